This design comes from an exercise in tuning for small area, a short achievable clock period and few clock cycles per item on the open sky130 flow, not from production work. Where RTL was checked, it was by simulation tests only, not by an equivalence proof against the original. Order is by start time. A run may have started before the one above it ended, and the first run may already hold edits. Some runs may be left out. An edit can pass the tests and still lose a function that they never use. Only the layout flow was run in runs 1 to 4, 6 to 10 and 15; the RTL was not checked for function there. Power figures rest on the tool's default switching activity, not on a simulated workload.

## flow/run.sh

```bash
#!/bin/bash
# synth_recipe.tcl (not shown) runs the flow's synth.tcl, then flattens the netlist and writes it again
# the make line also repeats each setting of config.mk as NAME=value (left out here)
make -C /OpenROAD-flow-scripts/flow DESIGN_CONFIG=/design/flow/config.mk WORK_HOME=/design/flow/orfs CLKGATE_MAP_FILE= SYNTH_SCRIPT=/design/flow/synth_recipe.tcl finish
```

## flow/config.mk

```make
export PLATFORM = sky130hd
export DESIGN_NAME = csa20_alu
export DESIGN_NICKNAME = csa20_alu
export VERILOG_FILES = /design/flow/design.v
export SDC_FILE = /design/flow/constraint.sdc
export NUM_CORES = 4
export LEC_CHECK = 0
export CAP_MARGIN = 20
export CORE_MARGIN = 2
export CORE_UTILIZATION = 40
export SLEW_MARGIN = 20
```

## flow/constraint.sdc

```tcl
create_clock -name core_clock -period 12.0 [get_ports {clk}]
set_input_delay 2.4000 -clock core_clock [delete_from_list [all_inputs] [get_ports {clk}]]
set_output_delay 2.4000 -clock core_clock [all_outputs]
set_load 0.01 [all_outputs]
```

## flow/design.v

```verilog
module csa20_alu (
    input  wire        clk,
    input  wire        rst,           
    input  wire        in_valid,
    output wire        in_ready,
    input  wire [3:0]  in_ctl,
    input  wire [19:0] in_a,
    input  wire [19:0] in_b,
    output reg         out_valid,
    output reg  [39:0] out_result,
    output reg         cc_ov,
    output reg         cc_uf,
    output reg         cc_dz
);
    localparam [3:0] OP_ADD = 4'd0,  OP_SUB = 4'd1,  OP_MUL = 4'd2,  OP_DIV = 4'd3,
                     OP_AND = 4'd4,  OP_OR  = 4'd5,  OP_NOT = 4'd6,  OP_SLL = 4'd7,
                     OP_SRL = 4'd8,  OP_SRA = 4'd9,  OP_SLA = 4'd10, OP_ROL = 4'd11,
                     OP_ROR = 4'd12;
    localparam signed [21:0] MIN_SIGNED_20 = -22'sd524287;
    wire signed [21:0] sa = {{2{in_a[19]}}, in_a};
    wire signed [21:0] sb = {{2{in_b[19]}}, in_b};
    wire [20:0]        add_sum  = {1'b0, in_a} + {1'b0, in_b};
    wire signed [21:0] add_true = sa + sb;
    wire [19:0]        sub_nb   = ~in_b + 20'd1;
    wire [20:0]        sub_sum  = {1'b0, in_a} + {1'b0, sub_nb};
    wire signed [21:0] sub_true = sa - sb;
    wire signed [39:0] mul_p = $signed(in_a) * $signed(in_b);
    wire [19:0] rot_k = in_b % 20'd20;
    wire [39:0] rol_w = {in_a, in_a} << rot_k;
    wire [39:0] ror_w = {in_a, in_a} >> rot_k;
    reg  [39:0] s_result;
    reg         s_ov_we, s_ov, s_uf_we, s_uf;
    always @(*) begin
        s_result = 40'd0;
        s_ov_we  = 1'b0;
        s_ov     = 1'b0;
        s_uf_we  = 1'b0;
        s_uf     = 1'b0;
        case (in_ctl)
            OP_ADD: begin
                s_result = {20'd0, add_sum[19:0]};
                s_ov_we  = 1'b1;
                s_ov     = add_sum[20];
                s_uf_we  = 1'b1;
                s_uf     = add_true < MIN_SIGNED_20;
            end
            OP_SUB: begin
                s_result = {20'd0, sub_sum[19:0]};
                s_ov_we  = 1'b1;
                s_ov     = sub_sum[20];
                s_uf_we  = 1'b1;
                s_uf     = sub_true < MIN_SIGNED_20;
            end
            OP_MUL: begin
                s_result = mul_p;
                s_ov_we  = 1'b1;
                s_ov     = 1'b0;
            end
            OP_AND: s_result = {20'd0, in_a & in_b};
            OP_OR:  s_result = {20'd0, in_a | in_b};
            OP_NOT: s_result = {20'd0, ~in_a};
            OP_SLL, OP_SLA: s_result = {20'd0, in_a << in_b};
            OP_SRL: s_result = {20'd0, in_a >> in_b};
            OP_SRA: s_result = {20'd0, $signed(in_a) >>> in_b};
            OP_ROL: s_result = {20'd0, rol_w[39:20]};
            OP_ROR: s_result = {20'd0, ror_w[19:0]};
            default: s_result = 40'd0;    
        endcase
    end
    reg        div_busy;
    reg [4:0]  div_cnt;
    reg [19:0] div_q;        
    reg [19:0] div_r;        
    reg [19:0] div_d;        
    reg [19:0] div_b;        
    reg        div_sa;       
    reg        div_sb;       
    reg        div_zero;     
    wire [19:0] abs_a = in_a[19] ? (~in_a + 20'd1) : in_a;
    wire [19:0] abs_b = in_b[19] ? (~in_b + 20'd1) : in_b;
    wire [20:0] div_shift = {div_r, div_q[19]};
    wire [21:0] div_trial = {1'b0, div_shift} - {2'b00, div_d};
    wire        div_take  = ~div_trial[21];
    wire [19:0] div_r_nx  = div_take ? div_trial[19:0] : div_shift[19:0];
    wire [19:0] div_q_nx  = {div_q[18:0], div_take};
    wire [19:0] q_trunc = (div_sa ^ div_sb) ? (~div_q_nx + 20'd1) : div_q_nx;
    wire [19:0] r_trunc = div_sa ? (~div_r_nx + 20'd1) : div_r_nx;
    wire        fix     = (div_r_nx != 20'd0) && (div_sa != div_sb);
    wire [19:0] q_floor = fix ? (q_trunc - 20'd1) : q_trunc;
    wire [19:0] r_floor = fix ? (r_trunc + div_b) : r_trunc;
    assign in_ready = ~div_busy;
    wire accept = in_valid & in_ready;
    always @(posedge clk) begin
        if (rst) begin
            div_busy   <= 1'b0;
            div_cnt    <= 5'd0;
            out_valid  <= 1'b0;
            out_result <= 40'd0;
            cc_ov      <= 1'b0;
            cc_uf      <= 1'b0;
            cc_dz      <= 1'b0;
        end else begin
            out_valid <= 1'b0;
            if (accept) begin
                if (in_ctl == OP_DIV) begin
                    div_busy <= 1'b1;
                    div_cnt  <= 5'd0;
                    div_q    <= abs_a;
                    div_r    <= 20'd0;
                    div_d    <= abs_b;
                    div_b    <= in_b;
                    div_sa   <= in_a[19];
                    div_sb   <= in_b[19];
                    div_zero <= (in_b == 20'd0);
                end else begin
                    out_valid  <= 1'b1;
                    out_result <= s_result;
                    if (s_ov_we) cc_ov <= s_ov;
                    if (s_uf_we) cc_uf <= s_uf;
                end
            end else if (div_busy) begin
                div_q   <= div_q_nx;
                div_r   <= div_r_nx;
                div_cnt <= div_cnt + 5'd1;
                if (div_cnt == 5'd19) begin
                    div_busy  <= 1'b0;
                    out_valid <= 1'b1;
                    if (div_zero) begin
                        out_result <= 40'd0;
                        cc_dz      <= 1'b1;
                    end else begin
                        out_result <= {q_floor, r_floor};
                        cc_dz      <= 1'b0;
                    end
                end
            end
        end
    end
endmodule
```

==> qor.yml, run 1 <==
outcome: "finished clean"
cts-resized-gates: 0
min-delay-start: "cc_dz"
final.setup.tns_ns: 0
crit_type: "in2reg"
ys_seq_area_share_pct: 10.1
worst_path_largest_cell_delay_ns: 0.63
cp_common_cell: "o21ai_0"
synth.area.mux_share_pct: 2.05
core_um2: 84900
synth-seq-cells: 131
rows: 107
initial_core_util_pct: 40.2
required_ns: 12.35
viasPerCell: 6.19
power_leakage_nw: 16.3
min_to: "cc_dz"
syn_to_final_growth_pct: 9.22
die_h_um: 296
drtIter0Drc: 4321
dpl.hpwl_um: 120000
maxSlewHeadroom_pct: 14.3
cp_slowest_cell: "clkdlybuf4s50_1"
syn_nets: 5067
cts_sinks: 131
hold_violations: 0
die_x_um: 296
vias: 34200
fin_crit_sh_pct: 90.1
grt_pass1_vias: 32700
pin_count: 92
avgSynthCellArea_um2: 7.83
grt_setup_unrepaired: "false"
wl_per_cell_um: 27.2
n_antenna_cell: 0
die_area_um2: 87700
netlist_area_um2: 34100
synthArstFlopShare_pct: 0
place.gp.congestion: 1.03
finClkSkew_ns: 0.0173
clkTransAtPathRegs_ns: 0.07
synth.distinct_cells: 116
synth-edff-count: 81
cts_root_buf: "clkbuf_16"
io_buffers: 91
postCtsSetupBuffers: 0
drt_pass1_iterations: 7
route.detailed.drc: 0
worst_hold_slack_ns: 0.497
synthCells: 4363
whs_path_depth: 2
worst_pin_slew_ns: 1.28
power_density_nw_per_um2: 345
synthAdderAreaFrac_pct: 33.4
worst-path-max-fanout: 5
worstReg2RegEnd: "out_result[18]"
drv_cap: 0
place_area_um2: 36700
htree_levels: 4
hp-class: "reg2reg"
grt_remaining_overflow: 0
design_area_um2: 37300
end_kind: "flip-flop"
finalWirelength_um: 151000
worst_setup_path_start_kind: "primary input"
antenna_left: 0
grt_max_degree: 79
antenna_found_initial: 9
ys.flop_type: "edfxtp_1"
grt_pass1_wl_um: 221000
r2r_slack_ns: 1.99
cts_buffers: 17
tritoncts: "done"
clock_latency_ns: 0.46
synth_compound_area_share_pct: 22.4
synth_comb_area_leader: "adder cells"
drive_gt1_share_pct: 7.05
grtUsageTotal_pct: 34.2
clock_path_buffers: 2
synth-simple-area-share_pct: 17.3
ir_drop_mv: 0.598
reg2reg_depth: 42
layout_min_cycle_time_ns: 10.81
ys_warn_count: 1
holdBufCountCts: 0
regToRegStartpoint: "div_r[0]"
maxSlewViolCount: 0
arrival_ns: 11.15
setup_viol: 0
synth-xor-area-share_pct: 5.62
fmax_mhz: 92.5
final_nets: 5077
[worst max-delay path by stage]
stage / endpoint / start / cells past startpoint / slack (ns)
5_1_grt: out_result[39] / in_a[0] / 36 / 0.77
3_3_place_gp: out_result[39] / in_a[4] / 32 / 1.14
3_5_place_dp: out_result[39] / in_a[4] / 32 / 0.93
2_1_floorplan: out_result[39] / in_b[2] / 39 / 0.68
6_report: out_result[39] / in_a[0] / 36 / 1.19
4_1_cts: out_result[39] / in_a[0] / 36 / 1.36
[synth_stat cells (13+ instances only)]
cell type,count,area [um^2]
nor3_1,86,430
a21boi_0,22,165
nand2b_1,27,169
nor2b_1,13,81.3
buf_2,28,140
o21ai_0,266,1330
o21a_1,26,195
and3_1,17,106
o211ai_1,29,218
mux2i_1,52,521
o21bai_1,28,210
ha_1,232,2900
a221oi_1,40,350
and2_1,17,106
a211o_1,15,131
a211oi_1,31,233
xor2_1,61,534
xnor2_1,158,1380
or2_2,18,113
o221ai_1,45,394
nand2_1,531,1990
nand3_1,74,370
a21o_1,37,278
nor4_1,24,150
a2111oi_0,13,114
dfxtp_1,50,1000
a221o_1,13,130
o31ai_1,33,248
nand4_1,20,125
o22ai_1,42,263
or3_1,21,131
edfxtp_1,81,2430
a31oi_1,52,325
fa_1,425,8510
nor2_1,439,1650
a22oi_1,23,173
buf_1,53,199
a21oi_1,253,1270
inv_1,530,1990
clkbuf_1,179,672
o22a_1,13,114
o21ai_1,18,90.1
[cells by family (layout without fill, tap and decap cells)]
family          after synthesis  count (layout)
flops                       131             131
simple gates               1337            1337
mux                          65              65
xor+xnor                    219             219
compound gates             1139            1139
buf+inv                     815             838
fa+ha+maj                   657             657
[sequential cells by signal (all words and copies together) (netlist names)]
| signal | flops |
|---|---|
| div_busy | 1 |
| cc_ov | 1 |
| out_result | 40 |
| div_sa | 1 |
| div_r | 20 |
| cc_dz | 1 |
| div_d | 20 |
| cc_uf | 1 |
| div_zero | 1 |
| div_b | 19 |
| div_cnt | 5 |
| out_valid | 1 |
| div_q | 20 |
[report_power, final]
part | internal [mW] | leakage (nW) | switching (mW)
sequential | 0.504 | 1.14 | 0.0220
combinational | 4.66 | 14.8 | 7.14
clock | 0.318 | 0.292 | 0.235
total | 5.48 | 16.3 | 7.40
[per-stage QoR]
| step | power (mW) | std cells | setup WS (ns) | util, % |
|---|---|---|---|---|
| final | 12.9 | 5530 | 1.19 | 43.9 |
| after global routing | 14.0 | 5530 | 0.772 | 43.9 |
| after CTS | 12.6 | 5530 | 1.36 | 43.9 |
| after detailed placement | 12.0 | 5498 | 0.934 | 43.2 |
| after global placement | 11.9 | 5498 | 1.14 | 43.2 |
| after floorplan | 8.64 | 4363 | 0.680 | - |
[final cells by class]
class | instances | area [um^2]
Clock buffer | 18 | 439
Clock inverter | 14 | 168
Fill cell | 8654 | 47600
Inverter | 549 | 2060
Multi-Input combinational cell | 3417 | 27600
Sequential cell | 131 | 3430
Tap cell | 1144 | 1430
Timing Repair Buffer | 257 | 2120
[cells in the final DEF (no fill, tap or decap), types with 84 or more instances in the layout]
| master | count |
|---|---|
| a21oi_1 | 253 |
| xnor2_1 | 158 |
| o21ai_0 | 264 |
| nor3_1 | 86 |
| ha_1 | 232 |
| fa_1 | 425 |
| nor2_1 | 436 |
| clkdlybuf4s50_1 | 84 |
| nand2_1 | 531 |
| inv_1 | 528 |
| buf_4 | 167 |
[critical path, delay by kind of cell]
family	cells	cell delay, ns
compound gates	17	3.85
fa+ha+maj	8	2.96
buf+inv	6	1.28
simple gates	4	0.50
xor+xnor	1	0.14
[metal layers]
layer / up-vias / global-route usage (%) / wire [um] / part of all wire, %
li1: 15000 / - / - / -
met1: 16800 / 47.3 / 62600 / 42
met2: 2132 / 50.2 / 63100 / 42
met3: 356 / 9.28 / 17700 / 12
met4: 14 / 14.0 / 7160 / 4.8
met5: - / 0 / 124 / 0.082
==> inputs of run 2 (changes only) <==
==> flow/design.v (replaced) <==
module csa20_alu (
    input  wire        clk,
    input  wire        rst,           
    input  wire        in_valid,
    output wire        in_ready,
    input  wire [3:0]  in_ctl,
    input  wire [19:0] in_a,
    input  wire [19:0] in_b,
    output reg         out_valid,
    output reg  [39:0] out_result,
    output reg         cc_ov,
    output reg         cc_uf,
    output reg         cc_dz
);
    localparam [3:0] OP_ADD = 4'd0,  OP_SUB = 4'd1,  OP_MUL = 4'd2,  OP_DIV = 4'd3,
                     OP_AND = 4'd4,  OP_OR  = 4'd5,  OP_NOT = 4'd6,  OP_SLL = 4'd7,
                     OP_SRL = 4'd8,  OP_SRA = 4'd9,  OP_SLA = 4'd10, OP_ROL = 4'd11,
                     OP_ROR = 4'd12;
    reg        ready;        
    reg        pend;         
    reg        mrun;         
    reg        drun;         
    reg        dfix;         
    reg        first;        
    reg [3:0]  cnt;          
    reg [3:0]  octl;         
    reg        f_sub;        
    reg        f_cin;        
    reg        f_as;         
    reg [19:0] oa;           
    reg [19:0] ob;           
    reg        bprev;        
    reg        r0;           
    reg        sa, sb;       
    reg        dzero;        
    reg        rred;         
    assign in_ready = ready;
    wire in_mul = (in_ctl == OP_MUL);
    wire in_div = (in_ctl == OP_DIV);
    wire in_sub = (in_ctl == OP_SUB);
    wire in_rot = (in_ctl == OP_ROL) | (in_ctl == OP_ROR);
    wire in_big = (|in_b[19:5]) | (in_b[4] & (in_b[3] | in_b[2]));
    wire [19:0] dx     = in_a ^ {20{in_a[19]}};                  
    wire        m_is1  = (in_b == 20'h00001) | (in_b == 20'hFFFFF);
    wire        q18    = dx[18] & m_is1;                         
    wire [19:0] oa_ld  = in_b ^ {20{in_div & ~in_b[19]}};
    wire [19:0] ob_ld  = in_div ? {dx[17:0], 1'b0, q18} : in_a;
    wire [19:0] hi   = out_result[39:20];
    wire [21:0] oa22 = {{2{oa[19]}}, oa};
    wire        dcin = f_cin;                                    
    wire [18:0] rg = first ? {18'd0, r0} : hi[18:0];
    wire [21:0] w  = {1'b0, rg, ob[19], ob[18]};
    reg  [21:0] ax;
    always @(*) begin
        if (drun)      ax = w;
        else if (dfix) ax = {3'b000, hi[18:0]};
        else           ax = {{2{ob[19]}}, ob};
    end
    wire [21:0] bx = oa22 ^ {22{f_sub}};
    wire [21:0] sx = ax + bx + {21'd0, f_cin};
    wire [21:0] sy = w + {oa22[20:0], dcin} + {21'd0, dcin};
    wire bo0_one = ob[0] ^ bprev;
    wire bo0_two = (ob[1] & ~ob[0] & ~bprev) | (~ob[1] & ob[0] & bprev);
    wire bo0_neg = ob[1];
    wire bo1_one = ob[2] ^ ob[1];
    wire bo1_two = (ob[3] & ~ob[2] & ~ob[1]) | (~ob[3] & ob[2] & ob[1]);
    wire bo1_neg = ob[3];
    wire [21:0] pp0 = (({22{bo0_one}} & oa22) | ({22{bo0_two}} & {oa22[20:0], 1'b0})) ^ {22{bo0_neg}};
    wire [21:0] pp1 = (({22{bo1_one}} & oa22) | ({22{bo1_two}} & {oa22[20:0], 1'b0})) ^ {22{bo1_neg}};
    wire [19:0] acc = first ? 20'd0 : hi;
    wire [23:0] z0 = mrun ? {{4{acc[19]}}, acc}           : {2'b00, w};
    wire [23:0] z1 = mrun ? {{2{pp0[21]}}, pp0}           : {{2{oa22[21]}}, oa22};
    wire [23:0] z2 = mrun ? {pp1, bo1_neg, bo1_neg}        : {oa22[21], oa22, dcin};
    wire        zc = mrun ? bo1_neg : dcin;                  
    wire        zi = mrun ? bo0_neg : dcin;                  
    wire [23:0] zs = z0 ^ z1 ^ z2;
    wire [23:0] zk = {(z0[22:0] & z1[22:0]) | (z0[22:0] & z2[22:0]) | (z1[22:0] & z2[22:0]), zc};
    wire [23:0] sz = zs + zk + {23'd0, zi};
    wire        qh = ~sy[21];
    wire        ql = qh ? ~sz[21] : ~sx[21];
    reg  [18:0] rn;
    always @(*) begin
        case ({qh, ql})
            2'b00:   rn = w[18:0];
            2'b01:   rn = sx[18:0];
            2'b10:   rn = sy[18:0];
            default: rn = sz[18:0];
        endcase
    end
    wire [19:0] rx    = {1'b0, hi[18:0]};
    wire        rx0   = (hi[18:0] == 19'd0);
    wire        tm1   = ((rx ^ oa) == 20'hFFFFF);        
    wire        inv_q = sa ^ sb;
    wire        inc_q = sb & (sa ? tm1 : rx0);
    wire [19:0] q_fix = (ob ^ {20{inv_q}}) + {19'd0, inc_q};
    wire [19:0] r_fix = inc_q ? 20'd0 : ((inv_q ? sx[19:0] : rx) ^ {20{sa}});
    wire c20    = sx[20] ^ ax[20] ^ bx[20];                
    wire b_nz   = |oa;
    wire add_ov = f_sub ? (c20 & b_nz) : c20;
    wire add_uf = $signed(sx) < -22'sd524287;
    wire [5:0]  nsum  = oa[5:2] + oa[9:6] + oa[13:10] + oa[17:14] + {4'd0, oa[19:18]};
    wire [4:0]  nsum2 = nsum[3:0] + {3'd0, nsum[5:4]};
    reg  [2:0]  bj;
    always @(*) begin
        case (nsum2)
            5'd0, 5'd5, 5'd10, 5'd15: bj = 3'd0;
            5'd1, 5'd6, 5'd11, 5'd16: bj = 3'd1;
            5'd2, 5'd7, 5'd12, 5'd17: bj = 3'd2;
            5'd3, 5'd8, 5'd13, 5'd18: bj = 3'd3;
            default:                  bj = 3'd4;
        endcase
    end
    wire [19:0] oa_red = {15'd0, bj, oa[1:0]};             
    wire        sh_left = (octl == OP_SLL) | (octl == OP_SLA) | (octl == OP_ROL);
    wire        sh_big  = (|oa[19:5]) | (oa[4] & (oa[3] | oa[2]));    
    wire [1:0]  sc      = oa[1:0];
    wire [2:0]  sj      = oa[4:2];                           
    wire [1:0]  rc = sh_left ? sc : (2'd0 - sc);
    reg  [2:0]  rj;
    always @(*) begin
        if (sh_left)
            rj = sj;
        else if (sc != 2'd0)
            rj = 3'd4 - sj;
        else
            rj = (sj == 3'd0) ? 3'd0 : (3'd5 - sj);
    end
    reg  [19:0] rot1, rot2;
    always @(*) begin
        case (rc)
            2'd0: rot1 = ob;
            2'd1: rot1 = {ob[18:0], ob[19]};
            2'd2: rot1 = {ob[17:0], ob[19:18]};
            default: rot1 = {ob[16:0], ob[19:17]};
        endcase
        case (rj)
            3'd0: rot2 = rot1;
            3'd1: rot2 = {rot1[15:0], rot1[19:16]};
            3'd2: rot2 = {rot1[11:0], rot1[19:12]};
            3'd3: rot2 = {rot1[7:0],  rot1[19:8]};
            default: rot2 = {rot1[3:0], rot1[19:4]};
        endcase
    end
    reg [19:0] mask_l, mask_r;
    integer i;
    always @(*) begin
        for (i = 0; i < 20; i = i + 1) begin
            mask_l[i] = (i[4:0] >= oa[4:0]);
            mask_r[i] = ({1'b0, i[4:0]} + {1'b0, oa[4:0]} <= 6'd19);
        end
    end
    wire [19:0] sll_r = sh_big ? 20'd0 : (rot2 & mask_l);
    wire [19:0] srl_r = sh_big ? 20'd0 : (rot2 & mask_r);
    wire [19:0] sra_r = sh_big ? {20{ob[19]}} : ((rot2 & mask_r) | (~mask_r & {20{ob[19]}}));
    reg [19:0] sres;
    always @(*) begin
        case (octl)
            OP_ADD, OP_SUB: sres = sx[19:0];
            OP_AND:         sres = ob & oa;
            OP_OR:          sres = ob | oa;
            OP_NOT:         sres = ~ob;
            OP_SLL, OP_SLA: sres = sll_r;
            OP_SRL:         sres = srl_r;
            OP_SRA:         sres = sra_r;
            OP_ROL, OP_ROR: sres = rot2;
            default:        sres = 20'd0;
        endcase
    end
    always @(posedge clk) begin
        if (mrun)
            out_result <= {sz[23:4], sz[3:0], ob[19:4]};
        else if (drun)
            out_result <= {1'b0, rn, sz[3:0], ob[19:4]};
        else if (dfix)
            out_result <= dzero ? 40'd0 : {q_fix, r_fix};
        else
            out_result <= {20'd0, sres};
        if (ready)
            ob <= ob_ld;
        else if (mrun)
            ob <= {sz[3:0], ob[19:4]};
        else if (drun)
            ob <= {ob[17:0], qh, ql};
    end
    always @(posedge clk) begin
        if (rst) begin
            ready     <= 1'b1;
            pend      <= 1'b0;
            mrun      <= 1'b0;
            drun      <= 1'b0;
            dfix      <= 1'b0;
            out_valid <= 1'b0;
            cc_ov     <= 1'b0;
            cc_uf     <= 1'b0;
            cc_dz     <= 1'b0;
        end else begin
            out_valid <= 1'b0;
            pend      <= 1'b0;
            dfix      <= 1'b0;
            if (pend & rred) begin
                rred  <= 1'b0;
                pend  <= 1'b1;
                ready <= 1'b1;
                oa    <= oa_red;
            end else if (pend) begin
                out_valid <= 1'b1;
                if (f_as) begin
                    cc_ov <= add_ov;
                    cc_uf <= add_uf;
                end
            end
            if (mrun) begin
                first <= 1'b0;
                cnt   <= cnt + 4'd1;
                bprev <= ob[3];
                if (cnt == 4'd3) ready <= 1'b1;
                if (cnt == 4'd4) begin
                    mrun      <= 1'b0;
                    out_valid <= 1'b1;
                    cc_ov     <= 1'b0;
                end
            end
            if (drun) begin
                first <= 1'b0;
                cnt   <= cnt + 4'd1;
                if (cnt == 4'd8) begin
                    ready <= 1'b1;
                    drun  <= 1'b0;
                    dfix  <= 1'b1;
                end
            end
            if (dfix) begin
                out_valid <= 1'b1;
                cc_dz     <= dzero;
            end
            if (ready) begin
                oa    <= oa_ld;
                octl  <= in_ctl;
                f_sub <= in_sub;
                f_cin <= in_sub | (in_div & ~in_b[19]);
                f_as  <= (in_ctl == OP_ADD) | in_sub;
                r0    <= dx[18] & ~m_is1;
                sa    <= in_a[19];
                sb    <= in_b[19];
                dzero <= (in_b == 20'd0);
                bprev <= 1'b0;
                first <= 1'b1;
                cnt   <= 4'd0;
                rred  <= in_rot & in_big;
                if (in_valid) begin
                    pend  <= ~in_mul & ~in_div;
                    mrun  <= in_mul;
                    drun  <= in_div;
                    ready <= ~in_mul & ~in_div & ~(in_rot & in_big);
                end
            end
        end
    end
endmodule
==> qor.yml, run 2 <==
initial_core_util_pct: 40.6  # +0.36 points
yosys.area.top_type: "edfxtp_1"
route.detailed.drc: 0  # unchanged
required_ns: 12.33  # -0.02 ns
multiInputGateArea_um2: 14500  # -48%
setup_viol: 0  # unchanged
final_nets: 2614  # -49%
clkTransAtPathRegs_ns: 0.11  # +0.04 ns
synth_most_common_cell: "a21oi_1"
final_cell_mix: "a21oi_1 (242), nand2_1 (199), nor2_1 (180)"
r2r_slack_ns: 5.98  # +3.99 ns
synth-xor-area-share_pct: 8.54  # +2.9 points
maxSlewHeadroom_pct: 16.8  # +2.5 points
min-delay-start: "cc_ov"
largest_reg_flops: 40  # unchanged
die_area_um2: 47900  # -45%
n_antenna_cell: 0  # unchanged
cts_sinks: 107  # -18%
syn_nets: 2663  # -47%
drt_pass1_iterations: 8  # +1
regToRegStartpoint: "oa[0]"
synth-seq-cells: 107  # -18%
synth_commonest_cells: "a21oi_1 (242), nand2_1 (199), nor2_1 (182)"
grt_setup_unrepaired: "false"
avgSynthCellArea_um2: 7.45  # -4.8%
ir_drop_mv: 0.274  # -54%
netlist_area_um2: 18500  # -46%
synth_comb_area_leader: "compound AO/OA/AOI/OAI gates"
final_core_utilization_pct: 44.2  # +0.31 points
cts_buffers: 9  # -8
antenna_left: 0  # unchanged
worst_pin_slew_ns: 1.24  # -0.0402 ns
finClkSkew_ns: 0.0290  # +0.0117 ns
holdBufCountCts: 0  # unchanged
grt_pass1_wl_um: 124000  # -44%
power_leakage_nw: 7.81  # -52%
grt_pass1_vias: 18600  # -43%
synth_compound_area_share_pct: 29.5  # +7.1 points
clock_path_buffers: 2  # unchanged
synthTopCellsByArea: "edfxtp_1 (9.4%), mux2i_1 (8.0%), ha_1 (6.8%)"
dp_slack_ns: 6.15  # +5.21 ns
synthCells: 2478  # -43%
synth.top_cell.area_share_pct: 9.44  # -15 points
drive_gt1_share_pct: 6.78  # -0.27 points
drtIter0Drc: 2878  # -33%
drv_cap: 0  # unchanged
postCtsSetupBuffers: 0  # unchanged
top_regs: "out_result x40, oa x20, ob x20"
ys_warn_count: 1  # unchanged
antenna_found_initial: 2  # -7
hold_violations: 0  # unchanged
final_common_cell: "a21oi_1"
end_kind: "flip-flop"
synth.area.mux_share_pct: 10.8  # +8.8 points
worst-path-max-fanout: 41  # +36
tritoncts: "done"
htree_levels: 3  # -1
die_h_um: 219  # -26%
pin_count: 92  # unchanged
synthAdderAreaFrac_pct: 11.8  # -22 points
crit_type: "reg2reg"
synth-simple-area-share_pct: 17.2  # -0.029 points
seqCellArea_um2: 2730  # -21%
fmax_mhz: 166  # +80%
grt_remaining_overflow: 0  # unchanged
cts-resized-gates: 0  # unchanged
outcome: "finished clean"
cts_root_buf: "clkbuf_16"
design_area_um2: 20100  # -46%
core_um2: 45500  # -46%
dpl.hpwl_um: 60500  # -50%
ys_seq_area_share_pct: 14.7  # +4.7 points
n_fill_cell: 4682  # -46%
dp_cells: 3018  # -45%
grtUsageTotal_pct: 34.4  # +0.26 points
final.setup.tns_ns: 0  # unchanged
startpoint: "oa[0]"
io_buffers: 91  # unchanged
fin_cells: 3034  # -45%
die_x_um: 219  # -26%
finalWirelength_um: 83600  # -45%
setup_ws_ns: 5.98  # +4.79 ns
vias: 20300  # -41%
clock_latency_ns: 0.42  # -0.04 ns
synth-edff-count: 58  # -28%
place_area_um2: 19800  # -46%
maxSlewViolCount: 0  # unchanged
rows: 78  # -27%
synthArstFlopShare_pct: 0  # unchanged
synth.distinct_cells: 91  # -22%
layout_min_cycle_time_ns: 6.02  # -4.79 ns
hp-class: "reg2reg"
arrival_ns: 6.34  # -4.81 ns
regMostFlops: "out_result"
place.gp.congestion: 1.04  # +1.3%
viasPerCell: 6.69  # +8.1%
wl_per_cell_um: 27.6  # +1.1%
ys.flop_type: "edfxtp_1"
worst_setup_path_start_kind: "flip-flop"
power_density_nw_per_um2: 160  # -54%
grt_max_degree: 78  # -1.3%
fin_crit_sh_pct: 50.1  # -40 points
syn_to_final_growth_pct: 9.01
==> run 2: worst paths after layout <==
check                         to  depth (start not counted)
hold / removal             cc_ov                          2
setup reg to reg  out_result[32]                         17
setup / recovery  out_result[32]                         17
hold reg to reg            cc_ov                          2
==> run 2: logic make-up after synthesis <==
logic type | count (synthesis)
XOR/XNOR | 180
buffers and inverters | 338
AO/OA/AOI/OAI | 835
adder cells (fa/ha/maj) | 156
flip-flops | 107
multiplexers | 191
AND/OR/NAND/NOR | 671
==> run 2: area by class of cell <==
| type | instances | share of cell area, % |
|---|---|---|
| timing repair buffer | 160 | 7.08 |
| clock inverter | 7 | 0.504 |
| inverter | 118 | 2.20 |
| multi-input combinational | 2033 | 71.8 |
| tap | 600 | 3.73 |
| clock buffer | 9 | 1.12 |
| sequential | 107 | 13.6 |
==> run 2: critical path, stage by stage, from the launching register on <==
cell      delay (ns)
edfxtp_1        0.34
buf_4           0.49
clkinv_1        0.76
nor3_1          0.37
o32ai_1         0.14
ha_1            0.53
mux2i_1         0.26
o21ai_0         0.13
fa_1            0.47
a211oi_1        0.34
o21ai_0         0.16
a31oi_1         0.43
o21ai_0         0.33
a31o_2          0.32
a21oi_1         0.19
xor2_1          0.33
a221oi_1        0.15
a21o_1          0.20
==> run 2: routing by layer <==
layer / part of all wire (%) / global-route usage, % / vias up
met4: 5.6 / 16.3 / 2
li1: - / - / 9034
met2: 40 / 49.4 / 1330
met3: 12 / 9.95 / 275
met1: 42 / 47.2 / 9647
met5: 0.016 / 0 / -
==> run 2: power by group <==
part | internal [mW] | switching [mW] | total, mW
clock | 0.156 | 0.194 | 0.350
sequential | 0.433 | 0.0603 | 0.493
combinational | 0.885 | 1.48 | 2.37
==> run 2: stage by stage <==
stage	total power [mW]	hold slack, ns
2_1_floorplan	2.08	0.473
3_3_place_gp	2.75	0.492
3_5_place_dp	2.78	0.517
4_1_cts	3.14	0.531
5_1_grt	3.39	0.547
6_report	3.21	0.533
==> inputs of run 3 (changes only) <==
--- a/flow/design.v
+++ b/flow/design.v
@@ -21,4 +21,5 @@
     reg        mrun;         
     reg        drun;         
+    reg        dal;          
     reg        dfix;         
     reg        first;        
@@ -31,5 +32,5 @@
     reg [19:0] ob;           
     reg        bprev;        
-    reg        r0;           
+    reg [2:0]  r0;           
     reg        sa, sb;       
     reg        dzero;        
@@ -42,21 +43,60 @@
     wire in_big = (|in_b[19:5]) | (in_b[4] & (in_b[3] | in_b[2]));
     wire [19:0] dx     = in_a ^ {20{in_a[19]}};                  
-    wire        m_is1  = (in_b == 20'h00001) | (in_b == 20'hFFFFF);
-    wire        q18    = dx[18] & m_is1;                         
+    wire        m_sml  = (in_b[19:3] == 17'd0) | ((&in_b[19:3]) & (in_b[2:0] != 3'd0));
+    wire [2:0]  m3     = in_b[19] ? (3'd0 - in_b[2:0]) : in_b[2:0];
+    reg  [2:0]  q_top, r_top;
+    always @(*) begin
+        q_top = 3'd0;
+        r_top = dx[18:16];
+        if (m_sml) begin
+            case (m3)
+                3'd1: begin q_top = dx[18:16];             r_top = 3'd0; end
+                3'd2: begin q_top = {1'b0, dx[18:17]};     r_top = {2'b00, dx[16]}; end
+                3'd3: begin q_top = (dx[18:16] >= 3'd6) ? 3'd2 : (dx[18:16] >= 3'd3) ? 3'd1 : 3'd0;
+                            r_top = (dx[18:16] >= 3'd6) ? dx[18:16] - 3'd6 :
+                                    (dx[18:16] >= 3'd3) ? dx[18:16] - 3'd3 : dx[18:16]; end
+                3'd4: begin q_top = {2'b00, dx[18]};       r_top = {1'b0, dx[17:16]}; end
+                3'd5: begin q_top = {2'b00, dx[18:16] >= 3'd5};
+                            r_top = (dx[18:16] >= 3'd5) ? dx[18:16] - 3'd5 : dx[18:16]; end
+                3'd6: begin q_top = {2'b00, dx[18:16] >= 3'd6};
+                            r_top = (dx[18:16] >= 3'd6) ? dx[18:16] - 3'd6 : dx[18:16]; end
+                3'd7: begin q_top = {2'b00, dx[18:16] == 3'd7};
+                            r_top = (dx[18:16] == 3'd7) ? 3'd0 : dx[18:16]; end
+                default: ;
+            endcase
+        end
+    end
+    wire [19:0] mm     = in_b ^ {20{in_b[19]}};
+    wire [2:0]  dskip  = (|mm[18:17]) ? 3'd7 : (|mm[18:15]) ? 3'd6 : (|mm[18:13]) ? 3'd5 :
+                         (|mm[18:11]) ? 3'd4 : (|mm[18:9])  ? 3'd3 : (|mm[18:7])  ? 3'd2 :
+                         (|mm[18:5])  ? 3'd1 : 3'd0;
     wire [19:0] oa_ld  = in_b ^ {20{in_div & ~in_b[19]}};
-    wire [19:0] ob_ld  = in_div ? {dx[17:0], 1'b0, q18} : in_a;
+    wire [19:0] ob_ld  = in_div ? {dx[15:0], 1'b0, m_sml ? q_top : dx[18:16]} : in_a;
     wire [19:0] hi   = out_result[39:20];
     wire [21:0] oa22 = {{2{oa[19]}}, oa};
     wire        dcin = f_cin;                                    
-    wire [18:0] rg = first ? {18'd0, r0} : hi[18:0];
+    wire [18:0] rg = first ? {16'd0, r0} : hi[18:0];
     wire [21:0] w  = {1'b0, rg, ob[19], ob[18]};
+    wire [19:0] rx    = {1'b0, hi[18:0]};
+    wire        rx0   = (hi[18:0] == 19'd0);
+    wire        tm1   = ((rx ^ oa) == 20'hFFFFF);        
+    wire        inv_q = sa ^ sb;
+    wire        inc_q = sb & (sa ? tm1 : rx0);
     reg  [21:0] ax;
-    always @(*) begin
-        if (drun)      ax = w;
-        else if (dfix) ax = {3'b000, hi[18:0]};
-        else           ax = {{2{ob[19]}}, ob};
-    end
-    wire [21:0] bx = oa22 ^ {22{f_sub}};
-    wire [21:0] sx = ax + bx + {21'd0, f_cin};
+    reg         bx_en, bx_inv, cx;
+    always @(*) begin
+        if (drun) begin
+            ax = w;                                  bx_en = 1'b1; bx_inv = 1'b0; cx = dcin;
+        end else if (dfix) begin
+            ax = {3'b000, hi[18:0]} ^ {22{sa}};
+            bx_en  = sa ? (~sb | tm1) : (sb & ~rx0);
+            bx_inv = sa & (~sb | tm1);
+            cx     = sa & sb & tm1;
+        end else begin
+            ax = {{2{ob[19]}}, ob};                  bx_en = 1'b1; bx_inv = f_sub; cx = f_cin;
+        end
+    end
+    wire [21:0] bx = (oa22 & {22{bx_en}}) ^ {22{bx_inv}};
+    wire [21:0] sx = ax + bx + {21'd0, cx};
     wire [21:0] sy = w + {oa22[20:0], dcin} + {21'd0, dcin};
     wire bo0_one = ob[0] ^ bprev;
@@ -66,12 +106,19 @@
     wire bo1_two = (ob[3] & ~ob[2] & ~ob[1]) | (~ob[3] & ob[2] & ob[1]);
     wire bo1_neg = ob[3];
-    wire [21:0] pp0 = (({22{bo0_one}} & oa22) | ({22{bo0_two}} & {oa22[20:0], 1'b0})) ^ {22{bo0_neg}};
-    wire [21:0] pp1 = (({22{bo1_one}} & oa22) | ({22{bo1_two}} & {oa22[20:0], 1'b0})) ^ {22{bo1_neg}};
+    wire z1_one = mrun ? bo0_one : 1'b1;
+    wire z1_two = mrun & bo0_two;
+    wire z1_neg = mrun ? bo0_neg : 1'b1;
+    wire z2_one = mrun ? bo1_one : 1'b1;
+    wire z2_two = mrun & bo1_two;
+    wire z2_neg = mrun & bo1_neg;
+    wire z2_low = mrun ? bo1_neg : dcin;
+    wire [21:0] pp0 = (({22{z1_one}} & oa22) | ({22{z1_two}} & {oa22[20:0], 1'b0})) ^ {22{z1_neg}};
+    wire [21:0] pp1 = (({22{z2_one}} & oa22) | ({22{z2_two}} & {oa22[20:0], 1'b0})) ^ {22{z2_neg}};
     wire [19:0] acc = first ? 20'd0 : hi;
-    wire [23:0] z0 = mrun ? {{4{acc[19]}}, acc}           : {2'b00, w};
-    wire [23:0] z1 = mrun ? {{2{pp0[21]}}, pp0}           : {{2{oa22[21]}}, oa22};
-    wire [23:0] z2 = mrun ? {pp1, bo1_neg, bo1_neg}        : {oa22[21], oa22, dcin};
-    wire        zc = mrun ? bo1_neg : dcin;                  
-    wire        zi = mrun ? bo0_neg : dcin;                  
+    wire [23:0] z0 = mrun ? {{4{acc[19]}}, acc} : {2'b00, w};
+    wire [23:0] z1 = {{2{pp0[21]}}, pp0};
+    wire [23:0] z2 = {pp1, z2_low, z2_low};
+    wire        zc = mrun & bo1_neg;                        
+    wire        zi = z1_neg;                                
     wire [23:0] zs = z0 ^ z1 ^ z2;
     wire [23:0] zk = {(z0[22:0] & z1[22:0]) | (z0[22:0] & z2[22:0]) | (z1[22:0] & z2[22:0]), zc};
@@ -88,11 +135,5 @@
         endcase
     end
-    wire [19:0] rx    = {1'b0, hi[18:0]};
-    wire        rx0   = (hi[18:0] == 19'd0);
-    wire        tm1   = ((rx ^ oa) == 20'hFFFFF);        
-    wire        inv_q = sa ^ sb;
-    wire        inc_q = sb & (sa ? tm1 : rx0);
     wire [19:0] q_fix = (ob ^ {20{inv_q}}) + {19'd0, inc_q};
-    wire [19:0] r_fix = inc_q ? 20'd0 : ((inv_q ? sx[19:0] : rx) ^ {20{sa}});
     wire c20    = sx[20] ^ ax[20] ^ bx[20];                
     wire b_nz   = |oa;
@@ -116,8 +157,10 @@
     wire [1:0]  sc      = oa[1:0];
     wire [2:0]  sj      = oa[4:2];                           
-    wire [1:0]  rc = sh_left ? sc : (2'd0 - sc);
+    wire [1:0]  rc = dal ? {cnt[0], 1'b0} : sh_left ? sc : (2'd0 - sc);
     reg  [2:0]  rj;
     always @(*) begin
-        if (sh_left)
+        if (dal)
+            rj = {1'b0, cnt[2:1]};                           
+        else if (sh_left)
             rj = sj;
         else if (sc != 2'd0)
@@ -143,25 +186,28 @@
     end
     reg [19:0] mask_l, mask_r;
+    reg [19:0] amask;                                         
     integer i;
     always @(*) begin
         for (i = 0; i < 20; i = i + 1) begin
             mask_l[i] = (i[4:0] >= oa[4:0]);
+            amask[i]  = ({1'b0, i[4:0]} >= {2'b00, cnt[2:0], 1'b0} + 6'd4);
             mask_r[i] = ({1'b0, i[4:0]} + {1'b0, oa[4:0]} <= 6'd19);
         end
     end
-    wire [19:0] sll_r = sh_big ? 20'd0 : (rot2 & mask_l);
-    wire [19:0] srl_r = sh_big ? 20'd0 : (rot2 & mask_r);
-    wire [19:0] sra_r = sh_big ? {20{ob[19]}} : ((rot2 & mask_r) | (~mask_r & {20{ob[19]}}));
+    wire        sh_rot  = (octl == OP_ROL) | (octl == OP_ROR);
+    wire        sh_fill = (octl == OP_SRA) & ob[19];
+    wire [19:0] mask    = sh_rot ? 20'hFFFFF : (sh_big ? 20'd0 : (sh_left ? mask_l : mask_r));
+    wire [19:0] sh_r    = (rot2 & mask) | ({20{sh_fill}} & ~mask);
     reg [19:0] sres;
     always @(*) begin
         case (octl)
             OP_ADD, OP_SUB: sres = sx[19:0];
+            OP_DIV:         sres = dzero ? 20'd0 : sx[19:0];    
             OP_AND:         sres = ob & oa;
             OP_OR:          sres = ob | oa;
             OP_NOT:         sres = ~ob;
-            OP_SLL, OP_SLA: sres = sll_r;
-            OP_SRL:         sres = srl_r;
-            OP_SRA:         sres = sra_r;
-            OP_ROL, OP_ROR: sres = rot2;
+            OP_SLL, OP_SLA,
+            OP_SRL, OP_SRA,
+            OP_ROL, OP_ROR: sres = sh_r;
             default:        sres = 20'd0;
         endcase
@@ -173,5 +219,7 @@
             out_result <= {1'b0, rn, sz[3:0], ob[19:4]};
         else if (dfix)
-            out_result <= dzero ? 40'd0 : {q_fix, r_fix};
+            out_result <= {dzero ? 20'd0 : q_fix, sres};
+        else if (dal)
+            out_result <= {1'b0, rot2[18:0] & ~amask[18:0], sres};
         else
             out_result <= {20'd0, sres};
@@ -182,4 +230,6 @@
         else if (drun)
             ob <= {ob[17:0], qh, ql};
+        else if (dal)
+            ob <= rot2 & amask;
     end
     always @(posedge clk) begin
@@ -189,4 +239,5 @@
             mrun      <= 1'b0;
             drun      <= 1'b0;
+            dal       <= 1'b0;
             dfix      <= 1'b0;
             out_valid <= 1'b0;
@@ -224,9 +275,14 @@
                 first <= 1'b0;
                 cnt   <= cnt + 4'd1;
-                if (cnt == 4'd8) begin
+                if (cnt == 4'd7) begin
                     ready <= 1'b1;
                     drun  <= 1'b0;
                     dfix  <= 1'b1;
                 end
+            end
+            if (dal) begin
+                dal   <= 1'b0;
+                drun  <= 1'b1;
+                first <= 1'b0;
             end
             if (dfix) begin
@@ -240,5 +296,5 @@
                 f_cin <= in_sub | (in_div & ~in_b[19]);
                 f_as  <= (in_ctl == OP_ADD) | in_sub;
-                r0    <= dx[18] & ~m_is1;
+                r0    <= r_top;
                 sa    <= in_a[19];
                 sb    <= in_b[19];
@@ -246,10 +302,11 @@
                 bprev <= 1'b0;
                 first <= 1'b1;
-                cnt   <= 4'd0;
+                cnt   <= in_div ? {1'b0, dskip} : 4'd0;
                 rred  <= in_rot & in_big;
                 if (in_valid) begin
                     pend  <= ~in_mul & ~in_div;
                     mrun  <= in_mul;
-                    drun  <= in_div;
+                    drun  <= in_div & m_sml;
+                    dal   <= in_div & ~m_sml;
                     ready <= ~in_mul & ~in_div & ~(in_rot & in_big);
                 end
==> flow/flow/run.sh (new file) <==
#!/bin/bash
# The standard layout (standard synthesis unchanged), with timing repair
# aiming at a setup slack of SETUP_SLACK_MARGIN ns at the design's clock
# period, so that it keeps improving paths that already meet it.
set -euo pipefail
export SETUP_SLACK_MARGIN=7.5
bash standard.sh > standard.log 2>&1
==> flow/standard.sh (new file) <==
#!/bin/bash
# synth_recipe.tcl (not shown) runs the flow's synth.tcl, then flattens the netlist and writes it again
# the make line also repeats each setting of config.mk as NAME=value (left out here)
make -C /OpenROAD-flow-scripts/flow DESIGN_CONFIG=/design/flow/config.mk WORK_HOME=/design/flow/orfs CLKGATE_MAP_FILE= SYNTH_SCRIPT=/design/flow/synth_recipe.tcl "${@:-finish}"
--- a/flow/config.mk
+++ b/flow/config.mk
@@ -8,4 +8,5 @@
 export CAP_MARGIN = 20
 export CORE_MARGIN = 2
-export CORE_UTILIZATION = 40
+export CORE_UTILIZATION = 55
 export SLEW_MARGIN = 20
+export TNS_END_PERCENT = 100
removed: flow/run.sh
==> qor.yml, run 3 <==
place_area_um2: 20700  # +4.6%
rows: 68  # -13%
clock_path_buffers: 2  # unchanged
clock_latency_ns: 0.41  # about the same
clkTransAtPathRegs_ns: 0.11  # about the same
wl_per_cell_um: 30.0  # +9.0%
synthCells: 2767  # +12%
synth-seq-cells: 110  # +2.8%
initial_core_util_pct: 56.2  # +16 points
seq_power_share_pct: 11.1  # -4.2 points
final_cell_mix: "nand2_1 (292), nor2_1 (266), o21ai_0 (249)"
maxSlewHeadroom_pct: -10.3  # -27 points
layout_min_cycle_time_ns: 5.19  # -0.822 ns
yosys.area.top_type: "edfxtp_1"
core_um2: 34700  # -24%
regMostFlops: "out_result"
ir_drop_mv: 0.590  # +120%
grt_remaining_overflow: 0  # unchanged
dp_cells: 3152  # +4.4%
antenna_found_initial: 4  # +2
syn_to_final_growth_pct: 27.4
synth_commonest_cells: "nand2_1 (299), nor2_1 (283), o21ai_0 (269)"
ys.flop_type: "edfxtp_1"
arrival_ns: 5.52  # -0.82 ns
fmax_mhz: 193  # +16%
htree_levels: 3  # unchanged
design_area_um2: 24900  # +24%
drive_gt1_share_pct: 20.4  # +14 points
fin_crit_sh_pct: 43.3  # -6.9 points
cp_common_cell: "buf_4"
seqCellArea_um2: 2820  # +3.3%
holdBufCountCts: 0  # unchanged
p_sw_share_pct: 54.3  # +0.17 points
final_common_cell: "nand2_1"
final.setup.tns_ns: 0  # unchanged
synthTopCellsByArea: "edfxtp_1 (9.2%), ha_1 (7.6%), o21ai_0 (6.9%)"
maxSlewViolCount: 2  # +2
finClkSkew_ns: 0.0171  # -0.0119 ns
grtUsageTotal_pct: 49.5  # +15 points
pin_count: 92  # unchanged
cts_root_buf: "clkbuf_16"
ys_warn_count: 1  # unchanged
avgSynthCellArea_um2: 7.05  # -5.3%
drtIter0Drc: 4984  # +73%
die_h_um: 192  # -12%
hp-class: "reg2reg"
n_fill_cell: 2702  # -42%
vias: 25000  # +23%
worst_setup_path_start_kind: "flip-flop"
die_area_um2: 37000  # -23%
cts_buffers: 9  # unchanged
power_leakage_nw: 9.81  # +26%
largest_reg_flops: 40  # unchanged
synth_most_common_cell: "nand2_1"
netlist_area_um2: 19500  # +5.7%
critical_path_buf_inv_count: 5  # +3
viasPerCell: 7.42  # +11%
drt_pass1_iterations: 9  # +1
cts_sinks: 110  # +2.8%
end_kind: "flip-flop"
setup_viol: 0  # unchanged
required_ns: 12.32  # about the same
finalWirelength_um: 101000  # +21%
comb_power_share_pct: 80.5  # +6.7 points
fin_cells: 3362  # +11%
synth-edff-count: 60  # +3.4%
power_density_nw_per_um2: 175  # +9.9%
top_regs: "out_result x40, oa x20, ob x20"
p_int_mw: 1.99  # +35%
place.gp.congestion: 1.03  # -1.3%
grt_pass1_vias: 21600  # +16%
route.detailed.drc: 0  # unchanged
synth.top_cell.area_share_pct: 9.23  # -0.20 points
grt_pass1_wl_um: 136000  # +10%
hold_violations: 0  # unchanged
tritoncts: "done"
syn_nets: 2971  # +12%
worst_path_largest_cell_delay_ns: 1.28  # +0.52 ns
final_core_utilization_pct: 71.6  # +27 points
dpl.hpwl_um: 64700  # +6.9%
clkPwrFrac_pct: 8.4  # -2.5 points
multiInputGateArea_um2: 16900  # +17%
synthArstFlopShare_pct: 0  # unchanged
worst-path-max-fanout: 21  # -49%
outcome: "complete, but fails checks"
p_sw_mw: 2.37  # +36%
io_buffers: 91  # unchanged
crit_chain: "buf_12, buf_4, clkinvlp_4, buf_4, ha_1, ha_1, nand2b_1, o22a_1, a211o_1, and2_1, nand2_1, o21ai_0, a31oi_1, buf_4, nor3_1, a221oi_2, o221ai_2"
cp_slowest_cell: "nor3_1"
antenna_left: 0  # unchanged
drv_cap: 1  # +1
die_x_um: 192  # -12%
synth.distinct_cells: 95  # +4.4%
grt_max_degree: 64  # -18%
total_power_mw: 4.36  # +36%
cp_top_family: "simple AND/OR/NAND/NOR gates"
ys_seq_area_share_pct: 14.4  # -0.39 points
failed_checks: "max-capacitance violations, max-slew violations"
grt_setup_unrepaired: "true"
final_nets: 3106  # +19%
crit_type: "reg2reg"
n_antenna_cell: 0  # unchanged
worst_pin_slew_ns: 1.64  # +0.400 ns
==> run 3: cell count changes in the layout (fill, tap and decap cells not counted), sizes merged, moves of 19 or more <==
cell / change
nand2: +100
a222oi: -19
buf: +169
mux2i: -88
a211oi: -33
a22oi: +22
mux2: -21
o21ai: +112
a31oi: +31
nor2: +103
clkdlybuf4s50: -19
==> run 3: logic make-up after synthesis <==
| logic type | after synthesis | share of synthesized area [%] |
|---|---|---|
| XOR/XNOR | 191 | 8.67 |
| multiplexers | 80 | 4.35 |
| buffers and inverters | 356 | 7.21 |
| AO/OA/AOI/OAI | 964 | 31.4 |
| adder cells (fa/ha/maj) | 187 | 13.1 |
| flip-flops | 110 | 14.4 |
| AND/OR/NAND/NOR | 879 | 20.9 |
==> run 3: worst register-to-register path: stages (launching register included) <==
cell	delay (ns)
edfxtp_1	0.44
buf_12	0.18
buf_4	0.16
clkinvlp_4	0.17
buf_4	0.18
ha_1	0.34
ha_1	0.23
nand2b_1	0.16
o22a_1	0.21
a211o_1	0.56
and2_1	0.40
nand2_1	0.17
o21ai_0	0.18
a31oi_1	0.06
buf_4	0.21
nor3_1	1.29
a221oi_2	0.05
o221ai_2	0.12
==> run 3: final timing paths <==
| kind | depth (start not counted) | from | endpoint | slack, ns |
|---|---|---|---|---|
| hold / removal | 2 | cc_uf | cc_uf | 0.55 |
| hold reg to reg | 2 | cc_uf | cc_uf | 0.55 |
| setup / recovery | 17 | oa[3] | out_result[31] | 6.81 |
| setup reg to reg | 17 | oa[3] | out_result[31] | 6.81 |
==> run 3: stage by stage <==
stage / setup WS (ns) / hold WS, ns
after floorplan: 7.51 / 0.487
after global placement: 6.13 / 0.504
after detailed placement: 6.04 / 0.520
after CTS: 7.10 / 0.533
after global routing: 6.76 / 0.567
final: 6.81 / 0.546
==> run 3: final cells by class <==
class,instances,area share (%)
flip-flops and latches,110,11.3
clock inverters,7,0.367
clock buffers,9,0.906
inverters,129,2.07
multi-input cells,2302,67.8
repair buffers,350,15.3
well taps,455,2.29
==> run 3: per-layer routing <==
layer / vias to the layer above / GRT usage, % / wire [um]
li1: 10300 / - / -
met1: 11500 / 62.3 / 34300
met2: 2349 / 70.7 / 39000
met3: 802 / 17.6 / 17300
met4: 8 / 33.0 / 10400
met5: - / 1.37 / 88
==> run 3: repair_timing <==
item	CTS	global route
setup endpoints to repair	87	58
setup buffers	73	96
gates resized for setup	194	243
gates cloned	12	13
pin swaps	41	75
==> run 3: power by group through the flow <==
stage | registers, mW | logic (mW) | clock network, mW
2_1_floorplan | 0.489 | 1.61 | 0
3_3_place_gp | 0.487 | 2.30 | 0
3_5_place_dp | 0.489 | 2.36 | 0
4_1_cts | 0.480 | 2.83 | 0.353
5_1_grt | 0.486 | 3.60 | 0.368
6_report | 0.486 | 3.51 | 0.365
==> inputs of run 4 (changes only) <==
==> flow/run.sh (new file) <==
#!/bin/bash
# synth_recipe.tcl (not shown) runs the flow's synth.tcl, then flattens the netlist and writes it again
# the make line also repeats each setting of config.mk as NAME=value (left out here)
make -C /OpenROAD-flow-scripts/flow DESIGN_CONFIG=/design/flow/config.mk WORK_HOME=/design/flow/orfs CLKGATE_MAP_FILE= SYNTH_SCRIPT=/design/flow/synth_recipe.tcl finish
--- a/flow/config.mk
+++ b/flow/config.mk
@@ -9,4 +9,5 @@
 export CORE_MARGIN = 2
 export CORE_UTILIZATION = 55
+export SETUP_SLACK_MARGIN = 5
 export SLEW_MARGIN = 20
 export TNS_END_PERCENT = 100
removed: flow/flow/run.sh
removed: flow/standard.sh
==> qor.yml, run 4 <==
die_x_um: 192  # unchanged
die_area_um2: 37000  # unchanged
antenna_left: 0  # unchanged
postCtsSetupBuffers: 0  # -100%
viasPerCell: 7.16  # -3.5%
final_nets: 2915  # -6.1%
syn_nets: 2971  # unchanged
fin_cells: 3180  # -5.4%
worst_pin_slew_ns: 1.17  # -0.470 ns
grt_remaining_overflow: 0  # unchanged
syn_to_final_growth_pct: 7.51
grt_pass1_wl_um: 130000  # -4.6%
final_common_cell: "nand2_1"
layout_min_cycle_time_ns: 6.00  # +0.810 ns
crit_path_end: "cc_uf"
wl_met2_um: 34400  # -12%
initial_core_util_pct: 56.2  # unchanged
htree_levels: 3  # unchanged
holdBufCountCts: 0  # unchanged
setup_viol: 0  # unchanged
synth-edff-count: 60  # unchanged
design_area_um2: 21000  # -16%
worst_setup_path_start_kind: "flip-flop"
route.detailed.drc: 0  # unchanged
yosys.area.top_type: "edfxtp_1"
synth_most_common_cell: "nand2_1"
startpoint: "oa[5]"
drive_gt1_share_pct: 6.08  # -14 points
synth.distinct_cells: 95  # unchanged
maxSlewViolCount: 0  # -2
grt_pass1_vias: 20400  # -5.6%
drt_pass1_iterations: 9  # unchanged
fmax_mhz: 167  # -13%
die_h_um: 192  # unchanged
netlist_area_um2: 19500  # unchanged
core_um2: 34700  # unchanged
final.setup.tns_ns: 0  # unchanged
finalWirelength_um: 88000  # -13%
reg2reg_depth: 19  # +2
fin_crit_sh_pct: 50.0  # +6.7 points
drv_cap: 0  # -1
ys_warn_count: 1  # unchanged
power_leakage_nw: 8.22  # -16%
ir_drop_mv: 0.352  # -40%
crit_type: "reg2reg"
cts_root_buf: "clkbuf_16"
ys_seq_area_share_pct: 14.4  # unchanged
clock_path_buffers: 2  # unchanged
largest_reg_flops: 40  # unchanged
ys.flop_type: "edfxtp_1"
synthTopCellsByArea: "edfxtp_1 (9.2%), ha_1 (7.6%), o21ai_0 (6.9%)"
regMostFlops: "out_result"
grtUsageTotal_pct: 47.1  # -2.4 points
cts-resized-gates: 0  # -100%
cts_buffers: 9  # unchanged
clkTransAtPathRegs_ns: 0.11  # about the same
outcome: "finished clean"
final_cell_mix: "nand2_1 (299), nor2_1 (280), o21ai_0 (268)"
pin_count: 92  # unchanged
io_buffers: 91  # unchanged
tritoncts: "done"
vias: 22800  # -8.7%
power_density_nw_per_um2: 160  # -9.0%
dpl.hpwl_um: 64900  # +0.41%
antenna_found_initial: 4  # unchanged
rows: 68  # unchanged
finClkSkew_ns: 0.0248  # +0.00769 ns
drtIter0Drc: 4289  # -14%
wl_met1_um: 32800  # -4.5%
top_regs: "out_result x40, oa x20, ob x20"
clock_latency_ns: 0.41  # about the same
r2r_slack_ns: 6.00  # -0.81 ns
hold_violations: 0  # unchanged
required_ns: 12.32  # about the same
avgSynthCellArea_um2: 7.05  # unchanged
maxSlewHeadroom_pct: 21.9  # +32 points
place_area_um2: 20600  # -0.23%
synthArstFlopShare_pct: 0  # unchanged
grt_max_degree: 88  # +38%
wl_met3_um: 14000  # -19%
place.gp.congestion: 1.08  # +4.7%
top_layer_used: "met5"
worst-path-max-fanout: 20  # -4.8%
synth-seq-cells: 110  # unchanged
synthCells: 2767  # unchanged
arrival_ns: 6.33  # +0.81 ns
wl_per_cell_um: 27.7  # -7.9%
worstReg2RegEnd: "cc_uf"
synth.top_cell.area_share_pct: 9.23  # unchanged
cts_sinks: 110  # unchanged
hp-class: "reg2reg"
end_kind: "flip-flop"
synth_commonest_cells: "nand2_1 (299), nor2_1 (283), o21ai_0 (269)"
grt_setup_unrepaired: "false"
regToRegStartpoint: "oa[5]"
dp_cells: 3155  # +0.095%
-- run 4: cell counts after synthesis --
No cell type changed its count.
-- run 4: cell families (layout without fill, tap and decap cells) --
family,after synthesis,count (layout),share of synthesized area [%]
buffers and inverters,356,305,7.21
xor gates and xnor gates,191,191,8.67
muxes,80,80,4.35
adders and majority gates,187,187,13.1
DFF,110,110,14.4
and+or+nand+nor,879,879,20.9
other,0,9,0
AOI/OAI and AO/OA,964,964,31.4
-- run 4: worst min path at each step --
stage	start	to	slack, ns	cells past startpoint
finish	cc_dz	cc_dz	0.55	2
global route	pend	pend	0.57	2
CTS	pend	pend	0.54	2
detailed placement	cc_dz	cc_dz	0.52	2
global placement	pend	pend	0.51	2
floorplan	pend	pend	0.49	2
-- run 4: routing by layer --
metal  vias up  global-route usage [%]
met1     10500                    61.2
met3       449                    17.5
met4         2                    29.0
met5         -                    1.65
met2      1897                    65.4
li1       9887                       -
-- run 4: layout make-up --
type                            instances  area, um^2
Clock buffer                            9         225
Timing Repair Buffer                  160        1430
Inverter                              129         484
Clock inverter                          7        87.6
Multi-Input combinational cell       2301       15400
Fill cell                            3352       13700
Antenna cell                            9        22.5
Tap cell                              455         569
Sequential cell                       110        2810
-- run 4: report_power, final --
group	total [mW]	switching [mW]	leakage [nW]	internal, mW
Sequential	0.498	0.0548	1.01	0.443
Clock	0.336	0.186	0.148	0.151
Combinational	2.52	1.67	7.06	0.844
Total	3.35	1.91	8.22	1.44
-- run 4: worst max-delay path: stages (launching register included) --
cell and delay (ns):
edfxtp_1 0.87, xor2_1 0.21, nand4_1 0.15, nor3_2 0.26, nand3_1 0.10, and3b_1 0.46, nor2_1 0.26, a21oi_1 0.12
fa_1 0.46, fa_1 0.41, nand2b_1 0.18, a21o_1 0.17, nor2b_1 0.14, xnor2_1 0.25, or4_1 0.57, nor4b_1 0.62
nand3_1 0.15, nor4_1 0.19, a31oi_1 0.13, o21ai_0 0.20
-- run 4: per-stage QoR --
stage / hold slack [ns] / setup slack [ns] / util (%) / power [mW]
finish: 0.549 / 6.00 / 60.4 / 3.35
global route: 0.573 / 5.79 / 60.4 / 3.48
CTS: 0.542 / 6.18 / 60.4 / 3.20
detailed placement: 0.517 / 6.08 / 59.5 / 2.86
global placement: 0.511 / 6.16 / 59.5 / 2.81
floorplan: 0.487 / 7.05 / - / 2.08
==> inputs of run 5 (changes only) <==
--- a/flow/design.v
+++ b/flow/design.v
@@ -31,6 +31,6 @@
     reg [19:0] oa;           
     reg [19:0] ob;           
-    reg        bprev;        
-    reg [2:0]  r0;           
+    reg        z1_one, z1_two, z1_neg;      
+    reg        z2_one, z2_two, z2_neg, z2_low, zc;
     reg        sa, sb;       
     reg        dzero;        
@@ -43,38 +43,15 @@
     wire in_big = (|in_b[19:5]) | (in_b[4] & (in_b[3] | in_b[2]));
     wire [19:0] dx     = in_a ^ {20{in_a[19]}};                  
-    wire        m_sml  = (in_b[19:3] == 17'd0) | ((&in_b[19:3]) & (in_b[2:0] != 3'd0));
-    wire [2:0]  m3     = in_b[19] ? (3'd0 - in_b[2:0]) : in_b[2:0];
-    reg  [2:0]  q_top, r_top;
-    always @(*) begin
-        q_top = 3'd0;
-        r_top = dx[18:16];
-        if (m_sml) begin
-            case (m3)
-                3'd1: begin q_top = dx[18:16];             r_top = 3'd0; end
-                3'd2: begin q_top = {1'b0, dx[18:17]};     r_top = {2'b00, dx[16]}; end
-                3'd3: begin q_top = (dx[18:16] >= 3'd6) ? 3'd2 : (dx[18:16] >= 3'd3) ? 3'd1 : 3'd0;
-                            r_top = (dx[18:16] >= 3'd6) ? dx[18:16] - 3'd6 :
-                                    (dx[18:16] >= 3'd3) ? dx[18:16] - 3'd3 : dx[18:16]; end
-                3'd4: begin q_top = {2'b00, dx[18]};       r_top = {1'b0, dx[17:16]}; end
-                3'd5: begin q_top = {2'b00, dx[18:16] >= 3'd5};
-                            r_top = (dx[18:16] >= 3'd5) ? dx[18:16] - 3'd5 : dx[18:16]; end
-                3'd6: begin q_top = {2'b00, dx[18:16] >= 3'd6};
-                            r_top = (dx[18:16] >= 3'd6) ? dx[18:16] - 3'd6 : dx[18:16]; end
-                3'd7: begin q_top = {2'b00, dx[18:16] == 3'd7};
-                            r_top = (dx[18:16] == 3'd7) ? 3'd0 : dx[18:16]; end
-                default: ;
-            endcase
-        end
-    end
     wire [19:0] mm     = in_b ^ {20{in_b[19]}};
+    wire        m_sml  = (mm[18:3] == 16'd0);                
     wire [2:0]  dskip  = (|mm[18:17]) ? 3'd7 : (|mm[18:15]) ? 3'd6 : (|mm[18:13]) ? 3'd5 :
                          (|mm[18:11]) ? 3'd4 : (|mm[18:9])  ? 3'd3 : (|mm[18:7])  ? 3'd2 :
                          (|mm[18:5])  ? 3'd1 : 3'd0;
     wire [19:0] oa_ld  = in_b ^ {20{in_div & ~in_b[19]}};
-    wire [19:0] ob_ld  = in_div ? {dx[15:0], 1'b0, m_sml ? q_top : dx[18:16]} : in_a;
+    wire [19:0] ob_ld  = in_div ? dx : in_a;
     wire [19:0] hi   = out_result[39:20];
     wire [21:0] oa22 = {{2{oa[19]}}, oa};
     wire        dcin = f_cin;                                    
-    wire [18:0] rg = first ? {16'd0, r0} : hi[18:0];
+    wire [18:0] rg = first ? 19'd0 : hi[18:0];
     wire [21:0] w  = {1'b0, rg, ob[19], ob[18]};
     wire [19:0] rx    = {1'b0, hi[18:0]};
@@ -90,7 +67,7 @@
         end else if (dfix) begin
             ax = {3'b000, hi[18:0]} ^ {22{sa}};
-            bx_en  = sa ? (~sb | tm1) : (sb & ~rx0);
-            bx_inv = sa & (~sb | tm1);
-            cx     = sa & sb & tm1;
+            bx_en  = sa ^ sb;
+            bx_inv = sa & ~sb;
+            cx     = 1'b0;
         end else begin
             ax = {{2{ob[19]}}, ob};                  bx_en = 1'b1; bx_inv = f_sub; cx = f_cin;
@@ -100,17 +77,11 @@
     wire [21:0] sx = ax + bx + {21'd0, cx};
     wire [21:0] sy = w + {oa22[20:0], dcin} + {21'd0, dcin};
-    wire bo0_one = ob[0] ^ bprev;
-    wire bo0_two = (ob[1] & ~ob[0] & ~bprev) | (~ob[1] & ob[0] & bprev);
-    wire bo0_neg = ob[1];
-    wire bo1_one = ob[2] ^ ob[1];
-    wire bo1_two = (ob[3] & ~ob[2] & ~ob[1]) | (~ob[3] & ob[2] & ob[1]);
-    wire bo1_neg = ob[3];
-    wire z1_one = mrun ? bo0_one : 1'b1;
-    wire z1_two = mrun & bo0_two;
-    wire z1_neg = mrun ? bo0_neg : 1'b1;
-    wire z2_one = mrun ? bo1_one : 1'b1;
-    wire z2_two = mrun & bo1_two;
-    wire z2_neg = mrun & bo1_neg;
-    wire z2_low = mrun ? bo1_neg : dcin;
+    function [2:0] booth(input [2:0] t);                     
+        booth = {t[1] ^ t[0], (t[2] & ~t[1] & ~t[0]) | (~t[2] & t[1] & t[0]), t[2]};
+    endfunction
+    wire [2:0] bn0 = booth(ob[5:3]);
+    wire [2:0] bn1 = booth(ob[7:5]);
+    wire [2:0] bl0 = booth({in_a[1:0], 1'b0});
+    wire [2:0] bl1 = booth(in_a[3:1]);
     wire [21:0] pp0 = (({22{z1_one}} & oa22) | ({22{z1_two}} & {oa22[20:0], 1'b0})) ^ {22{z1_neg}};
     wire [21:0] pp1 = (({22{z2_one}} & oa22) | ({22{z2_two}} & {oa22[20:0], 1'b0})) ^ {22{z2_neg}};
@@ -119,5 +90,4 @@
     wire [23:0] z1 = {{2{pp0[21]}}, pp0};
     wire [23:0] z2 = {pp1, z2_low, z2_low};
-    wire        zc = mrun & bo1_neg;                        
     wire        zi = z1_neg;                                
     wire [23:0] zs = z0 ^ z1 ^ z2;
@@ -161,5 +131,5 @@
     always @(*) begin
         if (dal)
-            rj = {1'b0, cnt[2:1]};                           
+            rj = {1'b0, cnt[2:1]} + 3'd1;                    
         else if (sh_left)
             rj = sj;
@@ -203,5 +173,5 @@
         case (octl)
             OP_ADD, OP_SUB: sres = sx[19:0];
-            OP_DIV:         sres = dzero ? 20'd0 : sx[19:0];    
+            OP_DIV:         sres = (dzero | inc_q) ? 20'd0 : sx[19:0];    
             OP_AND:         sres = ob & oa;
             OP_OR:          sres = ob | oa;
@@ -264,5 +234,8 @@
                 first <= 1'b0;
                 cnt   <= cnt + 4'd1;
-                bprev <= ob[3];
+                {z1_one, z1_two, z1_neg} <= bn0;
+                {z2_one, z2_two, z2_neg} <= bn1;
+                z2_low <= bn1[0];
+                zc     <= bn1[0];
                 if (cnt == 4'd3) ready <= 1'b1;
                 if (cnt == 4'd4) begin
@@ -296,11 +269,20 @@
                 f_cin <= in_sub | (in_div & ~in_b[19]);
                 f_as  <= (in_ctl == OP_ADD) | in_sub;
-                r0    <= r_top;
                 sa    <= in_a[19];
                 sb    <= in_b[19];
                 dzero <= (in_b == 20'd0);
-                bprev <= 1'b0;
+                if (in_mul) begin
+                    {z1_one, z1_two, z1_neg} <= bl0;
+                    {z2_one, z2_two, z2_neg} <= bl1;
+                    z2_low <= bl1[0];
+                    zc     <= bl1[0];
+                end else begin
+                    {z1_one, z1_two, z1_neg} <= 3'b101;
+                    {z2_one, z2_two, z2_neg} <= 3'b100;
+                    z2_low <= in_div & ~in_b[19];
+                    zc     <= 1'b0;
+                end
                 first <= 1'b1;
-                cnt   <= in_div ? {1'b0, dskip} : 4'd0;
+                cnt   <= ~in_div ? 4'd0 : m_sml ? 4'd14 : {1'b0, dskip};
                 rred  <= in_rot & in_big;
                 if (in_valid) begin
==> flow/flow/run.sh (new file) <==
#!/bin/bash
# The standard layout (standard synthesis unchanged), with timing repair
# aiming at a setup slack of SETUP_SLACK_MARGIN ns at the design's clock
# period, so that it keeps improving paths that already meet it.
set -euo pipefail
export SETUP_SLACK_MARGIN=7.5
bash standard.sh > standard.log 2>&1
==> flow/standard.sh (new file) <==
#!/bin/bash
# synth_recipe.tcl (not shown) runs the flow's synth.tcl, then flattens the netlist and writes it again
# the make line also repeats each setting of config.mk as NAME=value (left out here)
make -C /OpenROAD-flow-scripts/flow DESIGN_CONFIG=/design/flow/config.mk WORK_HOME=/design/flow/orfs CLKGATE_MAP_FILE= SYNTH_SCRIPT=/design/flow/synth_recipe.tcl "${@:-finish}"
--- a/flow/config.mk
+++ b/flow/config.mk
@@ -7,7 +7,9 @@
 export LEC_CHECK = 0
 export CAP_MARGIN = 20
+export CELL_PAD_IN_SITES_DETAIL_PLACEMENT = 1
+export CELL_PAD_IN_SITES_GLOBAL_PLACEMENT = 2
 export CORE_MARGIN = 2
-export CORE_UTILIZATION = 55
-export SETUP_SLACK_MARGIN = 5
+export CORE_UTILIZATION = 40
+export PLACE_DENSITY = 0.5
 export SLEW_MARGIN = 20
 export TNS_END_PERCENT = 100
removed: flow/run.sh
==> qor.yml, run 5 <==
regMostFlops: "out_result"
grt_remaining_overflow: 0  # unchanged
ys.flop_type: "edfxtp_1"
netlist_area_um2: 17900  # -8.2%
htree_levels: 4  # +1
finClkSkew_ns: 0.0168  # -0.00803 ns
rows: 77  # +13%
grtUsageTotal_pct: 40.6  # -6.5 points
final_common_cell: "nand2_1"
drt_pass1_iterations: 5  # -4
syn_nets: 2639  # -11%
holdBufCountCts: 0  # unchanged
fmax_mhz: 209  # +25%
drv_cap: 0  # unchanged
drive_gt1_share_pct: 17.2  # +11 points
synthTopCellsByArea: "edfxtp_1 (11%), ha_1 (7.5%), xnor2_1 (6.2%)"
synth.distinct_cells: 89  # -6.3%
setup_ws_ns: 7.21  # +1.21 ns
arrival_ns: 5.11  # -1.22 ns
hp-class: "reg2reg"
grt_pass1_wl_um: 140000  # +7.8%
tritoncts: "done"
r2r_slack_ns: 7.21  # +1.21 ns
cts_buffers: 17  # +8
worst_hold_slack_ns: 0.500  # -0.0492 ns
reg2reg_depth: 18  # -1
vias: 21200  # -7.1%
top_regs: "out_result x40, oa x20, ob x20"
synthArstFlopShare_pct: 0  # unchanged
synth_most_common_cell: "nand2_1"
maxSlewViolCount: 0  # unchanged
final_cell_mix: "nand2_1 (231), a21oi_1 (201), nor2_1 (196)"
largest_reg_flops: 40  # unchanged
core_um2: 44200  # +27%
hold_violations: 0  # unchanged
clock_latency_ns: 0.47  # +0.06 ns
grt_pass1_vias: 20400  # +0.37%
clkTransAtPathRegs_ns: 0.07  # -0.04 ns
min_to: "pend"
die_x_um: 216  # +12%
yosys.area.top_type: "edfxtp_1"
fin_cells: 3153  # -0.85%
synth-edff-count: 63  # +5.0%
end_kind: "flip-flop"
required_ns: 12.32  # about the same
pin_count: 92  # unchanged
viasPerCell: 6.71  # -6.3%
ys_warn_count: 1  # unchanged
syn_to_final_growth_pct: 23.7
total_power_mw: 4.73  # +41%
worst_setup_path_start_kind: "flip-flop"
crit_type: "reg2reg"
wl_per_cell_um: 31.0  # +12%
synth-seq-cells: 113  # +2.7%
finalWirelength_um: 97700  # +11%
route.detailed.drc: 0  # unchanged
dp_cells: 2989  # -5.3%
worst_pin_slew_ns: 1.14  # -0.0265 ns
min-delay-start: "pend"
io_buffers: 91  # unchanged
antenna_found_initial: 7  # +3
worstReg2RegEnd: "oa[2]"
place.gp.congestion: 0.984  # -8.6%
regToRegStartpoint: "oa[2]"
grt_max_degree: 83  # -5.7%
die_h_um: 216  # +12%
ys_seq_area_share_pct: 16.1  # +1.8 points
power_density_nw_per_um2: 213  # +34%
synthCells: 2445  # -12%
fin_crit_sh_pct: 39.9  # -10 points
outcome: "finished clean"
drtIter0Drc: 2576  # -40%
maxSlewHeadroom_pct: 22.7  # +0.77 points
cts_sinks: 113  # +2.7%
whs_path_depth: 2  # unchanged
dpl.hpwl_um: 67800  # +4.4%
initial_core_util_pct: 40.5  # -16 points
worst-path-max-fanout: 3  # -85%
synth_commonest_cells: "nand2_1 (238), a21oi_1 (215), o21ai_0 (205)"
clock_path_buffers: 2  # unchanged
antenna_left: 0  # unchanged
avgSynthCellArea_um2: 7.33  # +3.9%
synth.top_cell.area_share_pct: 10.6  # +1.3 points
dp_slack_ns: 6.21  # +0.128 ns
power_leakage_nw: 8.64  # +5.2%
setup_viol: 0  # unchanged
ir_drop_mv: 0.428  # +22%
final.setup.tns_ns: 0  # unchanged
layout_min_cycle_time_ns: 4.79  # -1.21 ns
grt_setup_unrepaired: "true"
final_nets: 2740  # -6.0%
cts_root_buf: "clkbuf_16"
die_area_um2: 46500  # +26%
## run 5: cell count changes in the layout (fill, tap and decap cells not counted), moves of 16 or more
cell      delta
o22ai_1     -18
a21oi_1     -47
a31oi_1     -34
nand2b_1    -16
buf_4       +85
nor2_1      -84
o21ai_0     -83
maj3_1      -19
inv_1       -38
xor2_1      +43
ha_1        -29
a22oi_1     +30
nand2_1     -68
## run 5: timing repair
item / 4_1_cts / 5_1_grt
pin swaps: 24 / 58
endpoints found under the setup margin: 64 / 54
endpoints found under the hold margin: 0 / 0
gates resized for setup: 109 / 142
gates cloned: 5 / 3
setup buffers: 65 / 57
## run 5: critical path: stages, from the launching register on
cell and delay [ns]:
edfxtp_1 0.44, buf_12 0.16, fa_1 0.49, inv_2 0.05, fa_1 0.45, fa_2 0.37, fa_2 0.36, inv_2 0.05
a21o_1 0.12, a21oi_2 0.06, xnor2_1 0.13, ha_2 0.21, fa_2 0.63, inv_4 0.06, ha_4 0.22, a211oi_2 0.17
a31oi_1 0.06, mux4_2 0.48, o21ai_2 0.13
## run 5: final cells by class
| cell class | count | area (um^2) |
|---|---|---|
| well taps | 592 | 741 |
| clock buffers | 17 | 425 |
| repair buffers | 282 | 2730 |
| clock inverters | 15 | 134 |
| fillers | 5370 | 22100 |
| inverters | 102 | 402 |
| diodes | 2 | 5.00 |
| multi-input cells | 2030 | 14800 |
| flip-flops and latches | 113 | 2900 |
## run 5: how the worst max path moves through the flow
stage,start,endpoint,slack (ns)
final,oa[2],oa[2],7.21
after global routing,oa[4],oa[4],7.06
after CTS,oa[2],oa[3],7.22
after detailed placement,sa,out_result[34],6.21
after global placement,sa,out_result[34],6.43
after floorplan,oa[2],oa[2],7.29
## run 5: per-layer routing
metal  GRT usage, %  wire [um]  vias to the layer above
met3           8.41       9210                      328
li1               -          -                     9069
met1           52.2      38900                    10600
met2           62.0      42300                     1139
met4           25.5       7260                        2
met5              0         14                        -
## run 5: kinds of logic after synthesis
logic type	count (synthesis)	share of synthesized area, %
AOI/OAI and AO/OA	812	28.9
xor gates and xnor gates	242	11.9
adders and majority gates	158	12.5
buffers and inverters	303	6.45
DFF	113	16.1
muxes	81	4.81
and+or+nand+nor	736	19.3
## run 5: power by group
group,internal [mW],switching [mW]
combinational,1.51,2.16
sequential,0.469,0.0808
clock,0.285,0.226
total,2.26,2.46
## run 5: per-stage QoR
step	cell area [um^2]	utilization, %
after global routing	22200	50.1
after global placement	19300	43.7
after detailed placement	19300	43.7
after CTS	21000	47.5
final	22200	50.1
after floorplan	18000	-
Testbench counts for the RTL of run 5, summed over its fixed seeds: cycles 16,273, ops 8,000.
==> inputs of run 6 (changes only) <==
--- a/flow/design.v
+++ b/flow/design.v
@@ -109,5 +109,10 @@
     wire b_nz   = |oa;
     wire add_ov = f_sub ? (c20 & b_nz) : c20;
-    wire add_uf = $signed(sx) < -22'sd524287;
+    wire [18:0] ua   = ob[18:0];
+    wire [18:0] ub   = oa[18:0] ^ {19{f_sub}};
+    wire [18:0] up   = ua ^ ub;
+    wire [18:0] ug   = ua | ub;
+    wire        uz   = (up[0] == f_cin) & (up[18:1] == ug[17:0]);
+    wire add_uf = sx[21] & (~sx[19] | uz);
     wire [5:0]  nsum  = oa[5:2] + oa[9:6] + oa[13:10] + oa[17:14] + {4'd0, oa[19:18]};
     wire [4:0]  nsum2 = nsum[3:0] + {3'd0, nsum[5:4]};
==> qor.yml, run 6 <==
synth_most_common_cell: "nand2_1"
required_ns: 12.22  # -0.10 ns
place.gp.congestion: 1.02  # +3.4%
worst_pin_slew_ns: 1.06  # -0.0847 ns
avgSynthCellArea_um2: 7.50  # +2.4%
largest_reg_flops: 40  # unchanged
vias: 21100  # -0.40%
setup_ws_ns: 7.23  # +0.0173 ns
regToRegStartpoint: "oa[2]"
min-delay-start: "cc_uf"
layout_min_cycle_time_ns: 4.77  # -0.0173 ns
synth.top_cell.area_share_pct: 10.3  # -0.22 points
cp_slowest_cell: "fa_1"
arrival_ns: 4.99  # -0.12 ns
synth-edff-count: 63  # unchanged
cts_root_buf: "clkbuf_16"
core_um2: 45300  # +2.4%
crit_chain: "buf_12, fa_1, inv_1, fa_1, fa_2, fa_2, inv_2, a21o_1, a21oi_2, xnor2_2, ha_2, fa_2, buf_6, buf_4, nor2_1, a21oi_1, nor2_1, nor4_1, a311oi_1, a21oi_1"
clock_path_buffers: 2  # unchanged
synthArstFlopShare_pct: 0  # unchanged
fin_cells: 3136  # -0.54%
dp_cells: 3012  # +0.77%
ys_warn_count: 1  # unchanged
synth-seq-cells: 113  # unchanged
drv_cap: 0  # unchanged
reg2reg_depth: 20  # +2
pin_count: 92  # unchanged
r2r_slack_ns: 7.23  # +0.02 ns
drive_gt1_share_pct: 13.3  # -3.8 points
outcome: "finished clean"
drt_pass1_iterations: 9  # +4
multiInputGateArea_um2: 14800  # -0.24%
initial_core_util_pct: 40.4  # -0.099 points
grt_pass1_vias: 20400  # -0.44%
whs_path_depth: 2  # unchanged
maxSlewHeadroom_pct: 29.3  # +6.6 points
antenna_left: 0  # unchanged
tritoncts: "done"
htree_levels: 4  # unchanged
top_regs: "out_result x40, oa x20, ob x20"
final_cell_mix: "nand2_1 (236), nor2_1 (207), a21oi_1 (192)"
final_common_cell: "nand2_1"
crit_type: "reg2reg"
die_h_um: 218  # +1.1%
cts_buffers: 17  # unchanged
total_power_mw: 4.47  # -5.5%
io_buffers: 91  # unchanged
regMostFlops: "out_result"
ys_seq_area_share_pct: 15.8  # -0.34 points
fin_crit_sh_pct: 39.8  # -0.14 points
drtIter0Drc: 2816  # +9.3%
power_leakage_nw: 8.62  # -0.23%
grt_setup_unrepaired: "true"
grt_pass1_wl_um: 141000  # +0.69%
netlist_area_um2: 18300  # +2.2%
die_x_um: 218  # +1.1%
ir_drop_mv: 0.197  # -54%
syn_nets: 2651  # +0.45%
grt_remaining_overflow: 0  # unchanged
cp_common_cell: "fa_2"
worst_hold_slack_ns: 0.460  # -0.0393 ns
rows: 78  # +1.3%
route.detailed.drc: 0  # unchanged
design_area_um2: 21900  # -1.3%
maxSlewViolCount: 0  # unchanged
syn_to_final_growth_pct: 19.5
clkTransAtPathRegs_ns: 0.07  # about the same
worst-path-max-fanout: 4  # +1
dpl.hpwl_um: 70300  # +3.7%
wl_per_cell_um: 31.4  # +1.4%
synthCells: 2439  # -0.25%
grtUsageTotal_pct: 40.6  # about the same
finClkSkew_ns: 0.0129  # -0.00391 ns
setup_viol: 0  # unchanged
hp-class: "reg2reg"
hold_violations: 0  # unchanged
end_kind: "flip-flop"
clock_latency_ns: 0.48  # about the same
cts_sinks: 113  # unchanged
grt_max_degree: 73  # -12%
final_core_utilization_pct: 48.3  # -1.8 points
viasPerCell: 6.72  # +0.14%
min_to: "cc_uf"
synth.distinct_cells: 97  # +9.0%
antenna_found_initial: 3  # -4
dp_slack_ns: 6.26  # +0.0494 ns
finalWirelength_um: 98600  # +0.88%
fmax_mhz: 209  # +0.36%
synth_commonest_cells: "nand2_1 (241), nor2_1 (214), a21oi_1 (199)"
yosys.area.top_type: "edfxtp_1"
final_nets: 2730  # -0.36%
seqCellArea_um2: 2910  # +0.35%
n_fill_cell: 5516  # +2.7%
ys.flop_type: "edfxtp_1"
final.setup.tns_ns: 0  # unchanged
worst_setup_path_start_kind: "flip-flop"
place_area_um2: 19700  # +2.1%
synthTopCellsByArea: "edfxtp_1 (10%), xnor2_1 (8.8%), ha_1 (8.6%)"
worst_path_largest_cell_delay_ns: 0.53  # -0.10 ns
worstReg2RegEnd: "oa[3]"
power_density_nw_per_um2: 204  # -4.2%
die_area_um2: 47500  # +2.1%
run 6: worst max-delay path by stage:
stage,startpoint,endpoint,slack [ns]
6_report,oa[2],oa[3],7.23
5_1_grt,oa[2],oa[3],7.04
4_1_cts,oa[2],oa[2],7.29
3_5_place_dp,sa,out_result[36],6.26
3_3_place_gp,sa,out_result[36],6.68
2_1_floorplan,oa[0],out_result[35],7.52
run 6: repair_timing:
action	in CTS	in global routing
resized for setup	88	86
setup buffers	42	36
cloned	6	3
endpoints found under the setup margin	61	54
hold buffers	0	0
pin swaps	16	20
run 6: critical path, delay by kind of cell, from the launching register on:
kind	cells	cell delay, ns
AOI/OAI and AO/OA	5	0.55
adders and majority gates	6	2.43
xor gates and xnor gates	1	0.15
buffers and inverters	5	0.56
DFF	1	0.44
and+or+nand+nor	3	0.36
run 6: cells by family after synthesis:
kind of cell,count (synthesis),share of synthesized area (%)
simple gates,720,18.2
flops,113,15.8
xor+xnor,278,13.5
compound gates,782,28.6
mux,68,3.80
buf+inv,298,6.43
fa+ha+maj,180,13.7
run 6: area by class of cell:
class | count | area share [%]
well taps | 600 | 3.43
repair buffers | 240 | 10.8
clock inverters | 15 | 0.749
flip-flops and latches | 113 | 13.3
clock buffers | 17 | 1.94
multi-input cells | 2029 | 67.6
diodes | 5 | 0.0572
repair inverters | 2 | 0.0686
inverters | 115 | 2.03
run 6: metal layers:
metal	wire (um)	global-route usage (%)
met1	41200	55.6
met2	40900	58.2
met3	10900	9.60
met4	5610	22.2
met5	0	0.208
run 6: power by group:
part / switching, mW / internal (mW)
combinational: 2.06 / 1.31
sequential: 0.0819 / 0.469
clock: 0.249 / 0.295
total: 2.39 / 2.08
==> inputs of run 7 (changes only) <==
==> flow/flow/run.sh (replaced) <==
#!/bin/bash
set -euo pipefail
export SETUP_SLACK_MARGIN=7.5
export BUFFER_PORTS_ARGS="-buffer_cell sky130_fd_sc_hd__buf_1"
bash standard.sh > standard.log 2>&1
==> qor.yml, run 7 <==
grt_pass1_vias: 20300  # -0.49%
min-delay-start: "pend"
n_fill_cell: 5574  # +1.1%
worst_setup_path_start_kind: "flip-flop"
syn_to_final_growth_pct: 17.6
reg2reg_depth: 19  # -5.0%
ys_warn_count: 1  # unchanged
required_ns: 12.20  # -0.02 ns
clock_latency_ns: 0.49  # about the same
place.gp.congestion: 0.993  # -2.4%
ir_drop_mv: 0.214  # +9.0%
worstReg2RegEnd: "oa[2]"
drive_gt1_share_pct: 14.6  # +1.2 points
whs_path_depth: 2  # unchanged
regToRegStartpoint: "oa[2]"
antenna_found_initial: 5  # +2
finalWirelength_um: 100000  # +1.8%
fmax_mhz: 207  # -1.1%
die_h_um: 218  # unchanged
grt_remaining_overflow: 0  # unchanged
cts_root_buf: "clkbuf_16"
die_x_um: 218  # unchanged
finClkSkew_ns: 0.0256  # +0.0127 ns
initial_core_util_pct: 40.4  # unchanged
netlist_area_um2: 18300  # unchanged
die_area_um2: 47500  # unchanged
final_nets: 2748  # +0.66%
ys.flop_type: "edfxtp_1"
pin_count: 92  # unchanged
viasPerCell: 6.68  # -0.56%
drt_pass1_iterations: 8  # -1
yosys.area.top_type: "edfxtp_1"
wl_per_cell_um: 31.8  # +1.3%
hold_violations: 0  # unchanged
setup_viol: 0  # unchanged
syn_nets: 2651  # unchanged
core_um2: 45300  # unchanged
crit_type: "reg2reg"
grt_pass1_wl_um: 142000  # +0.80%
maxSlewViolCount: 0  # unchanged
min_to: "pend"
total_power_mw: 4.50  # +0.69%
arrival_ns: 5.03  # +0.04 ns
dpl.hpwl_um: 70500  # +0.34%
layout_min_cycle_time_ns: 4.83  # +0.0540 ns
regMostFlops: "out_result"
r2r_slack_ns: 7.17  # -0.05 ns
fin_cells: 3153  # +0.54%
grt_max_degree: 58  # -21%
dp_cells: 3014  # +0.066%
vias: 21100  # -0.024%
synth_commonest_cells: "nand2_1 (241), nor2_1 (214), a21oi_1 (199)"
tritoncts: "done"
ys_seq_area_share_pct: 15.8  # unchanged
synth-seq-cells: 113  # unchanged
worst_path_largest_cell_delay_ns: 0.57  # +0.04 ns
cts_sinks: 113  # unchanged
final_common_cell: "nand2_1"
cp_slowest_cell: "fa_2"
grt_setup_unrepaired: "true"
clock_path_buffers: 2  # unchanged
route.detailed.drc: 0  # unchanged
io_buffers: 91  # unchanged
synthArstFlopShare_pct: 0  # unchanged
worst-path-max-fanout: 3  # -1
top_regs: "out_result x40, oa x20, ob x20"
synth.distinct_cells: 97  # unchanged
final_cell_mix: "nand2_1 (235), nor2_1 (205), a21oi_1 (189)"
final_core_utilization_pct: 47.5  # -0.79 points
final.setup.tns_ns: 0  # unchanged
synth_most_common_cell: "nand2_1"
synth.top_cell.area_share_pct: 10.3  # unchanged
power_leakage_nw: 8.45  # -2.0%
power_density_nw_per_um2: 209  # +2.4%
avgSynthCellArea_um2: 7.50  # unchanged
synthTopCellsByArea: "edfxtp_1 (10%), xnor2_1 (8.8%), ha_1 (8.6%)"
largest_reg_flops: 40  # unchanged
drv_cap: 0  # unchanged
cts_buffers: 17  # unchanged
synth-edff-count: 63  # unchanged
worst_hold_slack_ns: 0.481  # +0.0205 ns
worst_pin_slew_ns: 1.14  # +0.0757 ns
crit_chain: "buf_12, fa_1, inv_2, fa_1, fa_2, fa_2, inv_2, a21o_1, a21oi_2, xnor2_1, ha_2, fa_2, inv_2, ha_4, mux2i_1, nor2_1, a211oi_1, a311oi_1, a21oi_1"
outcome: "finished clean"
drtIter0Drc: 2874  # +2.1%
holdBufCountCts: 0  # unchanged
maxSlewHeadroom_pct: 24.3  # -5.0 points
end_kind: "flip-flop"
synthCells: 2439  # unchanged
rows: 78  # unchanged
antenna_left: 0  # unchanged
fin_crit_sh_pct: 40.2  # +0.45 points
hp-class: "reg2reg"
htree_levels: 4  # unchanged
grtUsageTotal_pct: 41.1  # +0.55 points
clkTransAtPathRegs_ns: 0.08  # about the same
run 7: cells by family after synthesis:
kind of cell | Yosys count | share of synthesized area [%]
AO/OA/AOI/OAI | 782 | 28.6
XOR/XNOR | 278 | 13.5
adder cells (fa/ha/maj) | 180 | 13.7
buffers and inverters | 298 | 6.43
flip-flops | 113 | 15.8
multiplexers | 68 | 3.80
AND/OR/NAND/NOR | 720 | 18.2
run 7: metrics by stage:
stage          setup slack (ns)  cell area (um^2)
2_1_floorplan              7.52             18300
3_3_place_gp               6.10             19200
3_5_place_dp               5.95             19200
4_1_cts                    7.22             20500
5_1_grt                    7.00             21500
6_report                   7.17             21500
run 7: worst max-delay path: cells and delay by family (launching register included):
kind            cells  cell delay, ns
buf+inv             4            0.32
compound gates      5            0.69
mux                 1            0.07
xor+xnor            1            0.13
flops               1            0.44
fa+ha+maj           7            2.76
simple gates        1            0.13
run 7: layer usage:
metal | track usage [%] | up-vias | wire length (um)
li1 | - | 9086 | -
met4 | 21.8 | 4 | 6380
met5 | 0 | - | 23
met2 | 59.3 | 1278 | 41100
met1 | 56.7 | 10400 | 42500
met3 | 9.26 | 318 | 10400
run 7: how the worst max path moves through the flow:
stage	from	endpoint	slack, ns	cells after the start
after floorplan	oa[0]	out_result[35]	7.52	17
after global placement	sa	out_result[25]	6.10	15
after detailed placement	sa	out_result[36]	5.95	15
after CTS	oa[2]	oa[2]	7.22	19
after global routing	oa[2]	oa[2]	7.00	19
final	oa[2]	oa[2]	7.17	19
run 7: where the power goes:
| group | total (mW) | internal [mW] | switching, mW |
|---|---|---|---|
| registers | 0.561 | 0.469 | 0.0924 |
| clock network | 0.518 | 0.275 | 0.244 |
| logic | 3.42 | 1.33 | 2.09 |
| total | 4.50 | 2.08 | 2.42 |
run 7: layout make-up:
class / instances / area (um^2) / share of cell area [%]
Tap cell: 600 / 751 / 3.49
Inverter: 115 / 437 / 2.03
Antenna cell: 4 / 10.0 / 0.0465
Clock inverter: 14 / 120 / 0.558
Timing Repair Buffer: 260 / 1930 / 8.96
Multi-Input combinational cell: 2029 / 14900 / 69.4
Sequential cell: 113 / 2900 / 13.5
Clock buffer: 18 / 439 / 2.04
run 7: timing repair:
action,4_1_cts,5_1_grt
pin swaps,14,28
setup endpoints to repair,61,46
resized for setup,87,117
gates cloned,4,2
setup buffers,45,52
==> inputs of run 8 (changes only) <==
--- a/flow/design.v
+++ b/flow/design.v
@@ -35,4 +35,6 @@
     reg        sa, sb;       
     reg        dzero;        
+    reg [1:0]  rc;           
+    reg [4:0]  rj;
     reg        rred;         
     assign in_ready = ready;
@@ -40,6 +42,5 @@
     wire in_div = (in_ctl == OP_DIV);
     wire in_sub = (in_ctl == OP_SUB);
-    wire in_rot = (in_ctl == OP_ROL) | (in_ctl == OP_ROR);
-    wire in_big = (|in_b[19:5]) | (in_b[4] & (in_b[3] | in_b[2]));
+    wire in_left = (in_ctl == OP_SLL) | (in_ctl == OP_SLA) | (in_ctl == OP_ROL);
     wire [19:0] dx     = in_a ^ {20{in_a[19]}};                  
     wire [19:0] mm     = in_b ^ {20{in_b[19]}};
@@ -48,4 +49,22 @@
                          (|mm[18:11]) ? 3'd4 : (|mm[18:9])  ? 3'd3 : (|mm[18:7])  ? 3'd2 :
                          (|mm[18:5])  ? 3'd1 : 3'd0;
+    wire in_rot = (in_ctl == OP_ROL) | (in_ctl == OP_ROR);
+    wire in_big = (|in_b[19:5]) | (in_b[4] & (in_b[3] | in_b[2]));
+    wire [1:0]  sc    = in_b[1:0];
+    wire [1:0]  rc_ld = in_div ? {dskip[0], 1'b0} : in_left ? sc : (2'd0 - sc);
+    reg  [4:0]  sjo, rj_ld;
+    always @(*) begin
+        sjo = 5'd0;
+        sjo[in_b[4:2]] = 1'b1;                               
+        if (in_div) begin
+            rj_ld = 5'd0;
+            rj_ld[{1'b0, dskip[2:1]} + 3'd1] = 1'b1;
+        end else if (in_left)
+            rj_ld = sjo;
+        else if (sc != 2'd0)
+            rj_ld = {sjo[0], sjo[1], sjo[2], sjo[3], sjo[4]};
+        else
+            rj_ld = {sjo[1], sjo[2], sjo[3], sjo[4], sjo[0]};
+    end
     wire [19:0] oa_ld  = in_b ^ {20{in_div & ~in_b[19]}};
     wire [19:0] ob_ld  = in_div ? dx : in_a;
@@ -115,32 +134,40 @@
     wire        uz   = (up[0] == f_cin) & (up[18:1] == ug[17:0]);
     wire add_uf = sx[21] & (~sx[19] | uz);
-    wire [5:0]  nsum  = oa[5:2] + oa[9:6] + oa[13:10] + oa[17:14] + {4'd0, oa[19:18]};
-    wire [4:0]  nsum2 = nsum[3:0] + {3'd0, nsum[5:4]};
-    reg  [2:0]  bj;
-    always @(*) begin
-        case (nsum2)
-            5'd0, 5'd5, 5'd10, 5'd15: bj = 3'd0;
-            5'd1, 5'd6, 5'd11, 5'd16: bj = 3'd1;
-            5'd2, 5'd7, 5'd12, 5'd17: bj = 3'd2;
-            5'd3, 5'd8, 5'd13, 5'd18: bj = 3'd3;
-            default:                  bj = 3'd4;
-        endcase
-    end
-    wire [19:0] oa_red = {15'd0, bj, oa[1:0]};             
     wire        sh_left = (octl == OP_SLL) | (octl == OP_SLA) | (octl == OP_ROL);
     wire        sh_big  = (|oa[19:5]) | (oa[4] & (oa[3] | oa[2]));    
-    wire [1:0]  sc      = oa[1:0];
-    wire [2:0]  sj      = oa[4:2];                           
-    wire [1:0]  rc = dal ? {cnt[0], 1'b0} : sh_left ? sc : (2'd0 - sc);
-    reg  [2:0]  rj;
+    reg  [4:0]  res0, res1, res2, res3, res4, js0, js1, js2, jh, rj_red;
+    reg  [3:0]  nib;
+    integer n, a5, b5;
     always @(*) begin
-        if (dal)
-            rj = {1'b0, cnt[2:1]} + 3'd1;                    
-        else if (sh_left)
-            rj = sj;
-        else if (sc != 2'd0)
-            rj = 3'd4 - sj;
+        for (n = 0; n < 5; n = n + 1) begin
+            nib = (n == 4) ? {2'b00, oa[19:18]} : oa[4*n+2 +: 4];
+            for (a5 = 0; a5 < 5; a5 = a5 + 1) begin
+                case (n)
+                    0: res0[a5] = (nib % 5 == a5);
+                    1: res1[a5] = (nib % 5 == a5);
+                    2: res2[a5] = (nib % 5 == a5);
+                    3: res3[a5] = (nib % 5 == a5);
+                    default: res4[a5] = (nib % 5 == a5);
+                endcase
+            end
+        end
+        js0 = 5'd0; js1 = 5'd0; js2 = 5'd0; jh = 5'd0;
+        for (a5 = 0; a5 < 5; a5 = a5 + 1)
+            for (b5 = 0; b5 < 5; b5 = b5 + 1) begin
+                js0[(a5 + b5) % 5] = js0[(a5 + b5) % 5] | (res0[a5] & res1[b5]);
+                js1[(a5 + b5) % 5] = js1[(a5 + b5) % 5] | (res2[a5] & res3[b5]);
+            end
+        for (a5 = 0; a5 < 5; a5 = a5 + 1)
+            for (b5 = 0; b5 < 5; b5 = b5 + 1)
+                js2[(a5 + b5) % 5] = js2[(a5 + b5) % 5] | (js0[a5] & js1[b5]);
+        for (a5 = 0; a5 < 5; a5 = a5 + 1)
+            for (b5 = 0; b5 < 5; b5 = b5 + 1)
+                jh[(a5 + b5) % 5] = jh[(a5 + b5) % 5] | (js2[a5] & res4[b5]);
+        if (sh_left)
+            rj_red = jh;
+        else if (oa[1:0] != 2'd0)
+            rj_red = {jh[0], jh[1], jh[2], jh[3], jh[4]};
         else
-            rj = (sj == 3'd0) ? 3'd0 : (3'd5 - sj);
+            rj_red = {jh[1], jh[2], jh[3], jh[4], jh[0]};
     end
     reg  [19:0] rot1, rot2;
@@ -152,11 +179,9 @@
             default: rot1 = {ob[16:0], ob[19:17]};
         endcase
-        case (rj)
-            3'd0: rot2 = rot1;
-            3'd1: rot2 = {rot1[15:0], rot1[19:16]};
-            3'd2: rot2 = {rot1[11:0], rot1[19:12]};
-            3'd3: rot2 = {rot1[7:0],  rot1[19:8]};
-            default: rot2 = {rot1[3:0], rot1[19:4]};
-        endcase
+        rot2 = ({20{rj[0]}} & rot1)
+             | ({20{rj[1]}} & {rot1[15:0], rot1[19:16]})
+             | ({20{rj[2]}} & {rot1[11:0], rot1[19:12]})
+             | ({20{rj[3]}} & {rot1[7:0],  rot1[19:8]})
+             | ({20{rj[4]}} & {rot1[3:0],  rot1[19:4]});
     end
     reg [19:0] mask_l, mask_r;
@@ -206,5 +231,5 @@
             ob <= {ob[17:0], qh, ql};
         else if (dal)
-            ob <= rot2 & amask;
+            ob <= rot2 & amask;                               
     end
     always @(posedge clk) begin
@@ -228,5 +253,5 @@
                 pend  <= 1'b1;
                 ready <= 1'b1;
-                oa    <= oa_red;
+                rj    <= rj_red;
             end else if (pend) begin
                 out_valid <= 1'b1;
@@ -290,4 +315,6 @@
                 first <= 1'b1;
                 cnt   <= ~in_div ? 4'd0 : m_sml ? 4'd14 : {1'b0, dskip};
+                rc    <= rc_ld;
+                rj    <= rj_ld;
                 rred  <= in_rot & in_big;
                 if (in_valid) begin
==> qor.yml, run 8 <==
power_leakage_nw: 9.26  # +9.5%
r2r_slack_ns: 7.09  # -0.09 ns
fmax_mhz: 203  # -1.8%
grtUsageTotal_pct: 39.1  # -2.0 points
viasPerCell: 6.69  # +0.10%
final_cell_mix: "nand2_1 (224), nor2_1 (223), a21oi_1 (214)"
clock_path_buffers: 2  # unchanged
layout_min_cycle_time_ns: 4.91  # +0.0860 ns
worstReg2RegEnd: "rj[4]"
synth-xor-area-share_pct: 12.4  # -1.1 points
route.detailed.drc: 0  # unchanged
die_area_um2: 50300  # +6.0%
worst_setup_path_start_kind: "flip-flop"
required_ns: 12.23  # +0.03 ns
startpoint: "oa[14]"
worst_pin_slew_ns: 1.12  # -0.0164 ns
top_layer_used: "met5"
total_power_mw: 3.28  # -27%
synth-simple-area-share_pct: 18.1  # -0.18 points
ir_drop_mv: 0.119  # -44%
antenna_left: 0  # unchanged
final.setup.tns_ns: 0  # unchanged
htree_levels: 4  # unchanged
seq_power_share_pct: 17.8  # +5.3 points
synth_most_common_cell: "nand2_1"
grt_pass1_wl_um: 146000  # +2.7%
drtIter0Drc: 2504  # -13%
syn_nets: 2789  # +5.2%
maxSlewViolCount: 0  # unchanged
setup_viol: 0  # unchanged
die_x_um: 224  # +3.0%
finClkSkew_ns: 0.0151  # -0.0105 ns
comb_power_share_pct: 67.1  # -8.9 points
synthArstFlopShare_pct: 0  # unchanged
synth_compound_area_share_pct: 29.3  # +0.79 points
io_buffers: 91  # unchanged
wl_met1_um: 41800  # -1.5%
regToRegStartpoint: "oa[14]"
drive_gt1_share_pct: 18.1  # +3.6 points
ys.flop_type: "edfxtp_1"
die_h_um: 224  # +3.0%
grt_pass1_vias: 21600  # +6.7%
initial_core_util_pct: 40.6  # +0.18 points
end_kind: "flip-flop"
clkTransAtPathRegs_ns: 0.06  # -0.02 ns
drt_pass1_iterations: 9  # +1
top_regs: "out_result x40, oa x20, ob x20"
netlist_area_um2: 19400  # +6.1%
synth-edff-count: 70  # +11%
wl_met3_um: 8860  # -15%
grt_remaining_overflow: 0  # unchanged
vias: 22200  # +5.1%
final_core_utilization_pct: 49.2  # +1.6 points
synth_comb_area_leader: "compound AO/OA/AOI/OAI gates"
regMostFlops: "out_result"
largest_reg_flops: 40  # unchanged
worst-path-max-fanout: 20  # +17
tritoncts: "done"
synthCells: 2582  # +5.9%
crit_path_end: "rj[4]"
wl_per_cell_um: 30.2  # -5.1%
p_sw_share_pct: 50.3  # -3.6 points
hold_violations: 0  # unchanged
synth-seq-cells: 120  # +6.2%
cts_buffers: 17  # unchanged
cts_sinks: 120  # +6.2%
maxSlewHeadroom_pct: 25.1  # +0.86 points
core_um2: 47800  # +5.7%
wl_met2_um: 43700  # +6.3%
dpl.hpwl_um: 70300  # -0.33%
reg2reg_depth: 15  # -4
p_int_mw: 1.63  # -22%
ys_warn_count: 1  # unchanged
grt_max_degree: 79  # +36%
synthAdderAreaFrac_pct: 11.4  # -2.3 points
synth_commonest_cells: "nand2_1 (234), a21oi_1 (232), nor2_1 (230)"
hp-class: "reg2reg"
final_common_cell: "nand2_1"
place.gp.congestion: 0.982  # -1.1%
avgSynthCellArea_um2: 7.52  # +0.25%
p_sw_mw: 1.65  # -32%
syn_to_final_growth_pct: 21.1
synth.top_cell.area_share_pct: 10.8  # +0.49 points
power_density_nw_per_um2: 139  # -33%
synthTopCellsByArea: "edfxtp_1 (11%), ha_1 (8.5%), xnor2_1 (8.0%)"
fin_crit_sh_pct: 41.0  # +0.72 points
drv_cap: 0  # unchanged
antenna_found_initial: 4  # -1
clock_latency_ns: 0.50  # about the same
cts_root_buf: "clkbuf_16"
synth.area.mux_share_pct: 6.33  # +2.5 points
ys_seq_area_share_pct: 16.0  # +0.17 points
crit_type: "reg2reg"
synth.distinct_cells: 91  # -6.2%
final_nets: 2890  # +5.2%
outcome: "finished clean"
grt_setup_unrepaired: "true"
yosys.area.top_type: "edfxtp_1"
arrival_ns: 5.15  # +0.12 ns
rows: 80  # +2.6%
pin_count: 92  # unchanged
finalWirelength_um: 100000  # -0.30%
clkPwrFrac_pct: 15.0  # +3.5 points
-- run 8: cell types whose count changed after synthesis, moves of 11 or more --
| cell | before | now |
|---|---|---|
| a21oi_1 | 199 | 232 |
| and3_1 | 11 | 23 |
| clkbuf_1 | 132 | 150 |
| nand2b_1 | 20 | 31 |
| o22ai_1 | 27 | 49 |
| nor2_1 | 214 | 230 |
| mux4_2 | 0 | 21 |
| a31oi_1 | 34 | 20 |
| o211ai_1 | 30 | 18 |
| fa_1 | 39 | 28 |
| maj3_1 | 15 | 1 |
| o21ai_0 | 146 | 165 |
| a222oi_1 | 18 | 43 |
-- run 8: cell type report --
class	instances	area, um^2
fill	5767	24300
multi-input combinational	2135	16300
sequential	120	3120
timing repair buffer	280	2310
tap	615	769
inverter	129	509
clock buffer	18	429
clock inverter	14	108
antenna	1	2.50
-- run 8: per-layer routing --
metal	up-vias	GRT usage (%)
met1	11100	53.2
met2	1128	59.7
met4	2	20.0
li1	9679	-
met3	238	6.65
met5	-	0
-- run 8: worst min path at each step --
stage	startpoint	end	slack (ns)	cells after the start
after detailed placement	pend	pend	0.49	2
after global routing	cc_ov	cc_ov	0.54	2
final	pend	pend	0.50	2
after CTS	pend	pend	0.50	2
after global placement	pend	pend	0.48	2
after floorplan	pend	pend	0.47	2
-- run 8: metrics by stage --
stage	std cells	setup WS [ns]	hold WS (ns)	instance area [um^2]
detailed placement	3143	6.42	0.485	20400
global route	3311	6.90	0.541	23500
finish	3312	7.09	0.498	23500
floorplan	2582	7.43	0.471	19800
global placement	3143	6.50	0.481	20400
CTS	3269	7.21	0.496	22700
-- run 8: worst max-delay path, stage by stage, from the launching register on --
cell and delay (ns):
edfxtp_1 0.33, buf_4 0.36, inv_1 0.24, o21ai_2 0.19, a21oi_2 0.09, ha_2 0.19, nand2b_4 0.14, a221oi_4 0.30
mux2_4 0.34, and3_4 0.19, a222oi_1 0.50, a221oi_4 0.18, a222oi_1 0.55, a22oi_2 0.21, mux4_2 0.49, a221o_1 0.32
-- run 8: power groups by stage --
stage / clock, mW / combinational (mW) / sequential (mW)
6_report: 0.492 / 2.20 / 0.584
5_1_grt: 0.509 / 2.32 / 0.584
4_1_cts: 0.494 / 2.04 / 0.577
3_5_place_dp: 0 / 1.75 / 0.589
3_3_place_gp: 0 / 1.73 / 0.587
2_1_floorplan: 0 / 1.22 / 0.538
-- run 8: cell families (layout without fill, tap and decap cells) --
logic type                 Yosys count  in the layout
AOI/OAI and AO/OA                  848            849
muxes                               94             94
buffers and inverters              329            441
xor gates and xnor gates           274            274
adders and majority gates          161            161
DFF                                120            120
other                                0              1
and+or+nand+nor                    756            757
-- run 8: repair_timing --
item                                    in CTS  in global routing
resized for setup                          201                119
setup buffers                               84                 41
pin swaps                                   64                 66
endpoints found under the setup margin      44                 40
hold buffers                                 0                  0
cloned                                      10                  1
==> inputs of run 9 (changes only) <==
--- a/flow/design.v
+++ b/flow/design.v
@@ -21,5 +21,4 @@
     reg        mrun;         
     reg        drun;         
-    reg        dal;          
     reg        dfix;         
     reg        first;        
@@ -35,6 +34,4 @@
     reg        sa, sb;       
     reg        dzero;        
-    reg [1:0]  rc;           
-    reg [4:0]  rj;
     reg        rred;         
     assign in_ready = ready;
@@ -42,5 +39,6 @@
     wire in_div = (in_ctl == OP_DIV);
     wire in_sub = (in_ctl == OP_SUB);
-    wire in_left = (in_ctl == OP_SLL) | (in_ctl == OP_SLA) | (in_ctl == OP_ROL);
+    wire in_rot = (in_ctl == OP_ROL) | (in_ctl == OP_ROR);
+    wire in_big = (|in_b[19:5]) | (in_b[4] & (in_b[3] | in_b[2]));
     wire [19:0] dx     = in_a ^ {20{in_a[19]}};                  
     wire [19:0] mm     = in_b ^ {20{in_b[19]}};
@@ -49,28 +47,20 @@
                          (|mm[18:11]) ? 3'd4 : (|mm[18:9])  ? 3'd3 : (|mm[18:7])  ? 3'd2 :
                          (|mm[18:5])  ? 3'd1 : 3'd0;
-    wire in_rot = (in_ctl == OP_ROL) | (in_ctl == OP_ROR);
-    wire in_big = (|in_b[19:5]) | (in_b[4] & (in_b[3] | in_b[2]));
-    wire [1:0]  sc    = in_b[1:0];
-    wire [1:0]  rc_ld = in_div ? {dskip[0], 1'b0} : in_left ? sc : (2'd0 - sc);
-    reg  [4:0]  sjo, rj_ld;
+    wire [19:0] oa_ld  = in_b ^ {20{in_div & ~in_b[19]}};
+    reg  [19:0] dx4, dxr;
     always @(*) begin
-        sjo = 5'd0;
-        sjo[in_b[4:2]] = 1'b1;                               
-        if (in_div) begin
-            rj_ld = 5'd0;
-            rj_ld[{1'b0, dskip[2:1]} + 3'd1] = 1'b1;
-        end else if (in_left)
-            rj_ld = sjo;
-        else if (sc != 2'd0)
-            rj_ld = {sjo[0], sjo[1], sjo[2], sjo[3], sjo[4]};
-        else
-            rj_ld = {sjo[1], sjo[2], sjo[3], sjo[4], sjo[0]};
+        case (dskip[2:1])
+            2'd0: dx4 = {dx[15:0], dx[19:16]};
+            2'd1: dx4 = {dx[11:0], dx[19:12]};
+            2'd2: dx4 = {dx[7:0],  dx[19:8]};
+            default: dx4 = {dx[3:0], dx[19:4]};
+        endcase
+        dxr = dskip[0] ? {dx4[17:0], dx4[19:18]} : dx4;
     end
-    wire [19:0] oa_ld  = in_b ^ {20{in_div & ~in_b[19]}};
-    wire [19:0] ob_ld  = in_div ? dx : in_a;
+    wire [19:0] ob_ld  = ~in_div ? in_a : m_sml ? dx : dxr;
     wire [19:0] hi   = out_result[39:20];
     wire [21:0] oa22 = {{2{oa[19]}}, oa};
     wire        dcin = f_cin;                                    
-    wire [18:0] rg = first ? 19'd0 : hi[18:0];
+    wire [18:0] rg = first ? (ob[18:0] & ~amask[18:0]) : hi[18:0];
     wire [21:0] w  = {1'b0, rg, ob[19], ob[18]};
     wire [19:0] rx    = {1'b0, hi[18:0]};
@@ -134,40 +124,30 @@
     wire        uz   = (up[0] == f_cin) & (up[18:1] == ug[17:0]);
     wire add_uf = sx[21] & (~sx[19] | uz);
+    wire [5:0]  nsum  = oa[5:2] + oa[9:6] + oa[13:10] + oa[17:14] + {4'd0, oa[19:18]};
+    wire [4:0]  nsum2 = nsum[3:0] + {3'd0, nsum[5:4]};
+    reg  [2:0]  bj;
+    always @(*) begin
+        case (nsum2)
+            5'd0, 5'd5, 5'd10, 5'd15: bj = 3'd0;
+            5'd1, 5'd6, 5'd11, 5'd16: bj = 3'd1;
+            5'd2, 5'd7, 5'd12, 5'd17: bj = 3'd2;
+            5'd3, 5'd8, 5'd13, 5'd18: bj = 3'd3;
+            default:                  bj = 3'd4;
+        endcase
+    end
+    wire [19:0] oa_red = {15'd0, bj, oa[1:0]};             
     wire        sh_left = (octl == OP_SLL) | (octl == OP_SLA) | (octl == OP_ROL);
     wire        sh_big  = (|oa[19:5]) | (oa[4] & (oa[3] | oa[2]));    
-    reg  [4:0]  res0, res1, res2, res3, res4, js0, js1, js2, jh, rj_red;
-    reg  [3:0]  nib;
-    integer n, a5, b5;
+    wire [1:0]  sc      = oa[1:0];
+    wire [2:0]  sj      = oa[4:2];                           
+    wire [1:0]  rc = sh_left ? sc : (2'd0 - sc);
+    reg  [2:0]  rj;
     always @(*) begin
-        for (n = 0; n < 5; n = n + 1) begin
-            nib = (n == 4) ? {2'b00, oa[19:18]} : oa[4*n+2 +: 4];
-            for (a5 = 0; a5 < 5; a5 = a5 + 1) begin
-                case (n)
-                    0: res0[a5] = (nib % 5 == a5);
-                    1: res1[a5] = (nib % 5 == a5);
-                    2: res2[a5] = (nib % 5 == a5);
-                    3: res3[a5] = (nib % 5 == a5);
-                    default: res4[a5] = (nib % 5 == a5);
-                endcase
-            end
-        end
-        js0 = 5'd0; js1 = 5'd0; js2 = 5'd0; jh = 5'd0;
-        for (a5 = 0; a5 < 5; a5 = a5 + 1)
-            for (b5 = 0; b5 < 5; b5 = b5 + 1) begin
-                js0[(a5 + b5) % 5] = js0[(a5 + b5) % 5] | (res0[a5] & res1[b5]);
-                js1[(a5 + b5) % 5] = js1[(a5 + b5) % 5] | (res2[a5] & res3[b5]);
-            end
-        for (a5 = 0; a5 < 5; a5 = a5 + 1)
-            for (b5 = 0; b5 < 5; b5 = b5 + 1)
-                js2[(a5 + b5) % 5] = js2[(a5 + b5) % 5] | (js0[a5] & js1[b5]);
-        for (a5 = 0; a5 < 5; a5 = a5 + 1)
-            for (b5 = 0; b5 < 5; b5 = b5 + 1)
-                jh[(a5 + b5) % 5] = jh[(a5 + b5) % 5] | (js2[a5] & res4[b5]);
         if (sh_left)
-            rj_red = jh;
-        else if (oa[1:0] != 2'd0)
-            rj_red = {jh[0], jh[1], jh[2], jh[3], jh[4]};
+            rj = sj;
+        else if (sc != 2'd0)
+            rj = 3'd4 - sj;
         else
-            rj_red = {jh[1], jh[2], jh[3], jh[4], jh[0]};
+            rj = (sj == 3'd0) ? 3'd0 : (3'd5 - sj);
     end
     reg  [19:0] rot1, rot2;
@@ -179,17 +159,19 @@
             default: rot1 = {ob[16:0], ob[19:17]};
         endcase
-        rot2 = ({20{rj[0]}} & rot1)
-             | ({20{rj[1]}} & {rot1[15:0], rot1[19:16]})
-             | ({20{rj[2]}} & {rot1[11:0], rot1[19:12]})
-             | ({20{rj[3]}} & {rot1[7:0],  rot1[19:8]})
-             | ({20{rj[4]}} & {rot1[3:0],  rot1[19:4]});
+        case (rj)
+            3'd0: rot2 = rot1;
+            3'd1: rot2 = {rot1[15:0], rot1[19:16]};
+            3'd2: rot2 = {rot1[11:0], rot1[19:12]};
+            3'd3: rot2 = {rot1[7:0],  rot1[19:8]};
+            default: rot2 = {rot1[3:0], rot1[19:4]};
+        endcase
     end
     reg [19:0] mask_l, mask_r;
-    reg [19:0] amask;                                         
+    reg [19:0] amask;                   
     integer i;
     always @(*) begin
         for (i = 0; i < 20; i = i + 1) begin
             mask_l[i] = (i[4:0] >= oa[4:0]);
-            amask[i]  = ({1'b0, i[4:0]} >= {2'b00, cnt[2:0], 1'b0} + 6'd4);
+            amask[i]  = cnt[3] | ({1'b0, i[4:0]} >= {2'b00, cnt[2:0], 1'b0} + 6'd4);
             mask_r[i] = ({1'b0, i[4:0]} + {1'b0, oa[4:0]} <= 6'd19);
         end
@@ -220,6 +202,4 @@
         else if (dfix)
             out_result <= {dzero ? 20'd0 : q_fix, sres};
-        else if (dal)
-            out_result <= {1'b0, rot2[18:0] & ~amask[18:0], sres};
         else
             out_result <= {20'd0, sres};
@@ -229,7 +209,5 @@
             ob <= {sz[3:0], ob[19:4]};
         else if (drun)
-            ob <= {ob[17:0], qh, ql};
-        else if (dal)
-            ob <= rot2 & amask;                               
+            ob <= {ob[17:0] & (amask[17:0] | {18{~first}}), qh, ql};
     end
     always @(posedge clk) begin
@@ -239,5 +217,4 @@
             mrun      <= 1'b0;
             drun      <= 1'b0;
-            dal       <= 1'b0;
             dfix      <= 1'b0;
             out_valid <= 1'b0;
@@ -253,5 +230,5 @@
                 pend  <= 1'b1;
                 ready <= 1'b1;
-                rj    <= rj_red;
+                oa    <= oa_red;
             end else if (pend) begin
                 out_valid <= 1'b1;
@@ -284,9 +261,4 @@
                 end
             end
-            if (dal) begin
-                dal   <= 1'b0;
-                drun  <= 1'b1;
-                first <= 1'b0;
-            end
             if (dfix) begin
                 out_valid <= 1'b1;
@@ -315,12 +287,9 @@
                 first <= 1'b1;
                 cnt   <= ~in_div ? 4'd0 : m_sml ? 4'd14 : {1'b0, dskip};
-                rc    <= rc_ld;
-                rj    <= rj_ld;
                 rred  <= in_rot & in_big;
                 if (in_valid) begin
                     pend  <= ~in_mul & ~in_div;
                     mrun  <= in_mul;
-                    drun  <= in_div & m_sml;
-                    dal   <= in_div & ~m_sml;
+                    drun  <= in_div;
                     ready <= ~in_mul & ~in_div & ~(in_rot & in_big);
                 end
==> qor.yml, run 9 <==
syn_to_final_growth_pct: 22.5
grt_max_degree: 52  # -34%
reg2reg_depth: 21  # +6
dpl.hpwl_um: 69400  # -1.3%
end_kind: "flip-flop"
cts_root_buf: "clkbuf_16"
grt_setup_unrepaired: "true"
seq_power_share_pct: 11.8  # -6.0 points
die_x_um: 222  # -0.99%
crit_type: "reg2reg"
synth-edff-count: 63  # -10%
regMostFlops: "out_result"
outcome: "finished clean"
p_sw_share_pct: 52.6  # +2.3 points
maxSlewHeadroom_pct: 28.0  # +2.9 points
grt_use_met1_pct: 54.0  # +0.86 points
synth.top_cell.area_share_pct: 9.94  # -0.88 points
ys.flop_type: "edfxtp_1"
fmax_mhz: 208  # +2.3%
largest_reg_flops: 40  # unchanged
clock_latency_ns: 0.42  # -0.08 ns
synth_most_common_cell: "a21oi_1"
worst_path_largest_cell_delay_ns: 0.51  # -0.04 ns
startpoint: "cnt[3]"
route.detailed.drc: 0  # unchanged
regToRegStartpoint: "cnt[3]"
globalRouteMet2Util_pct: 57.5  # -2.2 points
rows: 79  # -1.3%
initial_core_util_pct: 40.7  # +0.11 points
cts_sinks: 112  # -6.7%
top_regs: "out_result x40, oa x20, ob x20"
antenna_found_initial: 3  # -1
pin_count: 92  # unchanged
whs_path_depth: 2  # unchanged
tritoncts: "done"
p_sw_mw: 2.25  # +37%
grtUsageTotal_pct: 38.4  # -0.75 points
cp_top_family: "simple AND/OR/NAND/NOR gates"
wl_per_cell_um: 30.5  # +0.89%
busiest_layer: "met2"
core_um2: 46800  # -2.3%
worst_hold_slack_ns: 0.481  # -0.0171 ns
synthCells: 2548  # -1.3%
finalWirelength_um: 100000  # about the same
arrival_ns: 4.99  # -0.16 ns
avgSynthCellArea_um2: 7.47  # -0.71%
setup_viol: 0  # unchanged
layout_min_cycle_time_ns: 4.80  # -0.111 ns
worst_setup_path_start_kind: "flip-flop"
finClkSkew_ns: 0.0382  # +0.0231 ns
worst_pin_slew_ns: 1.08  # -0.0399 ns
n_fill_cell: 5688  # -1.4%
synth.distinct_cells: 94  # +3.3%
drive_gt1_share_pct: 20.6  # +2.5 points
place.gp.congestion: 0.994  # +1.2%
clock_path_buffers: 2  # unchanged
antenna_left: 0  # unchanged
syn_nets: 2762  # -0.97%
path_depth: 21  # +6
hp-class: "reg2reg"
power_density_nw_per_um2: 184  # +32%
final.setup.tns_ns: 0  # unchanged
yosys.area.top_type: "edfxtp_1"
comb_power_share_pct: 80.2  # +13 points
grtUsageMet3_pct: 7.12  # +0.47 points
crit_chain: "nand2b_4, nor2_4, o21ai_4, a21oi_2, nand2_2, nand2_4, nor2_4, a21oi_2, fa_1, ha_4, nand4_1, nor4_4, nand3_2, a31oi_4, xor2_4, buf_6, buf_12, clkinvlp_4, o21ai_2, a21oi_1, a311o_1"
vias: 22200  # +0.0045%
worst-path-max-fanout: 6  # -70%
die_h_um: 222  # -0.99%
drv_cap: 0  # unchanged
final_common_cell: "a21oi_1"
grt_remaining_overflow: 0  # unchanged
synth-seq-cells: 112  # -6.7%
ys_seq_area_share_pct: 15.1  # -0.88 points
die_area_um2: 49300  # -2.0%
ir_drop_mv: 0.350  # +190%
power_leakage_nw: 9.00  # -2.7%
synthArstFlopShare_pct: 0  # unchanged
grt_pass1_vias: 21000  # -2.7%
viasPerCell: 6.74  # +0.83%
required_ns: 12.18  # -0.05 ns
ys_warn_count: 1  # unchanged
cts_buffers: 9  # -8
synth_commonest_cells: "a21oi_1 (271), nor2_1 (228), nand2_1 (223)"
io_buffers: 91  # unchanged
hold_violations: 0  # unchanged
p_int_mw: 2.03  # +25%
clkPwrFrac_pct: 7.9  # -7.1 points
final_nets: 2886  # -0.14%
drtIter0Drc: 2679  # +7.0%
maxSlewViolCount: 0  # unchanged
cp_slowest_cell: "edfxtp_1"
final_cell_mix: "a21oi_1 (230), nand2_1 (212), nor2_1 (210)"
min-delay-start: "cc_uf"
fin_crit_sh_pct: 40.0  # -0.92 points
netlist_area_um2: 19000  # -2.0%
drt_pass1_iterations: 8  # -1
critical_path_buf_inv_count: 3  # +1
htree_levels: 3  # -1
clkTransAtPathRegs_ns: 0.11  # +0.05 ns
synthTopCellsByArea: "edfxtp_1 (9.9%), xnor2_1 (9.5%), ha_1 (8.4%)"
grt_pass1_wl_um: 142000  # -2.7%
holdBufCountCts: 0  # unchanged
-- run 9: changes by cell type after synthesis, moves of 29 or more --
| cell | change |
|---|---|
| a21oi_1 | +39 |
| o22ai_1 | -33 |
| xnor2_1 | +29 |
| xor2_1 | -38 |
-- run 9: what timing repair did --
| item | in CTS | in global routing |
|---|---|---|
| setup buffers | 78 | 82 |
| resized for setup | 179 | 196 |
| setup endpoints to repair | 77 | 51 |
| cloned | 7 | 6 |
| pin swaps | 44 | 109 |
-- run 9: logic make-up after synthesis --
family          Yosys count  share of synthesized area, %
mux                      98                          5.37
fa+ha+maj               167                          12.5
compound gates          876                          30.5
buf+inv                 312                          6.40
flops                   112                          15.1
simple gates            715                          17.6
xor+xnor                268                          12.5
-- run 9: stage by stage --
step | utilization, % | power (mW) | cell area [um^2] | setup WS, ns | cells
floorplan | - | 2.34 | 19200 | 7.38 | 2548
global placement | 42.6 | 3.10 | 19900 | 5.79 | 3095
detailed placement | 42.6 | 3.16 | 19900 | 5.82 | 3095
CTS | 46.5 | 3.79 | 21700 | 7.36 | 3196
global route | 49.8 | 4.49 | 23300 | 7.12 | 3284
finish | 49.8 | 4.28 | 23300 | 7.20 | 3285
-- run 9: power by group through the flow --
| stage | sequential (mW) | clock, mW | combinational (mW) |
|---|---|---|---|
| after floorplan | 0.505 | 0 | 1.83 |
| after global placement | 0.522 | 0 | 2.57 |
| after detailed placement | 0.524 | 0 | 2.63 |
| after global routing | 0.508 | 0.352 | 3.63 |
| final | 0.506 | 0.341 | 3.44 |
| after CTS | 0.506 | 0.341 | 2.94 |
-- run 9: path summary, 6_finish.rpt --
path	end	slack (ns)
hold reg to reg	cc_uf	0.48
setup reg to reg	ob[0]	7.20
hold / removal	cc_uf	0.48
setup / recovery	ob[0]	7.20
-- run 9: final cells by class --
cell class | instances | area, um^2 | area share (%)
inverter | 98 | 388 | 1.66
timing repair buffer | 322 | 2580 | 11.1
tap | 607 | 759 | 3.26
sequential | 112 | 2880 | 12.4
clock buffer | 9 | 225 | 0.966
antenna | 1 | 2.50 | 0.0107
multi-input combinational | 2129 | 16400 | 70.3
clock inverter | 7 | 83.8 | 0.360
-- run 9: layer usage --
layer,vias up,share of wire [%]
met5,-,0.046
met4,6,4.5
met3,262,9.6
met2,1226,43
met1,11000,42
li1,9613,-
-- run 9: tightest hold or removal path: stages (launching register included) --
cell	delay, ns
dfxtp_1	0.33
nand2_1	0.06
a21oi_1	0.05
==> inputs of run 10 (changes only) <==
--- a/flow/design.v
+++ b/flow/design.v
@@ -34,5 +34,5 @@
     reg        sa, sb;       
     reg        dzero;        
-    reg        rred;         
+    reg        rred, rred2;  
     assign in_ready = ready;
     wire in_mul = (in_ctl == OP_MUL);
@@ -125,16 +125,13 @@
     wire add_uf = sx[21] & (~sx[19] | uz);
     wire [5:0]  nsum  = oa[5:2] + oa[9:6] + oa[13:10] + oa[17:14] + {4'd0, oa[19:18]};
-    wire [4:0]  nsum2 = nsum[3:0] + {3'd0, nsum[5:4]};
     reg  [2:0]  bj;
+    integer k;
     always @(*) begin
-        case (nsum2)
-            5'd0, 5'd5, 5'd10, 5'd15: bj = 3'd0;
-            5'd1, 5'd6, 5'd11, 5'd16: bj = 3'd1;
-            5'd2, 5'd7, 5'd12, 5'd17: bj = 3'd2;
-            5'd3, 5'd8, 5'd13, 5'd18: bj = 3'd3;
-            default:                  bj = 3'd4;
-        endcase
+        bj = 3'd0;
+        for (k = 0; k < 64; k = k + 1)
+            if (oa[7:2] == k[5:0]) bj = k % 5;
     end
-    wire [19:0] oa_red = {15'd0, bj, oa[1:0]};             
+    wire [19:0] oa_red1 = {12'd0, nsum, oa[1:0]};
+    wire [19:0] oa_red2 = {15'd0, bj, oa[1:0]};            
     wire        sh_left = (octl == OP_SLL) | (octl == OP_SLA) | (octl == OP_ROL);
     wire        sh_big  = (|oa[19:5]) | (oa[4] & (oa[3] | oa[2]));    
@@ -228,7 +225,12 @@
             if (pend & rred) begin
                 rred  <= 1'b0;
+                rred2 <= 1'b1;
+                pend  <= 1'b1;
+                oa    <= oa_red1;
+            end else if (pend & rred2) begin
+                rred2 <= 1'b0;
                 pend  <= 1'b1;
                 ready <= 1'b1;
-                oa    <= oa_red;
+                oa    <= oa_red2;
             end else if (pend) begin
                 out_valid <= 1'b1;
@@ -288,4 +290,5 @@
                 cnt   <= ~in_div ? 4'd0 : m_sml ? 4'd14 : {1'b0, dskip};
                 rred  <= in_rot & in_big;
+                rred2 <= 1'b0;
                 if (in_valid) begin
                     pend  <= ~in_mul & ~in_div;
==> qor.yml, run 10 <==
outcome: "finished clean"
fmax_mhz: 212  # +2.1%
synthArstFlopShare_pct: 0  # unchanged
synth_most_common_cell: "nand2_1"
route.detailed.drc: 0  # unchanged
pin_count: 92  # unchanged
worst_hold_slack_ns: 0.485  # +0.00424 ns
cts_buffers: 17  # +8
cts_sinks: 113  # +0.89%
worst_pin_slew_ns: 0.999  # -0.0802 ns
synth-seq-cells: 113  # +0.89%
fin_crit_sh_pct: 39.2  # -0.80 points
htree_levels: 4  # +1
syn_to_final_growth_pct: 18.9
ir_drop_mv: 0.151  # -57%
die_area_um2: 50500  # +2.5%
finalWirelength_um: 101000  # +0.57%
ys.flop_type: "edfxtp_1"
seqCellArea_um2: 2910  # +0.95%
worst-path-max-fanout: 5  # -1
hp-class: "reg2reg"
synth-xor-area-share_pct: 12.5  # -0.016 points
drv_cap: 0  # unchanged
largest_reg_flops: 40  # unchanged
top_regs: "out_result x40, oa x20, ob x20"
clock_latency_ns: 0.49  # +0.07 ns
cts_root_buf: "clkbuf_16"
final_common_cell: "nor2_1"
synthCells: 2642  # +3.7%
arrival_ns: 5.06  # +0.07 ns
ys_warn_count: 1  # unchanged
tritoncts: "done"
power_density_nw_per_um2: 156  # -15%
drt_pass1_iterations: 11  # +3
clkTransAtPathRegs_ns: 0.06  # -0.05 ns
grt_max_degree: 55  # +5.8%
die_x_um: 225  # +1.2%
synth_compound_area_share_pct: 30.5  # +0.046 points
ys_seq_area_share_pct: 14.9  # -0.21 points
maxSlewViolCount: 0  # unchanged
initial_core_util_pct: 40.7  # about the same
multiInputGateArea_um2: 16500  # +0.80%
startpoint: "cnt[1]"
n_fill_cell: 5873  # +3.3%
synthAdderAreaFrac_pct: 11.7  # -0.79 points
rows: 80  # +1.3%
die_h_um: 225  # +1.2%
yosys.area.top_type: "edfxtp_1"
wl_per_cell_um: 30.2  # -0.94%
synth-simple-area-share_pct: 17.6  # about the same
vias: 22600  # +2.1%
synth.distinct_cells: 90  # -4.3%
drtIter0Drc: 2443  # -8.8%
layout_min_cycle_time_ns: 4.71  # -0.0965 ns
final_nets: 2912  # +0.90%
regMostFlops: "out_result"
grt_setup_unrepaired: "true"
synth.area.mux_share_pct: 6.24  # +0.88 points
hold_violations: 0  # unchanged
drive_gt1_share_pct: 16.5  # -4.1 points
min-delay-start: "cc_ov"
maxSlewHeadroom_pct: 32.4  # +4.4 points
synth-edff-count: 64  # +1.6%
synth_comb_area_leader: "compound AO/OA/AOI/OAI gates"
antenna_found_initial: 3  # unchanged
netlist_area_um2: 19500  # +2.5%
finClkSkew_ns: 0.0200  # -0.0182 ns
antenna_left: 0  # unchanged
grt_remaining_overflow: 0  # unchanged
core_um2: 47900  # +2.6%
final_cell_mix: "nor2_1 (232), nand2_1 (229), xnor2_1 (217)"
viasPerCell: 6.79  # +0.61%
end_kind: "flip-flop"
dpl.hpwl_um: 69900  # +0.70%
power_leakage_nw: 8.80  # -2.2%
crit_type: "reg2reg"
place.gp.congestion: 0.950  # -4.3%
total_power_mw: 3.62  # -15%
clock_path_buffers: 2  # unchanged
grt_pass1_vias: 21900  # +4.2%
syn_nets: 2849  # +3.1%
regToRegStartpoint: "cnt[1]"
synth.top_cell.area_share_pct: 9.85  # -0.088 points
required_ns: 12.35  # +0.17 ns
avgSynthCellArea_um2: 7.38  # -1.1%
grtUsageTotal_pct: 38.7  # +0.37 points
final.setup.tns_ns: 0  # unchanged
grt_pass1_wl_um: 145000  # +2.3%
setup_viol: 0  # unchanged
synth_commonest_cells: "nand2_1 (243), nor2_1 (240), a21oi_1 (233)"
holdBufCountCts: 0  # unchanged
io_buffers: 91  # unchanged
synthTopCellsByArea: "edfxtp_1 (9.9%), xnor2_1 (9.8%), ha_1 (7.8%)"
worst_setup_path_start_kind: "flip-flop"
-- run 10: cell count changes after synthesis, moves of 11 or more --
cell	delta
mux2i_1	+14
a21oi_1	-38
nand2_1	+20
o22ai_1	+29
a221oi_1	-15
o21ai_0	+66
a311oi_1	-13
o221ai_1	-11
nor3_1	+20
xnor2_1	+13
nor2_1	+12
-- run 10: critical path, stage by stage (launching register included) --
cell	delay [ns]
edfxtp_1	0.54
buf_6	0.19
ha_4	0.18
a21oi_4	0.20
a21o_1	0.19
nand2_2	0.07
nand2_2	0.13
fa_1	0.45
ha_4	0.20
a211oi_4	0.27
o21ai_2	0.12
a2111o_1	0.46
o31ai_4	0.33
a31oi_4	0.18
buf_12	0.17
xnor2_4	0.27
nor2_1	0.07
a21oi_1	0.31
a221o_1	0.23
-- run 10: worst paths after layout --
path                            endpoint  slack, ns  depth (start not counted)
worst max register to register     ob[0]       7.29                         18
worst max-delay path               ob[0]       7.29                         18
worst min-delay path               cc_ov       0.49                          2
worst min register to register     cc_ov       0.49                          2
-- run 10: power by group --
group	switching (mW)	internal (mW)	total [mW]
Combinational	1.56	1.02	2.57
Clock	0.226	0.325	0.551
Sequential	0.0431	0.454	0.497
Total	1.82	1.80	3.62
-- run 10: cell type report --
class | instances | area share [%]
Clock buffer | 19 | 1.87
Timing Repair Buffer | 269 | 8.76
Timing Repair inverter | 1 | 0.0216
Antenna cell | 2 | 0.0216
Clock inverter | 13 | 0.701
Multi-Input combinational cell | 2212 | 71.2
Inverter | 91 | 1.56
Sequential cell | 113 | 12.5
Tap cell | 615 | 3.32
-- run 10: per-stage QoR --
stage | cells | instance area [um^2] | utilization, % | setup WS, ns
6_report | 3335 | 23200 | 48.4 | 7.29
5_1_grt | 3333 | 23200 | 48.4 | 7.20
4_1_cts | 3284 | 22300 | 46.6 | 7.41
3_5_place_dp | 3193 | 20400 | 42.5 | 5.65
3_3_place_gp | 3193 | 20400 | 42.5 | 5.81
2_1_floorplan | 2642 | 19700 | - | 7.49
-- run 10: timing repair --
action                                  CTS  global route
pin swaps                                27            47
gates cloned                              6             3
gates resized for setup                 183            93
setup buffers                            53            46
endpoints found under the setup margin   66            50
-- run 10: cell families after synthesis --
| family | count (synthesis) |
|---|---|
| AO/OA/AOI/OAI | 912 |
| XOR/XNOR | 276 |
| adder cells (fa/ha/maj) | 160 |
| buffers and inverters | 319 |
| flip-flops | 113 |
| multiplexers | 114 |
| AND/OR/NAND/NOR | 748 |
-- run 10: layer usage --
metal / part of all wire [%] / global-route usage, % / routed length [um]
met5: 0.013 / 0 / 13
met2: 44 / 60.6 / 44300
met3: 9.6 / 8.32 / 9690
met4: 5.5 / 18.1 / 5550
met1: 41 / 50.9 / 41100
==> inputs of run 11 (changes only) <==
--- a/flow/design.v
+++ b/flow/design.v
@@ -21,4 +21,5 @@
     reg        mrun;         
     reg        drun;         
+    reg        dal;          
     reg        dfix;         
     reg        first;        
@@ -48,19 +49,9 @@
                          (|mm[18:5])  ? 3'd1 : 3'd0;
     wire [19:0] oa_ld  = in_b ^ {20{in_div & ~in_b[19]}};
-    reg  [19:0] dx4, dxr;
-    always @(*) begin
-        case (dskip[2:1])
-            2'd0: dx4 = {dx[15:0], dx[19:16]};
-            2'd1: dx4 = {dx[11:0], dx[19:12]};
-            2'd2: dx4 = {dx[7:0],  dx[19:8]};
-            default: dx4 = {dx[3:0], dx[19:4]};
-        endcase
-        dxr = dskip[0] ? {dx4[17:0], dx4[19:18]} : dx4;
-    end
-    wire [19:0] ob_ld  = ~in_div ? in_a : m_sml ? dx : dxr;
+    wire [19:0] ob_ld  = in_div ? dx : in_a;
     wire [19:0] hi   = out_result[39:20];
     wire [21:0] oa22 = {{2{oa[19]}}, oa};
     wire        dcin = f_cin;                                    
-    wire [18:0] rg = first ? (ob[18:0] & ~amask[18:0]) : hi[18:0];
+    wire [18:0] rg = first ? 19'd0 : hi[18:0];
     wire [21:0] w  = {1'b0, rg, ob[19], ob[18]};
     wire [19:0] rx    = {1'b0, hi[18:0]};
@@ -138,8 +129,10 @@
     wire [1:0]  sc      = oa[1:0];
     wire [2:0]  sj      = oa[4:2];                           
-    wire [1:0]  rc = sh_left ? sc : (2'd0 - sc);
+    wire [1:0]  rc = dal ? {cnt[0], 1'b0} : sh_left ? sc : (2'd0 - sc);
     reg  [2:0]  rj;
     always @(*) begin
-        if (sh_left)
+        if (dal)
+            rj = {1'b0, cnt[2:1]} + 3'd1;                    
+        else if (sh_left)
             rj = sj;
         else if (sc != 2'd0)
@@ -165,10 +158,10 @@
     end
     reg [19:0] mask_l, mask_r;
-    reg [19:0] amask;                   
+    reg [19:0] amask;                                         
     integer i;
     always @(*) begin
         for (i = 0; i < 20; i = i + 1) begin
             mask_l[i] = (i[4:0] >= oa[4:0]);
-            amask[i]  = cnt[3] | ({1'b0, i[4:0]} >= {2'b00, cnt[2:0], 1'b0} + 6'd4);
+            amask[i]  = ({1'b0, i[4:0]} >= {2'b00, cnt[2:0], 1'b0} + 6'd4);
             mask_r[i] = ({1'b0, i[4:0]} + {1'b0, oa[4:0]} <= 6'd19);
         end
@@ -199,4 +192,6 @@
         else if (dfix)
             out_result <= {dzero ? 20'd0 : q_fix, sres};
+        else if (dal)
+            out_result <= {1'b0, rot2[18:0] & ~amask[18:0], sres};
         else
             out_result <= {20'd0, sres};
@@ -206,5 +201,7 @@
             ob <= {sz[3:0], ob[19:4]};
         else if (drun)
-            ob <= {ob[17:0] & (amask[17:0] | {18{~first}}), qh, ql};
+            ob <= {ob[17:0], qh, ql};
+        else if (dal)
+            ob <= rot2 & amask;
     end
     always @(posedge clk) begin
@@ -214,4 +211,5 @@
             mrun      <= 1'b0;
             drun      <= 1'b0;
+            dal       <= 1'b0;
             dfix      <= 1'b0;
             out_valid <= 1'b0;
@@ -263,4 +261,9 @@
                 end
             end
+            if (dal) begin
+                dal   <= 1'b0;
+                drun  <= 1'b1;
+                first <= 1'b0;
+            end
             if (dfix) begin
                 out_valid <= 1'b1;
@@ -294,5 +297,6 @@
                     pend  <= ~in_mul & ~in_div;
                     mrun  <= in_mul;
-                    drun  <= in_div;
+                    drun  <= in_div & m_sml;
+                    dal   <= in_div & ~m_sml;
                     ready <= ~in_mul & ~in_div & ~(in_rot & in_big);
                 end
==> flow/flow/run.sh (replaced) <==
#!/bin/bash
set -euo pipefail
export SETUP_SLACK_MARGIN=8.2
export BUFFER_PORTS_ARGS="-buffer_cell sky130_fd_sc_hd__buf_1"
bash standard.sh > standard.log 2>&1
==> qor.yml, run 11 <==
io_buffers: 91  # unchanged
grt_pass1_vias: 23400  # +6.5%
clkTransAtPathRegs_ns: 0.06  # about the same
clock_latency_ns: 0.45  # -0.04 ns
required_ns: 12.31  # -0.04 ns
finalWirelength_um: 119000  # +18%
wl_per_cell_um: 34.0  # +13%
vias: 24600  # +8.9%
antenna_left: 0  # unchanged
regMostFlops: "out_result"
drive_gt1_share_pct: 26.8  # +10 points
arrival_ns: 4.71  # -0.35 ns
synthTopCellsByArea: "edfxtp_1 (9.9%), ha_1 (7.9%), xnor2_1 (7.8%)"
grtUsageTotal_pct: 43.5  # +4.7 points
syn_to_final_growth_pct: 34.7
fin_crit_sh_pct: 36.6  # -2.6 points
initial_core_util_pct: 40.6  # -0.10 points
maxSlewHeadroom_pct: 23.7  # -8.7 points
synth.top_cell.area_share_pct: 9.92  # +0.067 points
die_x_um: 224  # -0.33%
grt_setup_unrepaired: "true"
cts_sinks: 114  # +0.88%
grt_pass1_wl_um: 161000  # +11%
seqCellArea_um2: 2940  # +0.86%
pin_count: 92  # unchanged
antenna_found_initial: 3  # unchanged
synth.distinct_cells: 94  # +4.4%
clock_path_buffers: 2  # unchanged
synth_most_common_cell: "nand2_1"
ys.flop_type: "edfxtp_1"
syn_nets: 2835  # -0.49%
synth_commonest_cells: "nand2_1 (240), nor2_1 (222), a21oi_1 (216)"
rows: 80  # unchanged
synth-edff-count: 64  # unchanged
startpoint: "first"
route.detailed.drc: 0  # unchanged
final_nets: 3082  # +5.8%
avgSynthCellArea_um2: 7.37  # -0.14%
setup_viol: 0  # unchanged
place.gp.congestion: 1.02  # +7.8%
maxSlewViolCount: 0  # unchanged
outcome: "finished clean"
top_regs: "out_result x40, oa x20, ob x20"
viasPerCell: 7.03  # +3.6%
n_fill_cell: 5663  # -3.6%
hold_violations: 0  # unchanged
drv_cap: 0  # unchanged
fmax_mhz: 228  # +7.1%
worst_setup_path_start_kind: "flip-flop"
finClkSkew_ns: 0.0150  # -0.00497 ns
cp_common_cell: "buf_12"
die_h_um: 224  # -0.33%
cts_root_buf: "clkbuf_16"
die_area_um2: 50200  # -0.66%
cp_slowest_cell: "fa_1"
grt_max_degree: 52  # -5.5%
worst_pin_slew_ns: 1.14  # +0.136 ns
drt_pass1_iterations: 8  # -3
final.setup.tns_ns: 0  # unchanged
ir_drop_mv: 0.156  # +3.2%
layout_min_cycle_time_ns: 4.39  # -0.312 ns
largest_reg_flops: 40  # unchanged
drtIter0Drc: 3217  # +32%
dpl.hpwl_um: 76900  # +10%
grt_remaining_overflow: 0  # unchanged
multiInputGateArea_um2: 17500  # +6.3%
worst_path_largest_cell_delay_ns: 0.56  # +0.02 ns
critical_path_buf_inv_count: 7  # +5
cp_top_family: "simple AND/OR/NAND/NOR gates"
ys_warn_count: 1  # unchanged
final_common_cell: "buf_4"
ys_seq_area_share_pct: 15.1  # +0.20 points
total_power_mw: 4.47  # +24%
htree_levels: 4  # unchanged
synthCells: 2628  # -0.53%
core_um2: 47700  # -0.42%
final_cell_mix: "buf_4 (265), nand2_1 (221), nor2_1 (204)"
synthArstFlopShare_pct: 0  # unchanged
netlist_area_um2: 19400  # -0.67%
cts_buffers: 17  # unchanged
power_leakage_nw: 10.1  # +14%
hp-class: "reg2reg"
power_density_nw_per_um2: 171  # +9.7%
crit_type: "reg2reg"
regToRegStartpoint: "first"
worst-path-max-fanout: 6  # +1
yosys.area.top_type: "edfxtp_1"
min-delay-start: "cc_uf"
synth-seq-cells: 114  # +0.88%
end_kind: "flip-flop"
tritoncts: "done"
crit_chain: "buf_12, buf_12, buf_12, buf_16, buf_6, nor2b_4, mux2i_4, fa_1, inv_2, ha_4, a21o_1, a21oi_4, nand2_2, o311ai_4, nand4_1, buf_6, nor2_1, a211oi_1, or4_1"
run 11: cell count changes in the layout (fill, tap and decap cells not counted), sizes merged, moves of 18 or more:
| cell | delta |
|---|---|
| mux2 | -18 |
| xnor2 | -47 |
| xor2 | +49 |
| o21ai | -27 |
| mux2i | -30 |
| inv | +26 |
| maj3 | +18 |
| buf | +167 |
| a31oi | +20 |
run 11: cell families after synthesis:
family,count (synthesis),share of synthesized area (%)
xor gates and xnor gates,277,12.5
muxes,64,3.44
and+or+nand+nor,758,18.4
adders and majority gates,178,12.7
buffers and inverters,333,6.75
DFF,114,15.1
AOI/OAI and AO/OA,904,31.1
run 11: cell type report:
cell class | instances | share of cell area (%)
Sequential cell | 114 | 11.2
Clock buffer | 17 | 1.63
Timing Repair Buffer | 438 | 14.4
Clock inverter | 15 | 0.575
Antenna cell | 1 | 0.00959
Tap cell | 615 | 2.95
Multi-Input combinational cell | 2184 | 67.2
Inverter | 119 | 1.91
Timing Repair inverter | 1 | 0.0288
run 11: path summary, 6_finish.rpt:
kind	end	slack, ns	depth (start not counted)
max	out_result[30]	7.61	19
min	cc_uf	0.55	2
max reg2reg	out_result[30]	7.61	19
min reg2reg	cc_uf	0.55	2
run 11: what timing repair did:
action / CTS / global route
setup endpoints to repair: 87 / 76
setup buffers: 153 / 117
hold buffers: 0 / 0
gates resized for setup: 338 / 211
cloned: 11 / 7
pin swaps: 97 / 129
run 11: worst register-to-register path, delay by kind of cell, from the launching register on:
family,cells,cell delay [ns]
and+or+nand+nor,5,1.18
buffers and inverters,7,0.92
AOI/OAI and AO/OA,4,0.84
adders and majority gates,2,0.79
DFF,1,0.42
muxes,1,0.12
run 11: metrics by stage:
| step | cells | setup WS, ns | hold WS (ns) | area, um^2 | util [%] |
|---|---|---|---|---|---|
| 6_report | 3504 | 7.61 | 0.551 | 26100 | 54.7 |
| 5_1_grt | 3503 | 7.51 | 0.552 | 26100 | 54.7 |
| 4_1_cts | 3379 | 7.66 | 0.523 | 24000 | 50.3 |
| 3_5_place_dp | 3183 | 6.23 | 0.514 | 20300 | 42.5 |
| 3_3_place_gp | 3183 | 6.41 | 0.506 | 20300 | 42.5 |
| 2_1_floorplan | 2628 | 7.85 | 0.476 | 19700 | - |
run 11: layer usage:
| layer | up-vias | track usage (%) | part of all wire, % |
|---|---|---|---|
| met3 | 520 | 14.0 | 13 |
| met2 | 1781 | 65.2 | 42 |
| met4 | 2 | 23.1 | 7.1 |
| met5 | - | 0 | 0.0092 |
| met1 | 12200 | 55.4 | 38 |
| li1 | 10100 | - | - |
run 11: power by group:
group	total, mW	internal (mW)	switching [mW]
logic	3.40	1.39	2.01
clock network	0.522	0.290	0.232
registers	0.552	0.468	0.0840
Testbench counts for the RTL of run 11, summed over its fixed seeds: cycles 16,474, ops 8,000.
==> inputs of run 12 (changes only) <==
==> flow/flow/run.sh (replaced) <==
#!/bin/bash
set -euo pipefail
export SETUP_SLACK_MARGIN=7.5
export BUFFER_PORTS_ARGS="-buffer_cell sky130_fd_sc_hd__buf_1"
bash standard.sh > standard.log 2>&1
==> qor.yml, run 12 <==
maxSlewViolCount: 0  # unchanged
cts_sinks: 114  # unchanged
worst_setup_path_start_kind: "flip-flop"
crit_chain: "buf_4, inv_1, ha_2, nor3_1, nand3_1, a21oi_1, or4_1, o2bb2ai_1, nand2_1, o221ai_1, a222oi_1, o211ai_1"
antenna_found_initial: 2  # -1
die_h_um: 224  # unchanged
tritoncts: "done"
ir_drop_mv: 0.0962  # -38%
worst-path-max-fanout: 25  # +19
arrival_ns: 4.79  # +0.08 ns
regMostFlops: "out_result"
drtIter0Drc: 2790  # -13%
synth.distinct_cells: 94  # unchanged
initial_core_util_pct: 40.6  # unchanged
cp_top_family: "compound AO/OA/AOI/OAI gates"
hp-class: "reg2reg"
cp_slowest_cell: "or4_1"
final.setup.tns_ns: 0  # unchanged
fin_crit_sh_pct: 37.3  # +0.66 points
maxSlewHeadroom_pct: 26.9  # +3.2 points
dp_cells: 3188  # +0.16%
seq_power_share_pct: 15.0  # +2.7 points
antenna_left: 0  # unchanged
crit_type: "reg2reg"
finClkSkew_ns: 0.0129  # -0.00210 ns
wl_per_cell_um: 31.6  # -7.1%
avgSynthCellArea_um2: 7.37  # unchanged
clock_path_buffers: 2  # unchanged
p_int_mw: 1.69  # -21%
synth_most_common_cell: "nand2_1"
finalWirelength_um: 105000  # -12%
ys_warn_count: 1  # unchanged
syn_to_final_growth_pct: 15.8
drt_pass1_iterations: 6  # -2
place.gp.congestion: 1.01  # -1.3%
largest_reg_flops: 40  # unchanged
synth-edff-count: 64  # unchanged
hold_violations: 0  # unchanged
dp_slack_ns: 6.37  # +0.142 ns
cts_root_buf: "clkbuf_16"
grtUsageTotal_pct: 40.5  # -3.0 points
top_regs: "out_result x40, oa x20, ob x20"
power_density_nw_per_um2: 161  # -6.0%
io_buffers: 91  # unchanged
p_sw_share_pct: 53.3  # +1.3 points
total_power_mw: 3.61  # -19%
synth_commonest_cells: "nand2_1 (240), nor2_1 (222), a21oi_1 (216)"
rows: 80  # unchanged
grt_pass1_vias: 21800  # -6.5%
final_cell_mix: "nand2_1 (240), nor2_1 (219), a21oi_1 (208)"
fin_cells: 3317  # -5.3%
die_x_um: 224  # unchanged
vias: 22700  # -7.7%
synth.top_cell.area_share_pct: 9.92  # unchanged
comb_power_share_pct: 70.3  # -5.7 points
final_common_cell: "nand2_1"
ys.flop_type: "edfxtp_1"
required_ns: 12.31  # about the same
die_area_um2: 50200  # unchanged
synth-seq-cells: 114  # unchanged
final_nets: 2894  # -6.1%
grt_setup_unrepaired: "true"
grt_max_degree: 74  # +42%
viasPerCell: 6.86  # -2.5%
syn_nets: 2835  # unchanged
clkPwrFrac_pct: 14.6  # +2.9 points
synthCells: 2628  # unchanged
fmax_mhz: 224  # -1.8%
route.detailed.drc: 0  # unchanged
drv_cap: 0  # unchanged
worst_pin_slew_ns: 1.09  # -0.0428 ns
ys_seq_area_share_pct: 15.1  # unchanged
end_kind: "flip-flop"
setup_viol: 0  # unchanged
yosys.area.top_type: "edfxtp_1"
core_um2: 47700  # unchanged
worst_path_largest_cell_delay_ns: 0.68  # +0.12 ns
cts_buffers: 17  # unchanged
p_sw_mw: 1.93  # -17%
synthArstFlopShare_pct: 0  # unchanged
power_leakage_nw: 8.59  # -15%
grt_remaining_overflow: 0  # unchanged
htree_levels: 4  # unchanged
grt_pass1_wl_um: 150000  # -6.7%
clock_latency_ns: 0.45  # about the same
netlist_area_um2: 19400  # unchanged
clkTransAtPathRegs_ns: 0.06  # about the same
critical_path_buf_inv_count: 2  # -5
setup_ws_ns: 7.53  # -0.0792 ns
outcome: "finished clean"
dpl.hpwl_um: 75300  # -2.0%
drive_gt1_share_pct: 13.4  # -13 points
layout_min_cycle_time_ns: 4.47  # +0.0792 ns
synthTopCellsByArea: "edfxtp_1 (9.9%), ha_1 (7.9%), xnor2_1 (7.8%)"
pin_count: 92  # unchanged
[run 12: final timing paths]
path	startpoint	end	slack [ns]	cells past startpoint
setup / recovery	oa[1]	out_result[21]	7.53	12
hold / removal	cc_uf	cc_uf	0.52	2
setup reg to reg	oa[1]	out_result[21]	7.53	12
hold reg to reg	cc_uf	cc_uf	0.52	2
[run 12: routing by layer]
metal  vias up  track usage, %  routed length [um]
li1       9761               -                   -
met1     11300            54.4               42800
met2      1400            59.4               43400
met3       328            10.0               11900
met4         2            21.7                6500
met5         -               0                  11
[run 12: what timing repair did]
action                                 CTS  global route
resized for setup                       94            89
endpoints found under the hold margin    0             0
setup buffers                           38            48
pin swaps                               13            24
setup endpoints to repair               62            56
cloned                                   5             4
hold buffers                             0             0
[run 12: logic make-up (layout without fill, tap and decap cells)]
logic type               after synthesis  in the layout  share of synthesized area [%]
adder cells (fa/ha/maj)              178            178                           12.7
buffers and inverters                333            400                           6.75
XOR/XNOR                             277            277                           12.5
AND/OR/NAND/NOR                      758            762                           18.4
AO/OA/AOI/OAI                        904            905                           31.1
other                                  0              2                              0
multiplexers                          64             64                           3.44
flip-flops                           114            114                           15.1
[run 12: power by group through the flow]
stage	clock network (mW)	logic, mW	registers (mW)
floorplan	0	1.39	0.525
global placement	0	2.10	0.560
detailed placement	0	2.13	0.560
CTS	0.528	2.32	0.541
global route	0.542	2.66	0.542
finish	0.529	2.54	0.543
[run 12: through the flow]
step / hold slack [ns] / cell area, um^2 / util [%]
after detailed placement: 0.513 / 20200 / 42.2
after global routing: 0.533 / 22400 / 47.0
final: 0.520 / 22400 / 47.0
after floorplan: 0.476 / 19400 / -
after CTS: 0.520 / 21600 / 45.2
after global placement: 0.505 / 20200 / 42.2
[run 12: area by class of cell]
class                   count  area [um^2]
fillers                  5881        25300
inverters                 119          465
clock buffers              20          447
repair buffers            249         1790
diodes                      2         5.00
multi-input cells        2186        15900
well taps                 615          769
flip-flops and latches    114         2930
clock inverters            12          133
[run 12: worst min-delay path, stage by stage (launching register included)]
cell     delay (ns)
dfxtp_1        0.34
nand2_1        0.07
a21oi_1        0.06
==> inputs of run 13 (changes only) <==
--- a/flow/design.v
+++ b/flow/design.v
@@ -75,6 +75,8 @@
     end
     wire [21:0] bx = (oa22 & {22{bx_en}}) ^ {22{bx_inv}};
-    wire [21:0] sx = ax + bx + {21'd0, cx};
-    wire [21:0] sy = w + {oa22[20:0], dcin} + {21'd0, dcin};
+    wire [21:0] sx;
+    csa20_alu_add #(22) add_x (.a(ax), .b(bx), .ci(cx), .s(sx));
+    wire [21:0] sy;
+    csa20_alu_add #(22) add_y (.a(w), .b({oa22[20:0], dcin}), .ci(dcin), .s(sy));
     function [2:0] booth(input [2:0] t);                     
         booth = {t[1] ^ t[0], (t[2] & ~t[1] & ~t[0]) | (~t[2] & t[1] & t[0]), t[2]};
@@ -93,5 +95,6 @@
     wire [23:0] zs = z0 ^ z1 ^ z2;
     wire [23:0] zk = {(z0[22:0] & z1[22:0]) | (z0[22:0] & z2[22:0]) | (z1[22:0] & z2[22:0]), zc};
-    wire [23:0] sz = zs + zk + {23'd0, zi};
+    wire [23:0] sz;
+    csa20_alu_add #(24) add_z (.a(zs), .b(zk), .ci(zi), .s(sz));
     wire        qh = ~sy[21];
     wire        ql = qh ? ~sz[21] : ~sx[21];
@@ -305,2 +308,24 @@
     end
 endmodule
+module csa20_alu_add #(parameter W = 22) (
+    input  wire [W-1:0] a,
+    input  wire [W-1:0] b,
+    input  wire         ci,
+    output wire [W-1:0] s
+);
+    reg [W-1:0] g, p, c;
+    integer i, l;
+    always @(*) begin
+        p = a ^ b;
+        g = a & b;
+        g[0] = g[0] | (p[0] & ci);
+        for (l = 0; (1 << l) < W; l = l + 1)
+            for (i = 0; i < W; i = i + 1)
+                if (i & (1 << l)) begin
+                    g[i] = g[i] | (p[i] & g[((i >> (l + 1)) << (l + 1)) + (1 << l) - 1]);
+                    p[i] = p[i] & p[((i >> (l + 1)) << (l + 1)) + (1 << l) - 1];
+                end
+        c = {g[W-2:0], ci};
+    end
+    assign s = a ^ b ^ c;
+endmodule
==> flow/flow/run.sh (replaced) <==
#!/bin/bash
set -euo pipefail
export SETUP_SLACK_MARGIN=7.0
export BUFFER_PORTS_ARGS="-buffer_cell sky130_fd_sc_hd__buf_1"
bash standard.sh > standard.log 2>&1
==> qor.yml, run 13 <==
outcome: "finished clean"
place.gp.congestion: 1.02  # +0.67%
synth_most_common_cell: "nand2_1"
maxSlewViolCount: 0  # unchanged
final.setup.tns_ns: 0  # unchanged
drt_pass1_iterations: 5  # -1
synthTopCellsByArea: "edfxtp_1 (10%), xnor2_1 (8.1%), ha_1 (8.0%)"
worst-path-max-fanout: 22  # -12%
core_um2: 45600  # -4.5%
cp_top_family: "simple AND/OR/NAND/NOR gates"
synth_commonest_cells: "nand2_1 (246), nor2_1 (221), a21oi_1 (194)"
top_regs: "out_result x40, oa x20, ob x20"
tritoncts: "done"
fin_crit_sh_pct: 41.4  # +4.1 points
grt_setup_unrepaired: "true"
final_core_utilization_pct: 44.8  # -2.2 points
synth-seq-cells: 114  # unchanged
synth.distinct_cells: 90  # -4.3%
final_common_cell: "nand2_1"
ys_warn_count: 3  # +2
synthCells: 2498  # -4.9%
wl_per_cell_um: 32.0  # +1.4%
crit_type: "reg2reg"
design_area_um2: 20400  # -9.0%
drv_cap: 0  # unchanged
vias: 21000  # -7.7%
setup_viol: 0  # unchanged
grt_pass1_vias: 20300  # -7.0%
route.detailed.drc: 0  # unchanged
cp_slowest_cell: "o21ai_1"
cts_root_buf: "clkbuf_16"
synthArstFlopShare_pct: 0  # unchanged
maxSlewHeadroom_pct: 19.3  # -7.6 points
hold_violations: 0  # unchanged
io_buffers: 91  # unchanged
final_cell_mix: "nand2_1 (244), nor2_1 (218), a21oi_1 (193)"
end_kind: "flip-flop"
ir_drop_mv: 0.115  # +19%
synth-edff-count: 64  # unchanged
fin_cells: 3113  # -6.2%
finalWirelength_um: 99600  # -4.8%
regMostFlops: "out_result"
power_leakage_nw: 7.98  # -7.1%
worst_path_largest_cell_delay_ns: 0.78  # +0.10 ns
final_nets: 2713  # -6.3%
worst_hold_slack_ns: 0.511  # -0.00909 ns
r2r_slack_ns: 7.04  # -0.49 ns
clock_path_buffers: 2  # unchanged
fmax_mhz: 201  # -9.9%
clkTransAtPathRegs_ns: 0.06  # about the same
n_fill_cell: 5656  # -3.8%
dp_cells: 3056  # -4.1%
antenna_left: 0  # unchanged
pin_count: 92  # unchanged
critical_path_buf_inv_count: 2  # unchanged
clock_latency_ns: 0.49  # +0.04 ns
netlist_area_um2: 18600  # -4.1%
drtIter0Drc: 2428  # -13%
syn_to_final_growth_pct: 9.92
grt_pass1_wl_um: 142000  # -4.9%
arrival_ns: 5.39  # +0.60 ns
finClkSkew_ns: 0.0185  # +0.00554 ns
power_density_nw_per_um2: 161  # -0.31%
place_area_um2: 19400  # -3.8%
cp_common_cell: "mux2i_1"
rows: 78  # -2.5%
die_x_um: 219  # -2.0%
htree_levels: 4  # unchanged
grtUsageTotal_pct: 41.0  # +0.57 points
holdBufCountCts: 0  # unchanged
die_h_um: 219  # -2.0%
cts_sinks: 114  # unchanged
initial_core_util_pct: 40.8  # +0.18 points
ys.flop_type: "edfxtp_1"
grt_remaining_overflow: 0  # unchanged
hp-class: "reg2reg"
layout_min_cycle_time_ns: 4.96  # +0.489 ns
grt_max_degree: 59  # -20%
synth.top_cell.area_share_pct: 10.3  # +0.43 points
syn_nets: 2714  # -4.3%
required_ns: 12.42  # +0.11 ns
worst_pin_slew_ns: 1.21  # +0.118 ns
ys_seq_area_share_pct: 15.7  # +0.65 points
drive_gt1_share_pct: 8.13  # -5.3 points
dpl.hpwl_um: 75000  # -0.38%
largest_reg_flops: 40  # unchanged
avgSynthCellArea_um2: 7.44  # +0.88%
viasPerCell: 6.75  # -1.6%
cts_buffers: 17  # unchanged
die_area_um2: 48200  # -4.0%
crit_chain: "buf_6, inv_1, ha_1, nor4_4, or2_2, a21oi_1, mux2_2, mux2i_1, mux2i_1, o21ai_1, a221o_1"
yosys.area.top_type: "edfxtp_1"
worst_setup_path_start_kind: "flip-flop"
antenna_found_initial: 2  # unchanged
-- run 13: cell types whose count changed after synthesis, sizes merged, moves of 14 or more --
cell	before	now
a21oi	219	194
a31oi	48	25
nand3	41	55
o21a	30	16
o21ai	192	212
o22ai	40	24
-- run 13: path summary, 6_finish.rpt --
| kind | start | end | depth (start not counted) |
|---|---|---|---|
| setup / recovery | oa[0] | out_result[1] | 11 |
| hold / removal | cc_ov | cc_ov | 2 |
| setup reg to reg | oa[0] | out_result[1] | 11 |
| hold reg to reg | cc_ov | cc_ov | 2 |
-- run 13: logic make-up (layout without fill, tap and decap cells) --
family | Yosys count | in the layout | share of synthesized area, %
AND/OR/NAND/NOR | 727 | 728 | 17.9
other | 0 | 3 | 0
buffers and inverters | 308 | 319 | 6.58
adder cells (fa/ha/maj) | 179 | 179 | 13.9
XOR/XNOR | 273 | 273 | 12.9
multiplexers | 61 | 61 | 3.40
flip-flops | 114 | 114 | 15.7
AO/OA/AOI/OAI | 836 | 836 | 29.6
-- run 13: report_power, final --
part           leakage [nW]  switching, mW  total, mW  internal (mW)
logic                  6.66           1.45       2.17          0.714
registers              1.05          0.116      0.587          0.471
clock network         0.273          0.225      0.525          0.301
-- run 13: worst min-delay path, stage by stage, from the launching register on --
cell,delay (ns)
dfxtp_1,0.32
nand2_1,0.06
a221oi_1,0.07
-- run 13: through the flow --
stage                     setup WS (ns)  total power, mW
final                              7.04             3.28
after global routing               6.85             3.39
after CTS                          6.92             3.15
after detailed placement           5.41             2.59
after global placement             5.63             2.55
after floorplan                    7.01             1.77
-- run 13: repair_timing --
| item | CTS | global route |
|---|---|---|
| pin swaps | 0 | 5 |
| setup buffers | 7 | 14 |
| gates resized for setup | 32 | 28 |
| endpoints found under the setup margin | 46 | 27 |
| gates cloned | 0 | 1 |
-- run 13: cell type report --
class | count | area, um^2 | area share (%)
multi-input combinational | 2077 | 14700 | 72.0
sequential | 114 | 2930 | 14.4
timing repair buffer | 177 | 1020 | 5.01
tap | 600 | 751 | 3.68
clock buffer | 20 | 468 | 2.29
inverter | 110 | 422 | 2.07
clock inverter | 12 | 105 | 0.515
antenna | 3 | 7.51 | 0.0368
-- run 13: per-layer routing --
| metal | vias up | GRT usage, % | part of all wire (%) |
|---|---|---|---|
| met2 | 1159 | 59.5 | 42 |
| met1 | 10600 | 58.2 | 43 |
| met4 | 0 | 17.3 | 4.4 |
| met3 | 204 | 8.94 | 11 |
| li1 | 9056 | - | - |
| met5 | - | 0 | 0 |
Testbench counts for the RTL of run 13, summed over its fixed seeds: cycles 16,474, ops 8,000.
==> inputs of run 14 (changes only) <==
==> flow/flow/run.sh (replaced) <==
#!/bin/bash
set -euo pipefail
export SETUP_SLACK_MARGIN=7.5
export BUFFER_PORTS_ARGS="-buffer_cell sky130_fd_sc_hd__buf_1"
bash standard.sh > standard.log 2>&1
==> qor.yml, run 14 <==
synth-seq-cells: 114  # unchanged
synth.area.mux_share_pct: 3.40  # unchanged
wl_per_cell_um: 32.3  # +1.1%
hold_violations: 0  # unchanged
pin_count: 92  # unchanged
cp_slowest_cell: "fa_1"
arrival_ns: 4.92  # -0.47 ns
synth_comb_area_leader: "compound AO/OA/AOI/OAI gates"
crit_chain: "buf_12, buf_6, a22oi_2, xnor2_2, fa_1, fa_2, a211oi_4, o21a_1, o211a_1, buf_6, o211ai_1, buf_4, buf_6, o32ai_4, buf_12, buf_4, nor2b_1, a211oi_1, o311ai_1"
cts_root_buf: "clkbuf_16"
antenna_left: 0  # unchanged
fin_crit_sh_pct: 38.4  # -3.0 points
maxSlewViolCount: 0  # unchanged
final_nets: 2777  # +2.4%
reg2reg_depth: 19  # +8
synthArstFlopShare_pct: 0  # unchanged
ir_drop_mv: 0.105  # -8.7%
fin_cells: 3177  # +2.1%
avgSynthCellArea_um2: 7.44  # unchanged
worst_path_largest_cell_delay_ns: 0.48  # -0.30 ns
place_area_um2: 19400  # +0.10%
regMostFlops: "out_result"
r2r_slack_ns: 7.39  # +0.35 ns
route.detailed.drc: 0  # unchanged
core_um2: 45600  # unchanged
design_area_um2: 21600  # +5.6%
top_regs: "out_result x40, oa x20, ob x20"
finClkSkew_ns: 0.0142  # -0.00430 ns
initial_core_util_pct: 40.8  # unchanged
synth_most_common_cell: "nand2_1"
layout_min_cycle_time_ns: 4.61  # -0.354 ns
hp-class: "reg2reg"
startpoint: "oa[0]"
required_ns: 12.31  # -0.11 ns
drive_gt1_share_pct: 12.7  # +4.6 points
synth.distinct_cells: 90  # unchanged
grt_max_degree: 59  # unchanged
grtUsageTotal_pct: 41.4  # +0.34 points
end_kind: "flip-flop"
grt_remaining_overflow: 0  # unchanged
maxSlewHeadroom_pct: 25.8  # +6.5 points
grt_setup_unrepaired: "true"
outcome: "finished clean"
clkTransAtPathRegs_ns: 0.06  # about the same
tritoncts: "done"
n_fill_cell: 5595  # -1.1%
synth-edff-count: 64  # unchanged
largest_reg_flops: 40  # unchanged
dpl.hpwl_um: 74200  # -1.2%
synth.top_cell.area_share_pct: 10.3  # unchanged
worst_setup_path_start_kind: "flip-flop"
die_area_um2: 48200  # unchanged
regToRegStartpoint: "oa[0]"
htree_levels: 4  # unchanged
wl_met2_um: 42700  # +1.5%
syn_nets: 2714  # unchanged
worst_pin_slew_ns: 1.11  # -0.101 ns
rows: 78  # unchanged
die_x_um: 219  # unchanged
worst-path-max-fanout: 13  # -41%
grt_pass1_vias: 20400  # +0.37%
viasPerCell: 6.79  # +0.72%
cts_buffers: 17  # unchanged
netlist_area_um2: 18600  # unchanged
finalWirelength_um: 103000  # +3.1%
power_leakage_nw: 8.48  # +6.3%
io_buffers: 91  # unchanged
wl_met1_um: 42900  # +0.50%
worstReg2RegEnd: "out_result[38]"
drt_pass1_iterations: 7  # +2
synth-xor-area-share_pct: 12.9  # unchanged
synth_compound_area_share_pct: 29.6  # unchanged
whs_path_depth: 2  # unchanged
synthTopCellsByArea: "edfxtp_1 (10%), xnor2_1 (8.1%), ha_1 (8.0%)"
ys.flop_type: "edfxtp_1"
holdBufCountCts: 0  # unchanged
top_layer_used: "met4"
power_density_nw_per_um2: 161  # +0.14%
final_cell_mix: "nand2_1 (241), nor2_1 (215), a21oi_1 (192)"
wl_met3_um: 11200  # +7.1%
fmax_mhz: 217  # +7.7%
ys_seq_area_share_pct: 15.7  # unchanged
worst_hold_slack_ns: 0.565  # +0.0533 ns
grt_pass1_wl_um: 144000  # +1.1%
synthAdderAreaFrac_pct: 13.9  # unchanged
ys_warn_count: 3  # unchanged
synthCells: 2498  # unchanged
die_h_um: 219  # unchanged
cts_sinks: 114  # unchanged
antenna_found_initial: 2  # unchanged
drtIter0Drc: 2840  # +17%
final_common_cell: "nand2_1"
final_core_utilization_pct: 47.3  # +2.5 points
final.setup.tns_ns: 0  # unchanged
vias: 21600  # +2.8%
syn_to_final_growth_pct: 16.1
min-delay-start: "cc_dz"
yosys.area.top_type: "edfxtp_1"
setup_viol: 0  # unchanged
drv_cap: 0  # unchanged
min_to: "cc_dz"
clock_latency_ns: 0.46  # -0.03 ns
synth-simple-area-share_pct: 17.9  # unchanged
cp_common_cell: "buf_6"
synth_commonest_cells: "nand2_1 (246), nor2_1 (221), a21oi_1 (194)"
dp_cells: 3058  # +0.065%
clock_path_buffers: 2  # unchanged
place.gp.congestion: 1.06  # +3.8%
crit_type: "reg2reg"
-- run 14: how the worst max path moves through the flow --
stage	end	slack (ns)
floorplan	out_result[23]	7.50
global placement	out_result[17]	5.66
detailed placement	out_result[17]	5.36
CTS	ob[0]	7.44
global route	out_result[31]	7.29
finish	out_result[38]	7.39
-- run 14: worst max-delay path, delay by kind of cell, from the launching register on --
| kind | cells | cell delay [ns] |
|---|---|---|
| AO/OA/AOI/OAI | 8 | 1.83 |
| XOR/XNOR | 1 | 0.16 |
| adder cells (fa/ha/maj) | 2 | 0.92 |
| buffers and inverters | 7 | 1.06 |
| flip-flops | 1 | 0.44 |
| AND/OR/NAND/NOR | 1 | 0.04 |
-- run 14: power by group --
part / switching, mW / internal, mW / leakage (nW)
combinational: 1.56 / 0.841 / 7.17
sequential: 0.109 / 0.471 / 1.05
clock: 0.209 / 0.285 / 0.266
-- run 14: area by class of cell --
cell class              count  area, um^2  area share (%)
repair buffers            241        1820            8.43
inverters                 110         433            2.01
clock inverters             5        27.5           0.128
clock buffers              27         503            2.33
diodes                      3        7.51          0.0348
multi-input cells        2077       15100            70.0
flip-flops and latches    114        2940            13.6
well taps                 600         751            3.48
-- run 14: logic make-up (layout without fill, tap and decap cells) --
group           count (synthesis)  count (layout)
flops                         114             114
other cells                     0               3
compound gates                836             836
simple gates                  727             728
buf+inv                       308             383
fa+ha+maj                     179             179
xor+xnor                      273             273
mux                            61              61
-- run 14: timing repair --
action	4_1_cts	5_1_grt
gates cloned	4	6
gates resized for setup	102	74
setup buffers	44	30
pin swaps	16	14
setup endpoints to repair	56	37
-- run 14: through the flow --
stage / worst slack [ns] / power (mW)
final: 7.39 / 3.47
after global routing: 7.29 / 3.56
after CTS: 7.44 / 3.22
after detailed placement: 5.36 / 2.59
after global placement: 5.66 / 2.56
after floorplan: 7.50 / 1.78
-- run 14: layer usage --
metal  track usage [%]  vias up
li1                  -     9182
met1              58.8    10800
met2              59.1     1337
met3              8.02      274
met4              20.7        0
met5                 0        -
==> inputs of run 15 (changes only) <==
--- a/flow/design.v
+++ b/flow/design.v
@@ -30,4 +30,5 @@
     reg        f_as;         
     reg [19:0] oa;           
+    reg [19:0] oan;          
     reg [19:0] ob;           
     reg        z1_one, z1_two, z1_neg;      
@@ -52,4 +53,5 @@
     wire [19:0] hi   = out_result[39:20];
     wire [21:0] oa22 = {{2{oa[19]}}, oa};
+    wire [21:0] oz22 = ~{{2{oan[19]}}, oan};
     wire        dcin = f_cin;                                    
     wire [18:0] rg = first ? 19'd0 : hi[18:0];
@@ -86,6 +88,6 @@
     wire [2:0] bl0 = booth({in_a[1:0], 1'b0});
     wire [2:0] bl1 = booth(in_a[3:1]);
-    wire [21:0] pp0 = (({22{z1_one}} & oa22) | ({22{z1_two}} & {oa22[20:0], 1'b0})) ^ {22{z1_neg}};
-    wire [21:0] pp1 = (({22{z2_one}} & oa22) | ({22{z2_two}} & {oa22[20:0], 1'b0})) ^ {22{z2_neg}};
+    wire [21:0] pp0 = (({22{z1_one}} & oz22) | ({22{z1_two}} & {oz22[20:0], 1'b0})) ^ {22{z1_neg}};
+    wire [21:0] pp1 = (({22{z2_one}} & oz22) | ({22{z2_two}} & {oz22[20:0], 1'b0})) ^ {22{z2_neg}};
     wire [19:0] acc = first ? 20'd0 : hi;
     wire [23:0] z0 = mrun ? {{4{acc[19]}}, acc} : {2'b00, w};
@@ -275,4 +277,5 @@
             if (ready) begin
                 oa    <= oa_ld;
+                oan   <= ~oa_ld;
                 octl  <= in_ctl;
                 f_sub <= in_sub;
==> qor.yml, run 15 <==
drive_gt1_share_pct: 14.9  # +2.2 points
comb_power_share_pct: 65.6  # -3.5 points
synth.top_cell.area_share_pct: 13.3  # +3.0 points
outcome: "finished clean"
cp_slowest_cell: "a2111oi_4"
drt_pass1_iterations: 16  # +9
power_density_nw_per_um2: 161  # -0.13%
place.gp.congestion: 0.998  # -5.6%
synth-seq-cells: 134  # +18%
vias: 21400  # -0.86%
required_ns: 12.38  # +0.07 ns
syn_to_final_growth_pct: 18.1
core_um2: 46700  # +2.4%
die_x_um: 222  # +1.0%
antenna_left: 0  # unchanged
cts_root_buf: "clkbuf_16"
antenna_found_initial: 3  # +1
synth.distinct_cells: 88  # -2.2%
tritoncts: "done"
grt_max_degree: 59  # unchanged
final_common_cell: "xnor2_1"
grt_setup_unrepaired: "true"
dpl.hpwl_um: 74900  # +1.0%
end_kind: "flip-flop"
grtUsageTotal_pct: 40.2  # -1.1 points
clock_path_buffers: 2  # unchanged
reg2reg_depth: 20  # +1
holdBufCountCts: 0  # unchanged
largest_reg_flops: 40  # unchanged
power_leakage_nw: 8.71  # +2.7%
rows: 79  # +1.3%
p_sw_share_pct: 51.3  # -2.6 points
fin_crit_sh_pct: 42.4  # +4.0 points
maxSlewHeadroom_pct: 26.4  # +0.62 points
final_nets: 2777  # unchanged
final.setup.tns_ns: 0  # unchanged
layout_min_cycle_time_ns: 5.09  # +0.483 ns
cp_common_cell: "fa_2"
pin_count: 92  # unchanged
design_area_um2: 22400  # +3.9%
arrival_ns: 5.48  # +0.56 ns
cts_buffers: 17  # unchanged
drv_cap: 0  # unchanged
synth_commonest_cells: "nand2_1 (215), xnor2_1 (213), nor2_1 (208)"
worst_path_largest_cell_delay_ns: 0.47  # about the same
route.detailed.drc: 0  # unchanged
synthArstFlopShare_pct: 0  # unchanged
initial_core_util_pct: 40.7  # -0.10 points
setup_viol: 0  # unchanged
p_sw_mw: 1.85  # -1.3%
worst_setup_path_start_kind: "flip-flop"
grt_pass1_wl_um: 145000  # +0.47%
grt_remaining_overflow: 0  # unchanged
io_buffers: 91  # unchanged
yosys.area.top_type: "edfxtp_1"
ys_seq_area_share_pct: 18.6  # +2.8 points
ir_drop_mv: 0.0972  # -7.3%
fin_cells: 3182  # +0.16%
wl_per_cell_um: 32.1  # -0.89%
regMostFlops: "out_result"
final_cell_mix: "xnor2_1 (208), nand2_1 (204), nor2_1 (199)"
critical_path_buf_inv_count: 2  # -5
p_int_mw: 1.75  # +9.7%
clkPwrFrac_pct: 16.1  # +1.9 points
grt_pass1_vias: 20500  # +0.49%
viasPerCell: 6.73  # -1.0%
seq_power_share_pct: 18.2  # +1.5 points
crit_type: "reg2reg"
cts_sinks: 134  # +18%
final_core_utilization_pct: 48.0  # +0.70 points
htree_levels: 4  # unchanged
synth-edff-count: 84  # +31%
netlist_area_um2: 19000  # +2.1%
hp-class: "reg2reg"
drtIter0Drc: 2671  # -6.0%
syn_nets: 2682  # -1.2%
finClkSkew_ns: 0.0168  # +0.00262 ns
die_h_um: 222  # +1.0%
finalWirelength_um: 102000  # -0.74%
whs_path_depth: 2  # unchanged
path_depth: 20  # +1
ys.flop_type: "edfxtp_1"
synthTopCellsByArea: "edfxtp_1 (13%), xnor2_1 (9.8%), ha_1 (7.9%)"
place_area_um2: 20000  # +3.1%
worst-path-max-fanout: 6  # -7
setup_ws_ns: 6.91  # -0.483 ns
maxSlewViolCount: 0  # unchanged
synth_most_common_cell: "nand2_1"
die_area_um2: 49200  # +2.1%
hold_violations: 0  # unchanged
ys_warn_count: 3  # unchanged
avgSynthCellArea_um2: 7.69  # +3.4%
clkTransAtPathRegs_ns: 0.08  # +0.02 ns
clock_latency_ns: 0.50  # +0.04 ns
dp_cells: 3058  # unchanged
synthCells: 2466  # -1.3%
crit_chain: "buf_6, buf_12, nor2b_4, nand2_2, o21ai_2, fa_1, fa_2, fa_2, a211oi_4, o21ai_2, a2111oi_4, nor2_4, or3_4, a21oi_4, o21bai_1, fa_2, xor2_2, a22oi_1, o211ai_1, a221o_1"
cp_top_family: "compound AO/OA/AOI/OAI gates"
dp_slack_ns: 6.22  # +0.865 ns
fmax_mhz: 196  # -9.5%
worst_pin_slew_ns: 1.10  # -0.00659 ns
[run 15: cell count changes after synthesis, sizes merged, moves of 15 or more]
| cell | before | now |
|---|---|---|
| a22oi | 66 | 31 |
| buf | 69 | 40 |
| clkbuf | 129 | 144 |
| edfxtp | 64 | 84 |
| inv | 105 | 120 |
| mux2i | 53 | 71 |
| nand2 | 247 | 215 |
| o21ai | 212 | 166 |
| o22ai | 24 | 88 |
| xnor2 | 172 | 213 |
| xor2 | 101 | 51 |
[run 15: cells by family after synthesis]
group	Yosys count	share of synthesized area [%]
compound gates	759	25.9
simple gates	725	18.1
buf+inv	310	6.33
xor+xnor	265	12.3
fa+ha+maj	186	14.0
flops	134	18.6
mux	87	4.76
[run 15: repair_timing]
item | in CTS | in global routing
endpoints found under the setup margin | 61 | 38
gates resized for setup | 145 | 63
pin swaps | 32 | 57
setup buffers | 44 | 35
gates cloned | 12 | 0
[run 15: worst register-to-register path, delay by kind of cell (launching register included)]
kind	cells	cell delay, ns
buffers and inverters	2	0.30
flip-flops	1	0.39
XOR/XNOR	1	0.18
adder cells (fa/ha/maj)	4	1.58
AND/OR/NAND/NOR	4	0.61
AO/OA/AOI/OAI	9	1.92
[run 15: area by class of cell]
type,count,area [um^2]
Timing Repair Buffer,256,1890
Fill cell,5641,24300
Multi-Input combinational cell,2024,15100
Clock inverter,15,189
Timing Repair inverter,2,15.0
Sequential cell,134,3540
Antenna cell,1,2.50
Tap cell,607,759
Clock buffer,17,425
Inverter,126,503
[run 15: worst paths after layout]
kind	startpoint	to	slack, ns
worst max register to register	first	out_result[33]	6.91
worst min-delay path	cc_uf	cc_uf	0.46
worst max-delay path	first	out_result[33]	6.91
worst min register to register	cc_uf	cc_uf	0.46
[run 15: stage by stage]
step / hold slack, ns / total power, mW
6_report: 0.460 / 3.60
5_1_grt: 0.500 / 3.71
4_1_cts: 0.469 / 3.38
3_5_place_dp: 0.460 / 2.58
3_3_place_gp: 0.445 / 2.55
2_1_floorplan: 0.476 / 1.84
[run 15: power groups by stage]
| stage | sequential [mW] | combinational [mW] | clock (mW) |
|---|---|---|---|
| 2_1_floorplan | 0.620 | 1.22 | 0 |
| 3_3_place_gp | 0.655 | 1.90 | 0 |
| 3_5_place_dp | 0.656 | 1.93 | 0 |
| 4_1_cts | 0.649 | 2.15 | 0.581 |
| 5_1_grt | 0.654 | 2.46 | 0.599 |
| 6_report | 0.657 | 2.36 | 0.580 |
[run 15: layer usage]
layer | track usage [%] | part of all wire, %
met4 | 17.3 | 4.5
met3 | 6.37 | 11
met1 | 58.0 | 43
met5 | 0 | 0.013
met2 | 59.2 | 42
==> inputs of run 16 (changes only) <==
--- a/flow/design.v
+++ b/flow/design.v
@@ -30,5 +30,4 @@
     reg        f_as;         
     reg [19:0] oa;           
-    reg [19:0] oan;          
     reg [19:0] ob;           
     reg        z1_one, z1_two, z1_neg;      
@@ -53,5 +52,4 @@
     wire [19:0] hi   = out_result[39:20];
     wire [21:0] oa22 = {{2{oa[19]}}, oa};
-    wire [21:0] oz22 = ~{{2{oan[19]}}, oan};
     wire        dcin = f_cin;                                    
     wire [18:0] rg = first ? 19'd0 : hi[18:0];
@@ -88,6 +86,6 @@
     wire [2:0] bl0 = booth({in_a[1:0], 1'b0});
     wire [2:0] bl1 = booth(in_a[3:1]);
-    wire [21:0] pp0 = (({22{z1_one}} & oz22) | ({22{z1_two}} & {oz22[20:0], 1'b0})) ^ {22{z1_neg}};
-    wire [21:0] pp1 = (({22{z2_one}} & oz22) | ({22{z2_two}} & {oz22[20:0], 1'b0})) ^ {22{z2_neg}};
+    wire [21:0] pp0 = (({22{z1_one}} & oa22) | ({22{z1_two}} & {oa22[20:0], 1'b0})) ^ {22{z1_neg}};
+    wire [21:0] pp1 = (({22{z2_one}} & oa22) | ({22{z2_two}} & {oa22[20:0], 1'b0})) ^ {22{z2_neg}};
     wire [19:0] acc = first ? 20'd0 : hi;
     wire [23:0] z0 = mrun ? {{4{acc[19]}}, acc} : {2'b00, w};
@@ -277,5 +275,4 @@
             if (ready) begin
                 oa    <= oa_ld;
-                oan   <= ~oa_ld;
                 octl  <= in_ctl;
                 f_sub <= in_sub;
==> flow/flow/run.sh (replaced) <==
#!/bin/bash
set -euo pipefail
export SETUP_SLACK_MARGIN=7.8
export BUFFER_PORTS_ARGS="-buffer_cell sky130_fd_sc_hd__buf_1"
bash standard.sh > standard.log 2>&1
==> qor.yml, run 16 <==
tritoncts: "done"
drt_pass1_iterations: 6  # -10
synth-seq-cells: 114  # -15%
globalRouteMet2Util_pct: 62.0  # +2.8 points
final_nets: 2797  # +0.72%
worst-path-max-fanout: 3  # -3
avgSynthCellArea_um2: 7.44  # -3.3%
r2r_slack_ns: 7.64  # +0.73 ns
cts_root_buf: "clkbuf_16"
dp_slack_ns: 6.62  # +0.399 ns
place_area_um2: 19500  # -2.5%
layout_min_cycle_time_ns: 4.36  # -0.732 ns
ir_drop_mv: 0.143  # +47%
synth_commonest_cells: "nand2_1 (246), nor2_1 (221), a21oi_1 (194)"
ys_warn_count: 3  # unchanged
final.setup.tns_ns: 0  # unchanged
design_area_um2: 22200  # -0.76%
core_um2: 45600  # -2.3%
cts_sinks: 114  # -15%
grt_max_degree: 59  # unchanged
worst_setup_path_start_kind: "flip-flop"
end_kind: "flip-flop"
grtUsageTotal_pct: 42.7  # +2.5 points
power_density_nw_per_um2: 163  # +1.2%
vias: 21700  # +1.5%
wl_per_cell_um: 32.4  # +1.2%
required_ns: 12.35  # -0.03 ns
syn_to_final_growth_pct: 19.7
largest_reg_flops: 40  # unchanged
die_area_um2: 48200  # -2.0%
clock_path_buffers: 2  # unchanged
synth.top_cell.area_share_pct: 10.3  # -3.0 points
grt_remaining_overflow: 0  # unchanged
grt_pass1_wl_um: 148000  # +2.6%
pin_count: 92  # unchanged
initial_core_util_pct: 40.8  # +0.10 points
synth.distinct_cells: 90  # +2.3%
place.gp.congestion: 1.06  # +6.0%
drv_cap: 0  # unchanged
crit_path_end: "out_result[32]"
antenna_found_initial: 2  # -1
synth-edff-count: 64  # -24%
hold_violations: 0  # unchanged
final_common_cell: "nand2_1"
grt_pass1_vias: 21200  # +3.4%
maxSlewHeadroom_pct: 16.8  # -9.6 points
drtIter0Drc: 2740  # +2.6%
synth_most_common_cell: "nand2_1"
grt_use_met1_pct: 57.5  # -0.51 points
viasPerCell: 6.80  # +1.1%
n_fill_cell: 5539  # -1.8%
fin_crit_sh_pct: 36.3  # -6.1 points
ys_seq_area_share_pct: 15.7  # -2.8 points
top_regs: "out_result x40, oa x20, ob x20"
power_leakage_nw: 8.70  # -0.20%
grt_setup_unrepaired: "true"
io_buffers: 91  # unchanged
synthCells: 2498  # +1.3%
antenna_left: 0  # unchanged
grtUsageMet3_pct: 10.6  # +4.3 points
finalWirelength_um: 104000  # +1.6%
maxSlewViolCount: 0  # unchanged
cts_buffers: 17  # unchanged
synthTopCellsByArea: "edfxtp_1 (10%), xnor2_1 (8.1%), ha_1 (8.0%)"
regToRegStartpoint: "oa[0]"
rows: 78  # -1.3%
synthArstFlopShare_pct: 0  # unchanged
syn_nets: 2714  # +1.2%
worst_pin_slew_ns: 1.24  # +0.140 ns
reg2reg_depth: 18  # -10%
yosys.area.top_type: "edfxtp_1"
die_h_um: 219  # -1.0%
netlist_area_um2: 18600  # -2.1%
finClkSkew_ns: 0.0190  # +0.00222 ns
dpl.hpwl_um: 74800  # -0.12%
arrival_ns: 4.71  # -0.77 ns
busiest_layer: "met2"
final_cell_mix: "nand2_1 (240), nor2_1 (211), a21oi_1 (181)"
regMostFlops: "out_result"
startpoint: "oa[0]"
worstReg2RegEnd: "out_result[32]"
setup_ws_ns: 7.64  # +0.732 ns
ys.flop_type: "edfxtp_1"
die_x_um: 219  # -1.0%
final_core_utilization_pct: 48.8  # +0.76 points
hp-class: "reg2reg"
clock_latency_ns: 0.48  # -0.02 ns
route.detailed.drc: 0  # unchanged
htree_levels: 4  # unchanged
drive_gt1_share_pct: 16.0  # +1.1 points
clkTransAtPathRegs_ns: 0.07  # about the same
total_power_mw: 3.62  # +0.42%
fmax_mhz: 229  # +17%
crit_type: "reg2reg"
outcome: "finished clean"
setup_viol: 0  # unchanged
-- run 16: repair_timing --
item                                   CTS  global route
gates resized for setup                188            52
setup buffers                           82            11
pin swaps                               52            36
hold buffers                             0             0
setup endpoints to repair               61            58
endpoints found under the hold margin    0             0
cloned                                   9             0
-- run 16: per-layer routing --
metal / part of all wire, % / vias to the layer above / wire [um]
met3: 11 / 315 / 11600
met4: 6.5 / 0 / 6740
met5: 0 / - / 0
li1: - / 9208 / -
met2: 41 / 1343 / 42800
met1: 41 / 10900 / 42500
-- run 16: critical path: stages (launching register included) --
cell	delay [ns]
edfxtp_1	0.43
buf_12	0.16
buf_4	0.15
buf_12	0.14
a22oi_1	0.21
xor2_1	0.13
fa_1	0.50
inv_1	0.05
ha_2	0.36
o21ai_2	0.09
o21a_1	0.22
o211a_4	0.26
o31ai_4	0.25
a21o_1	0.17
fa_2	0.53
nor2_4	0.19
nor3_2	0.07
a2bb2oi_2	0.24
a211oi_1	0.07
-- run 16: cell families after synthesis --
family                     share of synthesized area, %
adders and majority gates                          13.9
xor gates and xnor gates                           12.9
and+or+nand+nor                                    17.9
buffers and inverters                              6.58
muxes                                              3.40
AOI/OAI and AO/OA                                  29.6
DFF                                                15.7
-- run 16: worst min-delay path by stage --
| stage | startpoint | end | slack, ns | cells past startpoint |
|---|---|---|---|---|
| 2_1_floorplan | cc_uf | cc_uf | 0.48 | 2 |
| 3_3_place_gp | cc_ov | cc_ov | 0.47 | 2 |
| 3_5_place_dp | cc_uf | cc_uf | 0.48 | 2 |
| 4_1_cts | cc_uf | cc_uf | 0.50 | 2 |
| 5_1_grt | cc_ov | cc_ov | 0.51 | 2 |
| 6_report | cc_ov | cc_ov | 0.50 | 2 |
-- run 16: cell type report --
class | count | area (um^2) | share of cell area, %
diodes | 2 | 5.00 | 0.0225
clock buffers | 25 | 518 | 2.33
clock inverters | 7 | 70.1 | 0.315
inverters | 110 | 438 | 1.97
multi-input cells | 2076 | 15500 | 69.7
flip-flops and latches | 114 | 2940 | 13.2
well taps | 600 | 751 | 3.38
repair buffers | 262 | 2020 | 9.08
-- run 16: stage by stage --
step                      instances  hold WS (ns)
after floorplan                2498         0.476
after global placement         3060         0.473
after detailed placement       3060         0.476
after CTS                      3183         0.495
after global routing           3194         0.507
final                          3196         0.498
-- run 16: where the power goes --
part | total [mW] | internal, mW | switching (mW)
sequential | 0.573 | 0.471 | 0.102
combinational | 2.51 | 0.898 | 1.61
clock | 0.531 | 0.319 | 0.212
total | 3.62 | 1.69 | 1.93
Testbench counts for the RTL of run 16, summed over its fixed seeds: cycles 16,474, ops 8,000.
==> inputs of run 17 (changes only) <==
==> flow/flow/run.sh (replaced) <==
#!/bin/bash
set -euo pipefail
export SETUP_SLACK_MARGIN=8.0
export BUFFER_PORTS_ARGS="-buffer_cell sky130_fd_sc_hd__buf_1"
bash standard.sh > standard.log 2>&1
==> qor.yml, run 17 <==
synth-seq-cells: 114  # unchanged
holdBufCountCts: 0  # unchanged
synth-simple-area-share_pct: 17.9  # unchanged
die_area_um2: 48200  # unchanged
viasPerCell: 6.81  # +0.12%
final_cell_mix: "nand2_1 (236), nor2_1 (208), a21oi_1 (178)"
antenna_found_initial: 1  # -1
place.gp.congestion: 1.08  # +2.4%
required_ns: 12.36  # about the same
die_x_um: 219  # unchanged
grtUsageTotal_pct: 42.1  # -0.55 points
hold_violations: 0  # unchanged
worst_path_largest_cell_delay_ns: 0.44  # -0.09 ns
pin_count: 92  # unchanged
worst-path-max-fanout: 5  # +2
grt_pass1_wl_um: 146000  # -1.3%
layout_min_cycle_time_ns: 4.76  # +0.401 ns
cp_top_family: "compound AO/OA/AOI/OAI gates"
ys.flop_type: "edfxtp_1"
ir_drop_mv: 0.171  # +20%
seqCellArea_um2: 2930  # -0.13%
clock_path_buffers: 2  # unchanged
fmax_mhz: 210  # -8.4%
synthTopCellsByArea: "edfxtp_1 (10%), xnor2_1 (8.1%), ha_1 (8.0%)"
n_fill_cell: 5488  # -0.92%
multiInputGateArea_um2: 15900  # +2.3%
htree_levels: 4  # unchanged
cp_slowest_cell: "edfxtp_1"
synth.area.mux_share_pct: 3.40  # unchanged
hp-class: "reg2reg"
ys_seq_area_share_pct: 15.7  # unchanged
antenna_left: 0  # unchanged
power_density_nw_per_um2: 169  # +3.9%
drive_gt1_share_pct: 18.5  # +2.5 points
avgSynthCellArea_um2: 7.44  # unchanged
top_regs: "out_result x40, oa x20, ob x20"
fin_crit_sh_pct: 39.7  # +3.3 points
synth_compound_area_share_pct: 29.6  # unchanged
synthCells: 2498  # unchanged
dpl.hpwl_um: 73400  # -1.9%
regMostFlops: "out_result"
synth.top_cell.area_share_pct: 10.3  # unchanged
maxSlewHeadroom_pct: 28.2  # +11 points
largest_reg_flops: 40  # unchanged
synthArstFlopShare_pct: 0  # unchanged
drt_pass1_iterations: 5  # -1
crit_chain: "buf_8, nand2b_4, inv_4, nand2_2, o21ai_2, fa_1, fa_2, fa_2, a211oi_4, o21a_1, o211a_4, buf_6, o211ai_1, buf_4, a211oi_4, o32ai_4, buf_12, clkbuf_16, buf_4, nor2_1, a211oi_2, a211o_1"
finClkSkew_ns: 0.0107  # -0.00836 ns
cts_root_buf: "clkbuf_16"
clkTransAtPathRegs_ns: 0.06  # about the same
final_common_cell: "nand2_1"
finalWirelength_um: 105000  # +1.4%
grt_setup_unrepaired: "true"
crit_type: "reg2reg"
drtIter0Drc: 2863  # +4.5%
synth.distinct_cells: 90  # unchanged
synth-xor-area-share_pct: 12.9  # unchanged
design_area_um2: 23000  # +3.5%
grt_remaining_overflow: 0  # unchanged
synth_comb_area_leader: "compound AO/OA/AOI/OAI gates"
tritoncts: "done"
maxSlewViolCount: 0  # unchanged
power_leakage_nw: 8.94  # +2.8%
route.detailed.drc: 0  # unchanged
wl_per_cell_um: 32.4  # about the same
rows: 78  # unchanged
syn_to_final_growth_pct: 23.9
arrival_ns: 5.12  # +0.41 ns
drv_cap: 0  # unchanged
end_kind: "flip-flop"
grt_max_degree: 59  # unchanged
clock_latency_ns: 0.48  # about the same
syn_nets: 2714  # unchanged
synth_most_common_cell: "nand2_1"
synthAdderAreaFrac_pct: 13.9  # unchanged
worst_hold_slack_ns: 0.505  # +0.00766 ns
worst_pin_slew_ns: 1.07  # -0.169 ns
synth-edff-count: 64  # unchanged
cts_sinks: 114  # unchanged
place_area_um2: 19500  # about the same
yosys.area.top_type: "edfxtp_1"
initial_core_util_pct: 40.8  # unchanged
critical_path_buf_inv_count: 7  # +3
setup_viol: 0  # unchanged
final_nets: 2843  # +1.6%
final.setup.tns_ns: 0  # unchanged
cts_buffers: 17  # unchanged
die_h_um: 219  # unchanged
synth_commonest_cells: "nand2_1 (246), nor2_1 (221), a21oi_1 (194)"
grt_pass1_vias: 21000  # -1.1%
worst_setup_path_start_kind: "flip-flop"
io_buffers: 91  # unchanged
vias: 22100  # +1.6%
ys_warn_count: 3  # unchanged
core_um2: 45600  # unchanged
netlist_area_um2: 18600  # unchanged
outcome: "finished clean"
==> run 17: kinds of logic (layout without fill, tap and decap cells) <==
logic type | Yosys count | in the layout
simple gates | 727 | 731
mux | 61 | 61
other cells | 0 | 2
fa+ha+maj | 179 | 179
flops | 114 | 114
xor+xnor | 273 | 273
buf+inv | 308 | 445
compound gates | 836 | 837
==> run 17: cell type report <==
cell class / instances / share of cell area, %
clock buffers: 25 / 2.25
clock inverters: 7 / 0.190
repair buffers: 303 / 10.6
diodes: 2 / 0.0218
flip-flops and latches: 114 / 12.7
well taps: 600 / 3.26
inverters: 110 / 1.93
multi-input cells: 2081 / 69.0
==> run 17: timing repair <==
item                       4_1_cts  5_1_grt
gates cloned                     9        4
hold endpoints to repair         0        0
resized for setup              188      125
setup buffers                   73       65
pin swaps                       48       77
setup endpoints to repair       65       63
==> run 17: worst reg2reg max path, delay by kind of cell, from the launching register on <==
family	cells	cell delay, ns
buf+inv	7	1.02
flops	1	0.44
fa+ha+maj	3	1.16
compound gates	9	1.65
simple gates	3	0.39
==> run 17: worst paths after layout <==
check        slack (ns)              to   from  depth (start not counted)
max                7.24  out_result[37]  first                         22
max reg2reg        7.24  out_result[37]  first                         22
min                0.51           cc_ov  cc_ov                          2
min reg2reg        0.51           cc_ov  cc_ov                          2
==> run 17: per-stage QoR <==
stage          power, mW  cells  utilization, %  worst slack, ns
6_report            3.88   3242            50.5             7.24
5_1_grt             3.98   3240            50.5             7.14
4_1_cts             3.38   3171            47.7             7.35
3_5_place_dp        2.61   3057            42.8             6.17
3_3_place_gp        2.58   3057            42.8             6.23
2_1_floorplan       1.81   2498               -             7.74
==> run 17: where the power goes <==
group          leakage (nW)  internal (mW)  total, mW  switching (mW)
sequential             1.05          0.471      0.577           0.106
combinational          7.61           1.06       2.79            1.73
clock                 0.279          0.298      0.514           0.215
==> run 17: metal layers <==
layer	vias up	global-route usage, %	part of all wire [%]
met5	-	0	0
met4	0	24.2	6.4
met3	330	11.2	12
met2	1366	58.8	41
met1	11100	58.0	41
li1	9316	-	-

[afterwards: timing with drivers on the ports]
Ports are ideal in the flow. The routed layouts listed here were re-timed in OpenROAD. Step 1 (the two cells are an assumption about what drives the block):
set clk [get_ports {clk}]
set_driving_cell -lib_cell sky130_fd_sc_hd__clkbuf_16 $clk
set_driving_cell -lib_cell sky130_fd_sc_hd__buf_2 [delete_from_list [all_inputs] $clk]
Step 2 adds t to the input delays and takes it off the output delays; t is the mean of the earliest and latest rising clock arrival at the registers after step 1. Input paths then give back, and output paths get back, about the clock's delay inside the block. Three values: ideal, step 1, step 2; two values: the first two.
run	t (ns)	setup WS [ns]	worst setup path at the end	clock arrival spread, ns
run 1	0.508	1.194 / 1.230 / 0.722	input to register	0.018 / 0.018
run 2	0.455	5.983 / 5.983 / 5.983	register to register	0.029 / 0.029
run 3	0.462	6.805 / 6.805 / 6.805	register to register	0.017 / 0.018
run 4	0.450	5.996 / 5.996 / 5.996	register to register	0.026 / 0.026
run 5	0.520	7.209 / 7.209 / 7.134	input to register	0.017 / 0.017
run 6	0.538	7.226 / 7.226 / 7.118	input to register	0.014 / 0.014
run 7	0.532	7.172 / 7.172 / 7.172	register to register	0.026 / 0.025
run 8	0.548	7.086 / 7.086 / 7.086	register to register	0.015 / 0.015
run 9	0.466	7.197 / 7.197 / 6.952	input to register	0.038 / 0.038
run 10	0.536	7.293 / 7.293 / 6.981	input to register	0.020 / 0.020
run 11	0.499	7.606 / 7.606 / 7.555	input to register	0.015 / 0.016
run 12	0.498	7.526 / 7.526 / 7.406	input to register	0.013 / 0.013
run 13	0.540	7.037 / 7.037 / 7.037	register to register	0.019 / 0.019
run 14	0.512	7.392 / 7.392 / 7.261	input to register	0.015 / 0.014
run 15	0.552	6.908 / 6.908 / 6.908	register to register	0.016 / 0.017
run 16	0.536	7.640 / 7.640 / 7.549	input to register	0.019 / 0.019
run 17	0.534	7.239 / 7.239 / 7.239	register to register	0.010 / 0.011
For run 1, which loses most, drivers alone change the setup slack by +0.036 ns; drivers and shift together by -0.472 ns.
